From an optimization exercise on the open Yosys and OpenROAD flow, aimed at small area, a short achievable clock period and few clock cycles per item; shortcuts taken in it are not production practice.
At most, simulation tests tie the RTL to the original design; equivalence was not proved.
Order is by start time. A run may have started before the one above it ended, and the first run may already hold edits.
Some runs may be left out. An edit can pass the tests and still lose a function that they never use.
Only the layout flow was run in runs 2 to 4, 6, 8 to 10, 13 to 15 and 18; the RTL was not checked for function there.
Power figures rest on the tool's default switching activity, not on a simulated workload.

## flow/run.sh

```bash
#!/bin/bash
# synth_recipe.tcl (not shown) runs the flow's synth.tcl, then flattens the netlist and writes it again
# the make line also repeats each setting of config.mk as NAME=value (left out here)
make -C /OpenROAD-flow-scripts/flow DESIGN_CONFIG=/design/flow/config.mk WORK_HOME=/design/flow/orfs CLKGATE_MAP_FILE= SYNTH_SCRIPT=/design/flow/synth_recipe.tcl finish
```

## flow/config.mk

```make
export PLATFORM = sky130hd
export DESIGN_NAME = monarco_conv
export DESIGN_NICKNAME = monarco_conv
export VERILOG_FILES = /design/flow/design.v
export SDC_FILE = /design/flow/constraint.sdc
export NUM_CORES = 4
export LEC_CHECK = 0
export CAP_MARGIN = 20
export CORE_MARGIN = 2
export CORE_UTILIZATION = 40
export SLEW_MARGIN = 20
```

## flow/constraint.sdc

```tcl
create_clock -name core_clock -period 10.0 [get_ports {clk}]
set_input_delay 2.0000 -clock core_clock [delete_from_list [all_inputs] [get_ports {clk}]]
set_output_delay 2.0000 -clock core_clock [all_outputs]
set_load 0.01 [all_outputs]
```

## flow/design.v

```verilog
module monarco_conv (
    input  wire        clk,
    input  wire        rst,
    input  wire        in_valid,
    output wire        in_ready,
    input  wire [31:0] in_word,
    input  wire [63:0] in_payload,
    output wire        out_valid,
    input  wire        out_ready,
    output reg  [15:0] out_code,
    output reg  [2:0]  out_status,
    output reg  [1:0]  out_warn
);
    localparam [7:0] OP_DUTY = 8'h12;
    localparam [7:0] OP_FREQ = 8'h13;
    localparam [7:0] OP_AOUT = 8'h14;
    localparam [2:0] ST_OK         = 3'd0;
    localparam [2:0] ST_UNKNOWN_OP = 3'd1;
    localparam [2:0] ST_RESERVED   = 3'd2;
    localparam [2:0] ST_INDEX      = 3'd3;
    localparam [2:0] ST_DOMAIN     = 3'd4;
    localparam [1:0] WARN_NONE = 2'b00;
    localparam [1:0] WARN_LOW  = 2'b01;
    localparam [1:0] WARN_HIGH = 2'b10;
    localparam [1:0] S_IDLE = 2'd0;
    localparam [1:0] S_PREP = 2'd1;
    localparam [1:0] S_DIV  = 2'd2;
    localparam [1:0] S_DONE = 2'd3;
    reg [1:0]  state;
    reg [31:0] word_q;
    reg [63:0] payload_q;
    reg [56:0] rem_q;       
    reg [50:0] dsr_q;       
    reg [15:0] quo_q;
    reg [3:0]  step_q;
    reg [1:0]  tier_q;      
    reg        mask_q;      
    assign in_ready  = (state == S_IDLE);
    assign out_valid = (state == S_DONE);
    wire [7:0]  opcode = word_q[31:24];
    wire [3:0]  index  = word_q[3:0];
    wire        resv   = |word_q[23:4];
    wire [31:0] num    = payload_q[63:32];    
    wire [31:0] den    = payload_q[31:0];     
    wire        num_neg  = num[31];
    wire        num_zero = (num == 32'd0);
    wire [63:0] n64      = {32'd0, num};      
    wire [63:0] d64      = {32'd0, den};
    wire known_op = (opcode == OP_DUTY) || (opcode == OP_FREQ) || (opcode == OP_AOUT);
    wire idx_bad  = (opcode == OP_DUTY) ? (index > 4'd3) : (index > 4'd1);
    wire duty_out = (opcode == OP_DUTY) && (num_neg || (n64 > d64));
    reg [2:0] chk_status;
    always @(*) begin
        if (!known_op)           chk_status = ST_UNKNOWN_OP;
        else if (resv)           chk_status = ST_RESERVED;
        else if (idx_bad)        chk_status = ST_INDEX;
        else if (den == 32'd0)   chk_status = ST_DOMAIN;
        else if (duty_out)       chk_status = ST_DOMAIN;
        else                     chk_status = ST_OK;
    end
    wire f_lt1      = num_neg || num_zero || (n64 < d64);
    wire f_lt10     = n64 < d64 * 64'd10;
    wire f_lt100    = n64 < d64 * 64'd100;
    wire f_lt1000   = n64 < d64 * 64'd1000;
    wire f_lt100000 = n64 < d64 * 64'd100000;
    wire [63:0] den10  = d64 * 64'd10;
    wire        v_high = !num_neg && (n64 >= den10);
    always @(posedge clk) begin
        if (rst) begin
            state      <= S_IDLE;
            out_code   <= 16'd0;
            out_status <= 3'd0;
            out_warn   <= 2'd0;
        end else begin
            case (state)
            S_IDLE: begin
                if (in_valid) begin
                    word_q    <= in_word;
                    payload_q <= in_payload;
                    state     <= S_PREP;
                end
            end
            S_PREP: begin
                out_status <= chk_status;
                out_warn   <= WARN_NONE;
                out_code   <= 16'd0;
                quo_q      <= 16'd0;
                step_q     <= 4'd15;
                tier_q     <= 2'd0;
                mask_q     <= 1'b0;
                state      <= S_DONE;
                if (chk_status == ST_OK) begin
                    case (opcode)
                    OP_DUTY: begin
                        rem_q <= n64[56:0] * 57'd65535;
                        dsr_q <= {d64[35:0], 15'd0};
                        state <= S_DIV;
                    end
                    OP_FREQ: begin
                        mask_q <= 1'b1;
                        dsr_q  <= {n64[35:0], 15'd0};
                        if (f_lt1 || !f_lt100000) begin
                            out_code <= 16'd0;
                        end else if (f_lt10) begin
                            tier_q <= 2'd3;
                            rem_q  <= d64[56:0] * 57'd62500;
                            state  <= S_DIV;
                        end else if (f_lt100) begin
                            tier_q <= 2'd2;
                            rem_q  <= d64[56:0] * 57'd500000;
                            state  <= S_DIV;
                        end else if (f_lt1000) begin
                            tier_q <= 2'd1;
                            rem_q  <= d64[56:0] * 57'd4000000;
                            state  <= S_DIV;
                        end else begin
                            tier_q <= 2'd0;
                            rem_q  <= d64[56:0] * 57'd32000000;
                            state  <= S_DIV;
                        end
                    end
                    default: begin  
                        if (num_neg) begin
                            out_code <= 16'd0;
                            out_warn <= WARN_LOW;
                        end else if (v_high) begin
                            out_code <= 16'd4095;
                            out_warn <= WARN_HIGH;
                        end else begin
                            rem_q <= n64[56:0] * 57'd4095;
                            dsr_q <= {den10[35:0], 15'd0};
                            state <= S_DIV;
                        end
                    end
                    endcase
                end
            end
            S_DIV: begin
                if ({6'd0, dsr_q} <= rem_q) begin
                    rem_q <= rem_q - {6'd0, dsr_q};
                    quo_q <= {quo_q[14:0], 1'b1};
                end else begin
                    quo_q <= {quo_q[14:0], 1'b0};
                end
                dsr_q  <= dsr_q >> 1;
                step_q <= step_q - 4'd1;
                if (step_q == 4'd0) begin
                    state <= S_DONE;
                    if (mask_q)
                        out_code <= ({quo_q[14:0], ({6'd0, dsr_q} <= rem_q)} & 16'hFFFC) + {14'd0, tier_q};
                    else
                        out_code <= {quo_q[14:0], ({6'd0, dsr_q} <= rem_q)};
                end
            end
            S_DONE: begin
                if (out_ready)
                    state <= S_IDLE;
            end
            endcase
        end
    end
endmodule
```

==> run summary, run 1 <==
* CP required at 10.31 ns
* CP most frequent cell: inv_1
* GP Congestion at 0.997
* Hpwl dp at 148000 um
* Cell area after synthesis at 53300 um2
* Synth top area share at 27.0%
* FF+latch count, synth at 248
* Slowest CP cell: edfxtp_1
* Crit end category: flip-flop
* Core Region at 132000 um2
* Fmax at 0.106 GHz
* Final net count at 7480
* Num rows at 133
* CP startpoint kind: flip-flop
* Status: no timing/DRC/antenna violations
* Hold Fails Final Rpt at 0
* Warnings from Yosys at 1
* Largest net degree at the start of global routing at 71
* CTS max path bufs at 3
* Clk root buf: clkbuf_16
* Die area at 136000 um2
* Grt ovf at 0
* Total wire length at 177000 um
* Crit path time final at 9.43 ns
* Crit Path Category: flip-flop to flip-flop
* Area grow syn2layout at 9.19%
* # fillers at 12800
* Vias in the first global route at 42600
* Crit path max fanout at 46
* WP buf/inv at 7
* Starting density of the core at 40.4%
* Ports at 123
* Post-synth top area cell: fa_1
* Syn_area_per_cell at 9.23 um2
* Global-route wire length before repair at 267000 um
* 1st-pass router iterations at 6
* Hold buffers post-CTS at 0
* Initial antenna violation count at 6
* Vias at 43300
* Initial DRC count at 4180
* Post-CTS setup buffers at 0
* EDFF count, synth at 225
* Unique masters post-synth at 103
* TNS Setup at 0 ns
* Maxcap violations at 0
* IO Port Bufs at 121
* Tcrit/Tclk final at 94.3%
* H-tree lvl count at 2
* Worst-margin pin slew at 1.19 ns
* CP delay by family, top: adder cells
* Clock insertion delay at the later pin of the skew report at 0.65 ns
* Setup violations, final at 0
* Max incr delay on CP at 0.56 ns
* Post-synthesis sequential area ratio at 13.5%
* DIE HEIGHT at 369 um
* Die W at 369 um
* Post-CTS Resized at 0
* Clk sinks at 248
* Via-to-Cell Ratio at 5.64
* CTS tree: done
* Syn Inst Count at 5774
* Synth area leaders: fa_1, ha_1, edfxtp_1
* Synth Flop Type: edfxtp_1
* Final ANT Viol Nets at 0
* Total Routing Usage GR at 26.0%
* TritonCTS Buffers at 39
* Synth async-reset ratio at 0%
* Syn_nets at 7360
* Rel. slew slack at 20.1%
* Final Max Tran Viols at 0
* RSZ-0062 raised after global routing: false
* Min-delay worst type: flip-flop to flip-flop
* WL per Instance at 23.0 um
* DRC Markers at 0
* Final Skew at 0.0542 ns
* Clock slew at reported path FFs at 0.06 ns
* Crit path DAT at 9.74 ns
* Layout cell share with drive strength beyond 1 at 3.78%
-- cell families (layout without fill, tap and decap cells) --
logic type | after synthesis | count (layout) | synth area share, %
adder cells (fa/ha/maj) | 1486 | 1486 | 45.0
AO/OA/AOI/OAI | 1378 | 1378 | 17.2
buffers and inverters | 1272 | 1419 | 9.09
AND/OR/NAND/NOR | 1051 | 1051 | 9.48
XOR/XNOR | 287 | 287 | 4.71
flip-flops | 248 | 248 | 13.5
multiplexers | 52 | 52 | 1.01
other | 0 | 2 | 0
-- cells in the final DEF (no fill, tap or decap), types with 23 or more instances in the layout --
cell / synthesis / routed
a211oi_1: 56 / 56
a21o_1: 152 / 152
a21oi_1: 375 / 375
a221oi_1: 28 / 28
a31oi_1: 45 / 45
and2_1: 25 / 24
and3_1: 34 / 34
buf_4: 1 / 88
clkbuf_16: 0 / 40
clkdlybuf4s50_1: 0 / 121
dfxtp_1: 23 / 23
edfxtp_1: 225 / 225
fa_1: 720 / 720
ha_1: 766 / 765
inv_1: 1138 / 1137
mux2i_1: 42 / 42
nand2_1: 322 / 321
nand2b_1: 50 / 50
nand3_1: 105 / 105
nand4_1: 73 / 73
nor2_1: 261 / 261
nor2b_1: 33 / 32
nor3_1: 54 / 54
o211ai_1: 64 / 64
o21a_1: 60 / 60
o21ai_0: 233 / 233
o21ai_1: 33 / 33
o21bai_1: 38 / 38
o221ai_1: 25 / 25
o22ai_1: 24 / 24
xnor2_1: 163 / 163
xor2_1: 124 / 124
-- synth_stat cells, types with 34 or more instances --
| cell type | n |
|---|---|
| o21ai_0 | 233 |
| nand2b_1 | 50 |
| xor2_1 | 124 |
| ha_1 | 766 |
| o211ai_1 | 64 |
| xnor2_1 | 163 |
| fa_1 | 720 |
| a21oi_1 | 375 |
| a31oi_1 | 45 |
| nand2_1 | 322 |
| clkbuf_1 | 101 |
| nand4_1 | 73 |
| and3_1 | 34 |
| o21a_1 | 60 |
| inv_1 | 1138 |
| nor2_1 | 261 |
| edfxtp_1 | 225 |
| nor3_1 | 54 |
| a211oi_1 | 56 |
| nand3_1 | 105 |
| a21o_1 | 152 |
| o21bai_1 | 38 |
| mux2i_1 | 42 |
-- final timing paths --
| kind | from | endpoint | slack [ns] | depth (start not counted) |
|---|---|---|---|---|
| max | payload_q[9] | rem_q[51] | 0.57 | 32 |
| min | out_status[2] | out_status[2] | 0.47 | 2 |
| max reg2reg | payload_q[9] | rem_q[51] | 0.57 | 32 |
| min reg2reg | out_status[2] | out_status[2] | 0.47 | 2 |
-- cell type report --
class	count	area, um2	area share (%)
repair buffers	213	1920	3.30
clock buffers	41	1010	1.74
flip-flops and latches	248	7220	12.4
inverters	1138	4270	7.34
multi-input cells	4254	41300	70.9
clock inverters	27	290	0.499
well taps	1755	2200	3.77
diodes	2	5.00	0.00860
-- metal layers --
| metal | part of all wire (%) | global-route usage (%) | up-vias |
|---|---|---|---|
| met1 | 44 | 36.6 | 21600 |
| met2 | 45 | 41.4 | 1526 |
| met5 | 0.018 | 0 | - |
| li1 | - | - | 20000 |
| met4 | 3.2 | 7.10 | 4 |
| met3 | 7.4 | 4.22 | 232 |
-- worst reg2reg max path, delay by kind of cell (launching register included) --
family | cells | cell delay, ns
adder cells (fa/ha/maj) | 7 | 2.90
AO/OA/AOI/OAI | 11 | 2.38
AND/OR/NAND/NOR | 6 | 1.80
flip-flops | 1 | 0.56
XOR/XNOR | 1 | 0.09
buffers and inverters | 7 | 1.29
-- state kept, by name (all words and copies together), names as in the netlist --
signal	flops
step_q	4
out_code	16
mask_q	1
state	2
payload_q	64
word_q	31
rem_q	57
out_warn	2
quo_q	15
out_status	3
dsr_q	51
tier_q	2
-- metrics by stage --
| stage | setup WS [ns] | cells | area, um2 | hold slack [ns] | utilization (%) |
|---|---|---|---|---|---|
| floorplan | 0.197 | 5774 | 53300 | 0.484 | - |
| global placement | 0.868 | 7605 | 56900 | 0.456 | 43.1 |
| detailed placement | 0.758 | 7606 | 56900 | 0.465 | 43.1 |
| CTS | 0.682 | 7674 | 58200 | 0.474 | 44.1 |
| global route | 0.176 | 7677 | 58200 | 0.502 | 44.1 |
| finish | 0.569 | 7678 | 58200 | 0.473 | 44.1 |
Testbench counts, summed over its fixed seeds: cycles 130,864, items 8,000.
Power of run 1 is not shown: default switching activity piles up to over one toggle a cycle in this logic, so the estimate is an artifact.
==> run 2: changes to the inputs <==
==> flow/design.v (replaced) <==
module monarco_conv (
    input  wire        clk,
    input  wire        rst,
    input  wire        in_valid,
    output wire        in_ready,
    input  wire [31:0] in_word,
    input  wire [63:0] in_payload,
    output reg         out_valid,
    input  wire        out_ready,
    output reg  [15:0] out_code,
    output reg  [2:0]  out_status,
    output reg  [1:0]  out_warn
);
    localparam [1:0] OP_DUTY = 2'd0;
    localparam [1:0] OP_AOUT = 2'd1;
    localparam [1:0] OP_FREQ = 2'd2;
    localparam [2:0] PH_MUL  = 3'd0;    
    localparam [2:0] PH_CMP  = 3'd1;    
    localparam [2:0] PH_DIV  = 3'd2;    
    localparam [2:0] PH_EQ   = 3'd3;    
    localparam [2:0] PH_FIN  = 3'd4;    
    localparam [2:0] PH_PEND = 3'd5;    
    reg        busy;
    reg [1:0]  op;
    reg [2:0]  ph;
    reg [4:0]  cnt;
    reg signed [32:0] R;
    reg [23:0] L;
    reg [31:0] D;
    reg [31:0] N;
    reg [3:0]  m10;       
    wire [7:0]  opcode = in_word[31:24];
    wire [3:0]  index  = in_word[3:0];
    wire [31:0] num    = in_payload[63:32];
    wire [31:0] den    = in_payload[31:0];
    wire is_duty = (opcode == 8'h12);
    wire is_freq = (opcode == 8'h13);
    wire is_aout = (opcode == 8'h14);
    wire known   = is_duty | is_freq | is_aout;
    wire resv    = |in_word[23:4];
    wire idx_bad = is_duty ? (index[3:2] != 2'b00) : (index[3:1] != 3'b000);
    wire den0    = (den == 32'd0);
    wire num_neg = num[31];
    wire num0    = (num == 32'd0);
    reg        imm;
    reg [20:0] imm_res;
    always @(*) begin
        imm     = 1'b1;
        imm_res = 21'd0;
        if (!known)        imm_res = {3'd1, 18'd0};
        else if (resv)     imm_res = {3'd2, 18'd0};
        else if (idx_bad)  imm_res = {3'd3, 18'd0};
        else if (den0)     imm_res = {3'd4, 18'd0};
        else if (is_duty) begin
            if (num_neg)   imm_res = {3'd4, 18'd0};
            else if (num0) imm_res = 21'd0;
            else           imm = 1'b0;
        end else if (is_aout) begin
            if (num_neg)   imm_res = {3'd0, 2'b01, 16'd0};
            else if (num0) imm_res = 21'd0;
            else           imm = 1'b0;
        end else begin
            if (num_neg | num0 | den[31]) imm_res = 21'd0;
            else           imm = 1'b0;
        end
    end
    reg [1:0] mdig;       
    always @(*) begin
        case (cnt[2:0])
        3'd0: mdig = 2'd2;
        3'd1: mdig = 2'd0;
        3'd2: mdig = 2'd1;
        3'd3: mdig = 2'd0;
        3'd4: mdig = 2'd2;
        3'd5: mdig = 2'd2;
        3'd6: mdig = 2'd3;
        default: mdig = 2'd2;
        endcase
    end
    wire        l_in  = (ph == PH_DIV) ? L[23] : 1'b0;
    wire [35:0] A     = {{2{R[32]}}, R, l_in};               
    wire        prep  = (op == OP_AOUT) && (ph == PH_MUL);
    wire        nz12  = |R[11:0];
    reg  [35:0] B;
    reg         cin;
    always @(*) begin
        B   = 36'd0;
        cin = 1'b0;
        case (ph)
        PH_DIV: begin B = ~{4'd0, D}; cin = 1'b1; end
        PH_CMP: begin B = ~{3'd0, N, 1'b0}; cin = 1'b1; end
        default: begin
            if (prep) begin
                if (cnt[0] == 1'b0) begin
                    B   = ~{16'd0, R[31:12], nz12};
                    cin = ~nz12;
                end
            end else begin
                case (mdig)
                2'd1: B = {3'd0, N, 1'b0};
                2'd2: B = {2'd0, N, 2'b0};
                2'd3: begin B = ~{3'd0, N, 1'b0}; cin = 1'b1; end
                default: B = 36'd0;
                endcase
            end
        end
        endcase
    end
    wire [35:0] S   = A + B + {35'd0, cin};
    wire        qb  = ~S[35];                   
    wire [4:0]  v10 = {m10, qb};
    wire        t10 = (v10 >= 5'd10);
    wire [3:0]  m10n = t10 ? (v10 - 5'd10) : v10[3:0];
    wire [15:0] qd   = L[15:0];
    wire [15:0] qd1  = L[15:0] - 16'd1;
    wire [15:0] ta   = {L[14:0], t10};
    wire        a_hi = (ta >= 16'd4095);
    wire [22:0] Z    = L[22:0];
    wire        rz   = (R[31:0] == 32'd0);
    wire f_lt1  = (Z > 23'd8000000) | ((Z == 23'd8000000) & ~rz);
    wire f_t1   = (Z > 23'd800000)  | ((Z == 23'd800000)  & ~rz);
    wire f_t2   = (Z > 23'd80000)   | ((Z == 23'd80000)   & ~rz);
    wire f_t3   = (Z > 23'd8000)    | ((Z == 23'd8000)    & ~rz);
    wire f_hi   = (Z < 23'd80)      | ((Z == 23'd80)      & rz);
    reg  [15:0] fcode;
    always @(*) begin
        if (f_lt1 | f_hi) fcode = 16'd0;
        else if (f_t1)    fcode = {Z[22:9], 2'd3};
        else if (f_t2)    fcode = {Z[19:6], 2'd2};
        else if (f_t3)    fcode = {Z[16:3], 2'd1};
        else              fcode = {Z[13:0], 2'd0};
    end
    wire div_last = (ph == PH_DIV) && (cnt == 5'd0);
    wire last = busy && ((ph == PH_CMP && op == OP_DUTY) ||
                         (div_last && op == OP_AOUT) ||
                         (ph == PH_FIN) || (ph == PH_EQ) || (ph == PH_PEND));
    assign in_ready = ~busy | (last & ~out_valid);
    wire slot_free = ~out_valid | out_ready;
    wire accept    = in_valid & in_ready;
    reg        fin;
    reg [20:0] res;
    always @(*) begin
        fin = 1'b0;
        res = 21'd0;
        if (busy) begin
            case (ph)
            PH_CMP: begin
                if (op == OP_DUTY) begin
                    fin = 1'b1;
                    res = {5'd0, qb ? qd : qd1};
                end else if (qb) begin       
                    fin = 1'b1;
                    res = {3'd0, 2'b10, 16'd4095};
                end
            end
            PH_DIV: begin
                if (cnt == 5'd16 && op == OP_DUTY && qb) begin
                    fin = 1'b0;              
                end else if (cnt == 5'd23 && op == OP_FREQ && qb) begin
                    fin = 1'b1;              
                    res = 21'd0;
                end else if (cnt == 5'd0 && op == OP_AOUT) begin
                    fin = 1'b1;
                    res = a_hi ? {3'd0, 2'b10, 16'd4095} : {5'd0, ta};
                end
            end
            PH_EQ: begin
                fin = 1'b1;
                res = (R[31:0] == 32'd0) ? {5'd0, 16'hFFFF} : {3'd4, 18'd0};
            end
            PH_FIN: begin
                fin = 1'b1;
                res = {5'd0, fcode};
            end
            PH_PEND: begin
                fin = 1'b1;
                res = L[20:0];
            end
            default: ;
            endcase
        end
    end
    wire stall = fin & ~slot_free;
    wire done  = fin & slot_free;
    always @(posedge clk) begin
        if (rst) begin
            busy      <= 1'b0;
            out_valid <= 1'b0;
        end else begin
            if (out_valid & out_ready)
                out_valid <= 1'b0;
            if (done) begin
                out_valid  <= 1'b1;
                {out_status, out_warn, out_code} <= res;
            end else if (accept & imm & ~busy & slot_free) begin
                out_valid  <= 1'b1;
                {out_status, out_warn, out_code} <= imm_res;
            end
            if (accept) begin
                D   <= is_freq ? num : den;
                N   <= is_duty ? num : den;
                m10 <= 4'd0;
                if (imm) begin
                    busy <= ~(~busy & slot_free);
                    ph   <= PH_PEND;
                    L    <= {3'd0, imm_res};
                end else if (is_duty) begin
                    busy <= 1'b1;
                    op   <= OP_DUTY;
                    ph   <= PH_DIV;
                    cnt  <= 5'd16;
                    R    <= {2'b00, num[31:1]};
                    L    <= {num[0], 23'd0};
                end else if (is_aout) begin
                    busy <= 1'b1;
                    op   <= OP_AOUT;
                    ph   <= PH_MUL;
                    cnt  <= 5'd0;
                    R    <= {1'b0, num};
                    L    <= {(~num[11:0]) + 12'd1, 12'd0};
                end else begin
                    busy <= 1'b1;
                    op   <= OP_FREQ;
                    ph   <= PH_MUL;
                    cnt  <= 5'd0;
                    R    <= 33'd0;
                    L    <= 24'd0;
                end
            end else if (busy & ~stall) begin
                if (done)
                    busy <= 1'b0;
                case (ph)
                PH_MUL: begin
                    R   <= S[35:3];
                    L   <= {S[2:1], L[23:2]};
                    cnt <= cnt + 5'd1;
                    if (op == OP_AOUT) begin
                        if (cnt[0]) ph <= PH_CMP;
                    end else if (cnt == 5'd7) begin
                        ph  <= PH_DIV;
                        cnt <= 5'd23;
                    end
                end
                PH_CMP: begin
                    ph  <= PH_DIV;
                    cnt <= 5'd15;
                end
                PH_DIV: begin
                    R   <= qb ? S[32:0] : {R[31:0], L[23]};
                    L   <= {L[22:0], (op == OP_AOUT) ? t10 : qb};
                    m10 <= m10n;
                    cnt <= cnt - 5'd1;
                    if (op == OP_DUTY && cnt == 5'd16 && qb)
                        ph <= PH_EQ;
                    else if (cnt == 5'd0)
                        ph <= (op == OP_FREQ) ? PH_FIN : PH_CMP;
                end
                default: ;
                endcase
            end
        end
    end
endmodule
==> run summary, run 2 <==
* RR Startpoint: op[1] (was payload_q[9])
* 1st-pass router iterations at 5 (was 6)
* Ant diodes at 0 (was 2)
* Worst-path cell chain: nand2b_1, or4_1, nand2b_1, nor2_1, a311oi_1, a21o_1, fa_1, nor2b_1, o31a_1, o31ai_1, o211ai_2, a41oi_2, a21oi_2, a21oi_1, a221o_1, nand3_1, mux2_2
* H-tree lvl count at 4 (was 2)
* Xor/xnor cell area share of the yosys netlist at 4.75% (was 4.71%)
* CP most frequent cell: nand2b_1 (was inv_1)
* Post-CTS setup buffers at 0 (unchanged)
* Layout cell share with drive strength beyond 1 at 8.30% (was 3.78%)
* Post-synthesis mux area share at 4.32% (was 1.01%)
* GP Congestion at 0.966 (was 0.997)
* TNS Setup at 0 ns (unchanged)
* Setup violations, final at 0 (unchanged)
* Final ANT Viol Nets at 0 (unchanged)
* Syn Inst Count at 1552 (was 5774)
* Total Routing Usage GR at 27.2% (was 26.0%)
* Combinational share of power at 26.4%
* RSZ-0062 raised after global routing: false (unchanged)
* Clk sinks at 158 (was 248)
* Rel. slew slack at 20.7% (was 20.1%)
* Syn_area_per_cell at 8.44 um2 (was 9.23 um2)
* Largest reg by FF count: R (was payload_q)
* Clock slew at reported path FFs at 0.07 ns (was 0.06 ns)
* Largest family of logic cells by synthesized area: compound AO/OA/AOI/OAI gates (was adder cells)
* Clk root buf: clkbuf_16 (unchanged)
* Simple-gate share of the synthesized area at 19.6% (was 9.48%)
* Crit path DAT at 7.15 ns (was 9.74 ns)
* Num rows at 66 (was 133)
* Largest net degree at the start of global routing at 82 (was 71)
* Unique masters post-synth at 82 (was 103)
* Compound-Gate Fraction of Synth Area at 26.4% (was 17.2%)
* Synth top area share at 35.7% (was 27.0%)
* Max FFs per register at 33 (was 64)
* Final net count at 1732 (was 7480)
* WP buf/inv at 0 (was 7)
* Maxcap violations at 0 (unchanged)
* Worst-margin pin slew at 1.18 ns (was 1.19 ns)
* Sw frac at 33.5%
* Global-route wire length before repair at 71400 um (was 267000 um)
* CTS max path bufs at 2 (was 3)
* Most frequent cell after synthesis: nand2_1 (was inv_1)
* CP required at 10.19 ns (was 10.31 ns)
* Warnings from Yosys at 1 (unchanged)
* Area grow syn2layout at 15.5% (was 9.19%)
* Starting density of the core at 40.5% (was 40.4%)
* Pwr Density at 132 nW/um2
* Hpwl dp at 31700 um (was 148000 um)
* Post-synth top cells: nand2_1, edfxtp_1, a21oi_1 (was inv_1, ha_1, fa_1)
* Synth area leaders: edfxtp_1, nand2_1, a21oi_1 (was fa_1, ha_1, edfxtp_1)
* Crit path time final at 6.96 ns (was 9.43 ns)
* Via-to-Cell Ratio at 6.35 (was 5.64)
* FF+latch count, synth at 158 (was 248)
* Die area at 34200 um2 (was 136000 um2)
* Internal at 1.33 mW
* Finished Cell Area at 15100 um2 (was 58200 um2)
* Hold buffers post-CTS at 0 (unchanged)
* IO Port Bufs at 121 (unchanged)
* Largest registers: R: 33 flops, D: 32 flops, N: 32 flops (was payload_q: 64 flops, rem_q: 57 flops, dsr_q: 51 flops)
* Max incr delay on CP at 0.76 ns (was 0.56 ns)
* WL per Instance at 22.6 um (was 23.0 um)
* Min-delay worst type: flip-flop to flip-flop (unchanged)
* Cell area after synthesis at 13100 um2 (was 53300 um2)
* EDFF count, synth at 156 (was 225)
* CP delay by family, top: simple AND/OR/NAND/NOR gates (was adder cells)
* Crit Path Category: flip-flop to flip-flop (unchanged)
* Max VDD drop at 0.122 mV
* Crit path launch: op[1] (was payload_q[9])
* Core Region at 32400 um2 (was 132000 um2)
* Most frequent cells in the layout: nand2_1, edfxtp_1, clkdlybuf4s50_1, a21oi_1, nor2_1 (was inv_1, ha_1, fa_1, a21oi_1, nand2_1)
* Final Max Tran Viols at 0 (unchanged)
* Psw at 0.669 mW
* Final Util at 46.8% (was 44.1%)
* Status: no timing/DRC/antenna violations (unchanged)
* Crit path max fanout at 22 (was 46)
* TritonCTS Buffers at 17 (was 39)
* Crit end category: flip-flop (unchanged)
* CP startpoint kind: flip-flop (unchanged)
* Post-synth top area cell: edfxtp_1 (was fa_1)
* Seq pwr share at 40.8%
* Final Skew at 0.0110 ns (was 0.0542 ns)
* Clock insertion delay at the later pin of the skew report at 0.46 ns (was 0.65 ns)
* Initial antenna violation count at 0 (was 6)
* Adder-cell share of the synthesized area at 4.22% (was 45.0%)
* Syn_nets at 1695 (was 7360)
* Pleak at 5.28 nW
* Commonest non-fill, non-tap cell in the layout: nand2_1 (was inv_1)
* Fmax at 0.144 GHz (was 0.106 GHz)
* Post-CTS Resized at 0 (unchanged)
* Die W at 185 um (was 369 um)
* Total wire length at 46200 um (was 177000 um)
* Initial DRC count at 1484 (was 4180)
* Worst setup margin at 3.04 ns (was 0.569 ns)
* DIE HEIGHT at 185 um (was 369 um)
* Ports at 123 (unchanged)
* Hold Crit Start: out_valid (was out_status[2])
* Post-synthesis sequential area ratio at 36.1% (was 13.5%)
* Placed Area at 14600 um2 (was 56900 um2)
* Synth async-reset ratio at 0% (unchanged)
* Vias at 13000 (was 43300)
* Grt ovf at 0 (unchanged)
* Slowest CP cell: nand3_1 (was edfxtp_1)
* Vias in the first global route at 12200 (was 42600)
* DRC Markers at 0 (unchanged)
* Share of power burned in the clock network at 32.7%
* Hold Fails Final Rpt at 0 (unchanged)
* CTS tree: done (unchanged)
* Synth Flop Type: edfxtp_1 (unchanged)
* Tcrit/Tclk final at 69.6% (was 94.3%)
* Setup WS pre-CTS at 3.23 ns (was 0.758 ns)
==> run 2: worst paths after layout <==
path	end	slack [ns]	cells past startpoint
worst max-delay path	out_status[2]	3.04	17
worst min-delay path	out_valid	0.57	2
worst min register to register	out_valid	0.57	2
worst max register to register	out_status[2]	3.04	17
==> run 2: cells by family (layout without fill, tap and decap cells) <==
kind of cell,after synthesis,count (layout)
xor+xnor,71,71
fa+ha+maj,43,43
buf+inv,150,200
mux,52,52
flops,158,158
compound gates,522,522
simple gates,556,556
==> run 2: routing by layer <==
metal  vias up  routed length (um)  global-route usage (%)
met3        83                3570                    4.36
met2       641               21300                    43.7
li1       5987                   -                       -
met4         0                1210                    9.37
met5         -                   0                       0
met1      6263               20200                    37.2
==> run 2: per-stage QoR <==
step | instances | hold slack [ns] | power, mW
final | 2044 | 0.570 | 2.00
after CTS | 2044 | 0.580 | 1.99
after floorplan | 1552 | 0.533 | 1.17
after detailed placement | 2012 | 0.564 | 1.34
after global routing | 2044 | 0.601 | 2.08
after global placement | 2012 | 0.571 | 1.34
==> run 2: worst reg2reg max path, delay by kind of cell, from the launching register on <==
kind            cells  cell delay (ns)
simple gates        6             2.73
compound gates      9             2.50
flops               1             0.50
mux                 1             0.48
fa+ha+maj           1             0.47
==> run 2: layout make-up <==
cell class / instances / area [um2]
Fill cell: 3193 / 17200
Multi-Input combinational cell: 1244 / 7820
Sequential cell: 158 / 4720
Timing Repair Buffer: 144 / 1380
Tap cell: 442 / 553
Clock buffer: 17 / 425
Clock inverter: 15 / 138
Inverter: 24 / 90.1
==> run 2: power by group through the flow <==
stage          clock network (mW)  logic [mW]  registers [mW]
2_1_floorplan                   0       0.362           0.804
3_3_place_gp                    0       0.510           0.828
3_5_place_dp                    0       0.515           0.829
4_1_cts                     0.658       0.519           0.814
5_1_grt                     0.682       0.578           0.819
6_report                    0.653       0.528           0.815
==> run 3: changes to the inputs <==
==> flow/design.v (replaced) <==
module monarco_conv (
    input  wire        clk,
    input  wire        rst,
    input  wire        in_valid,
    output wire        in_ready,
    input  wire [31:0] in_word,
    input  wire [63:0] in_payload,
    output reg         out_valid,
    input  wire        out_ready,
    output reg  [15:0] out_code,
    output reg  [2:0]  out_status,
    output reg  [1:0]  out_warn
);
    reg        busy;
    reg        op_duty, op_aout, op_freq;
    reg        ph_mul;    
    reg        ph_cmp;    
    reg        ph_div;    
    reg        ph_eq;     
    reg        ph_fin;    
    reg        ph_xit;    
    reg        ph_pend;   
    reg [4:0]  cnt;
    reg        cnt0;      
    reg        s_div, s_sub2n, s_add2n, s_add4n, s_prep;
    reg signed [32:0] R;
    reg [23:0] L;
    reg [31:0] D;
    reg [31:0] N;
    reg [3:0]  m10;       
    wire [7:0]  opcode = in_word[31:24];
    wire [3:0]  index  = in_word[3:0];
    wire [31:0] num    = in_payload[63:32];
    wire [31:0] den    = in_payload[31:0];
    wire is_duty = (opcode == 8'h12);
    wire is_freq = (opcode == 8'h13);
    wire is_aout = (opcode == 8'h14);
    wire known   = is_duty | is_freq | is_aout;
    wire resv    = |in_word[23:4];
    wire idx_bad = is_duty ? (index[3:2] != 2'b00) : (index[3:1] != 3'b000);
    wire den0    = (den == 32'd0);
    wire num_neg = num[31];
    wire num0    = (num == 32'd0);
    reg        imm;
    reg [20:0] imm_res;
    always @(*) begin
        imm     = 1'b1;
        imm_res = 21'd0;
        if (!known)        imm_res = {3'd1, 18'd0};
        else if (resv)     imm_res = {3'd2, 18'd0};
        else if (idx_bad)  imm_res = {3'd3, 18'd0};
        else if (den0)     imm_res = {3'd4, 18'd0};
        else if (is_duty) begin
            if (num_neg)   imm_res = {3'd4, 18'd0};
            else if (num0) imm_res = 21'd0;
            else           imm = 1'b0;
        end else if (is_aout) begin
            if (num_neg)   imm_res = {3'd0, 2'b01, 16'd0};
            else if (num0) imm_res = 21'd0;
            else           imm = 1'b0;
        end else begin
            if (num_neg | num0 | den[31]) imm_res = 21'd0;
            else           imm = 1'b0;
        end
    end
    wire        l_in = s_div & L[23];
    wire [35:0] A    = {{2{R[32]}}, R, l_in};
    wire        nz12 = |R[11:0];
    wire [35:0] B    = ({36{s_div}}   & ~{4'd0, D})
                     | ({36{s_sub2n}} & ~{3'd0, N, 1'b0})
                     | ({36{s_add2n}} &  {3'd0, N, 1'b0})
                     | ({36{s_add4n}} &  {2'd0, N, 2'b0})
                     | ({36{s_prep}}  & ~{16'd0, R[31:12], nz12});
    wire        cin  = s_div | s_sub2n | (s_prep & ~nz12);
    wire [35:0] S    = A + B + {35'd0, cin};
    wire        qb   = ~S[35];                   
    wire [4:0]  v10  = {m10, qb};
    wire        t10  = (m10 >= 4'd5);         
    wire [3:0]  m10n = t10 ? (v10 - 5'd10) : v10[3:0];
    wire [15:0] qd   = L[15:0];
    wire [15:0] qd1  = L[15:0] - 16'd1;
    wire        t10_0 = (m10 >= 4'd5);               
    wire        ahi_0 = (L[14:11] != 4'd0) | ((L[10:0] == 11'h7FF) & t10_0);
    wire [20:0] ares  = ahi_0 ? {3'd0, 2'b10, 16'd4095} : {5'd0, L[14:0], t10_0};
    wire [22:0] Z    = L[22:0];
    wire        rz   = (R[31:0] == 32'd0);
    wire f_lt1  = (Z > 23'd8000000) | ((Z == 23'd8000000) & ~rz);
    wire f_t1   = (Z > 23'd800000)  | ((Z == 23'd800000)  & ~rz);
    wire f_t2   = (Z > 23'd80000)   | ((Z == 23'd80000)   & ~rz);
    wire f_t3   = (Z > 23'd8000)    | ((Z == 23'd8000)    & ~rz);
    wire f_hi   = (Z < 23'd80)      | ((Z == 23'd80)      & rz);
    reg  [15:0] fcode;
    always @(*) begin
        if (f_lt1 | f_hi) fcode = 16'd0;
        else if (f_t1)    fcode = {Z[22:9], 2'd3};
        else if (f_t2)    fcode = {Z[19:6], 2'd2};
        else if (f_t3)    fcode = {Z[16:3], 2'd1};
        else              fcode = {Z[13:0], 2'd0};
    end
    wire fin_cmp = ph_cmp & op_duty;
    wire fin_div = ph_div & op_aout & cnt0;
    wire fin  = busy & (fin_cmp | fin_div | ph_fin | ph_eq | ph_xit | ph_pend);
    assign in_ready = ~busy | (fin & ~out_valid);
    wire slot_free = ~out_valid | out_ready;
    wire accept    = in_valid & in_ready;
    wire stall     = fin & ~slot_free;
    wire done      = fin & slot_free;
    wire step      = busy & ~stall;
    reg [20:0] res;
    always @(*) begin
        res = 21'd0;
        if (fin_cmp)      res = {5'd0, qb ? qd : qd1};
        else if (fin_div) res = ares;
        else if (ph_eq)   res = rz ? {5'd0, 16'hFFFF} : {3'd4, 18'd0};
        else if (ph_fin)  res = {5'd0, fcode};
        else if (ph_xit)  res = op_aout ? {3'd0, 2'b10, 16'd4095} : 21'd0;
        else if (ph_pend) res = L[20:0];
    end
    function [1:0] mdig;      
        input [2:0] i;
        case (i)
        3'd0: mdig = 2'd2;
        3'd1: mdig = 2'd0;
        3'd2: mdig = 2'd1;
        3'd3: mdig = 2'd0;
        3'd4: mdig = 2'd2;
        3'd5: mdig = 2'd2;
        3'd6: mdig = 2'd3;
        default: mdig = 2'd2;
        endcase
    endfunction
    wire [1:0] mnext = mdig(cnt[2:0] + 3'd1);
    always @(posedge clk) begin
        if (rst) begin
            busy      <= 1'b0;
            out_valid <= 1'b0;
            ph_mul <= 1'b0; ph_cmp <= 1'b0; ph_div <= 1'b0; ph_eq <= 1'b0;
            ph_fin <= 1'b0; ph_xit <= 1'b0; ph_pend <= 1'b0;
            s_div <= 1'b0; s_sub2n <= 1'b0; s_add2n <= 1'b0; s_add4n <= 1'b0; s_prep <= 1'b0;
        end else begin
            if (out_valid & out_ready)
                out_valid <= 1'b0;
            if (done) begin
                out_valid  <= 1'b1;
                {out_status, out_warn, out_code} <= res;
            end else if (accept & imm & ~busy & slot_free) begin
                out_valid  <= 1'b1;
                {out_status, out_warn, out_code} <= imm_res;
            end
            if (accept) begin
                D   <= is_freq ? num : den;
                N   <= is_duty ? num : den;
                m10 <= 4'd0;
                op_duty <= is_duty;
                op_aout <= is_aout;
                op_freq <= is_freq;
                ph_cmp <= 1'b0; ph_eq <= 1'b0; ph_fin <= 1'b0; ph_xit <= 1'b0;
                s_sub2n <= 1'b0; s_add4n <= 1'b0;
                if (imm) begin
                    busy    <= ~(~busy & slot_free);
                    ph_pend <= 1'b1;
                    ph_mul  <= 1'b0; ph_div <= 1'b0;
                    s_div <= 1'b0; s_add2n <= 1'b0; s_prep <= 1'b0;
                    L       <= {3'd0, imm_res};
                end else begin
                    busy    <= 1'b1;
                    ph_pend <= 1'b0;
                    ph_mul  <= ~is_duty;
                    ph_div  <= is_duty;
                    s_div   <= is_duty;
                    s_prep  <= is_aout;
                    s_add2n <= 1'b0;
                    if (is_freq) begin
                        s_add4n <= 1'b1;            
                    end
                    cnt     <= is_duty ? 5'd16 : 5'd0;
                    cnt0    <= 1'b0;
                    if (is_duty) begin
                        R <= {2'b00, num[31:1]};
                        L <= {num[0], 23'd0};
                    end else if (is_aout) begin
                        R <= {1'b0, num};
                        L <= {(~num[11:0]) + 12'd1, 12'd0};
                    end else begin
                        R <= 33'd0;
                        L <= 24'd0;
                    end
                end
            end else if (step) begin
                if (done) begin
                    busy <= 1'b0;
                    ph_mul <= 1'b0; ph_cmp <= 1'b0; ph_div <= 1'b0; ph_eq <= 1'b0;
                    ph_fin <= 1'b0; ph_xit <= 1'b0; ph_pend <= 1'b0;
                    s_div <= 1'b0; s_sub2n <= 1'b0; s_add2n <= 1'b0; s_add4n <= 1'b0; s_prep <= 1'b0;
                end else if (ph_mul) begin
                    R   <= S[35:3];
                    L   <= {S[2:1], L[23:2]};
                    cnt <= cnt + 5'd1;
                    s_prep <= 1'b0;
                    if (op_aout) begin
                        s_add2n <= 1'b0; s_add4n <= 1'b0;
                        if (cnt[0]) begin
                            ph_mul <= 1'b0; ph_cmp <= 1'b1; s_sub2n <= 1'b1;
                        end else begin
                            s_sub2n <= 1'b0;
                        end
                    end else if (cnt[2:0] == 3'd7) begin
                        ph_mul <= 1'b0; ph_div <= 1'b1;
                        s_div <= 1'b1; s_sub2n <= 1'b0; s_add2n <= 1'b0; s_add4n <= 1'b0;
                        cnt  <= 5'd23;
                    end else begin
                        s_add2n <= (mnext == 2'd1);
                        s_add4n <= (mnext == 2'd2);
                        s_sub2n <= (mnext == 2'd3);
                    end
                end else if (ph_cmp) begin
                    if (qb) begin
                        ph_cmp <= 1'b0; ph_xit <= 1'b1; s_sub2n <= 1'b0;
                    end else begin
                        ph_cmp <= 1'b0; ph_div <= 1'b1; s_sub2n <= 1'b0; s_div <= 1'b1;
                        cnt  <= 5'd15;
                        cnt0 <= 1'b0;
                    end
                end else if (ph_div) begin
                    R   <= qb ? S[32:0] : {R[31:0], L[23]};
                    L   <= {L[22:0], op_aout ? t10 : qb};
                    m10 <= m10n;
                    cnt <= cnt - 5'd1;
                    cnt0 <= (cnt == 5'd1);
                    if (op_duty & (cnt == 5'd16) & qb) begin
                        ph_div <= 1'b0; ph_eq <= 1'b1; s_div <= 1'b0;
                    end else if (op_freq & (cnt == 5'd23) & qb) begin
                        ph_div <= 1'b0; ph_xit <= 1'b1; s_div <= 1'b0;
                    end else if (cnt0) begin
                        ph_div <= 1'b0; s_div <= 1'b0;
                        if (op_freq) ph_fin <= 1'b1;
                        else begin ph_cmp <= 1'b1; s_sub2n <= 1'b1; end
                    end
                end
            end
        end
    end
endmodule
==> run summary, run 3 <==
* Rel. slew slack at 30.3% (was 20.7%)
* Power consumption at 1.83 mW (was 2.00 mW)
* Compound-Gate Fraction of Synth Area at 21.8% (was 26.4%)
* Final ANT Viol Nets at 0 (unchanged)
* Global-route wire length before repair at 72200 um (was 71400 um)
* Max VDD drop at 0.127 mV (was 0.122 mV)
* Hold_ws at 0.541 ns (was 0.570 ns)
* Clock insertion delay at the later pin of the skew report at 0.45 ns (was 0.46 ns)
* CP startpoint kind: flip-flop (unchanged)
* IO Port Bufs at 121 (unchanged)
* FF+latch count, synth at 169 (was 158)
* TNS Setup at 0 ns (unchanged)
* Fmax at 0.170 GHz (was 0.144 GHz)
* Starting density of the core at 40.9% (was 40.5%)
* CTS max path bufs at 2 (unchanged)
* CTS tree: done (unchanged)
* Worst reg-to-reg path cell count at 15 (was 17)
* Min-delay worst type: flip-flop to flip-flop (unchanged)
* Pleak at 5.75 nW (was 5.28 nW)
* Total wire length at 47100 um (was 46200 um)
* Die W at 187 um (was 185 um)
* Die area at 34900 um2 (was 34200 um2)
* WL per Instance at 22.3 um (was 22.6 um)
* Synth area leaders: edfxtp_1, nand2_1, a21oi_1 (unchanged)
* Final net count at 1806 (was 1732)
* Syn_area_per_cell at 8.26 um2 (was 8.44 um2)
* RR Startpoint: s_prep (was op[1])
* Simple-gate share of the synthesized area at 23.4% (was 19.6%)
* Largest family of logic cells by synthesized area: simple AND/OR/NAND/NOR gates (was compound AO/OA/AOI/OAI gates)
* Post-CTS setup buffers at 0 (unchanged)
* Sequential Area at 4940 um2 (was 4720 um2)
* Final Skew at 0.0139 ns (was 0.0110 ns)
* Hold Fails Final Rpt at 0 (unchanged)
* Initial DRC count at 1561 (was 1484)
* Max layer used: met4 (unchanged)
* Unique masters post-synth at 82 (unchanged)
* Clk root buf: clkbuf_16 (unchanged)
* Final Max Tran Viols at 0 (unchanged)
* Crit path time final at 5.87 ns (was 6.96 ns)
* DRC Markers at 0 (unchanged)
* Syn Inst Count at 1618 (was 1552)
* Multi-input logic area at 7780 um2 (was 7820 um2)
* Clock slew at reported path FFs at 0.07 ns (about the same)
* Most frequent cells in the layout: nand2_1, edfxtp_1, a21oi_1, clkdlybuf4s50_1, o21ai_0 (was nand2_1, edfxtp_1, clkdlybuf4s50_1, a21oi_1, nor2_1)
* Vias at 13000 (about the same)
* TritonCTS Buffers at 17 (unchanged)
* Total Routing Usage GR at 26.3% (was 27.2%)
* Synth top area share at 34.8% (was 35.7%)
* Adder-cell share of the synthesized area at 4.51% (was 4.22%)
* DIE HEIGHT at 187 um (was 185 um)
* Hold Crit Start: ph_xit (was out_valid)
* Synth async-reset ratio at 0% (unchanged)
* Via-to-Cell Ratio at 6.15 (was 6.35)
* Post-CTS Resized at 0 (unchanged)
* Tcrit/Tclk final at 58.7% (was 69.6%)
* H-tree lvl count at 4 (unchanged)
* Post-synthesis sequential area ratio at 36.9% (was 36.1%)
* Max FFs per register at 33 (unchanged)
* Layout cell share with drive strength beyond 1 at 5.74% (was 8.30%)
* CP required at 10.34 ns (was 10.19 ns)
* Status: no timing/DRC/antenna violations (unchanged)
* Clk sinks at 169 (was 158)
* Crit path DAT at 6.21 ns (was 7.15 ns)
* Area grow syn2layout at 14.8% (was 15.5%)
* RSZ-0062 raised after global routing: false (unchanged)
* Syn_nets at 1765 (was 1695)
* Met2 WL post-DR at 21600 um (was 21300 um)
* Ant diodes at 0 (unchanged)
* 1st-pass router iterations at 7 (was 5)
* Pwr Density at 119 nW/um2 (was 132 nW/um2)
* Fin cells at 2114 (was 2044)
* Crit end category: flip-flop (unchanged)
* Post-synth top cells: nand2_1, edfxtp_1, a21oi_1 (unchanged)
* Metal3 WL at 3890 um (was 3570 um)
* Commonest non-fill, non-tap cell in the layout: nand2_1 (unchanged)
* Setup violations, final at 0 (unchanged)
* Most frequent cell after synthesis: nand2_1 (unchanged)
* Crit path launch: s_prep (was op[1])
* # fillers at 3261 (was 3193)
* Num rows at 66 (unchanged)
* Dpl cells at 2082 (was 2012)
* Worst-margin pin slew at 1.04 ns (was 1.18 ns)
* Maxcap violations at 0 (unchanged)
* Core Region at 32700 um2 (was 32400 um2)
* WHS Path Cells at 2 (unchanged)
* Vias in the first global route at 12400 (was 12200)
* Post-synth top area cell: edfxtp_1 (unchanged)
* Largest registers: R: 33 flops, D: 32 flops, N: 32 flops (unchanged)
* Synth Flop Type: edfxtp_1 (unchanged)
* Initial antenna violation count at 0 (unchanged)
* Met1 wire length at 20100 um (was 20200 um)
* EDFF count, synth at 155 (was 156)
* Hold buffers post-CTS at 0 (unchanged)
* Crit Path Category: flip-flop to flip-flop (unchanged)
* Xor/xnor cell area share of the yosys netlist at 3.80% (was 4.75%)
* Largest net degree at the start of global routing at 69 (was 82)
* Cell area after synthesis at 13400 um2 (was 13100 um2)
* Grt ovf at 0 (unchanged)
* Hpwl dp at 33500 um (was 31700 um)
* GP Congestion at 0.958 (was 0.966)
* Ports at 123 (unchanged)
* Post-synthesis mux area share at 4.47% (was 4.32%)
* Crit path max fanout at 27 (was 22)
* Largest reg by FF count: R (unchanged)
* Warnings from Yosys at 1 (unchanged)
run 3: cell types whose count changed in the layout (fill, tap and decap cells not counted), moves of 21 or more:
cell	delta
mux2i_1	+39
xor2_1	-22
o22ai_1	-21
a22oi_1	-41
nand2_1	+70
mux2_2	-32
run 3: cell families (layout without fill, tap and decap cells):
family | Yosys count | in the layout
flops | 169 | 169
mux | 59 | 59
buf+inv | 162 | 216
fa+ha+maj | 47 | 47
compound gates | 454 | 454
xor+xnor | 58 | 58
simple gates | 669 | 669
run 3: through the flow:
step | worst slack, ns | util [%] | area, um2
after floorplan | 4.16 | - | 13400
after global placement | 4.01 | 45.3 | 14800
final | 4.13 | 46.9 | 15300
after CTS | 4.25 | 46.9 | 15300
after global routing | 3.85 | 46.9 | 15300
after detailed placement | 4.01 | 45.3 | 14800
run 3: report_power, final:
| group | switching [mW] | internal, mW | leakage, nW |
|---|---|---|---|
| sequential | 0.0453 | 0.820 | 1.56 |
| combinational | 0.192 | 0.134 | 3.93 |
| clock | 0.299 | 0.343 | 0.261 |
| total | 0.536 | 1.30 | 5.75 |
run 3: cell type report:
| type | instances | share of cell area, % |
|---|---|---|
| Inverter | 42 | 1.03 |
| Clock buffer | 21 | 2.87 |
| Multi-Input combinational cell | 1287 | 50.7 |
| Clock inverter | 11 | 0.653 |
| Sequential cell | 169 | 32.2 |
| Timing Repair Buffer | 142 | 8.92 |
| Tap cell | 442 | 3.61 |
run 3: path summary, 6_finish.rpt:
kind	slack, ns	to
worst min register to register	0.54	ph_xit
worst min-delay path	0.54	ph_xit
worst max register to register	4.13	s_sub2n
worst max-delay path	4.13	s_sub2n
run 3: metal layers:
metal  vias up  track usage, %
met3        88            3.44
li1       6065               -
met2       689            42.2
met4         0            9.77
met1      6163            36.4
met5         -               0
run 3: critical path, cell delays in order (launching register included):
cell      delay (ns)
dfxtp_1         0.68
clkinv_1        1.00
o221ai_1        0.48
a221o_1         0.18
ha_1            0.27
and4_1          0.29
nand3_1         0.10
a21oi_2         0.22
o21ai_2         0.15
a21oi_4         0.29
a31oi_4         0.17
a31oi_4         0.75
buf_4           0.52
a211oi_1        0.15
nand4b_1        0.20
a311oi_1        0.29
==> run 4: changes to the inputs <==
--- a/flow/config.mk
+++ b/flow/config.mk
@@ -6,6 +6,8 @@
 export NUM_CORES = 4
 export LEC_CHECK = 0
+export ABC_CLOCK_PERIOD_IN_PS = 4000
 export CAP_MARGIN = 20
 export CORE_MARGIN = 2
 export CORE_UTILIZATION = 40
+export SETUP_SLACK_MARGIN = 5
 export SLEW_MARGIN = 20
==> run summary, run 4 <==
* Placed Area at 14800 um2 (about the same)
* DIE HEIGHT at 187 um (unchanged)
* Crit Path Category: input port to flip-flop (was flip-flop to flip-flop)
* Total Routing Usage GR at 27.6% (was 26.3%)
* Pleak at 5.87 nW (was 5.75 nW)
* Most frequent cells in the layout: nand2_1, edfxtp_1, a21oi_1, clkdlybuf4s50_1, o21ai_0 (unchanged)
* H-tree lvl count at 4 (unchanged)
* Grt ovf at 0 (unchanged)
* CTS max path bufs at 2 (unchanged)
* Via-to-Cell Ratio at 6.22 (was 6.15)
* Final net count at 1819 (was 1806)
* CP startpoint kind: input port (was flip-flop)
* Crit path launch: in_word[29] (was s_prep)
* Rel. slew slack at 30.8% (was 30.3%)
* Syn_area_per_cell at 8.26 um2 (unchanged)
* Met1 usage at 38.2% (was 36.4%)
* GRT Max-Usage Layer: met2 (unchanged)
* Num rows at 66 (unchanged)
* Core Region at 32700 um2 (unchanged)
* Starting density of the core at 40.9% (unchanged)
* Fin cells at 2127 (was 2114)
* Layout cell share with drive strength beyond 1 at 7.12% (was 5.74%)
* Vias at 13200 (was 13000)
* Die area at 34900 um2 (unchanged)
* Unique masters post-synth at 82 (unchanged)
* Hpwl dp at 34800 um (was 33500 um)
* Largest registers: R: 33 flops, D: 32 flops, N: 32 flops (unchanged)
* Crit end category: flip-flop (unchanged)
* Die W at 187 um (unchanged)
* # fillers at 3254 (was 3261)
* Ports at 123 (unchanged)
* Syn_nets at 1765 (unchanged)
* Synth area leaders: edfxtp_1, nand2_1, a21oi_1 (unchanged)
* Total wire length at 49600 um (was 47100 um)
* Largest net degree at the start of global routing at 69 (unchanged)
* Worst reg2reg setup slack at 5.13 ns (was 4.13 ns)
* Final Skew at 0.0152 ns (was 0.0139 ns)
* FF+latch count, synth at 169 (unchanged)
* GP Congestion at 0.935 (was 0.958)
* Max FFs per register at 33 (unchanged)
* CP required at 10.21 ns (was 10.34 ns)
* Area grow syn2layout at 17.1% (was 14.8%)
* IO Port Bufs at 121 (unchanged)
* Most frequent cell after synthesis: nand2_1 (unchanged)
* Initial DRC count at 1767 (was 1561)
* WL per Instance at 23.3 um (was 22.3 um)
* Syn Inst Count at 1618 (unchanged)
* Crit path time final at 4.87 ns (was 5.87 ns)
* Tcrit/Tclk final at 48.7% (was 58.7%)
* TNS Setup at 0 ns (unchanged)
* Clk sinks at 169 (unchanged)
* Dpl cells at 2081 (was 2082)
* Maxcap violations at 0 (unchanged)
* Crit path max fanout at 10 (was 27)
* Global-route wire length before repair at 75200 um (was 72200 um)
* Pwr Density at 121 nW/um2 (was 119 nW/um2)
* Warnings from Yosys at 1 (unchanged)
* Ant diodes at 0 (unchanged)
* Cell area after synthesis at 13400 um2 (unchanged)
* Hold Fails Final Rpt at 0 (unchanged)
* Status: no timing/DRC/antenna violations (unchanged)
* TritonCTS Buffers at 17 (unchanged)
* Clock insertion delay at the later pin of the skew report at 0.44 ns (was 0.45 ns)
* Vias in the first global route at 12700 (was 12400)
* EDFF count, synth at 155 (unchanged)
* Fmax at 0.205 GHz (was 0.170 GHz)
* Commonest non-fill, non-tap cell in the layout: nand2_1 (unchanged)
* RR Startpoint: s_div (was s_prep)
* Final ANT Viol Nets at 0 (unchanged)
* Largest reg by FF count: R (unchanged)
* Synth Flop Type: edfxtp_1 (unchanged)
* Clock slew at reported path FFs at 0.07 ns (about the same)
* Final Max Tran Viols at 0 (unchanged)
* Finished Cell Area at 15600 um2 (was 15300 um2)
* Worst-margin pin slew at 1.03 ns (was 1.04 ns)
* Synth top area share at 34.8% (unchanged)
* Post-synth top cells: nand2_1, edfxtp_1, a21oi_1 (unchanged)
* CTS tree: done (unchanged)
* Post-synth top area cell: edfxtp_1 (unchanged)
* Power consumption at 1.89 mW (was 1.83 mW)
* Post-synthesis sequential area ratio at 36.9% (unchanged)
* Synth async-reset ratio at 0% (unchanged)
* DRC Markers at 0 (unchanged)
* Setup violations, final at 0 (unchanged)
* Min-delay worst type: flip-flop to flip-flop (unchanged)
* Hold Crit Start: ph_xit (unchanged)
* Sequential Area at 4940 um2 (about the same)
* Initial antenna violation count at 0 (unchanged)
* Clk root buf: clkbuf_16 (unchanged)
* RSZ-0062 raised after global routing: true (was false)
* 1st-pass router iterations at 6 (was 7)
* M3 GR Usage at 5.34% (was 3.44%)
* Crit path DAT at 5.08 ns (was 6.21 ns)
* Multi-input logic area at 7860 um2 (was 7780 um2)
* Max VDD drop at 0.120 mV (was 0.127 mV)
* Met2 Resource Use GR at 43.7% (was 42.2%)
==> run 4: layout make-up <==
type	count	area share, %
tap	442	3.54
clock buffer	19	2.77
inverter	42	1.06
sequential	169	31.6
multi-input combinational	1288	50.2
clock inverter	13	0.912
timing repair buffer	154	9.91
==> run 4: worst max-delay path: stages <==
cell,delay [ns]
clkdlybuf4s50_1,0.39
nand2b_1,0.14
or4_4,0.44
or3_4,0.36
buf_12,0.17
a2111o_1,0.50
nor2_4,0.17
a31oi_4,0.15
mux2i_2,0.46
nor3_4,0.09
buf_12,0.20
==> run 4: layer usage <==
| layer | share of wire [%] | vias to the layer above | routed length, um |
|---|---|---|---|
| met5 | 0 | - | 0 |
| met4 | 2.3 | 0 | 1170 |
| met1 | 43 | 6357 | 21400 |
| met2 | 45 | 703 | 22400 |
| li1 | - | 6099 | - |
| met3 | 9.3 | 71 | 4620 |
==> run 4: what timing repair did <==
action                     in CTS  in global routing
hold buffers                    0                  0
setup endpoints to repair      89                 94
resized for setup              11                 13
setup buffers                   3                  8
gates cloned                    1                  2
pin swaps                       4                  6
==> run 4: worst paths after layout <==
| path | end | depth (start not counted) |
|---|---|---|
| setup reg to reg | R[30] | 17 |
| hold / removal | ph_xit | 2 |
| hold reg to reg | ph_xit | 2 |
| setup / recovery | out_code[13] | 11 |
==> run 4: logic make-up after synthesis <==
family | synth area share (%)
fa+ha+maj | 4.51
compound gates | 21.8
buf+inv | 5.08
flops | 36.9
mux | 4.47
simple gates | 23.4
xor+xnor | 3.80
==> run 4: power by group <==
part           switching (mW)  internal [mW]  total [mW]
Clock                   0.312          0.372       0.683
Combinational           0.201          0.141       0.343
Sequential             0.0469          0.820       0.866
Total                   0.560           1.33        1.89
==> run 4: through the flow <==
stage               hold WS [ns]  utilization [%]  setup slack, ns
finish                     0.582             47.8             5.13
floorplan                  0.504                -             5.02
global route               0.624             47.8             4.94
detailed placement         0.566             45.3             3.91
CTS                        0.579             47.3             5.00
global placement           0.555             45.3             3.92
==> run 5: changes to the inputs <==
==> flow/design.v (replaced) <==
module monarco_conv (
    input  wire        clk,
    input  wire        rst,
    input  wire        in_valid,
    output wire        in_ready,
    input  wire [31:0] in_word,
    input  wire [63:0] in_payload,
    output reg         out_valid,
    input  wire        out_ready,
    output reg  [15:0] out_code,
    output reg  [2:0]  out_status,
    output reg  [1:0]  out_warn
);
    reg        busy;
    reg        first;     
    reg        op_duty, op_aout, op_freq;
    reg        c_resv, c_idx, c_den0, c_num0;
    reg        ph_mul;    
    reg        ph_cmp;    
    reg        ph_div;    
    reg        ph_eq;     
    reg        ph_fin;    
    reg        ph_xit;    
    reg [4:0]  cnt;
    reg        cnt0;      
    reg        s_divd, s_divn, s_sub2n, s_sub2d, s_add2d, s_add4d, s_prep;
    reg signed [32:0] R;
    reg [23:0] L;
    reg [31:0] D;         
    reg [31:0] N;         
    reg [3:0]  m10;       
    wire [7:0]  opcode = in_word[31:24];
    wire [3:0]  index  = in_word[3:0];
    wire [31:0] num    = in_payload[63:32];
    wire [31:0] den    = in_payload[31:0];
    wire is_duty = (opcode == 8'h12);
    wire is_freq = (opcode == 8'h13);
    wire is_aout = (opcode == 8'h14);
    wire known   = op_duty | op_aout | op_freq;
    wire num_neg = N[31];
    wire special = ~known | c_resv | c_idx | c_den0 | num_neg | c_num0 | (op_freq & D[31]);
    reg [20:0] sres;      
    always @(*) begin
        if (!known)                 sres = {3'd1, 18'd0};
        else if (c_resv)            sres = {3'd2, 18'd0};
        else if (c_idx)             sres = {3'd3, 18'd0};
        else if (c_den0)            sres = {3'd4, 18'd0};
        else if (op_duty & num_neg) sres = {3'd4, 18'd0};
        else if (op_aout & num_neg) sres = {3'd0, 2'b01, 16'd0};
        else                        sres = 21'd0;    
    end
    wire        l_in = (s_divd | s_divn) & L[23];
    wire [35:0] A    = {{2{R[32]}}, R, l_in};
    wire        nz12 = |R[11:0];
    wire [35:0] B    = ({36{s_divd}}  & ~{4'd0, D})
                     | ({36{s_divn}}  & ~{4'd0, N})
                     | ({36{s_sub2n}} & ~{3'd0, N, 1'b0})
                     | ({36{s_sub2d}} & ~{3'd0, D, 1'b0})
                     | ({36{s_add2d}} &  {3'd0, D, 1'b0})
                     | ({36{s_add4d}} &  {2'd0, D, 2'b0})
                     | ({36{s_prep}}  & ~{16'd0, R[31:12], nz12});
    wire        cin  = s_divd | s_divn | s_sub2n | s_sub2d | (s_prep & ~nz12);
    wire [35:0] S    = A + B + {35'd0, cin};
    wire        qb   = ~S[35];                   
    wire        t10  = (m10 >= 4'd5);            
    wire [4:0]  v10  = {m10, qb};
    wire [3:0]  m10n = t10 ? (v10 - 5'd10) : v10[3:0];
    wire [15:0] qd   = L[15:0];
    wire [15:0] qd1  = L[15:0] - 16'd1;
    wire        a_hi = (L[14:11] != 4'd0) | ((L[10:0] == 11'h7FF) & t10);
    wire [20:0] ares = a_hi ? {3'd0, 2'b10, 16'd4095} : {5'd0, L[14:0], t10};
    wire [22:0] Z    = L[22:0];
    wire        rz   = (R[31:0] == 32'd0);
    wire f_lt1  = (Z > 23'd8000000) | ((Z == 23'd8000000) & ~rz);
    wire f_t1   = (Z > 23'd800000)  | ((Z == 23'd800000)  & ~rz);
    wire f_t2   = (Z > 23'd80000)   | ((Z == 23'd80000)   & ~rz);
    wire f_t3   = (Z > 23'd8000)    | ((Z == 23'd8000)    & ~rz);
    wire f_hi   = (Z < 23'd80)      | ((Z == 23'd80)      & rz);
    reg  [15:0] fcode;
    always @(*) begin
        if (f_lt1 | f_hi) fcode = 16'd0;
        else if (f_t1)    fcode = {Z[22:9], 2'd3};
        else if (f_t2)    fcode = {Z[19:6], 2'd2};
        else if (f_t3)    fcode = {Z[16:3], 2'd1};
        else              fcode = {Z[13:0], 2'd0};
    end
    wire fin_cmp = ph_cmp & op_duty;
    wire fin_div = ph_div & op_aout & cnt0;
    wire fin_ok  = fin_cmp | fin_div | ph_fin | ph_eq | ph_xit;
    wire fin_sp  = first & special;
    wire fin     = busy & (fin_sp | (~first & fin_ok));
    assign in_ready = ~busy | (fin_ok & ~out_valid);
    wire slot_free = ~out_valid | out_ready;
    wire accept    = in_valid & in_ready;
    wire stall     = fin & ~slot_free;
    wire done      = fin & slot_free;
    wire step      = busy & ~stall;
    reg [20:0] res;
    always @(*) begin
        if (first)        res = sres;
        else if (fin_cmp) res = {5'd0, qb ? qd : qd1};
        else if (fin_div) res = ares;
        else if (ph_eq)   res = rz ? {5'd0, 16'hFFFF} : {3'd4, 18'd0};
        else if (ph_fin)  res = {5'd0, fcode};
        else              res = op_aout ? {3'd0, 2'b10, 16'd4095} : 21'd0;    
    end
    function [1:0] mdig;      
        input [2:0] i;
        case (i)
        3'd0: mdig = 2'd2;
        3'd1: mdig = 2'd0;
        3'd2: mdig = 2'd1;
        3'd3: mdig = 2'd0;
        3'd4: mdig = 2'd2;
        3'd5: mdig = 2'd2;
        3'd6: mdig = 2'd3;
        default: mdig = 2'd2;
        endcase
    endfunction
    wire [1:0] mnext = mdig(cnt[2:0] + 3'd1);
    always @(posedge clk) begin
        if (rst) begin
            busy      <= 1'b0;
            out_valid <= 1'b0;
            first     <= 1'b0;
            ph_mul <= 1'b0; ph_cmp <= 1'b0; ph_div <= 1'b0; ph_eq <= 1'b0;
            ph_fin <= 1'b0; ph_xit <= 1'b0;
            s_divd <= 1'b0; s_divn <= 1'b0; s_sub2n <= 1'b0; s_sub2d <= 1'b0;
            s_add2d <= 1'b0; s_add4d <= 1'b0; s_prep <= 1'b0;
        end else begin
            if (out_valid & out_ready)
                out_valid <= 1'b0;
            if (done) begin
                out_valid  <= 1'b1;
                {out_status, out_warn, out_code} <= res;
            end
            if (accept) begin
                busy    <= 1'b1;
                first   <= 1'b1;
                D       <= den;
                N       <= num;
                m10     <= 4'd0;
                op_duty <= is_duty;
                op_aout <= is_aout;
                op_freq <= is_freq;
                c_resv  <= |in_word[23:4];
                c_idx   <= is_duty ? (index[3:2] != 2'b00) : (index[3:1] != 3'b000);
                c_den0  <= (den == 32'd0);
                c_num0  <= (num == 32'd0);
                ph_mul  <= ~is_duty;
                ph_div  <= is_duty;
                ph_cmp  <= 1'b0; ph_eq <= 1'b0; ph_fin <= 1'b0; ph_xit <= 1'b0;
                s_divd  <= is_duty;
                s_divn  <= 1'b0;
                s_prep  <= is_aout;
                s_add4d <= ~is_duty & ~is_aout;     
                s_add2d <= 1'b0; s_sub2n <= 1'b0; s_sub2d <= 1'b0;
                cnt     <= is_duty ? 5'd16 : 5'd0;
                cnt0    <= 1'b0;
                R       <= is_duty ? {2'b00, num[31:1]} : (is_aout ? {1'b0, num} : 33'd0);
                L       <= {is_duty & num[0], 23'd0};
            end else if (step) begin
                first <= 1'b0;
                if (done) begin
                    busy <= 1'b0;
                    ph_mul <= 1'b0; ph_cmp <= 1'b0; ph_div <= 1'b0; ph_eq <= 1'b0;
                    ph_fin <= 1'b0; ph_xit <= 1'b0;
                    s_divd <= 1'b0; s_divn <= 1'b0; s_sub2n <= 1'b0; s_sub2d <= 1'b0;
                    s_add2d <= 1'b0; s_add4d <= 1'b0; s_prep <= 1'b0;
                end else if (ph_mul) begin
                    R   <= S[35:3];
                    cnt <= cnt + 5'd1;
                    s_prep <= 1'b0;
                    if (op_aout) begin
                        if (cnt[0]) begin
                            L <= {S[2:1], L[23:2]};
                            ph_mul <= 1'b0; ph_cmp <= 1'b1; s_sub2d <= 1'b1;
                        end else begin
                            L <= {S[2:1], (~N[11:0]) + 12'd1, 10'd0};
                        end
                    end else begin
                        L <= {S[2:1], L[23:2]};
                        if (cnt[2:0] == 3'd7) begin
                            ph_mul <= 1'b0; ph_div <= 1'b1;
                            s_divn <= 1'b1; s_sub2n <= 1'b0; s_add2d <= 1'b0; s_add4d <= 1'b0;
                            cnt  <= 5'd23;
                        end else begin
                            s_add2d <= (mnext == 2'd1);
                            s_add4d <= (mnext == 2'd2);
                            s_sub2n <= 1'b0;
                            s_sub2d <= (mnext == 2'd3);
                        end
                    end
                end else if (ph_cmp) begin
                    ph_cmp  <= 1'b0;
                    s_sub2d <= 1'b0;
                    if (qb) begin
                        ph_xit <= 1'b1;
                    end else begin
                        ph_div <= 1'b1; s_divd <= 1'b1;
                        cnt  <= 5'd15;
                        cnt0 <= 1'b0;
                    end
                end else if (ph_div) begin
                    R   <= qb ? S[32:0] : {R[31:0], L[23]};
                    L   <= {L[22:0], op_aout ? t10 : qb};
                    m10 <= m10n;
                    cnt <= cnt - 5'd1;
                    cnt0 <= (cnt == 5'd1);
                    if (op_duty & (cnt == 5'd16) & qb) begin
                        ph_div <= 1'b0; ph_eq <= 1'b1; s_divd <= 1'b0;
                    end else if (op_freq & (cnt == 5'd23) & qb) begin
                        ph_div <= 1'b0; ph_xit <= 1'b1; s_divn <= 1'b0;
                    end else if (cnt0) begin
                        ph_div <= 1'b0; s_divd <= 1'b0; s_divn <= 1'b0;
                        if (op_freq) ph_fin <= 1'b1;
                        else begin ph_cmp <= 1'b1; s_sub2n <= 1'b1; end
                    end
                end
            end
        end
    end
endmodule
==> flow/flow/run.sh (new file) <==
#!/bin/bash
set -euo pipefail
bash standard.sh SETUP_SLACK_MARGIN=6.5 finish > standard_flow.log 2>&1
==> flow/standard.sh (new file) <==
#!/bin/bash
# synth_recipe.tcl (not shown) runs the flow's synth.tcl, then flattens the netlist and writes it again
# the make line also repeats each setting of config.mk as NAME=value (left out here)
make -C /OpenROAD-flow-scripts/flow DESIGN_CONFIG=/design/flow/config.mk WORK_HOME=/design/flow/orfs CLKGATE_MAP_FILE= SYNTH_SCRIPT=/design/flow/synth_recipe.tcl "${@:-finish}"
--- a/flow/config.mk
+++ b/flow/config.mk
@@ -6,8 +6,7 @@
 export NUM_CORES = 4
 export LEC_CHECK = 0
-export ABC_CLOCK_PERIOD_IN_PS = 4000
+export ABC_CLOCK_PERIOD_IN_PS = 3500
 export CAP_MARGIN = 20
 export CORE_MARGIN = 2
 export CORE_UTILIZATION = 40
-export SETUP_SLACK_MARGIN = 5
 export SLEW_MARGIN = 20
removed: flow/run.sh
==> run summary, run 5 <==
* Crit path time final at 4.13 ns (was 4.87 ns)
* Crit path DAT at 4.30 ns (was 5.08 ns)
* Core Region at 31600 um2 (was 32700 um2)
* RSZ-0062 raised after global routing: true (unchanged)
* Hold_ws at 0.523 ns (was 0.582 ns)
* Ant diodes at 0 (unchanged)
* Met1 usage at 37.1% (was 38.2%)
* Warnings from Yosys at 1 (unchanged)
* Met2 Resource Use GR at 46.5% (was 43.7%)
* Initial antenna violation count at 0 (unchanged)
* Syn Inst Count at 1417 (was 1618)
* Clock slew at reported path FFs at 0.08 ns (was 0.07 ns)
* Hold buffers post-CTS at 0 (unchanged)
* Most frequent cells in the layout: edfxtp_1, nand2_1, clkdlybuf4s50_1, a21oi_1, buf_4 (was nand2_1, edfxtp_1, a21oi_1, clkdlybuf4s50_1, o21ai_0)
* Pleak at 6.44 nW (was 5.87 nW)
* Internal at 1.56 mW (was 1.33 mW)
* Share of power burned in the clock network at 29.3% (was 36.1%)
* CP required at 10.17 ns (was 10.21 ns)
* Min-delay worst type: flip-flop to flip-flop (unchanged)
* Grt ovf at 0 (unchanged)
* Num rows at 65 (was 66)
* Final Max Tran Viols at 0 (unchanged)
* Maxcap violations at 0 (unchanged)
* Max VDD drop at 0.128 mV (was 0.120 mV)
* Cell area after synthesis at 12800 um2 (was 13400 um2)
* M3 GR Usage at 4.33% (was 5.34%)
* IO Port Bufs at 121 (unchanged)
* Rel. slew slack at 32.2% (was 30.8%)
* EDFF count, synth at 159 (was 155)
* Crit Path Category: flip-flop to flip-flop (was input port to flip-flop)
* Clock insertion delay at the later pin of the skew report at 0.45 ns (was 0.44 ns)
* Starting density of the core at 40.7% (was 40.9%)
* Syn_area_per_cell at 9.06 um2 (was 8.26 um2)
* Syn_nets at 1564 (was 1765)
* Ports at 123 (unchanged)
* Tcrit/Tclk final at 41.3% (was 48.7%)
* Vias in the first global route at 12100 (was 12700)
* Synth Flop Type: edfxtp_1 (unchanged)
* Seq pwr share at 38.6% (was 45.8%)
* Clk sinks at 175 (was 169)
* 1st-pass router iterations at 8 (was 6)
* Area grow syn2layout at 36.5% (was 17.1%)
* CP startpoint kind: flip-flop (was input port)
* Synth async-reset ratio at 0% (unchanged)
* Hpwl dp at 31800 um (was 34800 um)
* Crit end category: flip-flop (unchanged)
* Finished Cell Area at 17500 um2 (was 15600 um2)
* Vias at 13200 (about the same)
* Post-synth top area cell: edfxtp_1 (unchanged)
* GP Congestion at 0.905 (was 0.935)
* Largest net degree at the start of global routing at 73 (was 69)
* TritonCTS Buffers at 17 (unchanged)
* Via-to-Cell Ratio at 6.53 (was 6.22)
* Most frequent cell after synthesis: edfxtp_1 (was nand2_1)
* GRT Max-Usage Layer: met2 (unchanged)
* FF+latch count, synth at 175 (was 169)
* Clk root buf: clkbuf_16 (unchanged)
* Die W at 183 um (was 187 um)
* DRC Markers at 0 (unchanged)
* Fmax at 0.242 GHz (was 0.205 GHz)
* CTS tree: done (unchanged)
* Sw frac at 34.2% (was 29.6%)
* Placed Area at 14400 um2 (was 14800 um2)
* Hold Fails Final Rpt at 0 (unchanged)
* TNS Setup at 0 ns (unchanged)
* Post-synthesis sequential area ratio at 39.7% (was 36.9%)
* Unique masters post-synth at 80 (was 82)
* Pwr Density at 135 nW/um2 (was 121 nW/um2)
* Synth top area share at 37.2% (was 34.8%)
* Synth area leaders: edfxtp_1, a21oi_1, ha_1 (was edfxtp_1, nand2_1, a21oi_1)
* Crit path max fanout at 4 (was 10)
* DIE HEIGHT at 183 um (was 187 um)
* H-tree lvl count at 4 (unchanged)
* CTS max path bufs at 2 (unchanged)
* Final net count at 1751 (was 1819)
* Final Skew at 0.0193 ns (was 0.0152 ns)
* Post-synth top cells: edfxtp_1, nand2_1, a21oi_1 (was nand2_1, edfxtp_1, a21oi_1)
* Total wire length at 49600 um (about the same)
* Status: no timing/DRC/antenna violations (unchanged)
* Commonest non-fill, non-tap cell in the layout: edfxtp_1 (was nand2_1)
* Worst-margin pin slew at 1.01 ns (was 1.03 ns)
* Initial DRC count at 1908 (was 1767)
* Setup violations, final at 0 (unchanged)
* Total Routing Usage GR at 28.2% (was 27.6%)
* Largest registers: R: 33 flops, D: 32 flops, N: 32 flops (unchanged)
* Max FFs per register at 33 (unchanged)
* Final ANT Viol Nets at 0 (unchanged)
* WL per Instance at 24.6 um (was 23.3 um)
* Layout cell share with drive strength beyond 1 at 22.7% (was 7.12%)
* Combinational share of power at 32.1% (was 18.1%)
* Global-route wire length before repair at 72500 um (was 75200 um)
* Die area at 33500 um2 (was 34900 um2)
* Psw at 0.813 mW (was 0.560 mW)
* Largest reg by FF count: R (unchanged)
-- run 5: final cells by class --
class,instances,area [um2]
Clock buffer,17,425
Clock inverter,15,176
Fill cell,2746,14000
Inverter,58,243
Multi-Input combinational cell,1087,8260
Sequential cell,175,5120
Tap cell,402,503
Timing Repair Buffer,263,2780
Timing Repair inverter,2,15.0
-- run 5: power groups by stage --
stage	sequential, mW	combinational (mW)	clock [mW]
floorplan	0.897	0.363	0
global placement	0.931	0.511	0
detailed placement	0.931	0.517	0
CTS	0.913	0.629	0.700
global route	0.921	0.807	0.728
finish	0.917	0.762	0.695
-- run 5: cells by family after synthesis --
kind of cell | count (synthesis) | synth area share, %
XOR/XNOR | 52 | 3.55
flip-flops | 175 | 39.7
adder cells (fa/ha/maj) | 47 | 4.70
multiplexers | 55 | 4.34
AND/OR/NAND/NOR | 450 | 17.6
AO/OA/AOI/OAI | 482 | 25.3
buffers and inverters | 156 | 4.76
-- run 5: path summary, 6_finish.rpt --
kind | from | end | slack, ns | depth (start not counted)
setup reg to reg | R[9] | R[19] | 5.87 | 15
hold / removal | ph_fin | ph_fin | 0.52 | 1
setup / recovery | R[9] | R[19] | 5.87 | 15
hold reg to reg | ph_fin | ph_fin | 0.52 | 1
-- run 5: metrics by stage --
stage	cells	setup slack, ns	util, %	power [mW]
after floorplan	1417	5.95	-	1.26
after global placement	1858	5.02	45.6	1.44
after detailed placement	1858	5.03	45.6	1.45
after CTS	1974	6.01	52.1	2.24
after global routing	2019	5.73	55.5	2.46
final	2019	5.87	55.5	2.37
-- run 5: metal layers --
layer	up-vias	part of all wire, %
li1	5865	-
met1	6391	39
met2	772	48
met3	156	8.5
met4	0	4.7
met5	-	0
-- run 5: critical path: stages, from the launching register on --
cell	delay [ns]
edfxtp_1	0.42
nor4_2	0.33
nand3_1	0.17
o21a_1	0.24
and3_4	0.19
fa_2	0.36
fa_2	0.39
nor2b_4	0.17
o2111ai_4	0.15
a211o_4	0.41
buf_6	0.13
nand3_4	0.11
a31oi_4	0.11
xnor2_2	0.16
a222oi_1	0.36
o21ai_1	0.15
-- run 5: timing repair --
action | in CTS | in global routing
endpoints found under the setup margin | 230 | 151
setup buffers | 73 | 42
pin swaps | 57 | 90
gates resized for setup | 185 | 145
gates cloned | 11 | 3
Testbench counts for the RTL of run 5, summed over its fixed seeds: cycles 135,508, items 8,000.
==> run 6: changes to the inputs <==
--- a/flow/design.v
+++ b/flow/design.v
@@ -22,7 +22,9 @@
     reg        ph_fin;    
     reg        ph_xit;    
-    reg [4:0]  cnt;
+    reg [3:0]  cnt;
     reg        cnt0;      
-    reg        s_divd, s_divn, s_sub2n, s_sub2d, s_add2d, s_add4d, s_prep;
+    reg        s_divd, s_divn, s_sub2n, s_sub2d, s_prep;
+    reg        s1_add2d, s1_add4d, s1_sub2d;
+    reg        s2_add2d, s2_add4d, s2_sub2d;
     reg signed [32:0] R;
     reg [23:0] L;
@@ -50,24 +52,43 @@
         else                        sres = 21'd0;    
     end
-    wire        l_in = (s_divd | s_divn) & L[23];
-    wire [35:0] A    = {{2{R[32]}}, R, l_in};
-    wire        nz12 = |R[11:0];
-    wire [35:0] B    = ({36{s_divd}}  & ~{4'd0, D})
-                     | ({36{s_divn}}  & ~{4'd0, N})
-                     | ({36{s_sub2n}} & ~{3'd0, N, 1'b0})
-                     | ({36{s_sub2d}} & ~{3'd0, D, 1'b0})
-                     | ({36{s_add2d}} &  {3'd0, D, 1'b0})
-                     | ({36{s_add4d}} &  {2'd0, D, 2'b0})
-                     | ({36{s_prep}}  & ~{16'd0, R[31:12], nz12});
-    wire        cin  = s_divd | s_divn | s_sub2n | s_sub2d | (s_prep & ~nz12);
-    wire [35:0] S    = A + B + {35'd0, cin};
-    wire        qb   = ~S[35];                   
-    wire        t10  = (m10 >= 4'd5);            
-    wire [4:0]  v10  = {m10, qb};
-    wire [3:0]  m10n = t10 ? (v10 - 5'd10) : v10[3:0];
+    wire        sdiv  = s_divd | s_divn;
+    wire [31:0] V     = s_divd ? D : N;              
+    wire        l1    = sdiv & L[23];
+    wire [35:0] A1    = {{2{R[32]}}, R, l1};
+    wire        nz12  = |R[11:0];
+    wire [35:0] B1    = ({36{sdiv}}     & ~{4'd0, V})
+                      | ({36{s_sub2n}}  & ~{3'd0, N, 1'b0})
+                      | ({36{s_sub2d | s1_sub2d}} & ~{3'd0, D, 1'b0})
+                      | ({36{s1_add2d}} &  {3'd0, D, 1'b0})
+                      | ({36{s1_add4d}} &  {2'd0, D, 2'b0})
+                      | ({36{s_prep}}   & ~{16'd0, R[31:12], nz12});
+    wire        c1    = sdiv | s_sub2n | s_sub2d | s1_sub2d | (s_prep & ~nz12);
+    wire [35:0] S1    = A1 + B1 + {35'd0, c1};
+    wire        q1    = ~S1[35];                      
+    wire signed [32:0] Rd1 = q1 ? S1[32:0] : {R[31:0], L[23]};    
+    wire signed [32:0] Rm1 = S1[35:3];                            
+    wire signed [32:0] R1  = ph_div ? Rd1 : Rm1;
+    wire        l2    = sdiv & L[22];
+    wire [35:0] A2    = {{2{R1[32]}}, R1, l2};
+    wire [35:0] B2    = ({36{sdiv}}     & ~{4'd0, V})
+                      | ({36{s2_sub2d}} & ~{3'd0, D, 1'b0})
+                      | ({36{s2_add2d}} &  {3'd0, D, 1'b0})
+                      | ({36{s2_add4d}} &  {2'd0, D, 2'b0});
+    wire        c2    = sdiv | s2_sub2d;
+    wire [35:0] S2    = A2 + B2 + {35'd0, c2};
+    wire        q2    = ~S2[35];
+    wire signed [32:0] Rd2 = q2 ? S2[32:0] : {R1[31:0], L[22]};
+    wire signed [32:0] Rm2 = S2[35:3];
+    wire        ta   = (m10 >= 4'd5);
+    wire [4:0]  va   = {m10, q1};
+    wire [3:0]  ma   = ta ? (va - 5'd10) : va[3:0];
+    wire        tb   = (ma >= 4'd5);
+    wire [4:0]  vb   = {ma, q2};
+    wire [3:0]  mb   = tb ? (vb - 5'd10) : vb[3:0];
     wire [15:0] qd   = L[15:0];
     wire [15:0] qd1  = L[15:0] - 16'd1;
-    wire        a_hi = (L[14:11] != 4'd0) | ((L[10:0] == 11'h7FF) & t10);
-    wire [20:0] ares = a_hi ? {3'd0, 2'b10, 16'd4095} : {5'd0, L[14:0], t10};
+    wire [15:0] ta16 = {L[13:0], ta, tb};
+    wire        a_hi = (ta16 >= 16'd4095);
+    wire [20:0] ares = a_hi ? {3'd0, 2'b10, 16'd4095} : {5'd0, ta16};
     wire [22:0] Z    = L[22:0];
     wire        rz   = (R[31:0] == 32'd0);
@@ -99,24 +120,10 @@
     always @(*) begin
         if (first)        res = sres;
-        else if (fin_cmp) res = {5'd0, qb ? qd : qd1};
+        else if (fin_cmp) res = {5'd0, q1 ? qd : qd1};
         else if (fin_div) res = ares;
-        else if (ph_eq)   res = rz ? {5'd0, 16'hFFFF} : {3'd4, 18'd0};
+        else if (ph_eq)   res = (rz & ~L[1]) ? {5'd0, 16'hFFFF} : {3'd4, 18'd0};
         else if (ph_fin)  res = {5'd0, fcode};
         else              res = op_aout ? {3'd0, 2'b10, 16'd4095} : 21'd0;    
     end
-    function [1:0] mdig;      
-        input [2:0] i;
-        case (i)
-        3'd0: mdig = 2'd2;
-        3'd1: mdig = 2'd0;
-        3'd2: mdig = 2'd1;
-        3'd3: mdig = 2'd0;
-        3'd4: mdig = 2'd2;
-        3'd5: mdig = 2'd2;
-        3'd6: mdig = 2'd3;
-        default: mdig = 2'd2;
-        endcase
-    endfunction
-    wire [1:0] mnext = mdig(cnt[2:0] + 3'd1);
     always @(posedge clk) begin
         if (rst) begin
@@ -126,6 +133,7 @@
             ph_mul <= 1'b0; ph_cmp <= 1'b0; ph_div <= 1'b0; ph_eq <= 1'b0;
             ph_fin <= 1'b0; ph_xit <= 1'b0;
-            s_divd <= 1'b0; s_divn <= 1'b0; s_sub2n <= 1'b0; s_sub2d <= 1'b0;
-            s_add2d <= 1'b0; s_add4d <= 1'b0; s_prep <= 1'b0;
+            s_divd <= 1'b0; s_divn <= 1'b0; s_sub2n <= 1'b0; s_sub2d <= 1'b0; s_prep <= 1'b0;
+            s1_add2d <= 1'b0; s1_add4d <= 1'b0; s1_sub2d <= 1'b0;
+            s2_add2d <= 1'b0; s2_add4d <= 1'b0; s2_sub2d <= 1'b0;
         end else begin
             if (out_valid & out_ready)
@@ -154,10 +162,12 @@
                 s_divn  <= 1'b0;
                 s_prep  <= is_aout;
-                s_add4d <= ~is_duty & ~is_aout;     
-                s_add2d <= 1'b0; s_sub2n <= 1'b0; s_sub2d <= 1'b0;
-                cnt     <= is_duty ? 5'd16 : 5'd0;
+                s_sub2n <= 1'b0; s_sub2d <= 1'b0;
+                s1_add4d <= ~is_duty & ~is_aout;
+                s1_add2d <= 1'b0; s1_sub2d <= 1'b0;
+                s2_add2d <= 1'b0; s2_add4d <= 1'b0; s2_sub2d <= 1'b0;
+                cnt     <= is_duty ? 4'd8 : 4'd0;
                 cnt0    <= 1'b0;
-                R       <= is_duty ? {2'b00, num[31:1]} : (is_aout ? {1'b0, num} : 33'd0);
-                L       <= {is_duty & num[0], 23'd0};
+                R       <= is_duty ? {3'b000, num[31:2]} : (is_aout ? {1'b0, num} : 33'd0);
+                L       <= {is_duty ? num[1:0] : 2'b00, 22'd0};
             end else if (step) begin
                 first <= 1'b0;
@@ -166,49 +176,56 @@
                     ph_mul <= 1'b0; ph_cmp <= 1'b0; ph_div <= 1'b0; ph_eq <= 1'b0;
                     ph_fin <= 1'b0; ph_xit <= 1'b0;
-                    s_divd <= 1'b0; s_divn <= 1'b0; s_sub2n <= 1'b0; s_sub2d <= 1'b0;
-                    s_add2d <= 1'b0; s_add4d <= 1'b0; s_prep <= 1'b0;
+                    s_divd <= 1'b0; s_divn <= 1'b0; s_sub2n <= 1'b0; s_sub2d <= 1'b0; s_prep <= 1'b0;
+                    s1_add2d <= 1'b0; s1_add4d <= 1'b0; s1_sub2d <= 1'b0;
+                    s2_add2d <= 1'b0; s2_add4d <= 1'b0; s2_sub2d <= 1'b0;
                 end else if (ph_mul) begin
-                    R   <= S[35:3];
-                    cnt <= cnt + 5'd1;
+                    R   <= Rm2;
+                    cnt <= cnt + 4'd1;
                     s_prep <= 1'b0;
                     if (op_aout) begin
-                        if (cnt[0]) begin
-                            L <= {S[2:1], L[23:2]};
-                            ph_mul <= 1'b0; ph_cmp <= 1'b1; s_sub2d <= 1'b1;
-                        end else begin
-                            L <= {S[2:1], (~N[11:0]) + 12'd1, 10'd0};
-                        end
+                        L <= {S2[2:1], S1[2:1], (~N[11:0]) + 12'd1, 8'd0};
+                        ph_mul <= 1'b0; ph_cmp <= 1'b1; s_sub2d <= 1'b1;
                     end else begin
-                        L <= {S[2:1], L[23:2]};
-                        if (cnt[2:0] == 3'd7) begin
-                            ph_mul <= 1'b0; ph_div <= 1'b1;
-                            s_divn <= 1'b1; s_sub2n <= 1'b0; s_add2d <= 1'b0; s_add4d <= 1'b0;
-                            cnt  <= 5'd23;
-                        end else begin
-                            s_add2d <= (mnext == 2'd1);
-                            s_add4d <= (mnext == 2'd2);
-                            s_sub2n <= 1'b0;
-                            s_sub2d <= (mnext == 2'd3);
-                        end
+                        L <= {S2[2:1], S1[2:1], L[23:4]};
+                        case (cnt[1:0])
+                        2'd0: begin    
+                            s1_add4d <= 1'b0; s1_add2d <= 1'b1; s1_sub2d <= 1'b0;
+                            s2_add4d <= 1'b0; s2_add2d <= 1'b0; s2_sub2d <= 1'b0;
+                        end
+                        2'd1: begin    
+                            s1_add4d <= 1'b1; s1_add2d <= 1'b0; s1_sub2d <= 1'b0;
+                            s2_add4d <= 1'b1; s2_add2d <= 1'b0; s2_sub2d <= 1'b0;
+                        end
+                        2'd2: begin    
+                            s1_add4d <= 1'b0; s1_add2d <= 1'b0; s1_sub2d <= 1'b1;
+                            s2_add4d <= 1'b1; s2_add2d <= 1'b0; s2_sub2d <= 1'b0;
+                        end
+                        default: begin
+                            s1_add4d <= 1'b0; s1_add2d <= 1'b0; s1_sub2d <= 1'b0;
+                            s2_add4d <= 1'b0; s2_add2d <= 1'b0; s2_sub2d <= 1'b0;
+                            ph_mul <= 1'b0; ph_div <= 1'b1; s_divn <= 1'b1;
+                            cnt  <= 4'd11;
+                        end
+                        endcase
                     end
                 end else if (ph_cmp) begin
                     ph_cmp  <= 1'b0;
                     s_sub2d <= 1'b0;
-                    if (qb) begin
+                    if (q1) begin
                         ph_xit <= 1'b1;
                     end else begin
                         ph_div <= 1'b1; s_divd <= 1'b1;
-                        cnt  <= 5'd15;
+                        cnt  <= 4'd7;
                         cnt0 <= 1'b0;
                     end
                 end else if (ph_div) begin
-                    R   <= qb ? S[32:0] : {R[31:0], L[23]};
-                    L   <= {L[22:0], op_aout ? t10 : qb};
-                    m10 <= m10n;
-                    cnt <= cnt - 5'd1;
-                    cnt0 <= (cnt == 5'd1);
-                    if (op_duty & (cnt == 5'd16) & qb) begin
+                    R   <= Rd2;
+                    L   <= {L[21:0], op_aout ? ta : q1, op_aout ? tb : q2};
+                    m10 <= mb;
+                    cnt <= cnt - 4'd1;
+                    cnt0 <= (cnt == 4'd1);
+                    if (op_duty & (cnt == 4'd8) & (q1 | q2)) begin
                         ph_div <= 1'b0; ph_eq <= 1'b1; s_divd <= 1'b0;
-                    end else if (op_freq & (cnt == 5'd23) & qb) begin
+                    end else if (op_freq & (cnt == 4'd11) & q1) begin
                         ph_div <= 1'b0; ph_xit <= 1'b1; s_divn <= 1'b0;
                     end else if (cnt0) begin
==> flow/run.sh (new file) <==
#!/bin/bash
# synth_recipe.tcl (not shown) runs the flow's synth.tcl, then flattens the netlist and writes it again
# the make line also repeats each setting of config.mk as NAME=value (left out here)
make -C /OpenROAD-flow-scripts/flow DESIGN_CONFIG=/design/flow/config.mk WORK_HOME=/design/flow/orfs CLKGATE_MAP_FILE= SYNTH_SCRIPT=/design/flow/synth_recipe.tcl finish
--- a/flow/config.mk
+++ b/flow/config.mk
@@ -6,7 +6,8 @@
 export NUM_CORES = 4
 export LEC_CHECK = 0
-export ABC_CLOCK_PERIOD_IN_PS = 3500
+export ABC_CLOCK_PERIOD_IN_PS = 5000
 export CAP_MARGIN = 20
 export CORE_MARGIN = 2
 export CORE_UTILIZATION = 40
+export SETUP_SLACK_MARGIN = 5
 export SLEW_MARGIN = 20
removed: flow/flow/run.sh
removed: flow/standard.sh
==> run summary, run 6 <==
* Pwr Density at 202 nW/um2 (was 135 nW/um2)
* Die W at 202 um (was 183 um)
* Most frequent cell after synthesis: nand2_1 (was edfxtp_1)
* Crit path max fanout at 8 (was 4)
* Crit end category: flip-flop (unchanged)
* Syn_nets at 1998 (was 1564)
* Final Skew at 0.0122 ns (was 0.0193 ns)
* Worst reg2reg setup slack at 3.33 ns (was 5.87 ns)
* GP Congestion at 0.926 (was 0.905)
* Post-synthesis mux area share at 3.10% (was 4.34%)
* Finished Cell Area at 20400 um2 (was 17500 um2)
* Largest family of logic cells by synthesized area: compound AO/OA/AOI/OAI gates (unchanged)
* Final net count at 2159 (was 1751)
* Cell area after synthesis at 15600 um2 (was 12800 um2)
* Synth area leaders: edfxtp_1, ha_1, nand2_1 (was edfxtp_1, a21oi_1, ha_1)
* Compound-Gate Fraction of Synth Area at 28.0% (was 25.3%)
* Simple-gate share of the synthesized area at 19.8% (was 17.6%)
* Crit path time final at 6.67 ns (was 4.13 ns)
* Global-route wire length before repair at 92000 um (was 72500 um)
* Ports at 123 (unchanged)
* Max VDD drop at 0.171 mV (was 0.128 mV)
* Starting density of the core at 40.5% (was 40.7%)
* Hold Fails Final Rpt at 0 (unchanged)
* Worst reg-to-reg path cell count at 27 (was 15)
* Fmax at 0.150 GHz (was 0.242 GHz)
* Post-synth top area cell: edfxtp_1 (unchanged)
* Vias in the first global route at 15500 (was 12100)
* DRC Markers at 0 (unchanged)
* WHS Path Cells at 2 (was 1)
* Setup WS pre-CTS at 1.58 ns (was 5.03 ns)
* Xor/xnor cell area share of the yosys netlist at 5.15% (was 3.55%)
* # fillers at 3501 (was 2746)
* Warnings from Yosys at 1 (unchanged)
* Status: no timing/DRC/antenna violations (unchanged)
* Total wire length at 60700 um (was 49600 um)
* Die area at 40700 um2 (was 33500 um2)
* Total Routing Usage GR at 29.1% (was 28.2%)
* Pleak at 7.76 nW (was 6.44 nW)
* Max FFs per register at 33 (unchanged)
* Post-synth top cells: nand2_1, edfxtp_1, nor2_1 (was edfxtp_1, nand2_1, a21oi_1)
* Layout cell share with drive strength beyond 1 at 18.3% (was 22.7%)
* DIE HEIGHT at 202 um (was 183 um)
* Crit Path Category: flip-flop to flip-flop (unchanged)
* Maxcap violations at 0 (unchanged)
* Final Max Tran Viols at 0 (unchanged)
* 1st-pass router iterations at 8 (unchanged)
* Synth Flop Type: edfxtp_1 (unchanged)
* Clk sinks at 176 (was 175)
* Min-delay worst type: flip-flop to flip-flop (unchanged)
* Synth top area share at 30.3% (was 37.2%)
* Dpl cells at 2355 (was 1858)
* EDFF count, synth at 158 (was 159)
* Hold_ws at 0.526 ns (was 0.523 ns)
* Worst setup margin at 3.33 ns (was 5.87 ns)
* Area grow syn2layout at 30.1% (was 36.5%)
* Clock slew at reported path FFs at 0.07 ns (was 0.08 ns)
* Worst-margin pin slew at 1.01 ns (about the same)
* Via-to-Cell Ratio at 6.43 (was 6.53)
* Crit path DAT at 6.85 ns (was 4.30 ns)
* Fin cells at 2504 (was 2019)
* Hpwl dp at 40000 um (was 31800 um)
* FF+latch count, synth at 176 (was 175)
* Tcrit/Tclk final at 66.7% (was 41.3%)
* IO Port Bufs at 121 (unchanged)
* Syn Inst Count at 1812 (was 1417)
* Grt ovf at 0 (unchanged)
* CTS tree: done (unchanged)
* Unique masters post-synth at 97 (was 80)
* Power consumption at 4.11 mW (was 2.37 mW)
* Adder-cell share of the synthesized area at 7.07% (was 4.70%)
* FF-to-FF End: R[22] (was R[19])
* Most frequent cells in the layout: nand2_1, edfxtp_1, nor2_1, a21oi_1, clkdlybuf4s50_1 (was edfxtp_1, nand2_1, clkdlybuf4s50_1, a21oi_1, buf_4)
* Synth async-reset ratio at 0% (unchanged)
* Largest net degree at the start of global routing at 72 (was 73)
* Ant diodes at 0 (unchanged)
* CP startpoint kind: flip-flop (unchanged)
* TritonCTS Buffers at 17 (unchanged)
* Crit path launch: s1_sub2d (was R[9])
* Final ANT Viol Nets at 0 (unchanged)
* Hold Crit Start: ph_xit (was ph_fin)
* Rel. slew slack at 32.6% (was 32.2%)
* H-tree lvl count at 4 (unchanged)
* Hold buffers post-CTS at 0 (unchanged)
* Final Util at 52.7% (was 55.5%)
* TNS Setup at 0 ns (unchanged)
* WL per Instance at 24.2 um (was 24.6 um)
* Syn_area_per_cell at 8.63 um2 (was 9.06 um2)
* Commonest non-fill, non-tap cell in the layout: nand2_1 (was edfxtp_1)
* Initial antenna violation count at 1 (was 0)
* Hold Path End: ph_xit (was ph_fin)
* Largest registers: R: 33 flops, D: 32 flops, N: 32 flops (unchanged)
* Core Region at 38600 um2 (was 31600 um2)
* RR Startpoint: s1_sub2d (was R[9])
* Post-synthesis sequential area ratio at 32.6% (was 39.7%)
* RSZ-0062 raised after global routing: true (unchanged)
* Vias at 16100 (was 13200)
* Clock insertion delay at the later pin of the skew report at 0.46 ns (was 0.45 ns)
* Initial DRC count at 1793 (was 1908)
* Num rows at 72 (was 65)
* Setup violations, final at 0 (unchanged)
* Placed Area at 17500 um2 (was 14400 um2)
* CTS max path bufs at 2 (unchanged)
* Clk root buf: clkbuf_16 (unchanged)
* Largest reg by FF count: R (unchanged)
* CP required at 10.17 ns (about the same)
[run 6: cell types whose count changed after synthesis, sizes merged, moves of 13 or more]
cell,before,now
nor2,102,153
xor2,25,39
buf,16,32
xnor2,27,53
a22o,26,2
a21o,16,70
a2111o,1,19
nor2b,12,38
o21ai,93,114
nand2,128,189
inv,56,41
ha,45,82
a21oi,123,136
[run 6: repair_timing]
| action | CTS | global route |
|---|---|---|
| setup buffers | 74 | 31 |
| resized for setup | 159 | 73 |
| setup endpoints to repair | 70 | 53 |
| pin swaps | 52 | 46 |
| gates cloned | 10 | 1 |
[run 6: layer usage]
layer | GRT usage, % | share of wire, %
met1 | 37.1 | 39
met2 | 48.3 | 46
met3 | 4.34 | 8.4
met4 | 14.5 | 5.9
met5 | 0 | 0.021
[run 6: where the power goes]
group / switching (mW) / internal [mW]
sequential: 0.0913 / 0.901
combinational: 1.32 / 1.09
clock: 0.327 / 0.378
total: 1.74 / 2.37
[run 6: cell type report]
type	instances	area (um2)	share of cell area, %
inverters	43	198	0.971
clock buffers	18	439	2.16
flip-flops and latches	176	5120	25.1
multi-input cells	1478	11100	54.6
clock inverters	14	154	0.756
well taps	518	648	3.18
repair buffers	256	2670	13.1
repair inverters	1	8.76	0.0430
[run 6: worst max-delay path: stages (launching register included)]
cell       delay (ns)
dfxtp_2          0.34
nor2_4           0.22
buf_6            0.15
buf_16           0.14
o221ai_2         0.09
a2111o_1         0.41
ha_4             0.27
buf_4            0.14
a21oi_2          0.27
o211ai_1         0.16
nor3b_1          0.16
a2111oi_0        0.50
nor2_1           0.26
a311oi_1         0.35
xor2_1           0.26
nor2b_1          0.19
nor2b_1          0.08
ha_1             0.39
a21o_1           0.24
a31oi_1          0.17
a31oi_1          0.07
a31o_4           0.27
a31oi_4          0.19
buf_12           0.15
nor3_4           0.05
buf_12           0.18
a222oi_1         0.46
o211ai_1         0.18
[run 6: worst max path at each step]
stage | endpoint | depth (start not counted) | slack (ns)
final | R[22] | 27 | 3.33
after global routing | R[22] | 27 | 3.18
after CTS | R[7] | 28 | 3.54
after detailed placement | R[11] | 27 | 1.58
after global placement | R[18] | 28 | 1.62
after floorplan | D[0] | 3 | 4.15
[run 6: kinds of logic (layout without fill, tap and decap cells)]
group                      count (synthesis)  count (layout)
and+or+nand+nor                          624             627
adders and majority gates                 86              86
AOI/OAI and AO/OA                        626             626
muxes                                     47              47
xor gates and xnor gates                  92              92
buffers and inverters                    161             332
DFF                                      176             176
==> run 7: changes to the inputs <==
==> flow/design.v: back to that of run 5 <==
--- a/flow/config.mk
+++ b/flow/config.mk
@@ -6,5 +6,5 @@
 export NUM_CORES = 4
 export LEC_CHECK = 0
-export ABC_CLOCK_PERIOD_IN_PS = 5000
+export ABC_CLOCK_PERIOD_IN_PS = 3500
 export CAP_MARGIN = 20
 export CORE_MARGIN = 2
==> run summary, run 7 <==
* Hold buffers post-CTS at 0 (unchanged)
* Crit Path Category: flip-flop to flip-flop (unchanged)
* Crit path time final at 4.77 ns (was 6.67 ns)
* Clk root buf: clkbuf_16 (unchanged)
* Power consumption at 2.16 mW (was 4.11 mW)
* TritonCTS Buffers at 17 (unchanged)
* # fillers at 3035 (was 3501)
* CTS tree: done (unchanged)
* Clk sinks at 175 (was 176)
* Syn_nets at 1564 (was 1998)
* Largest net degree at the start of global routing at 73 (was 72)
* Setup violations, final at 0 (unchanged)
* Die W at 183 um (was 202 um)
* Num rows at 65 (was 72)
* Final ANT Viol Nets at 0 (unchanged)
* Post-synthesis sequential area ratio at 39.7% (was 32.6%)
* CP most frequent cell: a21o_1
* Core Region at 31600 um2 (was 38600 um2)
* Maxcap violations at 0 (unchanged)
* Synth async-reset ratio at 0% (unchanged)
* Tcrit/Tclk final at 47.7% (was 66.7%)
* Syn_area_per_cell at 9.06 um2 (was 8.63 um2)
* Synth Flop Type: edfxtp_1 (unchanged)
* Cell area after synthesis at 12800 um2 (was 15600 um2)
* Total wire length at 44100 um (was 60700 um)
* Slowest CP cell: dfxtp_1 (was a2111oi_0)
* Via-to-Cell Ratio at 6.43 (about the same)
* Worst-path cell chain: clkinvlp_4, o22ai_1, a211o_1, ha_1, a21o_1, o31ai_1, nand2_1, a22oi_2, a21o_1, buf_4, nand4_1, or4b_1, nand3_1
* Post-synth top area cell: edfxtp_1 (unchanged)
* EDFF count, synth at 159 (was 158)
* H-tree lvl count at 4 (unchanged)
* Largest reg by FF count: R (unchanged)
* Final Skew at 0.0206 ns (was 0.0122 ns)
* DIE HEIGHT at 183 um (was 202 um)
* Status: no timing/DRC/antenna violations (unchanged)
* Ant diodes at 0 (unchanged)
* Worst-margin pin slew at 0.999 ns (was 1.01 ns)
* CP required at 10.31 ns (was 10.17 ns)
* TNS Setup at 0 ns (unchanged)
* Layout cell share with drive strength beyond 1 at 6.03% (was 18.3%)
* Initial antenna violation count at 0 (was 1)
* Crit path max fanout at 32 (was 8)
* Multi-input logic area at 7170 um2 (was 11100 um2)
* Starting density of the core at 40.7% (was 40.5%)
* Syn Inst Count at 1417 (was 1812)
* Largest registers: R: 33 flops, D: 32 flops, N: 32 flops (unchanged)
* Hold Fails Final Rpt at 0 (unchanged)
* 1st-pass router iterations at 6 (was 8)
* Rel. slew slack at 33.4% (was 32.6%)
* Commonest non-fill, non-tap cell in the layout: edfxtp_1 (was nand2_1)
* Clock insertion delay at the later pin of the skew report at 0.46 ns (about the same)
* Dpl cells at 1858 (was 2355)
* Total Routing Usage GR at 25.8% (was 29.1%)
* Most frequent cell after synthesis: edfxtp_1 (was nand2_1)
* FF+latch count, synth at 175 (was 176)
* Fmax at 0.210 GHz (was 0.150 GHz)
* GP Congestion at 0.932 (was 0.926)
* Worst reg2reg setup slack at 5.23 ns (was 3.33 ns)
* WL per Instance at 23.3 um (was 24.2 um)
* Grt ovf at 0 (unchanged)
* Initial DRC count at 1566 (was 1793)
* RSZ-0062 raised after global routing: false (was true)
* Vias in the first global route at 11400 (was 15500)
* CP startpoint kind: flip-flop (unchanged)
* Fin cells at 1895 (was 2504)
* Synth top area share at 37.2% (was 30.3%)
* Vias at 12200 (was 16100)
* Area grow syn2layout at 16.9% (was 30.1%)
* Die area at 33500 um2 (was 40700 um2)
* Sequential Area at 5100 um2 (was 5120 um2)
* Pleak at 5.47 nW (was 7.76 nW)
* Synth area leaders: edfxtp_1, a21oi_1, ha_1 (was edfxtp_1, ha_1, nand2_1)
* Hpwl dp at 31800 um (was 40000 um)
* Final net count at 1627 (was 2159)
* Max VDD drop at 0.130 mV (was 0.171 mV)
* Max FFs per register at 33 (unchanged)
* Most frequent cells in the layout: edfxtp_1, nand2_1, a21oi_1, clkdlybuf4s50_1, nor2_1 (was nand2_1, edfxtp_1, nor2_1, a21oi_1, clkdlybuf4s50_1)
* CTS max path bufs at 2 (unchanged)
* Global-route wire length before repair at 66900 um (was 92000 um)
* IO Port Bufs at 121 (unchanged)
* Max incr delay on CP at 0.62 ns (was 0.50 ns)
* Final Max Tran Viols at 0 (unchanged)
* Min-delay worst type: flip-flop to flip-flop (unchanged)
* Pwr Density at 144 nW/um2 (was 202 nW/um2)
* Crit end category: flip-flop (unchanged)
* Unique masters post-synth at 80 (was 97)
* Warnings from Yosys at 1 (unchanged)
* Ports at 123 (unchanged)
* Post-synth top cells: edfxtp_1, nand2_1, a21oi_1 (was nand2_1, edfxtp_1, nor2_1)
* Crit path DAT at 5.07 ns (was 6.85 ns)
* DRC Markers at 0 (unchanged)
* Clock slew at reported path FFs at 0.08 ns (was 0.07 ns)
run 7: cell count changes after synthesis, sizes merged, moves of 14 or more:
cell    delta
a2111o    -18
a21o      -54
a22o      +24
buf       -16
ha        -37
inv       +15
nand2     -61
nor2      -51
nor2b     -26
o21ai     -21
xnor2     -26
xor2      -14
run 7: logic make-up after synthesis:
group	Yosys count	share of synthesized area, %
buf+inv	156	4.76
flops	175	39.7
simple gates	450	17.6
xor+xnor	52	3.55
fa+ha+maj	47	4.70
compound gates	482	25.3
mux	55	4.34
run 7: final cells by class:
type,count,area share [%]
multi-input cells,1086,47.8
well taps,402,3.35
clock inverters,15,1.36
flip-flops and latches,175,34.0
clock buffers,17,2.84
inverters,58,1.53
repair buffers,140,9.05
repair inverters,2,0.0834
run 7: what timing repair did:
action                                  in CTS  in global routing
gates resized for setup                      5                  4
endpoints found under the setup margin      20                 13
cloned                                       0                  2
pin swaps                                    0                  0
setup buffers                                0                  3
run 7: power breakdown:
part	internal (mW)	switching, mW	total, mW
sequential	0.856	0.0619	0.918
combinational	0.208	0.316	0.524
clock	0.346	0.372	0.718
run 7: critical path, delay by kind of cell, from the launching register on:
kind	cells	cell delay (ns)
buffers and inverters	2	0.82
adder cells (fa/ha/maj)	1	0.29
flip-flops	1	0.62
AND/OR/NAND/NOR	4	1.23
AO/OA/AOI/OAI	6	1.62
run 7: final timing paths:
kind / from / end / cells past startpoint
hold / removal: ph_xit / ph_xit / 1
hold reg to reg: ph_xit / ph_xit / 1
setup reg to reg: s_prep / out_code[13] / 13
setup / recovery: s_prep / out_code[13] / 13
run 7: routing by layer:
metal	up-vias	global-route usage, %	wire [um]
met3	83	4.53	3580
met5	-	0	0
met1	5851	35.1	18700
met4	0	9.22	1340
met2	631	41.3	20500
li1	5619	-	-
run 7: metrics by stage:
step	worst slack (ns)	util (%)	instance area [um2]	hold WS, ns
finish	5.23	47.5	15000	0.479
global placement	4.70	45.3	14300	0.452
floorplan	5.34	-	12800	0.442
CTS	5.06	47.4	14900	0.483
global route	5.00	47.5	15000	0.524
detailed placement	4.72	45.3	14300	0.464
Testbench counts for the RTL of run 7, summed over its fixed seeds: cycles 135,508, items 8,000.
==> run 8: changes to the inputs <==
==> flow/design.v: back to that of run 6 <==
--- a/flow/config.mk
+++ b/flow/config.mk
@@ -6,8 +6,8 @@
 export NUM_CORES = 4
 export LEC_CHECK = 0
-export ABC_CLOCK_PERIOD_IN_PS = 3500
+export ABC_CLOCK_PERIOD_IN_PS = 7000
 export CAP_MARGIN = 20
 export CORE_MARGIN = 2
 export CORE_UTILIZATION = 40
-export SETUP_SLACK_MARGIN = 5
+export SETUP_SLACK_MARGIN = 3
 export SLEW_MARGIN = 20
==> run summary, run 8 <==
* Power consumption at 3.61 mW (was 2.16 mW)
* WHS Path Cells at 2 (was 1)
* Via-to-Cell Ratio at 6.38 (was 6.43)
* Unique masters post-synth at 97 (was 80)
* Vias in the first global route at 14700 (was 11400)
* Initial antenna violation count at 0 (unchanged)
* Setup WS pre-CTS at 1.84 ns (was 4.72 ns)
* Post-synth top area cell: edfxtp_1 (unchanged)
* Synth Flop Type: edfxtp_1 (unchanged)
* Dpl cells at 2360 (was 1858)
* CP startpoint kind: flip-flop (unchanged)
* Fmax at 0.144 GHz (was 0.210 GHz)
* CP required at 10.19 ns (was 10.31 ns)
* Most frequent cell after synthesis: nand2_1 (was edfxtp_1)
* TritonCTS Buffers at 17 (unchanged)
* Clock slew at reported path FFs at 0.08 ns (about the same)
* Clock insertion delay at the later pin of the skew report at 0.46 ns (about the same)
* Most frequent cells in the layout: nand2_1, edfxtp_1, nor2_1, a21oi_1, clkdlybuf4s50_1 (was edfxtp_1, nand2_1, a21oi_1, clkdlybuf4s50_1, nor2_1)
* DIE HEIGHT at 202 um (was 183 um)
* Total Routing Usage GR at 26.7% (was 25.8%)
* CP delay by family, top: compound AO/OA/AOI/OAI gates (unchanged)
* Worst setup margin at 3.05 ns (was 5.23 ns)
* Pleak at 7.17 nW (was 5.47 nW)
* Tcrit/Tclk final at 69.5% (was 47.7%)
* Max FFs per register at 33 (unchanged)
* Syn Inst Count at 1812 (was 1417)
* H-tree lvl count at 4 (unchanged)
* Core Region at 38600 um2 (was 31600 um2)
* Final ANT Viol Nets at 0 (unchanged)
* Clk root buf: clkbuf_16 (unchanged)
* Max incr delay on CP at 0.47 ns (was 0.62 ns)
* Starting density of the core at 40.5% (was 40.7%)
* WL per Instance at 23.6 um (was 23.3 um)
* Status: no timing/DRC/antenna violations (unchanged)
* IO Port Bufs at 121 (unchanged)
* Worst-margin pin slew at 1.04 ns (was 0.999 ns)
* Final Skew at 0.0174 ns (was 0.0206 ns)
* Fin cells at 2439 (was 1895)
* Grt ovf at 0 (unchanged)
* Warnings from Yosys at 1 (unchanged)
* Syn_area_per_cell at 8.63 um2 (was 9.06 um2)
* GP Congestion at 0.932 (about the same)
* Commonest non-fill, non-tap cell in the layout: nand2_1 (was edfxtp_1)
* Initial DRC count at 1526 (was 1566)
* Final Max Tran Viols at 0 (unchanged)
* Worst reg-to-reg path cell count at 31 (was 13)
* Num rows at 72 (was 65)
* Maxcap violations at 0 (unchanged)
* Post-synthesis sequential area ratio at 32.6% (was 39.7%)
* Largest reg by FF count: R (unchanged)
* Final Util at 48.6% (was 47.5%)
* Die area at 40700 um2 (was 33500 um2)
* Synth top area share at 30.3% (was 37.2%)
* Largest net degree at the start of global routing at 72 (was 73)
* Post-synth top cells: nand2_1, edfxtp_1, nor2_1 (was edfxtp_1, nand2_1, a21oi_1)
* 1st-pass router iterations at 9 (was 6)
* Layout cell share with drive strength beyond 1 at 11.4% (was 6.03%)
* CTS max path bufs at 2 (unchanged)
* Total wire length at 57500 um (was 44100 um)
* WP buf/inv at 9 (was 2)
* Synth area leaders: edfxtp_1, ha_1, nand2_1 (was edfxtp_1, a21oi_1, ha_1)
* Setup violations, final at 0 (unchanged)
* Crit Path Category: flip-flop to flip-flop (unchanged)
* EDFF count, synth at 158 (was 159)
* Hold Fails Final Rpt at 0 (unchanged)
* Crit path time final at 6.95 ns (was 4.77 ns)
* Die W at 202 um (was 183 um)
* DRC Markers at 0 (unchanged)
* RSZ-0062 raised after global routing: true (was false)
* Critical path depth at 31 (was 13)
* Final net count at 2094 (was 1627)
* Ant diodes at 0 (unchanged)
* CTS tree: done (unchanged)
* Crit path DAT at 7.14 ns (was 5.07 ns)
* TNS Setup at 0 ns (unchanged)
* Ports at 123 (unchanged)
* Pwr Density at 192 nW/um2 (was 144 nW/um2)
* Rel. slew slack at 30.6% (was 33.4%)
* Crit end category: flip-flop (unchanged)
* Crit path max fanout at 10 (was 32)
* Cell area after synthesis at 15600 um2 (was 12800 um2)
* Max VDD drop at 0.157 mV (was 0.130 mV)
* Global-route wire length before repair at 85300 um (was 66900 um)
* Clk sinks at 176 (was 175)
* Vias at 15500 (was 12200)
* Largest registers: R: 33 flops, D: 32 flops, N: 32 flops (unchanged)
* FF+latch count, synth at 176 (was 175)
* Hpwl dp at 40400 um (was 31800 um)
* Min-delay worst type: flip-flop to flip-flop (unchanged)
* Area grow syn2layout at 20.2% (was 16.9%)
* CP most frequent cell: buf_4 (was a21o_1)
* Syn_nets at 1998 (was 1564)
* Synth async-reset ratio at 0% (unchanged)
* Slowest CP cell: a2111o_1 (was dfxtp_1)
[run 8: cell count changes after synthesis, moves of 26 or more]
cell	before	now
a21o_1	16	70
ha_1	45	82
nand2_1	128	189
nor2_1	101	152
nor2b_1	12	38
xnor2_1	27	53
[run 8: final timing paths]
kind	from	endpoint	slack (ns)
worst min-delay path	s1_sub2d	s1_sub2d	0.51
worst max register to register	s_divd	R[22]	3.05
worst min register to register	s1_sub2d	s1_sub2d	0.51
worst max-delay path	s_divd	R[22]	3.05
[run 8: worst min-delay path: cells and delay by family, from the launching register on]
family	cells	cell delay (ns)
flip-flops	1	0.34
AND/OR/NAND/NOR	1	0.07
AO/OA/AOI/OAI	1	0.05
[run 8: logic make-up (layout without fill, tap and decap cells)]
| kind of cell | count (synthesis) | in the layout | share of synthesized area [%] |
|---|---|---|---|
| compound gates | 626 | 626 | 28.0 |
| simple gates | 624 | 626 | 19.8 |
| flops | 176 | 176 | 32.6 |
| buf+inv | 161 | 268 | 4.21 |
| xor+xnor | 92 | 92 | 5.15 |
| fa+ha+maj | 86 | 86 | 7.07 |
| mux | 47 | 47 | 3.10 |
[run 8: timing repair]
item                                    CTS  global route
resized for setup                        27            88
cloned                                    1             6
hold buffers                              0             0
pin swaps                                 6            35
setup buffers                            14            26
endpoints found under the setup margin   42            37
[run 8: area by class of cell]
cell class | count | area (um2)
multi-input cells | 1477 | 10400
repair inverters | 2 | 12.5
repair buffers | 191 | 1870
clock buffers | 22 | 497
clock inverters | 10 | 87.6
fillers | 3631 | 19900
inverters | 43 | 174
flip-flops and latches | 176 | 5110
well taps | 518 | 648
[run 8: metrics by stage]
| stage | hold slack, ns | instance area, um2 |
|---|---|---|
| 6_report | 0.506 | 18800 |
| 5_1_grt | 0.529 | 18800 |
| 4_1_cts | 0.505 | 18100 |
| 3_5_place_dp | 0.488 | 17300 |
| 3_3_place_gp | 0.485 | 17300 |
| 2_1_floorplan | 0.441 | 15600 |
[run 8: report_power, final]
group | internal, mW | total (mW) | leakage (nW) | switching (mW)
combinational | 0.796 | 1.92 | 5.27 | 1.13
sequential | 0.901 | 0.990 | 1.63 | 0.0890
clock | 0.362 | 0.694 | 0.281 | 0.332
[run 8: per-layer routing]
| layer | GRT usage (%) | routed length (um) | share of wire [%] | vias up |
|---|---|---|---|---|
| met5 | 0 | 0 | 0 | - |
| li1 | - | - | - | 7176 |
| met3 | 3.47 | 4010 | 7.0 | 122 |
| met4 | 10.5 | 2210 | 3.8 | 0 |
| met1 | 35.2 | 24200 | 42 | 7473 |
| met2 | 44.6 | 27100 | 47 | 778 |
==> run 9: changes to the inputs <==
--- a/flow/design.v
+++ b/flow/design.v
@@ -24,7 +24,8 @@
     reg [3:0]  cnt;
     reg        cnt0;      
-    reg        s_divd, s_divn, s_sub2n, s_sub2d, s_prep;
+    reg        s_divd, s_divn, s_sub2d, s_prep;
     reg        s1_add2d, s1_add4d, s1_sub2d;
     reg        s2_add2d, s2_add4d, s2_sub2d;
+    reg        s2_corr;   
     reg signed [32:0] R;
     reg [23:0] L;
@@ -58,10 +59,9 @@
     wire        nz12  = |R[11:0];
     wire [35:0] B1    = ({36{sdiv}}     & ~{4'd0, V})
-                      | ({36{s_sub2n}}  & ~{3'd0, N, 1'b0})
                       | ({36{s_sub2d | s1_sub2d}} & ~{3'd0, D, 1'b0})
                       | ({36{s1_add2d}} &  {3'd0, D, 1'b0})
                       | ({36{s1_add4d}} &  {2'd0, D, 2'b0})
                       | ({36{s_prep}}   & ~{16'd0, R[31:12], nz12});
-    wire        c1    = sdiv | s_sub2n | s_sub2d | s1_sub2d | (s_prep & ~nz12);
+    wire        c1    = sdiv | s_sub2d | s1_sub2d | (s_prep & ~nz12);
     wire [35:0] S1    = A1 + B1 + {35'd0, c1};
     wire        q1    = ~S1[35];                      
@@ -69,7 +69,8 @@
     wire signed [32:0] Rm1 = S1[35:3];                            
     wire signed [32:0] R1  = ph_div ? Rd1 : Rm1;
-    wire        l2    = sdiv & L[22];
+    wire        l2    = sdiv & ~s2_corr & L[22];
     wire [35:0] A2    = {{2{R1[32]}}, R1, l2};
-    wire [35:0] B2    = ({36{sdiv}}     & ~{4'd0, V})
+    wire [35:0] B2    = ({36{sdiv & ~s2_corr}} & ~{4'd0, V})
+                      | ({36{s2_corr}}  & ~{3'd0, N, 1'b0})
                       | ({36{s2_sub2d}} & ~{3'd0, D, 1'b0})
                       | ({36{s2_add2d}} &  {3'd0, D, 1'b0})
@@ -86,6 +87,6 @@
     wire [4:0]  vb   = {ma, q2};
     wire [3:0]  mb   = tb ? (vb - 5'd10) : vb[3:0];
-    wire [15:0] qd   = L[15:0];
-    wire [15:0] qd1  = L[15:0] - 16'd1;
+    wire [14:0] qdm  = L[14:0] - 15'd1;
+    wire [15:0] qd   = q2 ? {L[14:0], q1} : (q1 ? {L[14:0], 1'b0} : {qdm, 1'b1});
     wire [15:0] ta16 = {L[13:0], ta, tb};
     wire        a_hi = (ta16 >= 16'd4095);
@@ -106,11 +107,10 @@
         else              fcode = {Z[13:0], 2'd0};
     end
-    wire fin_cmp = ph_cmp & op_duty;
-    wire fin_div = ph_div & op_aout & cnt0;
-    wire fin_ok  = fin_cmp | fin_div | ph_fin | ph_eq | ph_xit;
+    wire fin_div = ph_div & (op_aout | op_duty) & cnt0;
+    wire fin_ok  = fin_div | ph_fin | ph_eq | ph_xit;
     wire fin_sp  = first & special;
     wire fin     = busy & (fin_sp | (~first & fin_ok));
-    assign in_ready = ~busy | (fin_ok & ~out_valid);
     wire slot_free = ~out_valid | out_ready;
+    assign in_ready = ~busy | (fin & slot_free);
     wire accept    = in_valid & in_ready;
     wire stall     = fin & ~slot_free;
@@ -120,7 +120,6 @@
     always @(*) begin
         if (first)        res = sres;
-        else if (fin_cmp) res = {5'd0, q1 ? qd : qd1};
-        else if (fin_div) res = ares;
-        else if (ph_eq)   res = (rz & ~L[1]) ? {5'd0, 16'hFFFF} : {3'd4, 18'd0};
+        else if (fin_div) res = op_duty ? {5'd0, qd} : ares;
+        else if (ph_eq)   res = (rz & ~L[0]) ? {5'd0, 16'hFFFF} : {3'd4, 18'd0};
         else if (ph_fin)  res = {5'd0, fcode};
         else              res = op_aout ? {3'd0, 2'b10, 16'd4095} : 21'd0;    
@@ -133,7 +132,7 @@
             ph_mul <= 1'b0; ph_cmp <= 1'b0; ph_div <= 1'b0; ph_eq <= 1'b0;
             ph_fin <= 1'b0; ph_xit <= 1'b0;
-            s_divd <= 1'b0; s_divn <= 1'b0; s_sub2n <= 1'b0; s_sub2d <= 1'b0; s_prep <= 1'b0;
+            s_divd <= 1'b0; s_divn <= 1'b0; s_sub2d <= 1'b0; s_prep <= 1'b0;
             s1_add2d <= 1'b0; s1_add4d <= 1'b0; s1_sub2d <= 1'b0;
-            s2_add2d <= 1'b0; s2_add4d <= 1'b0; s2_sub2d <= 1'b0;
+            s2_add2d <= 1'b0; s2_add4d <= 1'b0; s2_sub2d <= 1'b0; s2_corr <= 1'b0;
         end else begin
             if (out_valid & out_ready)
@@ -162,12 +161,12 @@
                 s_divn  <= 1'b0;
                 s_prep  <= is_aout;
-                s_sub2n <= 1'b0; s_sub2d <= 1'b0;
+                s_sub2d <= 1'b0;
                 s1_add4d <= ~is_duty & ~is_aout;
                 s1_add2d <= 1'b0; s1_sub2d <= 1'b0;
-                s2_add2d <= 1'b0; s2_add4d <= 1'b0; s2_sub2d <= 1'b0;
+                s2_add2d <= 1'b0; s2_add4d <= 1'b0; s2_sub2d <= 1'b0; s2_corr <= 1'b0;
                 cnt     <= is_duty ? 4'd8 : 4'd0;
                 cnt0    <= 1'b0;
-                R       <= is_duty ? {3'b000, num[31:2]} : (is_aout ? {1'b0, num} : 33'd0);
-                L       <= {is_duty ? num[1:0] : 2'b00, 22'd0};
+                R       <= is_duty ? {2'b00, num[31:1]} : (is_aout ? {1'b0, num} : 33'd0);
+                L       <= {is_duty & num[0], 23'd0};
             end else if (step) begin
                 first <= 1'b0;
@@ -176,7 +175,7 @@
                     ph_mul <= 1'b0; ph_cmp <= 1'b0; ph_div <= 1'b0; ph_eq <= 1'b0;
                     ph_fin <= 1'b0; ph_xit <= 1'b0;
-                    s_divd <= 1'b0; s_divn <= 1'b0; s_sub2n <= 1'b0; s_sub2d <= 1'b0; s_prep <= 1'b0;
+                    s_divd <= 1'b0; s_divn <= 1'b0; s_sub2d <= 1'b0; s_prep <= 1'b0;
                     s1_add2d <= 1'b0; s1_add4d <= 1'b0; s1_sub2d <= 1'b0;
-                    s2_add2d <= 1'b0; s2_add4d <= 1'b0; s2_sub2d <= 1'b0;
+                    s2_add2d <= 1'b0; s2_add4d <= 1'b0; s2_sub2d <= 1'b0; s2_corr <= 1'b0;
                 end else if (ph_mul) begin
                     R   <= Rm2;
@@ -225,5 +224,5 @@
                     cnt <= cnt - 4'd1;
                     cnt0 <= (cnt == 4'd1);
-                    if (op_duty & (cnt == 4'd8) & (q1 | q2)) begin
+                    if (op_duty & (cnt == 4'd8) & q1) begin
                         ph_div <= 1'b0; ph_eq <= 1'b1; s_divd <= 1'b0;
                     end else if (op_freq & (cnt == 4'd11) & q1) begin
@@ -231,6 +230,7 @@
                     end else if (cnt0) begin
                         ph_div <= 1'b0; s_divd <= 1'b0; s_divn <= 1'b0;
-                        if (op_freq) ph_fin <= 1'b1;
-                        else begin ph_cmp <= 1'b1; s_sub2n <= 1'b1; end
+                        ph_fin <= 1'b1;                  
+                    end else if (op_duty & (cnt == 4'd1)) begin
+                        s2_corr <= 1'b1;
                     end
                 end
==> run summary, run 9 <==
* Syn_nets at 2086 (was 1998)
* Min-delay worst type: flip-flop to flip-flop (unchanged)
* Pwr Density at 145 nW/um2 (was 192 nW/um2)
* Setup violations, final at 0 (unchanged)
* TNS Setup at 0 ns (unchanged)
* DIE HEIGHT at 203 um (was 202 um)
* Crit Path Category: flip-flop to flip-flop (unchanged)
* Slowest CP cell: o41a_1 (was a2111o_1)
* IO Port Bufs at 121 (unchanged)
* Sequential Area at 5120 um2 (was 5110 um2)
* Max incr delay on CP at 0.48 ns (was 0.47 ns)
* Initial DRC count at 1557 (was 1526)
* Num rows at 72 (unchanged)
* Clock slew at reported path FFs at 0.08 ns (about the same)
* Synth Flop Type: edfxtp_1 (unchanged)
* TritonCTS Buffers at 17 (unchanged)
* Rel. slew slack at 38.0% (was 30.6%)
* Vias at 15800 (was 15500)
* Clk root buf: clkbuf_16 (unchanged)
* Final Max Tran Viols at 0 (unchanged)
* H-tree lvl count at 4 (unchanged)
* # fillers at 3793 (was 3631)
* CTS max path bufs at 2 (unchanged)
* Final ANT Viol Nets at 0 (unchanged)
* RSZ-0062 raised after global routing: false (was true)
* Most frequent cells in the layout: nand2_1, edfxtp_1, nor2_1, a21oi_1, o21ai_0 (was nand2_1, edfxtp_1, nor2_1, a21oi_1, clkdlybuf4s50_1)
* Max FFs per register at 33 (unchanged)
* CP most frequent cell: buf_4 (unchanged)
* Post-synth top area cell: edfxtp_1 (unchanged)
* Layout cell share with drive strength beyond 1 at 9.33% (was 11.4%)
* Internal at 1.66 mW (was 2.06 mW)
* Die W at 203 um (was 202 um)
* Worst reg-to-reg path cell count at 25 (was 31)
* Commonest non-fill, non-tap cell in the layout: nand2_1 (unchanged)
* Status: no timing/DRC/antenna violations (unchanged)
* RR Startpoint: s1_add2d (was s_divd)
* Largest reg by FF count: R (unchanged)
* Initial antenna violation count at 0 (unchanged)
* Crit path time final at 6.83 ns (was 6.95 ns)
* Crit end category: flip-flop (unchanged)
* Post-synth top cells: nand2_1, edfxtp_1, nor2_1 (unchanged)
* Crit path launch: s1_add2d (was s_divd)
* Total wire length at 56400 um (was 57500 um)
* Psw at 1.04 mW (was 1.55 mW)
* Largest net degree at the start of global routing at 66 (was 72)
* CTS tree: done (unchanged)
* Max VDD drop at 0.138 mV (was 0.157 mV)
* Via-to-Cell Ratio at 6.29 (was 6.38)
* Unique masters post-synth at 93 (was 97)
* Sw frac at 38.5% (was 42.9%)
* Worst setup path endpoint: R[29] (was R[22])
* Pleak at 7.09 nW (was 7.17 nW)
* WL per Instance at 22.4 um (was 23.6 um)
* Die area at 41200 um2 (was 40700 um2)
* Grt ovf at 0 (unchanged)
* Ports at 123 (unchanged)
* CP startpoint kind: flip-flop (unchanged)
* Maxcap violations at 0 (unchanged)
* Warnings from Yosys at 1 (unchanged)
* Post-synthesis sequential area ratio at 32.2% (was 32.6%)
* CP required at 10.23 ns (was 10.19 ns)
* Global-route wire length before repair at 86600 um (was 85300 um)
* Share of power burned in the clock network at 25.4% (was 19.2%)
* Clk sinks at 176 (unchanged)
* Ant diodes at 0 (unchanged)
* Starting density of the core at 40.7% (was 40.5%)
* Vias in the first global route at 15100 (was 14700)
* Fmax at 0.147 GHz (was 0.144 GHz)
* Syn_area_per_cell at 8.34 um2 (was 8.63 um2)
* GP Congestion at 0.931 (was 0.932)
* Area grow syn2layout at 17.4% (was 20.2%)
* Core Region at 38900 um2 (was 38600 um2)
* FF+latch count, synth at 176 (unchanged)
* Multi-input logic area at 10300 um2 (was 10400 um2)
* Total Routing Usage GR at 27.0% (was 26.7%)
* EDFF count, synth at 158 (unchanged)
* 1st-pass router iterations at 7 (was 9)
* Fin cells at 2511 (was 2439)
* Synth async-reset ratio at 0% (unchanged)
* Seq pwr share at 35.4% (was 27.5%)
* FF-to-FF End: R[29] (was R[22])
* DRC Markers at 0 (unchanged)
* Dpl cells at 2455 (was 2360)
* Hold Fails Final Rpt at 0 (unchanged)
* Synth area leaders: edfxtp_1, ha_1, nand2_1 (unchanged)
* Combinational share of power at 39.2% (was 53.3%)
* Final Skew at 0.0187 ns (was 0.0174 ns)
* Most frequent cell after synthesis: nand2_1 (unchanged)
* Hpwl dp at 41500 um (was 40400 um)
* Tcrit/Tclk final at 68.3% (was 69.5%)
* Crit path max fanout at 29 (was 10)
* Hold Crit Start: ph_fin (was s1_sub2d)
* Clock insertion delay at the later pin of the skew report at 0.48 ns (was 0.46 ns)
* Synth top area share at 29.9% (was 30.3%)
* Syn Inst Count at 1901 (was 1812)
* Largest registers: R: 33 flops, D: 32 flops, N: 32 flops (unchanged)
* Crit path DAT at 7.05 ns (was 7.14 ns)
* Cell area after synthesis at 15900 um2 (was 15600 um2)
* Worst reg2reg setup slack at 3.17 ns (was 3.05 ns)
* Final net count at 2165 (was 2094)
* Worst-margin pin slew at 0.922 ns (was 1.04 ns)
==> run 9: changes by cell type in the layout (fill, tap and decap cells not counted), moves of 16 or more <==
cell / change
a2111o_1: -18
a21o_1: -23
ha_1: +16
inv_1: +20
mux2_2: +23
nand2_1: +51
nor2b_1: -20
o21ai_0: +46
o221ai_1: -24
or3_1: +21
xor2_1: -16
==> run 9: area by class of cell <==
class / count / area share (%)
Clock buffer: 21 / 2.60
Inverter: 60 / 1.37
Multi-Input combinational cell: 1548 / 55.5
Sequential cell: 176 / 27.5
Timing Repair Buffer: 176 / 8.99
Clock inverter: 11 / 0.491
Tap cell: 518 / 3.48
Timing Repair inverter: 1 / 0.0403
==> run 9: critical path: cells and delay by family (launching register included) <==
kind                     cells  cell delay [ns]
AO/OA/AOI/OAI               13             3.03
buffers and inverters        4             0.91
adder cells (fa/ha/maj)      2             0.85
AND/OR/NAND/NOR              4             0.71
multiplexers                 2             0.58
flip-flops                   1             0.46
==> run 9: metal layers <==
layer  GRT usage [%]  wire (um)  vias to the layer above
met1            34.3      23400                     7586
met2            45.9      27200                      702
met3            4.11       3890                      105
li1                -          -                     7409
met5               0          0                        -
met4            10.9       1850                        0
==> run 9: cell families (layout without fill, tap and decap cells) <==
family / after synthesis / count (layout) / share of synthesized area (%)
simple gates: 672 / 672 / 20.3
buf+inv: 177 / 269 / 4.33
mux: 61 / 61 / 4.06
xor+xnor: 77 / 77 / 4.25
compound gates: 653 / 653 / 27.9
fa+ha+maj: 85 / 85 / 6.90
flops: 176 / 176 / 32.2
==> run 9: worst min-delay path by stage <==
stage                     slack [ns]  cells past startpoint  endpoint
final                           0.50                      2    ph_fin
after global routing            0.53                      2    ph_xit
after CTS                       0.50                      2    ph_fin
after detailed placement        0.48                      2    ph_fin
after global placement          0.48                      2    ph_xit
after floorplan                 0.46                      2    ph_fin
==> run 9: stage by stage <==
stage,worst slack [ns],cell area (um2),total power [mW],util (%),hold slack (ns)
final,3.17,18600,2.70,47.8,0.502
after detailed placement,2.15,17500,1.93,45.0,0.478
after floorplan,3.53,15900,1.63,-,0.459
after global routing,2.95,18600,2.83,47.8,0.531
after global placement,2.19,17500,1.93,45.0,0.483
after CTS,3.01,18300,2.66,46.9,0.497
==> run 9: power by group through the flow <==
| stage | combinational, mW | sequential [mW] | clock (mW) |
|---|---|---|---|
| floorplan | 0.707 | 0.921 | 0 |
| global placement | 0.957 | 0.968 | 0 |
| detailed placement | 0.966 | 0.968 | 0 |
| CTS | 1.01 | 0.952 | 0.695 |
| global route | 1.15 | 0.961 | 0.717 |
| finish | 1.06 | 0.956 | 0.684 |
==> run 9: timing repair <==
| item | 4_1_cts | 5_1_grt |
|---|---|---|
| gates resized for setup | 22 | 44 |
| endpoints found under the hold margin | 0 | 0 |
| setup buffers | 8 | 15 |
| setup endpoints to repair | 51 | 50 |
| hold buffers | 0 | 0 |
| pin swaps | 4 | 12 |
| cloned | 0 | 1 |
==> run 10: changes to the inputs <==
--- a/flow/design.v
+++ b/flow/design.v
@@ -24,8 +24,9 @@
     reg [3:0]  cnt;
     reg        cnt0;      
-    reg        s_divd, s_divn, s_sub2d, s_prep;
-    reg        s1_add2d, s1_add4d, s1_sub2d;
+    reg        s_divd, s_divn;
     reg        s2_add2d, s2_add4d, s2_sub2d;
     reg        s2_corr;   
+    reg [35:0] B1r;       
+    reg        c1r;
     reg signed [32:0] R;
     reg [23:0] L;
@@ -57,12 +58,5 @@
     wire        l1    = sdiv & L[23];
     wire [35:0] A1    = {{2{R[32]}}, R, l1};
-    wire        nz12  = |R[11:0];
-    wire [35:0] B1    = ({36{sdiv}}     & ~{4'd0, V})
-                      | ({36{s_sub2d | s1_sub2d}} & ~{3'd0, D, 1'b0})
-                      | ({36{s1_add2d}} &  {3'd0, D, 1'b0})
-                      | ({36{s1_add4d}} &  {2'd0, D, 2'b0})
-                      | ({36{s_prep}}   & ~{16'd0, R[31:12], nz12});
-    wire        c1    = sdiv | s_sub2d | s1_sub2d | (s_prep & ~nz12);
-    wire [35:0] S1    = A1 + B1 + {35'd0, c1};
+    wire [35:0] S1    = A1 + B1r + {35'd0, c1r};
     wire        q1    = ~S1[35];                      
     wire signed [32:0] Rd1 = q1 ? S1[32:0] : {R[31:0], L[23]};    
@@ -132,6 +126,5 @@
             ph_mul <= 1'b0; ph_cmp <= 1'b0; ph_div <= 1'b0; ph_eq <= 1'b0;
             ph_fin <= 1'b0; ph_xit <= 1'b0;
-            s_divd <= 1'b0; s_divn <= 1'b0; s_sub2d <= 1'b0; s_prep <= 1'b0;
-            s1_add2d <= 1'b0; s1_add4d <= 1'b0; s1_sub2d <= 1'b0;
+            s_divd <= 1'b0; s_divn <= 1'b0;
             s2_add2d <= 1'b0; s2_add4d <= 1'b0; s2_sub2d <= 1'b0; s2_corr <= 1'b0;
         end else begin
@@ -160,12 +153,15 @@
                 s_divd  <= is_duty;
                 s_divn  <= 1'b0;
-                s_prep  <= is_aout;
-                s_sub2d <= 1'b0;
-                s1_add4d <= ~is_duty & ~is_aout;
-                s1_add2d <= 1'b0; s1_sub2d <= 1'b0;
                 s2_add2d <= 1'b0; s2_add4d <= 1'b0; s2_sub2d <= 1'b0; s2_corr <= 1'b0;
                 cnt     <= is_duty ? 4'd8 : 4'd0;
                 cnt0    <= 1'b0;
                 R       <= is_duty ? {2'b00, num[31:1]} : (is_aout ? {1'b0, num} : 33'd0);
+                if (is_duty) begin
+                    B1r <= ~{4'd0, den};                                   c1r <= 1'b1;
+                end else if (is_aout) begin
+                    B1r <= ~{16'd0, num[31:12], |num[11:0]};               c1r <= ~|num[11:0];
+                end else begin
+                    B1r <= {2'd0, den, 2'b00};                             c1r <= 1'b0;
+                end
                 L       <= {is_duty & num[0], 23'd0};
             end else if (step) begin
@@ -175,33 +171,32 @@
                     ph_mul <= 1'b0; ph_cmp <= 1'b0; ph_div <= 1'b0; ph_eq <= 1'b0;
                     ph_fin <= 1'b0; ph_xit <= 1'b0;
-                    s_divd <= 1'b0; s_divn <= 1'b0; s_sub2d <= 1'b0; s_prep <= 1'b0;
-                    s1_add2d <= 1'b0; s1_add4d <= 1'b0; s1_sub2d <= 1'b0;
+                    s_divd <= 1'b0; s_divn <= 1'b0;
                     s2_add2d <= 1'b0; s2_add4d <= 1'b0; s2_sub2d <= 1'b0; s2_corr <= 1'b0;
                 end else if (ph_mul) begin
                     R   <= Rm2;
                     cnt <= cnt + 4'd1;
-                    s_prep <= 1'b0;
                     if (op_aout) begin
                         L <= {S2[2:1], S1[2:1], (~N[11:0]) + 12'd1, 8'd0};
-                        ph_mul <= 1'b0; ph_cmp <= 1'b1; s_sub2d <= 1'b1;
+                        ph_mul <= 1'b0; ph_cmp <= 1'b1;
+                        B1r <= ~{3'd0, D, 1'b0}; c1r <= 1'b1;
                     end else begin
                         L <= {S2[2:1], S1[2:1], L[23:4]};
                         case (cnt[1:0])
                         2'd0: begin    
-                            s1_add4d <= 1'b0; s1_add2d <= 1'b1; s1_sub2d <= 1'b0;
+                            B1r <= {3'd0, D, 1'b0}; c1r <= 1'b0;
                             s2_add4d <= 1'b0; s2_add2d <= 1'b0; s2_sub2d <= 1'b0;
                         end
                         2'd1: begin    
-                            s1_add4d <= 1'b1; s1_add2d <= 1'b0; s1_sub2d <= 1'b0;
+                            B1r <= {2'd0, D, 2'b0}; c1r <= 1'b0;
                             s2_add4d <= 1'b1; s2_add2d <= 1'b0; s2_sub2d <= 1'b0;
                         end
                         2'd2: begin    
-                            s1_add4d <= 1'b0; s1_add2d <= 1'b0; s1_sub2d <= 1'b1;
+                            B1r <= ~{3'd0, D, 1'b0}; c1r <= 1'b1;
                             s2_add4d <= 1'b1; s2_add2d <= 1'b0; s2_sub2d <= 1'b0;
                         end
                         default: begin
-                            s1_add4d <= 1'b0; s1_add2d <= 1'b0; s1_sub2d <= 1'b0;
                             s2_add4d <= 1'b0; s2_add2d <= 1'b0; s2_sub2d <= 1'b0;
                             ph_mul <= 1'b0; ph_div <= 1'b1; s_divn <= 1'b1;
+                            B1r <= ~{4'd0, N}; c1r <= 1'b1;
                             cnt  <= 4'd11;
                         end
@@ -210,9 +205,9 @@
                 end else if (ph_cmp) begin
                     ph_cmp  <= 1'b0;
-                    s_sub2d <= 1'b0;
                     if (q1) begin
                         ph_xit <= 1'b1;
                     end else begin
                         ph_div <= 1'b1; s_divd <= 1'b1;
+                        B1r <= ~{4'd0, D}; c1r <= 1'b1;
                         cnt  <= 4'd7;
                         cnt0 <= 1'b0;
==> run summary, run 10 <==
* Status: no timing/DRC/antenna violations (unchanged)
* Post-CTS setup buffers at 0 (was 8)
* EDFF count, synth at 194 (was 158)
* Min-delay worst type: flip-flop to flip-flop (unchanged)
* Placed Area at 19800 um2 (was 17500 um2)
* Syn_area_per_cell at 8.34 um2 (about the same)
* Clock insertion delay at the later pin of the skew report at 0.56 ns (was 0.48 ns)
* IO Port Bufs at 121 (unchanged)
* CTS tree: done (unchanged)
* Synth top area share at 32.0% (was 29.9%)
* Initial antenna violation count at 0 (unchanged)
* Starting density of the core at 40.3% (was 40.7%)
* Crit path time final at 6.72 ns (was 6.83 ns)
* Worst setup margin at 3.28 ns (was 3.17 ns)
* Most frequent cells in the layout: nand2_1, a21oi_1, edfxtp_1, nor2_1, o21ai_0 (was nand2_1, edfxtp_1, nor2_1, a21oi_1, o21ai_0)
* Share of power burned in the clock network at 29.0% (was 25.4%)
* Combinational share of power at 38.2% (was 39.2%)
* DRC Markers at 0 (unchanged)
* Crit Path Category: flip-flop to flip-flop (unchanged)
* Vias at 17800 (was 15800)
* Hpwl dp at 48600 um (was 41500 um)
* Hold Crit Start: ph_xit (was ph_fin)
* Post-synthesis sequential area ratio at 33.4% (was 32.2%)
* Psw at 1.27 mW (was 1.04 mW)
* Power consumption at 3.39 mW (was 2.70 mW)
* CP required at 10.31 ns (was 10.23 ns)
* Die area at 47300 um2 (was 41200 um2)
* Rel. slew slack at 30.2% (was 38.0%)
* FF-to-FF End: R[26] (was R[29])
* Largest family of logic cells by synthesized area: compound AO/OA/AOI/OAI gates (unchanged)
* Syn Inst Count at 2186 (was 1901)
* Worst reg2reg setup slack at 3.28 ns (was 3.17 ns)
* Post-synthesis mux area share at 6.08% (was 4.06%)
* Ports at 123 (unchanged)
* Total wire length at 67600 um (was 56400 um)
* Area grow syn2layout at 13.7% (was 17.4%)
* Seq pwr share at 32.8% (was 35.4%)
* Initial DRC count at 1820 (was 1557)
* Largest reg by FF count: B1r (was R)
* 1st-pass router iterations at 6 (was 7)
* RR Startpoint: s_divn (was s1_add2d)
* Pleak at 7.74 nW (was 7.09 nW)
* Clk sinks at 207 (was 176)
* WL per Instance at 24.0 um (was 22.4 um)
* RSZ-0062 raised after global routing: false (unchanged)
* Core Region at 45200 um2 (was 38900 um2)
* CTS max path bufs at 3 (was 2)
* Die W at 217 um (was 203 um)
* Sw frac at 37.5% (was 38.5%)
* Largest net degree at the start of global routing at 69 (was 66)
* Hold Path End: ph_xit (was ph_fin)
* Final ANT Viol Nets at 0 (unchanged)
* Cell area after synthesis at 18200 um2 (was 15900 um2)
* Unique masters post-synth at 88 (was 93)
* WHS Path Cells at 2 (unchanged)
* Clk root buf: clkbuf_16 (unchanged)
* Worst reg-to-reg path cell count at 22 (was 25)
* CP startpoint kind: flip-flop (unchanged)
* Post-synth top cells: nand2_1, a21oi_1, edfxtp_1 (was nand2_1, edfxtp_1, nor2_1)
* Final Max Tran Viols at 0 (unchanged)
* Final net count at 2387 (was 2165)
* DIE HEIGHT at 217 um (was 203 um)
* TritonCTS Buffers at 25 (was 17)
* Num rows at 78 (was 72)
* Adder-cell share of the synthesized area at 6.00% (was 6.90%)
* Layout cell share with drive strength beyond 1 at 7.29% (was 9.33%)
* TNS Setup at 0 ns (unchanged)
* Crit path DAT at 7.03 ns (was 7.05 ns)
* Post-synth top area cell: edfxtp_1 (unchanged)
* Clock slew at reported path FFs at 0.06 ns (was 0.08 ns)
* GP Congestion at 0.906 (was 0.931)
* FF+latch count, synth at 207 (was 176)
* H-tree lvl count at 1 (was 4)
* Xor/xnor cell area share of the yosys netlist at 4.23% (was 4.25%)
* Synth Flop Type: edfxtp_1 (unchanged)
* Setup violations, final at 0 (unchanged)
* Synth area leaders: edfxtp_1, nand2_1, ha_1 (was edfxtp_1, ha_1, nand2_1)
* Final Skew at 0.0120 ns (was 0.0187 ns)
* Pwr Density at 164 nW/um2 (was 145 nW/um2)
* Simple-gate share of the synthesized area at 17.9% (was 20.3%)
* Crit path max fanout at 34 (was 29)
* Finished Cell Area at 20700 um2 (was 18600 um2)
* Vias in the first global route at 16800 (was 15100)
* # fillers at 4372 (was 3793)
* Tcrit/Tclk final at 67.2% (was 68.3%)
* Max VDD drop at 0.135 mV (was 0.138 mV)
* Max FFs per register at 35 (was 33)
* Global-route wire length before repair at 101000 um (was 86600 um)
* Grt ovf at 0 (unchanged)
* Largest registers: B1r: 35 flops, R: 33 flops (was R: 33 flops, D: 32 flops, N: 32 flops)
* Fmax at 0.149 GHz (was 0.147 GHz)
* Most frequent cell after synthesis: nand2_1 (unchanged)
* Final Util at 45.9% (was 47.8%)
* Crit end category: flip-flop (unchanged)
* Synth async-reset ratio at 0% (unchanged)
* Hold Fails Final Rpt at 0 (unchanged)
* Internal at 2.12 mW (was 1.66 mW)
* Compound-Gate Fraction of Synth Area at 27.7% (was 27.9%)
* Syn_nets at 2371 (was 2086)
* Ant diodes at 0 (unchanged)
* Via-to-Cell Ratio at 6.33 (was 6.29)
* Commonest non-fill, non-tap cell in the layout: nand2_1 (unchanged)
* Worst-margin pin slew at 1.05 ns (was 0.922 ns)
* Total Routing Usage GR at 27.5% (was 27.0%)
* Warnings from Yosys at 1 (unchanged)
* Setup WS pre-CTS at 2.96 ns (was 2.15 ns)
* Maxcap violations at 0 (unchanged)
## run 10: cell type report
type,instances,area (um2),area share [%]
clock buffer,25,626,3.02
timing repair buffer,148,1420,6.84
clock inverter,21,239,1.15
tap,600,751,3.62
multi-input combinational,1766,11400,55.0
sequential,207,6090,29.4
inverter,54,203,0.978
## run 10: cells by family after synthesis
group	Yosys count
multiplexers	105
AO/OA/AOI/OAI	774
adder cells (fa/ha/maj)	85
buffers and inverters	213
AND/OR/NAND/NOR	714
flip-flops	207
XOR/XNOR	88
## run 10: worst max-delay path by stage
stage / from / to / slack [ns] / cells past startpoint
floorplan: out_ready / D[0] / 3.36 / 7
global placement: s_divn / out_code[11] / 3.19 / 23
detailed placement: s_divn / out_code[11] / 2.96 / 23
CTS: s_divn / out_code[11] / 3.18 / 23
global route: s_divn / out_code[11] / 3.05 / 24
finish: s_divn / R[26] / 3.28 / 22
## run 10: metrics by stage
| step | hold WS (ns) | cells |
|---|---|---|
| after floorplan | 0.480 | 2186 |
| after global placement | 0.496 | 2775 |
| after detailed placement | 0.510 | 2775 |
| after CTS | 0.524 | 2821 |
| after global routing | 0.570 | 2821 |
| final | 0.533 | 2821 |
## run 10: timing repair
| item | in CTS | in global routing |
|---|---|---|
| cloned | 0 | 0 |
| hold buffers | 0 | 0 |
| setup endpoints to repair | 1 | 11 |
| gates resized for setup | 1 | 7 |
## run 10: worst max-delay path, cell delays in order, from the launching register on
cell,delay (ns)
dfxtp_1,0.41
or2_2,0.19
nand2_1,0.08
fa_1,0.42
nor2b_1,0.18
o31a_1,0.22
nand3_1,0.18
a31o_1,0.29
o21a_4,0.27
o21ai_4,0.17
buf_6,0.32
nand2_1,0.10
a31oi_1,0.31
ha_1,0.37
a2111oi_2,0.42
o21ai_1,0.32
nand3_1,0.31
a21oi_1,0.14
o22ai_2,0.13
buf_4,0.31
nand2b_1,0.75
o221ai_1,0.26
a31o_2,0.27
## run 10: power by group through the flow
stage | combinational (mW) | sequential (mW) | clock (mW)
final | 1.29 | 1.11 | 0.983
after global routing | 1.40 | 1.12 | 1.02
after CTS | 1.26 | 1.11 | 0.997
after detailed placement | 1.25 | 1.13 | 0
after global placement | 1.24 | 1.13 | 0
after floorplan | 0.919 | 1.09 | 0
## run 10: metal layers
metal | vias up | share of wire, % | wire, um | GRT usage (%)
met5 | - | 0 | 0 | 0
met4 | 0 | 3.2 | 2180 | 9.61
met3 | 115 | 7.9 | 5330 | 4.07
met2 | 810 | 46 | 31300 | 45.3
met1 | 8626 | 43 | 28800 | 36.8
li1 | 8295 | - | - | -
==> run 11: changes to the inputs <==
--- a/flow/design.v
+++ b/flow/design.v
@@ -21,12 +21,12 @@
     reg        ph_eq;     
     reg        ph_fin;    
+    reg        ph_shf;    
     reg        ph_xit;    
     reg [3:0]  cnt;
     reg        cnt0;      
-    reg        s_divd, s_divn;
+    reg        s_divd, s_divn, s_sub2d, s_prep;
+    reg        s1_add2d, s1_add4d, s1_sub2d;
     reg        s2_add2d, s2_add4d, s2_sub2d;
     reg        s2_corr;   
-    reg [35:0] B1r;       
-    reg        c1r;
     reg signed [32:0] R;
     reg [23:0] L;
@@ -58,5 +58,12 @@
     wire        l1    = sdiv & L[23];
     wire [35:0] A1    = {{2{R[32]}}, R, l1};
-    wire [35:0] S1    = A1 + B1r + {35'd0, c1r};
+    wire        nz12  = |R[11:0];
+    wire [35:0] B1    = ({36{sdiv}}     & ~{4'd0, V})
+                      | ({36{s_sub2d | s1_sub2d}} & ~{3'd0, D, 1'b0})
+                      | ({36{s1_add2d}} &  {3'd0, D, 1'b0})
+                      | ({36{s1_add4d}} &  {2'd0, D, 2'b0})
+                      | ({36{s_prep}}   & ~{16'd0, R[31:12], nz12});
+    wire        c1    = sdiv | s_sub2d | s1_sub2d | (s_prep & ~nz12);
+    wire [35:0] S1    = A1 + B1 + {35'd0, c1};
     wire        q1    = ~S1[35];                      
     wire signed [32:0] Rd1 = q1 ? S1[32:0] : {R[31:0], L[23]};    
@@ -81,4 +88,11 @@
     wire [4:0]  vb   = {ma, q2};
     wire [3:0]  mb   = tb ? (vb - 5'd10) : vb[3:0];
+    reg fast;
+    integer j;
+    always @(*) begin
+        fast = 1'b0;
+        for (j = 1; j <= 22; j = j + 1)
+            fast = fast | (((D >> j) == 32'd0) & ((N >> (j + 9)) != 32'd0));
+    end
     wire [14:0] qdm  = L[14:0] - 15'd1;
     wire [15:0] qd   = q2 ? {L[14:0], q1} : (q1 ? {L[14:0], 1'b0} : {qdm, 1'b1});
@@ -125,6 +139,7 @@
             first     <= 1'b0;
             ph_mul <= 1'b0; ph_cmp <= 1'b0; ph_div <= 1'b0; ph_eq <= 1'b0;
-            ph_fin <= 1'b0; ph_xit <= 1'b0;
-            s_divd <= 1'b0; s_divn <= 1'b0;
+            ph_fin <= 1'b0; ph_xit <= 1'b0; ph_shf <= 1'b0;
+            s_divd <= 1'b0; s_divn <= 1'b0; s_sub2d <= 1'b0; s_prep <= 1'b0;
+            s1_add2d <= 1'b0; s1_add4d <= 1'b0; s1_sub2d <= 1'b0;
             s2_add2d <= 1'b0; s2_add4d <= 1'b0; s2_sub2d <= 1'b0; s2_corr <= 1'b0;
         end else begin
@@ -150,18 +165,15 @@
                 ph_mul  <= ~is_duty;
                 ph_div  <= is_duty;
-                ph_cmp  <= 1'b0; ph_eq <= 1'b0; ph_fin <= 1'b0; ph_xit <= 1'b0;
+                ph_cmp  <= 1'b0; ph_eq <= 1'b0; ph_fin <= 1'b0; ph_xit <= 1'b0; ph_shf <= 1'b0;
                 s_divd  <= is_duty;
                 s_divn  <= 1'b0;
+                s_prep  <= is_aout;
+                s_sub2d <= 1'b0;
+                s1_add4d <= ~is_duty & ~is_aout;
+                s1_add2d <= 1'b0; s1_sub2d <= 1'b0;
                 s2_add2d <= 1'b0; s2_add4d <= 1'b0; s2_sub2d <= 1'b0; s2_corr <= 1'b0;
                 cnt     <= is_duty ? 4'd8 : 4'd0;
                 cnt0    <= 1'b0;
                 R       <= is_duty ? {2'b00, num[31:1]} : (is_aout ? {1'b0, num} : 33'd0);
-                if (is_duty) begin
-                    B1r <= ~{4'd0, den};                                   c1r <= 1'b1;
-                end else if (is_aout) begin
-                    B1r <= ~{16'd0, num[31:12], |num[11:0]};               c1r <= ~|num[11:0];
-                end else begin
-                    B1r <= {2'd0, den, 2'b00};                             c1r <= 1'b0;
-                end
                 L       <= {is_duty & num[0], 23'd0};
             end else if (step) begin
@@ -170,44 +182,56 @@
                     busy <= 1'b0;
                     ph_mul <= 1'b0; ph_cmp <= 1'b0; ph_div <= 1'b0; ph_eq <= 1'b0;
-                    ph_fin <= 1'b0; ph_xit <= 1'b0;
-                    s_divd <= 1'b0; s_divn <= 1'b0;
+                    ph_fin <= 1'b0; ph_xit <= 1'b0; ph_shf <= 1'b0;
+                    s_divd <= 1'b0; s_divn <= 1'b0; s_sub2d <= 1'b0; s_prep <= 1'b0;
+                    s1_add2d <= 1'b0; s1_add4d <= 1'b0; s1_sub2d <= 1'b0;
                     s2_add2d <= 1'b0; s2_add4d <= 1'b0; s2_sub2d <= 1'b0; s2_corr <= 1'b0;
                 end else if (ph_mul) begin
                     R   <= Rm2;
                     cnt <= cnt + 4'd1;
+                    s_prep <= 1'b0;
                     if (op_aout) begin
                         L <= {S2[2:1], S1[2:1], (~N[11:0]) + 12'd1, 8'd0};
-                        ph_mul <= 1'b0; ph_cmp <= 1'b1;
-                        B1r <= ~{3'd0, D, 1'b0}; c1r <= 1'b1;
+                        ph_mul <= 1'b0; ph_cmp <= 1'b1; s_sub2d <= 1'b1;
                     end else begin
                         L <= {S2[2:1], S1[2:1], L[23:4]};
                         case (cnt[1:0])
                         2'd0: begin    
-                            B1r <= {3'd0, D, 1'b0}; c1r <= 1'b0;
+                            s1_add4d <= 1'b0; s1_add2d <= 1'b1; s1_sub2d <= 1'b0;
                             s2_add4d <= 1'b0; s2_add2d <= 1'b0; s2_sub2d <= 1'b0;
                         end
                         2'd1: begin    
-                            B1r <= {2'd0, D, 2'b0}; c1r <= 1'b0;
+                            s1_add4d <= 1'b1; s1_add2d <= 1'b0; s1_sub2d <= 1'b0;
                             s2_add4d <= 1'b1; s2_add2d <= 1'b0; s2_sub2d <= 1'b0;
                         end
                         2'd2: begin    
-                            B1r <= ~{3'd0, D, 1'b0}; c1r <= 1'b1;
+                            s1_add4d <= 1'b0; s1_add2d <= 1'b0; s1_sub2d <= 1'b1;
                             s2_add4d <= 1'b1; s2_add2d <= 1'b0; s2_sub2d <= 1'b0;
                         end
                         default: begin
+                            s1_add4d <= 1'b0; s1_add2d <= 1'b0; s1_sub2d <= 1'b0;
                             s2_add4d <= 1'b0; s2_add2d <= 1'b0; s2_sub2d <= 1'b0;
-                            ph_mul <= 1'b0; ph_div <= 1'b1; s_divn <= 1'b1;
-                            B1r <= ~{4'd0, N}; c1r <= 1'b1;
-                            cnt  <= 4'd11;
+                            ph_mul <= 1'b0;
+                            if (fast) begin
+                                ph_shf <= 1'b1;
+                            end else begin
+                                ph_div <= 1'b1; s_divn <= 1'b1;
+                                cnt  <= 4'd11;
+                            end
                         end
                         endcase
                     end
+                end else if (ph_shf) begin
+                    R      <= {R[22:0], L[23:14]};
+                    L      <= {L[13:0], 10'd0};
+                    ph_shf <= 1'b0;
+                    ph_div <= 1'b1; s_divn <= 1'b1;
+                    cnt    <= 4'd6;
                 end else if (ph_cmp) begin
                     ph_cmp  <= 1'b0;
+                    s_sub2d <= 1'b0;
                     if (q1) begin
                         ph_xit <= 1'b1;
                     end else begin
                         ph_div <= 1'b1; s_divd <= 1'b1;
-                        B1r <= ~{4'd0, D}; c1r <= 1'b1;
                         cnt  <= 4'd7;
                         cnt0 <= 1'b0;
==> run summary, run 11 <==
* Final ANT Viol Nets at 0 (unchanged)
* Core Region at 40700 um2 (was 45200 um2)
* Worst-margin pin slew at 1.16 ns (was 1.05 ns)
* Largest registers: R: 33 flops, D: 32 flops, N: 32 flops (was B1r: 35 flops, R: 33 flops)
* CP delay by family, top: compound AO/OA/AOI/OAI gates (unchanged)
* GP Congestion at 0.945 (was 0.906)
* Crit Path Category: flip-flop to flip-flop (unchanged)
* DRC Markers at 0 (unchanged)
* Rel. slew slack at 22.8% (was 30.2%)
* WP buf/inv at 6 (was 2)
* TNS Setup at 0 ns (unchanged)
* DIE HEIGHT at 207 um (was 217 um)
* Total Routing Usage GR at 29.7% (was 27.5%)
* M3 GR Usage at 5.93% (was 4.07%)
* Synth top area share at 28.7% (was 32.0%)
* Pleak at 7.29 nW (was 7.74 nW)
* 1st-pass router iterations at 6 (unchanged)
* CP startpoint kind: flip-flop (unchanged)
* Initial antenna violation count at 1 (was 0)
* CP most frequent cell: buf_4
* Commonest non-fill, non-tap cell in the layout: nand2_1 (unchanged)
* Grt ovf at 0 (unchanged)
* Setup WS pre-CTS at 1.80 ns (was 2.96 ns)
* Post-synth top area cell: edfxtp_1 (unchanged)
* IO Port Bufs at 121 (unchanged)
* Clock insertion delay at the later pin of the skew report at 0.47 ns (was 0.56 ns)
* Cell area after synthesis at 16500 um2 (was 18200 um2)
* Met1 usage at 40.4% (was 36.8%)
* Dpl cells at 2559 (was 2775)
* Final net count at 2264 (was 2387)
* Syn Inst Count at 2006 (was 2186)
* Max incr delay on CP at 0.46 ns (was 0.75 ns)
* Warnings from Yosys at 1 (unchanged)
* Hold Fails Final Rpt at 0 (unchanged)
* Syn_area_per_cell at 8.23 um2 (was 8.34 um2)
* Max FFs per register at 33 (was 35)
* Post-synthesis sequential area ratio at 31.0% (was 33.4%)
* Final Skew at 0.0194 ns (was 0.0120 ns)
* Ports at 123 (unchanged)
* Clk sinks at 177 (was 207)
* Layout cell share with drive strength beyond 1 at 11.1% (was 7.29%)
* GRT Max-Usage Layer: met2 (unchanged)
* EDFF count, synth at 158 (was 194)
* Most frequent cell after synthesis: nand2_1 (unchanged)
* Synth area leaders: edfxtp_1, ha_1, nand2_1 (was edfxtp_1, nand2_1, ha_1)
* H-tree lvl count at 4 (was 1)
* Die W at 207 um (was 217 um)
* Max VDD drop at 0.139 mV (was 0.135 mV)
* Min-delay worst type: flip-flop to flip-flop (unchanged)
* Global-route wire length before repair at 99000 um (was 101000 um)
* Largest reg by FF count: R (was B1r)
* # fillers at 3994 (was 4372)
* Via-to-Cell Ratio at 6.60 (was 6.33)
* Crit path DAT at 7.19 ns (was 7.03 ns)
* Slowest CP cell: a222oi_1 (was nand2b_1)
* Final Util at 47.7% (was 45.9%)
* Met2 Resource Use GR at 46.2% (was 45.3%)
* Initial DRC count at 2264 (was 1820)
* RSZ-0062 raised after global routing: false (unchanged)
* Die area at 42900 um2 (was 47300 um2)
* Syn_nets at 2190 (was 2371)
* Synth Flop Type: edfxtp_1 (unchanged)
* Vias in the first global route at 16000 (was 16800)
* Maxcap violations at 0 (unchanged)
* Largest net degree at the start of global routing at 72 (was 69)
* Status: no timing/DRC/antenna violations (unchanged)
* Crit end category: flip-flop (unchanged)
* Area grow syn2layout at 17.7% (was 13.7%)
* Total wire length at 67100 um (was 67600 um)
* Setup violations, final at 0 (unchanged)
* Tcrit/Tclk final at 70.0% (was 67.2%)
* CTS tree: done (unchanged)
* Crit path max fanout at 16 (was 34)
* Final Max Tran Viols at 0 (unchanged)
* Power consumption at 3.52 mW (was 3.39 mW)
* FF+latch count, synth at 177 (was 207)
* Unique masters post-synth at 93 (was 88)
* Hpwl dp at 48100 um (was 48600 um)
* Num rows at 74 (was 78)
* Pwr Density at 181 nW/um2 (was 164 nW/um2)
* Crit path time final at 7.00 ns (was 6.72 ns)
* Post-synth top cells: nand2_1, edfxtp_1, o21ai_0 (was nand2_1, a21oi_1, edfxtp_1)
* Most frequent cells in the layout: nand2_1, edfxtp_1, o21ai_0, a21oi_1, nor2_1 (was nand2_1, a21oi_1, edfxtp_1, nor2_1, o21ai_0)
* Vias at 17300 (was 17800)
* TritonCTS Buffers at 17 (was 25)
* Clk root buf: clkbuf_16 (unchanged)
* CP required at 10.19 ns (was 10.31 ns)
* Worst setup margin at 3.00 ns (was 3.28 ns)
* Starting density of the core at 40.5% (was 40.3%)
* Synth async-reset ratio at 0% (unchanged)
* WL per Instance at 25.6 um (was 24.0 um)
* Fin cells at 2626 (was 2821)
* CTS max path bufs at 2 (was 3)
* Clock slew at reported path FFs at 0.09 ns (was 0.06 ns)
* Fmax at 0.143 GHz (was 0.149 GHz)
==> run 11: cell families (layout without fill, tap and decap cells) <==
| group | after synthesis | in the layout | share of synthesized area, % |
|---|---|---|---|
| AO/OA/AOI/OAI | 679 | 679 | 27.4 |
| XOR/XNOR | 87 | 87 | 4.62 |
| adder cells (fa/ha/maj) | 84 | 84 | 6.55 |
| buffers and inverters | 194 | 281 | 4.68 |
| flip-flops | 177 | 177 | 31.0 |
| multiplexers | 69 | 69 | 4.36 |
| other | 0 | 1 | 0 |
| AND/OR/NAND/NOR | 716 | 716 | 21.3 |
==> run 11: layer usage <==
| metal | vias to the layer above | wire [um] |
|---|---|---|
| met1 | 8234 | 27100 |
| met4 | 0 | 2800 |
| met5 | - | 0 |
| li1 | 7800 | - |
| met2 | 1121 | 29700 |
| met3 | 175 | 7470 |
==> run 11: metrics by stage <==
stage / area [um2] / hold WS [ns]
6_report: 19400 / 0.483
3_3_place_gp: 18100 / 0.464
3_5_place_dp: 18100 / 0.458
5_1_grt: 19400 / 0.504
2_1_floorplan: 16500 / 0.421
4_1_cts: 19000 / 0.470
==> run 11: final cells by class <==
cell class | count | area [um2] | share of cell area [%]
clock inverters | 15 | 119 | 0.612
clock buffers | 17 | 425 | 2.19
flip-flops and latches | 177 | 5140 | 26.4
well taps | 532 | 666 | 3.43
multi-input cells | 1635 | 11000 | 56.6
repair inverters | 1 | 7.51 | 0.0386
inverters | 60 | 238 | 1.22
diodes | 1 | 2.50 | 0.0129
repair buffers | 188 | 1830 | 9.43
==> run 11: worst min-delay path: cells and delay by family (launching register included) <==
family | cells | cell delay (ns)
flops | 1 | 0.32
simple gates | 1 | 0.06
compound gates | 1 | 0.06
==> run 11: report_power, final <==
part           total [mW]  leakage (nW)  switching [mW]  internal [mW]
clock               0.667         0.271           0.342          0.325
sequential           1.02          1.63           0.116          0.902
combinational        1.84          5.38            1.10          0.731
==> run 11: what timing repair did <==
action	in CTS	in global routing
setup buffers	14	16
endpoints found under the setup margin	51	48
pin swaps	6	19
hold buffers	0	0
gates cloned	1	3
gates resized for setup	42	69
==> run 11: final timing paths <==
| kind | start | to | slack [ns] | cells past startpoint |
|---|---|---|---|---|
| max | s_divd | R[12] | 3.00 | 29 |
| min | ph_xit | ph_xit | 0.48 | 2 |
| max reg2reg | s_divd | R[12] | 3.00 | 29 |
| min reg2reg | ph_xit | ph_xit | 0.48 | 2 |
Testbench counts for the RTL of run 11, summed over its fixed seeds: cycles 66,471, items 8,000.
==> run 12: changes to the inputs <==
--- a/flow/config.mk
+++ b/flow/config.mk
@@ -6,8 +6,6 @@
 export NUM_CORES = 4
 export LEC_CHECK = 0
-export ABC_CLOCK_PERIOD_IN_PS = 7000
 export CAP_MARGIN = 20
 export CORE_MARGIN = 2
 export CORE_UTILIZATION = 40
-export SETUP_SLACK_MARGIN = 3
 export SLEW_MARGIN = 20
==> run summary, run 12 <==
* Grt ovf at 0 (unchanged)
* Commonest non-fill, non-tap cell in the layout: nand2_1 (unchanged)
* Largest registers: R: 33 flops, D: 32 flops, N: 32 flops (unchanged)
* Starting density of the core at 40.5% (unchanged)
* Vias in the first global route at 15800 (was 16000)
* Via-to-Cell Ratio at 6.58 (was 6.60)
* Final Skew at 0.0172 ns (was 0.0194 ns)
* 1st-pass router iterations at 6 (unchanged)
* Initial antenna violation count at 1 (unchanged)
* CP required at 10.29 ns (was 10.19 ns)
* Hold buffers post-CTS at 0 (unchanged)
* Warnings from Yosys at 1 (unchanged)
* Die W at 207 um (unchanged)
* Post-CTS setup buffers at 0 (was 14)
* Max VDD drop at 0.128 mV (was 0.139 mV)
* Largest net degree at the start of global routing at 72 (unchanged)
* Status: no timing/DRC/antenna violations (unchanged)
* Pwr Density at 180 nW/um2 (was 181 nW/um2)
* Die area at 42900 um2 (unchanged)
* Hpwl dp at 48100 um (unchanged)
* Num rows at 74 (unchanged)
* Simple-gate share of the synthesized area at 21.3% (unchanged)
* Post-synthesis mux area share at 4.36% (unchanged)
* Tcrit/Tclk final at 85.6% (was 70.0%)
* Layout cell share with drive strength beyond 1 at 6.95% (was 11.1%)
* Clk sinks at 177 (unchanged)
* Placed Area at 18100 um2 (unchanged)
* Vias at 17100 (was 17300)
* GP Congestion at 0.945 (unchanged)
* Post-synthesis sequential area ratio at 31.0% (unchanged)
* Total wire length at 65200 um (was 67100 um)
* Final net count at 2230 (was 2264)
* Pleak at 7.03 nW (was 7.29 nW)
* Final Max Tran Viols at 0 (unchanged)
* DIE HEIGHT at 207 um (unchanged)
* Final ANT Viol Nets at 0 (unchanged)
* Total Routing Usage GR at 29.5% (was 29.7%)
* Most frequent cells in the layout: nand2_1, edfxtp_1, o21ai_0, a21oi_1, nor2_1 (unchanged)
* Crit path DAT at 8.85 ns (was 7.19 ns)
* Post-synth top cells: nand2_1, edfxtp_1, o21ai_0 (unchanged)
* Fmax at 0.117 GHz (was 0.143 GHz)
* CTS tree: done (unchanged)
* Worst-margin pin slew at 1.18 ns (was 1.16 ns)
* Crit end category: flip-flop (unchanged)
* H-tree lvl count at 4 (unchanged)
* CP most frequent cell: o21ai_0 (was buf_4)
* Synth async-reset ratio at 0% (unchanged)
* Unique masters post-synth at 93 (unchanged)
* Hold Fails Final Rpt at 0 (unchanged)
* Compound-Gate Fraction of Synth Area at 27.4% (unchanged)
* WHS Path Cells at 2 (unchanged)
* Setup violations, final at 0 (unchanged)
* Ports at 123 (unchanged)
* Syn_area_per_cell at 8.23 um2 (unchanged)
* Hold_ws at 0.477 ns (was 0.483 ns)
* CP startpoint kind: flip-flop (unchanged)
* Core Region at 40700 um2 (unchanged)
* Dpl cells at 2559 (unchanged)
* Worst reg-to-reg path cell count at 26 (was 29)
* Most frequent cell after synthesis: nand2_1 (unchanged)
* Crit Path Category: flip-flop to flip-flop (unchanged)
* Synth Flop Type: edfxtp_1 (unchanged)
* Syn Inst Count at 2006 (unchanged)
* Synth area leaders: edfxtp_1, ha_1, nand2_1 (unchanged)
* Largest reg by FF count: R (unchanged)
* Crit path max fanout at 20 (was 16)
* Final Util at 45.8% (was 47.7%)
* CTS max path bufs at 2 (unchanged)
* Syn_nets at 2190 (unchanged)
* Max incr delay on CP at 0.95 ns (was 0.46 ns)
* Initial DRC count at 2249 (was 2264)
* Largest family of logic cells by synthesized area: compound AO/OA/AOI/OAI gates (unchanged)
* Clk root buf: clkbuf_16 (unchanged)
* RSZ-0062 raised after global routing: false (unchanged)
* Min-delay worst type: flip-flop to flip-flop (unchanged)
* Post-CTS Resized at 0 (was 42)
* TritonCTS Buffers at 17 (unchanged)
* Adder-cell share of the synthesized area at 6.55% (unchanged)
* WL per Instance at 25.2 um (was 25.6 um)
* Cell area after synthesis at 16500 um2 (unchanged)
* Area grow syn2layout at 13.1% (was 17.7%)
* Global-route wire length before repair at 98200 um (was 99000 um)
* Crit path time final at 8.56 ns (was 7.00 ns)
* Max FFs per register at 33 (unchanged)
* Slowest CP cell: dfxtp_1 (was a222oi_1)
* Rel. slew slack at 21.3% (was 22.8%)
* FF+latch count, synth at 177 (unchanged)
* TNS Setup at 0 ns (unchanged)
* Synth top area share at 28.7% (unchanged)
* Xor/xnor cell area share of the yosys netlist at 4.62% (unchanged)
* Post-synth top area cell: edfxtp_1 (unchanged)
* Fin cells at 2592 (was 2626)
* Finished Cell Area at 18700 um2 (was 19400 um2)
* DRC Markers at 0 (unchanged)
* Clock insertion delay at the later pin of the skew report at 0.47 ns (about the same)
* EDFF count, synth at 158 (unchanged)
* IO Port Bufs at 121 (unchanged)
* Clock slew at reported path FFs at 0.07 ns (was 0.09 ns)
* Maxcap violations at 0 (unchanged)
run 12: cell counts after synthesis:
No cell type changed its count.
run 12: worst paths after layout:
| kind | startpoint | end | slack, ns |
|---|---|---|---|
| worst max-delay path | s_prep | out_code[7] | 1.44 |
| worst min-delay path | ph_xit | ph_xit | 0.48 |
| worst max register to register | s_prep | out_code[7] | 1.44 |
| worst min register to register | ph_xit | ph_xit | 0.48 |
run 12: cell type report:
type | instances | area, um2
Antenna cell | 1 | 2.50
Fill cell | 4064 | 22100
Tap cell | 532 | 666
Inverter | 60 | 225
Timing Repair Buffer | 155 | 1470
Multi-Input combinational cell | 1635 | 10600
Clock buffer | 17 | 425
Sequential cell | 177 | 5130
Clock inverter | 15 | 119
run 12: cell families after synthesis:
family,after synthesis
compound gates,679
xor+xnor,87
fa+ha+maj,84
buf+inv,194
flops,177
mux,69
simple gates,716
run 12: critical path, delay by kind of cell, from the launching register on:
family,cells,cell delay (ns)
AO/OA/AOI/OAI,14,4.04
buffers and inverters,3,1.10
AND/OR/NAND/NOR,7,1.43
flip-flops,1,0.95
adder cells (fa/ha/maj),2,0.85
run 12: report_power, final:
group | switching [mW] | internal (mW) | leakage, nW
registers | 0.123 | 0.903 | 1.63
logic | 1.03 | 0.640 | 5.12
clock network | 0.339 | 0.325 | 0.271
run 12: per-layer routing:
| metal | track usage, % | wire length (um) |
|---|---|---|
| met1 | 40.4 | 27200 |
| met2 | 46.0 | 28800 |
| met3 | 5.44 | 6800 |
| met4 | 11.7 | 2400 |
| met5 | 0 | 0 |
run 12: per-stage QoR:
step	setup slack, ns	total power [mW]
2_1_floorplan	3.78	2.14
3_3_place_gp	1.82	2.63
3_5_place_dp	1.80	2.65
4_1_cts	1.75	3.31
5_1_grt	1.24	3.51
6_report	1.44	3.36
==> run 13: changes to the inputs <==
--- a/flow/design.v
+++ b/flow/design.v
@@ -155,5 +155,4 @@
                 D       <= den;
                 N       <= num;
-                m10     <= 4'd0;
                 op_duty <= is_duty;
                 op_aout <= is_aout;
@@ -175,6 +174,4 @@
                 cnt     <= is_duty ? 4'd8 : 4'd0;
                 cnt0    <= 1'b0;
-                R       <= is_duty ? {2'b00, num[31:1]} : (is_aout ? {1'b0, num} : 33'd0);
-                L       <= {is_duty & num[0], 23'd0};
             end else if (step) begin
                 first <= 1'b0;
@@ -187,12 +184,9 @@
                     s2_add2d <= 1'b0; s2_add4d <= 1'b0; s2_sub2d <= 1'b0; s2_corr <= 1'b0;
                 end else if (ph_mul) begin
-                    R   <= Rm2;
                     cnt <= cnt + 4'd1;
                     s_prep <= 1'b0;
                     if (op_aout) begin
-                        L <= {S2[2:1], S1[2:1], (~N[11:0]) + 12'd1, 8'd0};
                         ph_mul <= 1'b0; ph_cmp <= 1'b1; s_sub2d <= 1'b1;
                     end else begin
-                        L <= {S2[2:1], S1[2:1], L[23:4]};
                         case (cnt[1:0])
                         2'd0: begin    
@@ -222,6 +216,4 @@
                     end
                 end else if (ph_shf) begin
-                    R      <= {R[22:0], L[23:14]};
-                    L      <= {L[13:0], 10'd0};
                     ph_shf <= 1'b0;
                     ph_div <= 1'b1; s_divn <= 1'b1;
@@ -238,7 +230,4 @@
                     end
                 end else if (ph_div) begin
-                    R   <= Rd2;
-                    L   <= {L[21:0], op_aout ? ta : q1, op_aout ? tb : q2};
-                    m10 <= mb;
                     cnt <= cnt - 4'd1;
                     cnt0 <= (cnt == 4'd1);
@@ -257,3 +246,25 @@
         end
     end
+    wire upd   = ~accept & step & ~done;
+    wire r_div = upd & ph_div;
+    wire r_mul = upd & ph_mul;
+    wire r_shf = upd & ph_shf;
+    always @(posedge clk) begin
+        if (r_div) begin
+            R   <= Rd2;
+            L   <= {L[21:0], op_aout ? ta : q1, op_aout ? tb : q2};
+            m10 <= mb;
+        end else if (r_mul) begin
+            R   <= Rm2;
+            L   <= op_aout ? {S2[2:1], S1[2:1], (~N[11:0]) + 12'd1, 8'd0}
+                           : {S2[2:1], S1[2:1], L[23:4]};
+        end else if (r_shf) begin
+            R   <= {R[22:0], L[23:14]};
+            L   <= {L[13:0], 10'd0};
+        end else if (accept) begin
+            R   <= is_duty ? {2'b00, num[31:1]} : (is_aout ? {1'b0, num} : 33'd0);
+            L   <= {is_duty & num[0], 23'd0};
+            m10 <= 4'd0;
+        end
+    end
 endmodule
--- a/flow/config.mk
+++ b/flow/config.mk
@@ -6,6 +6,8 @@
 export NUM_CORES = 4
 export LEC_CHECK = 0
+export ABC_CLOCK_PERIOD_IN_PS = 7000
 export CAP_MARGIN = 20
 export CORE_MARGIN = 2
 export CORE_UTILIZATION = 40
+export SETUP_SLACK_MARGIN = 3
 export SLEW_MARGIN = 20
==> run summary, run 13 <==
* Syn Inst Count at 2002 (was 2006)
* Clock slew at reported path FFs at 0.07 ns (about the same)
* Pleak at 7.44 nW (was 7.03 nW)
* Compound-Gate Fraction of Synth Area at 26.4% (was 27.4%)
* Synth Flop Type: edfxtp_1 (unchanged)
* Unique masters post-synth at 84 (was 93)
* Total wire length at 69300 um (was 65200 um)
* Crit end category: flip-flop (unchanged)
* FF+latch count, synth at 177 (unchanged)
* Cell area after synthesis at 16300 um2 (was 16500 um2)
* IO Port Bufs at 121 (unchanged)
* 1st-pass router iterations at 9 (was 6)
* GP Congestion at 0.971 (was 0.945)
* TritonCTS Buffers at 17 (unchanged)
* Largest registers: R: 33 flops, D: 32 flops, N: 32 flops (unchanged)
* DRC Markers at 0 (unchanged)
* H-tree lvl count at 4 (unchanged)
* Global-route wire length before repair at 101000 um (was 98200 um)
* Post-synth top area cell: edfxtp_1 (unchanged)
* Core Region at 40000 um2 (was 40700 um2)
* Commonest non-fill, non-tap cell in the layout: nand2_1 (unchanged)
* Adder-cell share of the synthesized area at 6.55% (about the same)
* Layout cell share with drive strength beyond 1 at 12.5% (was 6.95%)
* WP buf/inv at 4 (was 3)
* Total Routing Usage GR at 32.0% (was 29.5%)
* Final Max Tran Viols at 0 (unchanged)
* Initial DRC count at 2265 (was 2249)
* Starting density of the core at 40.8% (was 40.5%)
* Crit path max fanout at 16 (was 20)
* Power consumption at 3.13 mW (was 3.36 mW)
* Maxcap violations at 0 (unchanged)
* Pwr Density at 160 nW/um2 (was 180 nW/um2)
* Post-synthesis mux area share at 5.25% (was 4.36%)
* Tcrit/Tclk final at 68.9% (was 85.6%)
* Setup violations, final at 0 (unchanged)
* Simple-gate share of the synthesized area at 21.1% (was 21.3%)
* Clk sinks at 177 (unchanged)
* Post-synthesis sequential area ratio at 31.4% (was 31.0%)
* Hold Crit Start: ph_xit (unchanged)
* Largest net degree at the start of global routing at 68 (was 72)
* Via-to-Cell Ratio at 6.57 (was 6.58)
* CP required at 10.31 ns (was 10.29 ns)
* Most frequent cell after synthesis: nand2_1 (unchanged)
* Fmax at 0.145 GHz (was 0.117 GHz)
* Final Skew at 0.0158 ns (was 0.0172 ns)
* Crit Path Category: flip-flop to flip-flop (unchanged)
* Synth async-reset ratio at 0% (unchanged)
* Hold buffers post-CTS at 0 (unchanged)
* Rel. slew slack at 25.0% (was 21.3%)
* Warnings from Yosys at 1 (unchanged)
* Xor/xnor cell area share of the yosys netlist at 4.56% (was 4.62%)
* RR Startpoint: s_divd (was s_prep)
* Final net count at 2287 (was 2230)
* Ports at 123 (unchanged)
* Vias in the first global route at 16200 (was 15800)
* Crit path launch: s_divd (was s_prep)
* Max incr delay on CP at 0.46 ns (was 0.95 ns)
* Vias at 17400 (was 17100)
* Initial antenna violation count at 0 (was 1)
* Final Util at 49.0% (was 45.8%)
* Die area at 42400 um2 (was 42900 um2)
* Grt ovf at 0 (unchanged)
* Area grow syn2layout at 20.1% (was 13.1%)
* Final ANT Viol Nets at 0 (unchanged)
* TNS Setup at 0 ns (unchanged)
* CP most frequent cell: buf_12 (was o21ai_0)
* CTS tree: done (unchanged)
* Syn_nets at 2185 (was 2190)
* RSZ-0062 raised after global routing: false (unchanged)
* Min-delay worst type: flip-flop to flip-flop (unchanged)
* Max VDD drop at 0.125 mV (was 0.128 mV)
* Clock insertion delay at the later pin of the skew report at 0.47 ns (about the same)
* WL per Instance at 26.2 um (was 25.2 um)
* Most frequent cells in the layout: nand2_1, o21ai_0, edfxtp_1, nor2_1, a21oi_1 (was nand2_1, edfxtp_1, o21ai_0, a21oi_1, nor2_1)
* CP delay by family, top: compound AO/OA/AOI/OAI gates (unchanged)
* Synth top area share at 29.1% (was 28.7%)
* Crit path DAT at 7.20 ns (was 8.85 ns)
* Worst reg2reg setup slack at 3.11 ns (was 1.44 ns)
* Max FFs per register at 33 (unchanged)
* Largest family of logic cells by synthesized area: compound AO/OA/AOI/OAI gates (unchanged)
* Largest reg by FF count: R (unchanged)
* Hpwl dp at 50100 um (was 48100 um)
* Die W at 206 um (was 207 um)
* DIE HEIGHT at 206 um (was 207 um)
* Slowest CP cell: or3_1 (was dfxtp_1)
* Worst-margin pin slew at 1.12 ns (was 1.18 ns)
* Status: no timing/DRC/antenna violations (unchanged)
* Ant diodes at 0 (was 1)
* Clk root buf: clkbuf_16 (unchanged)
* Num rows at 73 (was 74)
* CP startpoint kind: flip-flop (unchanged)
* EDFF count, synth at 158 (unchanged)
* Crit path time final at 6.89 ns (was 8.56 ns)
* Synth area leaders: edfxtp_1, nand2_1, ha_1 (was edfxtp_1, ha_1, nand2_1)
* Hold Fails Final Rpt at 0 (unchanged)
* Post-synth top cells: nand2_1, o21ai_0, edfxtp_1 (was nand2_1, edfxtp_1, o21ai_0)
* Syn_area_per_cell at 8.15 um2 (was 8.23 um2)
* CTS max path bufs at 2 (unchanged)
## run 13: changes by cell type after synthesis, moves of 13 or more
cell	before	now
a22oi_1	42	20
nor2_1	134	149
nand3_1	56	39
nand2_1	247	268
a21o_1	40	27
o21ai_0	156	180
xnor2_1	61	47
## run 13: logic make-up (layout without fill, tap and decap cells)
family	count (synthesis)	after routing
AO/OA/AOI/OAI	665	666
flip-flops	177	177
buffers and inverters	192	304
XOR/XNOR	85	85
AND/OR/NAND/NOR	718	720
multiplexers	82	82
adder cells (fa/ha/maj)	83	83
## run 13: layout make-up
type / count / area (um2)
clock buffer: 19 / 433
clock inverter: 13 / 159
fill: 3911 / 20400
inverter: 61 / 240
multi-input combinational: 1636 / 11000
sequential: 177 / 5130
tap: 525 / 657
timing repair buffer: 210 / 2000
timing repair inverter: 1 / 7.51
## run 13: worst paths after layout
path	depth (start not counted)	endpoint
min reg2reg	2	ph_xit
max	26	out_code[4]
max reg2reg	26	out_code[4]
min	2	ph_xit
## run 13: report_power, final
group          internal (mW)  leakage (nW)  switching, mW
registers              0.862          1.68         0.0987
clock network          0.394         0.292          0.317
logic                  0.581          5.46          0.879
total                   1.84          7.44           1.30
## run 13: through the flow
| stage | std cells | hold slack (ns) | worst slack [ns] | cell area (um2) |
|---|---|---|---|---|
| 6_report | 2642 | 0.502 | 3.11 | 19600 |
| 2_1_floorplan | 2002 | 0.428 | 3.76 | 16300 |
| 4_1_cts | 2596 | 0.495 | 3.04 | 18800 |
| 3_5_place_dp | 2548 | 0.461 | 1.47 | 17900 |
| 5_1_grt | 2642 | 0.524 | 2.95 | 19600 |
| 3_3_place_gp | 2548 | 0.447 | 1.56 | 17900 |
## run 13: timing repair
action,in CTS,in global routing
pin swaps,7,36
setup buffers,14,41
gates cloned,2,4
gates resized for setup,44,93
setup endpoints to repair,51,49
## run 13: worst min-delay path, delay by kind of cell (launching register included)
kind,cells,cell delay (ns)
DFF,1,0.34
AOI/OAI and AO/OA,1,0.05
and+or+nand+nor,1,0.08
## run 13: layer usage
metal	part of all wire [%]	vias up	track usage, %
li1	-	7821	-
met1	38	8175	40.3
met2	46	1121	51.9
met3	9.7	241	4.38
met4	6.8	0	19.6
met5	0	-	0
==> run 14: changes to the inputs <==
--- a/flow/design.v
+++ b/flow/design.v
@@ -128,5 +128,5 @@
     always @(*) begin
         if (first)        res = sres;
-        else if (fin_div) res = op_duty ? {5'd0, qd} : ares;
+        else if (fin_div) res = ares;
         else if (ph_eq)   res = (rz & ~L[0]) ? {5'd0, 16'hFFFF} : {3'd4, 18'd0};
         else if (ph_fin)  res = {5'd0, fcode};
@@ -146,8 +146,6 @@
             if (out_valid & out_ready)
                 out_valid <= 1'b0;
-            if (done) begin
+            if (done)
                 out_valid  <= 1'b1;
-                {out_status, out_warn, out_code} <= res;
-            end
             if (accept) begin
                 busy    <= 1'b1;
@@ -246,4 +244,11 @@
         end
     end
+    wire fin_duty = ~first & fin_div & op_duty;
+    always @(posedge clk) begin
+        if (done & fin_duty)
+            {out_status, out_warn, out_code} <= {5'd0, qd};
+        else if (done)
+            {out_status, out_warn, out_code} <= res;
+    end
     wire upd   = ~accept & step & ~done;
     wire r_div = upd & ph_div;
==> run summary, run 14 <==
* Status: no timing/DRC/antenna violations (unchanged)
* CP required at 10.24 ns (was 10.31 ns)
* Setup WS pre-CTS at 2.17 ns (was 1.47 ns)
* DIE HEIGHT at 208 um (was 206 um)
* FF+latch count, synth at 177 (unchanged)
* GP Congestion at 0.982 (was 0.971)
* Vias in the first global route at 16200 (about the same)
* Min-delay worst type: flip-flop to flip-flop (unchanged)
* Initial antenna violation count at 0 (unchanged)
* Total wire length at 66300 um (was 69300 um)
* EDFF count, synth at 153 (was 158)
* Maxcap violations at 0 (unchanged)
* Post-synth top area cell: edfxtp_1 (unchanged)
* Global-route wire length before repair at 98900 um (was 101000 um)
* Warnings from Yosys at 1 (unchanged)
* Ant diodes at 0 (unchanged)
* Max VDD drop at 0.126 mV (was 0.125 mV)
* CTS tree: done (unchanged)
* Crit path max fanout at 6 (was 16)
* Syn Inst Count at 2038 (was 2002)
* Internal at 1.72 mW (was 1.84 mW)
* Num rows at 74 (was 73)
* DRC Markers at 0 (unchanged)
* Fmax at 0.145 GHz (about the same)
* Largest reg by FF count: R (unchanged)
* Psw at 1.18 mW (was 1.30 mW)
* Starting density of the core at 40.6% (was 40.8%)
* Layout cell share with drive strength beyond 1 at 10.1% (was 12.5%)
* Ports at 123 (unchanged)
* Die W at 208 um (was 206 um)
* Initial DRC count at 2472 (was 2265)
* Synth async-reset ratio at 0% (unchanged)
* Max incr delay on CP at 0.62 ns (was 0.46 ns)
* Pleak at 7.44 nW (about the same)
* Largest net degree at the start of global routing at 69 (was 68)
* CP startpoint kind: flip-flop (unchanged)
* Final Skew at 0.0133 ns (was 0.0158 ns)
* Area grow syn2layout at 17.5% (was 20.1%)
* Cell area after synthesis at 16600 um2 (was 16300 um2)
* Synth area leaders: edfxtp_1, nand2_1, ha_1 (unchanged)
* Vias at 17600 (was 17400)
* Final net count at 2283 (was 2287)
* Hpwl dp at 48300 um (was 50100 um)
* Die area at 43100 um2 (was 42400 um2)
* Crit end category: flip-flop (unchanged)
* Most frequent cell after synthesis: nand2_1 (unchanged)
* Post-synth top cells: nand2_1, nor2_1, edfxtp_1 (was nand2_1, o21ai_0, edfxtp_1)
* Total Routing Usage GR at 29.7% (was 32.0%)
* Worst setup margin at 3.10 ns (was 3.11 ns)
* Crit Path Category: flip-flop to flip-flop (unchanged)
* Clk sinks at 177 (unchanged)
* Hold Fails Final Rpt at 0 (unchanged)
* Post-synthesis sequential area ratio at 30.6% (was 31.4%)
* Worst-margin pin slew at 1.05 ns (was 1.12 ns)
* Power consumption at 2.90 mW (was 3.13 mW)
* TNS Setup at 0 ns (unchanged)
* Dpl cells at 2589 (was 2548)
* Placed Area at 18200 um2 (was 17900 um2)
* Via-to-Cell Ratio at 6.64 (was 6.57)
* WP buf/inv at 3 (was 4)
* CP most frequent cell: nand2_1 (was buf_12)
* Seq pwr share at 33.0% (was 30.7%)
* Crit path time final at 6.90 ns (was 6.89 ns)
* RSZ-0062 raised after global routing: false (unchanged)
* Rel. slew slack at 29.5% (was 25.0%)
* Core Region at 40900 um2 (was 40000 um2)
* Most frequent cells in the layout: nand2_1, nor2_1, edfxtp_1, a21oi_1, o21ai_0 (was nand2_1, o21ai_0, edfxtp_1, nor2_1, a21oi_1)
* CTS max path bufs at 2 (unchanged)
* Clk root buf: clkbuf_16 (unchanged)
* Synth top area share at 27.7% (was 29.1%)
* Tcrit/Tclk final at 69.0% (was 68.9%)
* Setup violations, final at 0 (unchanged)
* Combinational share of power at 41.7% (was 46.6%)
* Grt ovf at 0 (unchanged)
* CP delay by family, top: compound AO/OA/AOI/OAI gates (unchanged)
* WL per Instance at 25.0 um (was 26.2 um)
* 1st-pass router iterations at 10 (was 9)
* H-tree lvl count at 4 (unchanged)
* IO Port Bufs at 121 (unchanged)
* Crit path DAT at 7.14 ns (was 7.20 ns)
* Largest registers: R: 33 flops, D: 32 flops, N: 32 flops (unchanged)
* Syn_area_per_cell at 8.14 um2 (was 8.15 um2)
* Commonest non-fill, non-tap cell in the layout: nand2_1 (unchanged)
* Sw frac at 40.6% (was 41.3%)
* Final ANT Viol Nets at 0 (unchanged)
* Pwr Density at 149 nW/um2 (was 160 nW/um2)
* Max FFs per register at 33 (unchanged)
* Fin cells at 2645 (was 2642)
* Finished Cell Area at 19500 um2 (was 19600 um2)
* Clock insertion delay at the later pin of the skew report at 0.50 ns (was 0.47 ns)
* Clock slew at reported path FFs at 0.08 ns (was 0.07 ns)
* TritonCTS Buffers at 17 (unchanged)
* Slowest CP cell: o311ai_1 (was or3_1)
* Synth Flop Type: edfxtp_1 (unchanged)
* Unique masters post-synth at 94 (was 84)
* Share of power burned in the clock network at 25.3% (was 22.7%)
* Final Max Tran Viols at 0 (unchanged)
* Syn_nets at 2221 (was 2185)
-- run 14: layer usage --
metal	part of all wire, %	track usage, %	routed length, um
met2	44	45.4	29100
met3	11	6.17	7120
met5	0	0	0
met1	41	40.6	27400
met4	4.0	12.7	2630
-- run 14: power by group through the flow --
stage / sequential, mW / combinational, mW / clock, mW
5_1_grt: 0.961 / 1.30 / 0.764
6_report: 0.958 / 1.21 / 0.733
4_1_cts: 0.953 / 1.11 / 0.743
3_3_place_gp: 0.970 / 1.06 / 0
2_1_floorplan: 0.913 / 0.773 / 0
3_5_place_dp: 0.969 / 1.07 / 0
-- run 14: timing repair --
item,CTS,global route
gates resized for setup,36,72
hold buffers,0,0
pin swaps,7,9
endpoints found under the setup margin,51,51
gates cloned,1,2
setup buffers,6,15
-- run 14: cells by family after synthesis --
kind of cell | after synthesis | share of synthesized area [%]
buffers and inverters | 199 | 4.88
adders and majority gates | 83 | 6.44
and+or+nand+nor | 757 | 22.3
AOI/OAI and AO/OA | 661 | 26.5
xor gates and xnor gates | 82 | 4.33
muxes | 79 | 4.98
DFF | 177 | 30.6
-- run 14: worst reg2reg max path: cells and delay by family (launching register included) --
family | cells | cell delay [ns]
xor+xnor | 1 | 0.23
compound gates | 10 | 2.72
buf+inv | 3 | 0.58
flops | 1 | 0.53
mux | 1 | 0.28
simple gates | 9 | 1.45
fa+ha+maj | 2 | 0.84
-- run 14: final cells by class --
class	instances	area, um2
clock buffer	17	425
clock inverter	15	183
fill	4028	21400
inverter	63	249
multi-input combinational	1662	11100
sequential	177	5080
tap	532	666
timing repair buffer	177	1730
timing repair inverter	2	15.0
-- run 14: final timing paths --
| check | slack, ns | cells past startpoint | end | from |
|---|---|---|---|---|
| max | 3.10 | 26 | R[29] | R[2] |
| min | 0.44 | 2 | out_status[0] | out_status[0] |
| max reg2reg | 3.10 | 26 | R[29] | R[2] |
| min reg2reg | 0.44 | 2 | out_status[0] | out_status[0] |
-- run 14: per-stage QoR --
stage | util, % | hold slack [ns]
6_report | 47.6 | 0.436
5_1_grt | 47.6 | 0.481
4_1_cts | 46.5 | 0.439
3_5_place_dp | 44.5 | 0.429
3_3_place_gp | 44.5 | 0.434
2_1_floorplan | - | 0.438
==> run 15: changes to the inputs <==
--- a/flow/config.mk
+++ b/flow/config.mk
@@ -6,5 +6,5 @@
 export NUM_CORES = 4
 export LEC_CHECK = 0
-export ABC_CLOCK_PERIOD_IN_PS = 7000
+export ABC_AREA = 1
 export CAP_MARGIN = 20
 export CORE_MARGIN = 2
==> run summary, run 15 <==
* Status: no timing/DRC/antenna violations (unchanged)
* Largest net degree at the start of global routing at 65 (was 69)
* Rel. slew slack at 25.1% (was 29.5%)
* Post-synth top area cell: edfxtp_1 (unchanged)
* Met2 Resource Use GR at 46.1% (was 45.4%)
* IO Port Bufs at 121 (unchanged)
* 1st-pass router iterations at 6 (was 10)
* GP Congestion at 0.980 (was 0.982)
* CTS tree: done (unchanged)
* Synth top area share at 25.8% (was 27.7%)
* FF+latch count, synth at 177 (unchanged)
* Grt ovf at 0 (unchanged)
* Die W at 215 um (was 208 um)
* H-tree lvl count at 4 (unchanged)
* Synth async-reset ratio at 0% (unchanged)
* Final Max Tran Viols at 0 (unchanged)
* Syn_nets at 2811 (was 2221)
* Ports at 123 (unchanged)
* TNS Setup at 0 ns (unchanged)
* Commonest non-fill, non-tap cell in the layout: nand2_1 (unchanged)
* Tcrit/Tclk final at 67.4% (was 69.0%)
* Pwr Density at 138 nW/um2 (was 149 nW/um2)
* Hold buffers post-CTS at 0 (unchanged)
* RSZ-0062 raised after global routing: false (unchanged)
* Crit path time final at 6.74 ns (was 6.90 ns)
* Pleak at 8.29 nW (was 7.44 nW)
* Num rows at 77 (was 74)
* Crit path max fanout at 22 (was 6)
* Max VDD drop at 0.167 mV (was 0.126 mV)
* TritonCTS Buffers at 17 (unchanged)
* Largest registers: R: 33 flops, D: 32 flops, N: 32 flops (unchanged)
* Met1 usage at 48.2% (was 40.6%)
* Final ANT Viol Nets at 0 (unchanged)
* Global-route wire length before repair at 114000 um (was 98900 um)
* Most frequent cells in the layout: nand2_1, inv_1, nor2_1, o21ai_0, a21oi_1 (was nand2_1, nor2_1, edfxtp_1, a21oi_1, o21ai_0)
* Dpl cells at 3252 (was 2589)
* Synth Flop Type: edfxtp_1 (unchanged)
* Synth area leaders: edfxtp_1, nand2_1, o21ai_0 (was edfxtp_1, nand2_1, ha_1)
* DRC Markers at 0 (unchanged)
* Unique masters post-synth at 66 (was 94)
* Crit Path Category: flip-flop to flip-flop (unchanged)
* Total Routing Usage GR at 32.5% (was 29.7%)
* EDFF count, synth at 153 (unchanged)
* Slowest CP cell: fa_1 (was o311ai_1)
* Layout cell share with drive strength beyond 1 at 5.37% (was 10.1%)
* Area grow syn2layout at 13.8% (was 17.5%)
* Worst-margin pin slew at 1.12 ns (was 1.05 ns)
* # fillers at 4626 (was 4028)
* Vias at 20000 (was 17600)
* Min-delay worst type: flip-flop to flip-flop (unchanged)
* Syn_area_per_cell at 6.77 um2 (was 8.14 um2)
* CP startpoint kind: flip-flop (unchanged)
* Vias in the first global route at 18300 (was 16200)
* CTS max path bufs at 2 (unchanged)
* Die area at 46200 um2 (was 43100 um2)
* Initial DRC count at 2584 (was 2472)
* Warnings from Yosys at 1 (unchanged)
* GRT Max-Usage Layer: met1 (was met2)
* Starting density of the core at 40.4% (was 40.6%)
* Total wire length at 76400 um (was 66300 um)
* Clock insertion delay at the later pin of the skew report at 0.51 ns (was 0.50 ns)
* Clk root buf: clkbuf_16 (unchanged)
* Post-synth top cells: nand2_1, inv_1, nor2_1 (was nand2_1, nor2_1, edfxtp_1)
* Syn Inst Count at 2628 (was 2038)
* WL per Instance at 23.2 um (was 25.0 um)
* Final net count at 2869 (was 2283)
* Crit end category: flip-flop (unchanged)
* Clk sinks at 177 (unchanged)
* Most frequent cell after synthesis: nand2_1 (unchanged)
* Maxcap violations at 0 (unchanged)
* Core Region at 44000 um2 (was 40900 um2)
* Max FFs per register at 33 (unchanged)
* Ant diodes at 0 (unchanged)
* Via-to-Cell Ratio at 6.08 (was 6.64)
* Hpwl dp at 60800 um (was 48300 um)
* Final Skew at 0.0193 ns (was 0.0133 ns)
* Initial antenna violation count at 4 (was 0)
* Setup violations, final at 0 (unchanged)
* Largest reg by FF count: R (unchanged)
* Fmax at 0.148 GHz (was 0.145 GHz)
* Cell area after synthesis at 17800 um2 (was 16600 um2)
* Hold Fails Final Rpt at 0 (unchanged)
* CP required at 10.37 ns (was 10.24 ns)
* Max incr delay on CP at 0.51 ns (was 0.62 ns)
* DIE HEIGHT at 215 um (was 208 um)
* Clock slew at reported path FFs at 0.08 ns (about the same)
* Fin cells at 3291 (was 2645)
* Post-synthesis sequential area ratio at 28.5% (was 30.6%)
* CP most frequent cell: nand2_1 (unchanged)
* Crit path DAT at 7.11 ns (was 7.14 ns)
* M3 GR Usage at 7.91% (was 6.17%)
==> run 15: area by class of cell <==
type,count,area (um2),area share [%]
inverters,309,1180,5.80
multi-input cells,2038,11300,55.5
clock inverters,14,159,0.784
repair buffers,143,1400,6.91
clock buffers,18,450,2.22
flip-flops and latches,177,5080,25.1
well taps,592,741,3.65
==> run 15: path summary, 6_finish.rpt <==
| path | startpoint | endpoint | slack [ns] | cells past startpoint |
|---|---|---|---|---|
| worst max-delay path | R[3] | R[26] | 3.26 | 34 |
| worst min-delay path | out_status[0] | out_status[0] | 0.46 | 2 |
| worst max register to register | R[3] | R[26] | 3.26 | 34 |
| worst min register to register | out_status[0] | out_status[0] | 0.46 | 2 |
==> run 15: timing repair <==
action                     4_1_cts  5_1_grt
hold endpoints to repair         0        0
setup endpoints to repair       51       51
setup buffers                    2        5
resized for setup               26       21
pin swaps                        2        1
==> run 15: cell families after synthesis <==
group / count (synthesis) / share of synthesized area [%]
simple gates: 1190 / 28.9
buf+inv: 413 / 9.28
compound gates: 694 / 23.8
fa+ha+maj: 83 / 6.00
xor+xnor: 71 / 3.49
flops: 177 / 28.5
==> run 15: critical path, delay by kind of cell (launching register included) <==
kind	cells	cell delay, ns
compound gates	8	1.47
flops	1	0.49
buf+inv	6	0.88
xor+xnor	1	0.14
fa+ha+maj	3	1.17
simple gates	16	2.43
==> run 15: power by group <==
group	leakage, nW	internal (mW)	total, mW	switching [mW]
clock	0.294	0.349	0.714	0.365
combinational	6.32	0.345	1.13	0.790
sequential	1.67	0.867	0.955	0.0885
total	8.29	1.56	2.80	1.24
==> run 15: metal layers <==
layer,wire (um),vias up,part of all wire (%)
met5,10,-,0.013
li1,-,9320,-
met2,31400,1113,41
met4,1960,2,2.6
met1,34800,9468,46
met3,8250,115,11
==> run 15: metrics by stage <==
step | utilization, % | hold slack (ns) | power, mW | setup WS [ns] | instance area, um2
after floorplan | - | 0.436 | 1.64 | 3.81 | 17800
after global placement | 44.1 | 0.440 | 2.03 | 1.56 | 19400
after detailed placement | 44.1 | 0.452 | 2.03 | 1.49 | 19400
after CTS | 45.7 | 0.468 | 2.76 | 3.00 | 20100
after global routing | 46.0 | 0.493 | 2.94 | 3.01 | 20300
final | 46.0 | 0.464 | 2.80 | 3.26 | 20300
==> run 16: changes to the inputs <==
--- a/flow/design.v
+++ b/flow/design.v
@@ -16,4 +16,5 @@
     reg        op_duty, op_aout, op_freq;
     reg        c_resv, c_idx, c_den0, c_num0;
+    reg        nz12;      
     reg        ph_mul;    
     reg        ph_cmp;    
@@ -58,5 +59,4 @@
     wire        l1    = sdiv & L[23];
     wire [35:0] A1    = {{2{R[32]}}, R, l1};
-    wire        nz12  = |R[11:0];
     wire [35:0] B1    = ({36{sdiv}}     & ~{4'd0, V})
                       | ({36{s_sub2d | s1_sub2d}} & ~{3'd0, D, 1'b0})
@@ -160,4 +160,5 @@
                 c_den0  <= (den == 32'd0);
                 c_num0  <= (num == 32'd0);
+                nz12    <= |num[11:0];
                 ph_mul  <= ~is_duty;
                 ph_div  <= is_duty;
--- a/flow/config.mk
+++ b/flow/config.mk
@@ -6,8 +6,8 @@
 export NUM_CORES = 4
 export LEC_CHECK = 0
-export ABC_AREA = 1
+export ABC_CLOCK_PERIOD_IN_PS = 6000
 export CAP_MARGIN = 20
 export CORE_MARGIN = 2
 export CORE_UTILIZATION = 40
-export SETUP_SLACK_MARGIN = 3
+export SETUP_SLACK_MARGIN = 4
 export SLEW_MARGIN = 20
==> run summary, run 16 <==
* Initial DRC count at 2227 (was 2584)
* WHS Path Cells at 2 (unchanged)
* Max VDD drop at 0.126 mV (was 0.167 mV)
* Final ANT Viol Nets at 0 (unchanged)
* Worst setup margin at 3.18 ns (was 3.26 ns)
* Setup WS pre-CTS at 1.14 ns (was 1.49 ns)
* FF-to-FF End: R[32] (was R[26])
* Largest net degree at the start of global routing at 72 (was 65)
* Pleak at 7.79 nW (was 8.29 nW)
* Largest reg by FF count: R (unchanged)
* Largest registers: R: 33 flops, D: 32 flops, N: 32 flops (unchanged)
* GP Congestion at 1.06 (was 0.980)
* WL per Instance at 24.9 um (was 23.2 um)
* Commonest non-fill, non-tap cell in the layout: nand2_1 (unchanged)
* Vias in the first global route at 15900 (was 18300)
* Power consumption at 3.29 mW (was 2.80 mW)
* Most frequent cells in the layout: nand2_1, o21ai_0, edfxtp_1, nor2_1, clkdlybuf4s50_1 (was nand2_1, inv_1, nor2_1, o21ai_0, a21oi_1)
* Hold Crit Start: out_status[0] (unchanged)
* TNS Setup at 0 ns (unchanged)
* CP required at 10.21 ns (was 10.37 ns)
* Syn_area_per_cell at 8.21 um2 (was 6.77 um2)
* Post-synthesis sequential area ratio at 31.9% (was 28.5%)
* Synth area leaders: edfxtp_1, nand2_1, ha_1 (was edfxtp_1, nand2_1, o21ai_0)
* Hold_ws at 0.443 ns (was 0.464 ns)
* CTS tree: done (unchanged)
* Most frequent cell after synthesis: nand2_1 (unchanged)
* Warnings from Yosys at 1 (unchanged)
* Crit end category: flip-flop (unchanged)
* RR Startpoint: s1_sub2d (was R[3])
* Clock insertion delay at the later pin of the skew report at 0.48 ns (was 0.51 ns)
* Total Routing Usage GR at 30.6% (was 32.5%)
* FF+latch count, synth at 178 (was 177)
* Final Skew at 0.0159 ns (was 0.0193 ns)
* TritonCTS Buffers at 17 (unchanged)
* RSZ-0062 raised after global routing: true (was false)
* Starting density of the core at 40.4% (about the same)
* Final net count at 2280 (was 2869)
* Fmax at 0.147 GHz (was 0.148 GHz)
* Final Max Tran Viols at 0 (unchanged)
* Crit path time final at 6.82 ns (was 6.74 ns)
* Worst reg-to-reg path cell count at 27 (was 34)
* Syn_nets at 2136 (was 2811)
* Initial antenna violation count at 2 (was 4)
* Max FFs per register at 33 (unchanged)
* DRC Markers at 0 (unchanged)
* Min-delay worst type: flip-flop to flip-flop (unchanged)
* Tcrit/Tclk final at 68.2% (was 67.4%)
* CTS max path bufs at 2 (unchanged)
* Clk sinks at 178 (was 177)
* Clk root buf: clkbuf_16 (unchanged)
* Layout cell share with drive strength beyond 1 at 17.3% (was 5.37%)
* Hpwl dp at 44600 um (was 60800 um)
* IO Port Bufs at 121 (unchanged)
* Synth Flop Type: edfxtp_1 (unchanged)
* Setup violations, final at 0 (unchanged)
* Die area at 41700 um2 (was 46200 um2)
* Hold Fails Final Rpt at 0 (unchanged)
* Post-synth top cells: nand2_1, o21ai_0, nor2_1 (was nand2_1, inv_1, nor2_1)
* Synth top area share at 28.9% (was 25.8%)
* Via-to-Cell Ratio at 6.59 (was 6.08)
* Num rows at 73 (was 77)
* Global-route wire length before repair at 96700 um (was 114000 um)
* 1st-pass router iterations at 8 (was 6)
* Core Region at 39600 um2 (was 44000 um2)
* Crit path DAT at 7.03 ns (was 7.11 ns)
* CP startpoint kind: flip-flop (unchanged)
* Worst reg2reg setup slack at 3.18 ns (was 3.26 ns)
* Total wire length at 65600 um (was 76400 um)
* Crit path max fanout at 10 (was 22)
* Unique masters post-synth at 80 (was 66)
* Maxcap violations at 0 (unchanged)
* Pwr Density at 161 nW/um2 (was 138 nW/um2)
* DIE HEIGHT at 204 um (was 215 um)
* Vias at 17400 (was 20000)
* Worst-margin pin slew at 1.04 ns (was 1.12 ns)
* Cell area after synthesis at 16000 um2 (was 17800 um2)
* H-tree lvl count at 4 (unchanged)
* Crit Path Category: flip-flop to flip-flop (unchanged)
* Clock slew at reported path FFs at 0.08 ns (about the same)
* Die W at 204 um (was 215 um)
* EDFF count, synth at 154 (was 153)
* Rel. slew slack at 30.4% (was 25.1%)
* Status: no timing/DRC/antenna violations (unchanged)
* Area grow syn2layout at 27.7% (was 13.8%)
* Crit path launch: s1_sub2d (was R[3])
* Post-synth top area cell: edfxtp_1 (unchanged)
* Grt ovf at 0 (unchanged)
* Ports at 123 (unchanged)
* Hold Path End: out_status[0] (unchanged)
* Syn Inst Count at 1953 (was 2628)
* Synth async-reset ratio at 0% (unchanged)
run 16: changes by cell type after synthesis, sizes merged, moves of 35 or more:
cell / previous run / this run
a21oi: 195 / 108
clkbuf: 49 / 107
inv: 303 / 45
mux2i: 0 / 44
nand2: 647 / 269
nand3: 137 / 38
nand4: 50 / 15
nor2: 252 / 162
o21ai: 248 / 197
o221ai: 70 / 8
or3: 0 / 41
xnor2: 20 / 65
run 16: critical path, stage by stage, from the launching register on:
cell and delay [ns]:
dfxtp_4 0.39, or2_4 0.34, mux2_4 0.29, or3_4 0.34, ha_4 0.23, and2_4 0.16
a221o_1 0.34, nand2b_4 0.15, a221o_1 0.33, a31oi_4 0.26, nor3_4 0.09, or2_4 0.33
buf_12 0.16, buf_16 0.14, nand2_1 0.06, nand3_1 0.12, o21a_1 0.19, ha_1 0.37
and4_2 0.32, a21boi_0 0.30, a22oi_1 0.13, a21bo_4 0.26, nor2_4 0.05, o32ai_4 0.29
o41ai_4 0.13, xnor2_2 0.19, a222oi_1 0.45, o21ai_1 0.12
run 16: area by class of cell:
| cell class | instances | area (um2) |
|---|---|---|
| antenna | 2 | 5.00 |
| clock buffer | 18 | 429 |
| clock inverter | 14 | 144 |
| fill | 3733 | 19200 |
| inverter | 46 | 214 |
| multi-input combinational | 1595 | 11200 |
| sequential | 178 | 5120 |
| tap | 525 | 657 |
| timing repair buffer | 257 | 2660 |
| timing repair inverter | 2 | 23.8 |
run 16: timing repair:
action,4_1_cts,5_1_grt
endpoints found under the setup margin,61,51
cloned,12,0
gates resized for setup,176,55
pin swaps,64,30
hold endpoints to repair,0,0
hold buffers,0,0
setup buffers,75,27
run 16: where the power goes:
group / internal, mW / switching (mW) / leakage [nW]
clock: 0.352 / 0.345 / 0.282
sequential: 0.870 / 0.119 / 1.68
combinational: 0.726 / 0.883 / 5.83
total: 1.95 / 1.35 / 7.79
run 16: how the worst max path moves through the flow:
| stage | to | slack, ns | cells after the start |
|---|---|---|---|
| 2_1_floorplan | R[29] | 3.52 | 30 |
| 3_3_place_gp | R[9] | 1.31 | 28 |
| 3_5_place_dp | R[7] | 1.14 | 28 |
| 4_1_cts | R[32] | 3.25 | 25 |
| 5_1_grt | out_code[13] | 3.11 | 29 |
| 6_report | R[32] | 3.18 | 27 |
run 16: through the flow:
stage          utilization (%)  cells  area, um2
2_1_floorplan                -   1953      16300
3_3_place_gp              44.7   2489      17700
3_5_place_dp              44.7   2489      17700
4_1_cts                   50.3   2608      19900
5_1_grt                   51.6   2635      20500
6_report                  51.6   2637      20500
run 16: cells by family (layout without fill, tap and decap cells):
kind of cell | Yosys count | after routing | share of synthesized area, %
flip-flops | 178 | 178 | 31.9
buffers and inverters | 181 | 337 | 4.61
adder cells (fa/ha/maj) | 83 | 83 | 6.67
AND/OR/NAND/NOR | 722 | 723 | 21.7
XOR/XNOR | 94 | 94 | 5.14
multiplexers | 66 | 66 | 4.29
other | 0 | 2 | 0
AO/OA/AOI/OAI | 629 | 629 | 25.8
run 16: routing by layer:
| metal | part of all wire (%) | global-route usage (%) | routed length (um) | vias up |
|---|---|---|---|---|
| met5 | 0 | 0.238 | 0 | - |
| met4 | 5.2 | 13.9 | 3400 | 0 |
| met3 | 11 | 5.98 | 7450 | 217 |
| met2 | 44 | 48.0 | 28900 | 1197 |
| met1 | 39 | 40.6 | 25900 | 8256 |
| li1 | - | - | - | 7702 |
Testbench counts for the RTL of run 16, summed over its fixed seeds: cycles 66,471, items 8,000.
==> run 17: changes to the inputs <==
--- a/flow/config.mk
+++ b/flow/config.mk
@@ -6,8 +6,8 @@
 export NUM_CORES = 4
 export LEC_CHECK = 0
-export ABC_CLOCK_PERIOD_IN_PS = 6000
+export ABC_CLOCK_PERIOD_IN_PS = 7000
 export CAP_MARGIN = 20
 export CORE_MARGIN = 2
 export CORE_UTILIZATION = 40
-export SETUP_SLACK_MARGIN = 4
+export SETUP_SLACK_MARGIN = 3
 export SLEW_MARGIN = 20
==> run summary, run 17 <==
* Largest reg by FF count: R (unchanged)
* Fmax at 0.144 GHz (was 0.147 GHz)
* TritonCTS Buffers at 17 (unchanged)
* Crit path time final at 6.94 ns (was 6.82 ns)
* # fillers at 3906 (was 3733)
* Post-synthesis sequential area ratio at 31.9% (unchanged)
* Total Routing Usage GR at 29.7% (was 30.6%)
* Crit path max fanout at 22 (was 10)
* Max incr delay on CP at 0.40 ns (was 0.45 ns)
* Commonest non-fill, non-tap cell in the layout: nand2_1 (unchanged)
* Clock slew at reported path FFs at 0.08 ns (about the same)
* M3 GR Usage at 6.58% (was 5.98%)
* Starting density of the core at 40.4% (unchanged)
* Clk sinks at 178 (unchanged)
* Largest registers: R: 33 flops, D: 32 flops, N: 32 flops (unchanged)
* Internal at 1.74 mW (was 1.95 mW)
* Worst setup margin at 3.06 ns (was 3.18 ns)
* Sw frac at 41.6% (was 40.9%)
* Slowest CP cell: dfxtp_4 (was a222oi_1)
* WL per Instance at 25.0 um (was 24.9 um)
* FF+latch count, synth at 178 (unchanged)
* Adder-cell share of the synthesized area at 6.67% (unchanged)
* 1st-pass router iterations at 12 (was 8)
* Rel. slew slack at 23.9% (was 30.4%)
* Synth async-reset ratio at 0% (unchanged)
* Status: no timing/DRC/antenna violations (unchanged)
* Syn_area_per_cell at 8.21 um2 (unchanged)
* Area grow syn2layout at 19.8% (was 27.7%)
* Met2 Resource Use GR at 46.3% (was 48.0%)
* Clock insertion delay at the later pin of the skew report at 0.47 ns (was 0.48 ns)
* Tcrit/Tclk final at 69.4% (was 68.2%)
* Met1 usage at 40.2% (was 40.6%)
* Synth area leaders: edfxtp_1, nand2_1, ha_1 (unchanged)
* Vias in the first global route at 15400 (was 15900)
* Xor/xnor cell area share of the yosys netlist at 5.14% (unchanged)
* DIE HEIGHT at 204 um (unchanged)
* CTS tree: done (unchanged)
* CTS max path bufs at 2 (unchanged)
* Psw at 1.24 mW (was 1.35 mW)
* Most frequent cells in the layout: nand2_1, o21ai_0, nor2_1, edfxtp_1, clkdlybuf4s50_1 (was nand2_1, o21ai_0, edfxtp_1, nor2_1, clkdlybuf4s50_1)
* Global-route wire length before repair at 93900 um (was 96700 um)
* Pleak at 7.24 nW (was 7.79 nW)
* Core Region at 39600 um2 (unchanged)
* CP delay by family, top: compound AO/OA/AOI/OAI gates (unchanged)
* Combinational share of power at 44.4% (was 48.8%)
* DRC Markers at 0 (unchanged)
* Pwr Density at 155 nW/um2 (was 161 nW/um2)
* Hold buffers post-CTS at 0 (unchanged)
* Post-synth top cells: nand2_1, o21ai_0, nor2_1 (unchanged)
* Crit path DAT at 7.13 ns (was 7.03 ns)
* Post-synth top area cell: edfxtp_1 (unchanged)
* EDFF count, synth at 154 (unchanged)
* Cell area after synthesis at 16000 um2 (unchanged)
* H-tree lvl count at 4 (unchanged)
* Setup violations, final at 0 (unchanged)
* Finished Cell Area at 19200 um2 (was 20500 um2)
* Syn_nets at 2136 (unchanged)
* Num rows at 73 (unchanged)
* Layout cell share with drive strength beyond 1 at 12.0% (was 17.3%)
* Synth Flop Type: edfxtp_1 (unchanged)
* Warnings from Yosys at 1 (unchanged)
* CP most frequent cell: buf_12
* CP required at 10.19 ns (was 10.21 ns)
* Crit Path Category: flip-flop to flip-flop (unchanged)
* Final net count at 2215 (was 2280)
* Largest net degree at the start of global routing at 71 (was 72)
* Max FFs per register at 33 (unchanged)
* Vias at 17000 (was 17400)
* Clk root buf: clkbuf_16 (unchanged)
* Placed Area at 17600 um2 (was 17700 um2)
* Via-to-Cell Ratio at 6.61 (was 6.59)
* RSZ-0062 raised after global routing: true (unchanged)
* Crit end category: flip-flop (unchanged)
* Hpwl dp at 45200 um (was 44600 um)
* GRT Max-Usage Layer: met2 (unchanged)
* Ports at 123 (unchanged)
* Min-delay worst type: flip-flop to flip-flop (unchanged)
* Share of power burned in the clock network at 22.4% (was 21.2%)
* Initial antenna violation count at 2 (unchanged)
* Max VDD drop at 0.125 mV (was 0.126 mV)
* Worst-margin pin slew at 1.14 ns (was 1.04 ns)
* Largest family of logic cells by synthesized area: compound AO/OA/AOI/OAI gates (unchanged)
* Post-synthesis mux area share at 4.29% (unchanged)
* Unique masters post-synth at 80 (unchanged)
* Die area at 41700 um2 (unchanged)
* Total wire length at 64300 um (was 65600 um)
* Hold_ws at 0.438 ns (was 0.443 ns)
* Grt ovf at 0 (unchanged)
* TNS Setup at 0 ns (unchanged)
* Seq pwr share at 33.2% (was 30.0%)
* Syn Inst Count at 1953 (unchanged)
* Simple-gate share of the synthesized area at 21.7% (unchanged)
* Die W at 204 um (unchanged)
* WP buf/inv at 6 (was 2)
* Initial DRC count at 2758 (was 2227)
* Final Max Tran Viols at 0 (unchanged)
* Maxcap violations at 0 (unchanged)
* CP startpoint kind: flip-flop (unchanged)
* Most frequent cell after synthesis: nand2_1 (unchanged)
* Final Skew at 0.0177 ns (was 0.0159 ns)
* Hold Fails Final Rpt at 0 (unchanged)
* Synth top area share at 28.9% (unchanged)
* Final ANT Viol Nets at 0 (unchanged)
* GP Congestion at 0.962 (was 1.06)
* Compound-Gate Fraction of Synth Area at 25.8% (unchanged)
* Power consumption at 2.98 mW (was 3.29 mW)
* Setup WS pre-CTS at 1.36 ns (was 1.14 ns)
* IO Port Bufs at 121 (unchanged)
[run 17: cell count changes in the layout (fill, tap and decap cells not counted), moves of 7 or more]
| cell | delta |
|---|---|
| a21oi_2 | -7 |
| o21ai_0 | +15 |
| buf_6 | -14 |
| o21ai_1 | -11 |
| a21oi_1 | +7 |
| buf_4 | -38 |
[run 17: routing by layer]
layer / up-vias / wire (um)
met5: - / 10
met3: 184 / 7340
met2: 1144 / 28700
met1: 8120 / 25800
met4: 2 / 2480
li1: 7551 / -
[run 17: what timing repair did]
| item | 4_1_cts | 5_1_grt |
|---|---|---|
| cloned | 4 | 4 |
| setup endpoints to repair | 51 | 51 |
| setup buffers | 17 | 22 |
| resized for setup | 55 | 77 |
| pin swaps | 11 | 28 |
[run 17: cells by family after synthesis]
| group | Yosys count |
|---|---|
| compound gates | 629 |
| xor+xnor | 94 |
| fa+ha+maj | 83 |
| buf+inv | 181 |
| flops | 178 |
| mux | 66 |
| simple gates | 722 |
[run 17: final timing paths]
check / from / end / depth (start not counted) / slack [ns]
setup / recovery: s1_sub2d / out_code[15] / 29 / 3.06
setup reg to reg: s1_sub2d / out_code[15] / 29 / 3.06
hold / removal: out_status[0] / out_status[0] / 2 / 0.44
hold reg to reg: out_status[0] / out_status[0] / 2 / 0.44
[run 17: cell type report]
class | instances | area [um2] | share of cell area [%]
Antenna cell | 1 | 2.50 | 0.0130
Clock buffer | 17 | 425 | 2.22
Clock inverter | 15 | 130 | 0.678
Inverter | 46 | 193 | 1.00
Multi-Input combinational cell | 1597 | 10800 | 56.0
Sequential cell | 178 | 5120 | 26.7
Tap cell | 525 | 657 | 3.42
Timing Repair Buffer | 191 | 1900 | 9.91
Timing Repair inverter | 1 | 7.51 | 0.0391
[run 17: through the flow]
stage	utilization, %	instances
after global placement	44.3	2491
after floorplan	-	1953
after detailed placement	44.3	2491
after CTS	46.9	2544
after global routing	48.4	2570
final	48.4	2571
[run 17: power groups by stage]
stage / sequential [mW] / clock, mW / combinational (mW)
floorplan: 0.924 / 0 / 0.789
global placement: 0.996 / 0 / 1.07
detailed placement: 0.995 / 0 / 1.08
CTS: 0.979 / 0.676 / 1.17
global route: 0.991 / 0.703 / 1.41
finish: 0.989 / 0.668 / 1.32
[run 17: tightest hold or removal path, stage by stage (launching register included)]
cell and delay, ns:
dfxtp_1 0.31, nand2_1 0.05, nand2_1 0.04
==> run 18: changes to the inputs <==
--- a/flow/design.v
+++ b/flow/design.v
@@ -88,11 +88,17 @@
     wire [4:0]  vb   = {ma, q2};
     wire [3:0]  mb   = tb ? (vb - 5'd10) : vb[3:0];
-    reg fast;
-    integer j;
-    always @(*) begin
-        fast = 1'b0;
-        for (j = 1; j <= 22; j = j + 1)
-            fast = fast | (((D >> j) == 32'd0) & ((N >> (j + 9)) != 32'd0));
-    end
+    function [4:0] msb;
+        input [31:0] x;
+        integer i;
+        begin
+            msb = 5'd0;
+            for (i = 1; i < 32; i = i + 1)
+                if (x[i]) msb = i;
+        end
+    endfunction
+    wire [5:0] lod = {1'b0, msb(D)};
+    wire [5:0] lon = {1'b0, msb(N)};
+    wire fast   = (lon >= lod + 6'd10);
+    wire near16 = (lon <= lod + 6'd3);
     wire [14:0] qdm  = L[14:0] - 15'd1;
     wire [15:0] qd   = q2 ? {L[14:0], q1} : (q1 ? {L[14:0], 1'b0} : {qdm, 1'b1});
@@ -186,5 +192,11 @@
                     s_prep <= 1'b0;
                     if (op_aout) begin
-                        ph_mul <= 1'b0; ph_cmp <= 1'b1; s_sub2d <= 1'b1;
+                        ph_mul <= 1'b0;
+                        if (near16) begin
+                            ph_div <= 1'b1; s_divd <= 1'b1;
+                            cnt  <= 4'd7;
+                        end else begin
+                            ph_cmp <= 1'b1; s_sub2d <= 1'b1;
+                        end
                     end else begin
                         case (cnt[1:0])
--- a/flow/config.mk
+++ b/flow/config.mk
@@ -9,5 +9,5 @@
 export CAP_MARGIN = 20
 export CORE_MARGIN = 2
-export CORE_UTILIZATION = 40
+export CORE_UTILIZATION = 50
 export SETUP_SLACK_MARGIN = 3
 export SLEW_MARGIN = 20
==> run summary, run 18 <==
* Warnings from Yosys at 1 (unchanged)
* Syn Inst Count at 2101 (was 1953)
* Post-synth top area cell: edfxtp_1 (unchanged)
* Via-to-Cell Ratio at 6.83 (was 6.61)
* Maxcap violations at 0 (unchanged)
* Most frequent cells in the layout: nand2_1, nor2_1, a21oi_1, edfxtp_1, o21ai_0 (was nand2_1, o21ai_0, nor2_1, edfxtp_1, clkdlybuf4s50_1)
* Largest reg by FF count: R (unchanged)
* Total Routing Usage GR at 37.2% (was 29.7%)
* Global-route wire length before repair at 100000 um (was 93900 um)
* Worst-margin pin slew at 1.14 ns (about the same)
* Synth Flop Type: edfxtp_1 (unchanged)
* DIE HEIGHT at 188 um (was 204 um)
* WL per Instance at 25.9 um (was 25.0 um)
* Placed Area at 18400 um2 (was 17600 um2)
* 1st-pass router iterations at 7 (was 12)
* Final Max Tran Viols at 0 (unchanged)
* EDFF count, synth at 154 (unchanged)
* Max FFs per register at 33 (unchanged)
* Die W at 188 um (was 204 um)
* Crit path time final at 6.91 ns (was 6.94 ns)
* Starting density of the core at 50.6% (was 40.4%)
* Final ANT Viol Nets at 0 (unchanged)
* FF+latch count, synth at 178 (unchanged)
* Status: no timing/DRC/antenna violations (unchanged)
* Commonest non-fill, non-tap cell in the layout: nand2_1 (unchanged)
* Setup violations, final at 0 (unchanged)
* Hpwl dp at 49600 um (was 45200 um)
* Clk root buf: clkbuf_16 (unchanged)
* Min-delay worst type: flip-flop to flip-flop (unchanged)
* Crit path DAT at 7.12 ns (was 7.13 ns)
* Fin cells at 2633 (was 2571)
* Hold buffers post-CTS at 0 (unchanged)
* Core Region at 33400 um2 (was 39600 um2)
* Grt ovf at 0 (unchanged)
* Layout cell share with drive strength beyond 1 at 10.9% (was 12.0%)
* Crit path max fanout at 17 (was 22)
* Initial antenna violation count at 0 (was 2)
* Max incr delay on CP at 0.40 ns (about the same)
* Post-synthesis sequential area ratio at 30.2% (was 31.9%)
* Hold_ws at 0.443 ns (was 0.438 ns)
* Rel. slew slack at 23.9% (about the same)
* Clk sinks at 178 (unchanged)
* Final net count at 2368 (was 2215)
* Tcrit/Tclk final at 69.1% (was 69.4%)
* Crit end category: flip-flop (unchanged)
* Finished Cell Area at 19900 um2 (was 19200 um2)
* Ports at 123 (unchanged)
* Dpl cells at 2558 (was 2491)
* Pwr Density at 188 nW/um2 (was 155 nW/um2)
* Pleak at 7.53 nW (was 7.24 nW)
* Syn_nets at 2297 (was 2136)
* Synth area leaders: edfxtp_1, ha_1, nand2_1 (was edfxtp_1, nand2_1, ha_1)
* Unique masters post-synth at 89 (was 80)
* Initial DRC count at 2358 (was 2758)
* Hold Fails Final Rpt at 0 (unchanged)
* Total wire length at 68300 um (was 64300 um)
* Most frequent cell after synthesis: nand2_1 (unchanged)
* Final Skew at 0.0122 ns (was 0.0177 ns)
* Cell area after synthesis at 16900 um2 (was 16000 um2)
* TNS Setup at 0 ns (unchanged)
* Clock insertion delay at the later pin of the skew report at 0.47 ns (about the same)
* Die area at 35300 um2 (was 41700 um2)
* Clock slew at reported path FFs at 0.07 ns (was 0.08 ns)
* Largest registers: R: 33 flops, D: 32 flops, N: 32 flops (unchanged)
* Fmax at 0.145 GHz (was 0.144 GHz)
* TritonCTS Buffers at 17 (unchanged)
* Slowest CP cell: or3_1 (was dfxtp_4)
* CTS max path bufs at 2 (unchanged)
* GP Congestion at 1.00 (was 0.962)
* Area grow syn2layout at 17.5% (was 19.8%)
* Crit Path Category: flip-flop to flip-flop (unchanged)
* Synth top area share at 27.3% (was 28.9%)
* Post-synth top cells: nand2_1, nor2_1, a21oi_1 (was nand2_1, o21ai_0, nor2_1)
* Vias at 18000 (was 17000)
* Vias in the first global route at 16600 (was 15400)
* Largest net degree at the start of global routing at 71 (unchanged)
* CP required at 10.21 ns (was 10.19 ns)
* CP delay by family, top: simple AND/OR/NAND/NOR gates (was compound AO/OA/AOI/OAI gates)
* # fillers at 3018 (was 3906)
* H-tree lvl count at 4 (unchanged)
* DRC Markers at 0 (unchanged)
* Syn_area_per_cell at 8.06 um2 (was 8.21 um2)
* Power consumption at 3.75 mW (was 2.98 mW)
* Max VDD drop at 0.145 mV (was 0.125 mV)
* Ant diodes at 0 (was 1)
* Synth async-reset ratio at 0% (unchanged)
* CP startpoint kind: flip-flop (unchanged)
* RSZ-0062 raised after global routing: false (was true)
* Num rows at 67 (was 73)
* CTS tree: done (unchanged)
* WP buf/inv at 5 (was 6)
* IO Port Bufs at 121 (unchanged)
## run 18: logic make-up after synthesis
| family | after synthesis | share of synthesized area [%] |
|---|---|---|
| buffers and inverters | 215 | 5.03 |
| multiplexers | 71 | 4.45 |
| flip-flops | 178 | 30.2 |
| AND/OR/NAND/NOR | 751 | 21.2 |
| adder cells (fa/ha/maj) | 96 | 7.27 |
| AO/OA/AOI/OAI | 703 | 27.4 |
| XOR/XNOR | 87 | 4.50 |
## run 18: worst register-to-register path: cells and delay by family, from the launching register on
family	cells	cell delay, ns
AO/OA/AOI/OAI	10	1.59
adder cells (fa/ha/maj)	2	0.74
buffers and inverters	5	0.85
flip-flops	1	0.36
multiplexers	3	0.88
AND/OR/NAND/NOR	10	2.25
## run 18: metal layers
metal | share of wire (%) | track usage (%) | wire, um | up-vias
li1 | - | - | - | 8103
met1 | 38 | 46.1 | 26200 | 8470
met2 | 45 | 60.1 | 30700 | 1144
met3 | 8.2 | 4.10 | 5620 | 263
met4 | 8.4 | 27.6 | 5740 | 0
met5 | 0 | 0 | 0 | -
## run 18: power by group
part | internal (mW) | switching, mW | total, mW | leakage, nW
Combinational | 0.775 | 1.19 | 1.97 | 5.53
Clock | 0.456 | 0.326 | 0.782 | 0.318
Sequential | 0.876 | 0.122 | 0.998 | 1.68
Total | 2.11 | 1.64 | 3.75 | 7.53
## run 18: timing repair
action	4_1_cts	5_1_grt
pin swaps	12	27
setup endpoints to repair	51	50
cloned	1	5
setup buffers	13	24
resized for setup	42	69
## run 18: cell type report
type                    instances  area (um2)  share of cell area [%]
clock inverters                13         220                    1.11
flip-flops and latches        178        5110                    25.7
repair inverters                2        16.3                  0.0818
well taps                     448         561                    2.82
repair buffers                189        1810                    9.09
multi-input cells            1711       11400                    57.5
inverters                      73         293                    1.47
clock buffers                  19         443                    2.23
## run 18: path summary, 6_finish.rpt
path / from / endpoint / slack, ns / depth (start not counted)
min reg2reg: out_status[2] / out_status[2] / 0.44 / 2
min: out_status[2] / out_status[2] / 0.44 / 2
max reg2reg: s_sub2d / out_code[14] / 3.09 / 30
max: s_sub2d / out_code[14] / 3.09 / 30
## run 18: through the flow
step                utilization [%]  worst slack (ns)
floorplan                         -              3.21
finish                         59.5              3.09
global placement               54.9              1.70
global route                   59.5              2.97
detailed placement             54.9              1.66
CTS                            57.8              3.01
==> run 19: changes to the inputs <==
--- a/flow/design.v
+++ b/flow/design.v
@@ -88,17 +88,11 @@
     wire [4:0]  vb   = {ma, q2};
     wire [3:0]  mb   = tb ? (vb - 5'd10) : vb[3:0];
-    function [4:0] msb;
-        input [31:0] x;
-        integer i;
-        begin
-            msb = 5'd0;
-            for (i = 1; i < 32; i = i + 1)
-                if (x[i]) msb = i;
-        end
-    endfunction
-    wire [5:0] lod = {1'b0, msb(D)};
-    wire [5:0] lon = {1'b0, msb(N)};
-    wire fast   = (lon >= lod + 6'd10);
-    wire near16 = (lon <= lod + 6'd3);
+    reg fast;
+    integer j;
+    always @(*) begin
+        fast = 1'b0;
+        for (j = 1; j <= 22; j = j + 1)
+            fast = fast | (((D >> j) == 32'd0) & ((N >> (j + 9)) != 32'd0));
+    end
     wire [14:0] qdm  = L[14:0] - 15'd1;
     wire [15:0] qd   = q2 ? {L[14:0], q1} : (q1 ? {L[14:0], 1'b0} : {qdm, 1'b1});
@@ -192,11 +186,5 @@
                     s_prep <= 1'b0;
                     if (op_aout) begin
-                        ph_mul <= 1'b0;
-                        if (near16) begin
-                            ph_div <= 1'b1; s_divd <= 1'b1;
-                            cnt  <= 4'd7;
-                        end else begin
-                            ph_cmp <= 1'b1; s_sub2d <= 1'b1;
-                        end
+                        ph_mul <= 1'b0; ph_cmp <= 1'b1; s_sub2d <= 1'b1;
                     end else begin
                         case (cnt[1:0])
==> run summary, run 19 <==
* Area grow syn2layout at 18.6% (was 17.5%)
* Xor/xnor cell area share of the yosys netlist at 5.14% (was 4.50%)
* Adder-cell share of the synthesized area at 6.67% (was 7.27%)
* Post-synthesis mux area share at 4.29% (was 4.45%)
* CP required at 10.21 ns (about the same)
* Commonest non-fill, non-tap cell in the layout: nand2_1 (unchanged)
* Syn_area_per_cell at 8.21 um2 (was 8.06 um2)
* Grt ovf at 0 (unchanged)
* Crit path max fanout at 20 (was 17)
* Hpwl dp at 44300 um (was 49600 um)
* Clock slew at reported path FFs at 0.08 ns (was 0.07 ns)
* Max VDD drop at 0.127 mV (was 0.145 mV)
* Largest reg by FF count: R (unchanged)
* DRC Markers at 0 (unchanged)
* Post-synth top area cell: edfxtp_1 (unchanged)
* Worst setup path endpoint: R[21] (was out_code[14])
* Vias in the first global route at 15600 (was 16600)
* Synth Flop Type: edfxtp_1 (unchanged)
* Starting density of the core at 50.8% (was 50.6%)
* Met1 wire length at 24500 um (was 26200 um)
* Multi-input logic area at 10700 um2 (was 11400 um2)
* CP startpoint kind: flip-flop (unchanged)
* Post-synth top cells: nand2_1, o21ai_0, nor2_1 (was nand2_1, nor2_1, a21oi_1)
* Die area at 33500 um2 (was 35300 um2)
* Crit path DAT at 7.09 ns (was 7.12 ns)
* Core Region at 31600 um2 (was 33400 um2)
* GP Congestion at 0.929 (was 1.00)
* Initial antenna violation count at 0 (unchanged)
* Final Max Tran Viols at 0 (unchanged)
* Via-to-Cell Ratio at 6.96 (was 6.83)
* Synth top area share at 28.9% (was 27.3%)
* CTS max path bufs at 2 (unchanged)
* Maxcap violations at 0 (unchanged)
* EDFF count, synth at 154 (unchanged)
* FF-to-FF End: R[21] (was out_code[14])
* TritonCTS Buffers at 17 (unchanged)
* Worst reg-to-reg path cell count at 27 (was 30)
* Crit Path Category: flip-flop to flip-flop (unchanged)
* CTS tree: done (unchanged)
* Initial DRC count at 2697 (was 2358)
* Largest registers: R: 33 flops, D: 32 flops, N: 32 flops (unchanged)
* Synth async-reset ratio at 0% (unchanged)
* Synth area leaders: edfxtp_1, nand2_1, ha_1 (was edfxtp_1, ha_1, nand2_1)
* Layout cell share with drive strength beyond 1 at 11.8% (was 10.9%)
* Pleak at 7.22 nW (was 7.53 nW)
* RSZ-0062 raised after global routing: false (unchanged)
* WL per Instance at 25.7 um (was 25.9 um)
* Crit end category: flip-flop (unchanged)
* Rel. slew slack at 27.6% (was 23.9%)
* Sequential Area at 5120 um2 (was 5110 um2)
* Crit path launch: s1_sub2d (was s_sub2d)
* Hold Fails Final Rpt at 0 (unchanged)
* Max layer used: met4 (unchanged)
* Num rows at 65 (was 67)
* Pwr Density at 156 nW/um2 (was 188 nW/um2)
* Final ANT Viol Nets at 0 (unchanged)
* Cell area after synthesis at 16000 um2 (was 16900 um2)
* H-tree lvl count at 4 (unchanged)
* 1st-pass router iterations at 8 (was 7)
* Ant diodes at 0 (unchanged)
* Most frequent cells in the layout: nand2_1, o21ai_0, nor2_1, edfxtp_1, clkdlybuf4s50_1 (was nand2_1, nor2_1, a21oi_1, edfxtp_1, o21ai_0)
* Syn_nets at 2136 (was 2297)
* Warnings from Yosys at 1 (unchanged)
* Compound-Gate Fraction of Synth Area at 25.8% (was 27.4%)
* Status: no timing/DRC/antenna violations (unchanged)
* FF+latch count, synth at 178 (unchanged)
* Syn Inst Count at 1953 (was 2101)
* Min-delay worst type: flip-flop to flip-flop (unchanged)
* TNS Setup at 0 ns (unchanged)
* IO Port Bufs at 121 (unchanged)
* Total Routing Usage GR at 35.8% (was 37.2%)
* Setup violations, final at 0 (unchanged)
* # fillers at 2868 (was 3018)
* Clock insertion delay at the later pin of the skew report at 0.47 ns (about the same)
* Largest family of logic cells by synthesized area: compound AO/OA/AOI/OAI gates (unchanged)
* Crit path time final at 6.88 ns (was 6.91 ns)
* Vias at 17000 (was 18000)
* Die W at 183 um (was 188 um)
* Final net count at 2215 (was 2368)
* DIE HEIGHT at 183 um (was 188 um)
* Post-synthesis sequential area ratio at 31.9% (was 30.2%)
* Total wire length at 62800 um (was 68300 um)
* Global-route wire length before repair at 91600 um (was 100000 um)
* Most frequent cell after synthesis: nand2_1 (unchanged)
* Largest net degree at the start of global routing at 72 (was 71)
* Final Skew at 0.0220 ns (was 0.0122 ns)
* Worst reg2reg setup slack at 3.12 ns (was 3.09 ns)
* Tcrit/Tclk final at 68.8% (was 69.1%)
* Met2 WL post-DR at 28700 um (was 30700 um)
* Unique masters post-synth at 80 (was 89)
* Max FFs per register at 33 (unchanged)
* Clk sinks at 178 (unchanged)
* Hold buffers post-CTS at 0 (unchanged)
* Metal3 WL at 6940 um (was 5620 um)
* RR Startpoint: s1_sub2d (was s_sub2d)
* Ports at 123 (unchanged)
* Clk root buf: clkbuf_16 (unchanged)
* Fmax at 0.145 GHz (about the same)
* Worst-margin pin slew at 1.09 ns (was 1.14 ns)
* Final Util at 60.2% (was 59.5%)
* Simple-gate share of the synthesized area at 21.7% (was 21.2%)
[run 19: cell types whose count changed after synthesis, sizes merged, moves of 9 or more]
| cell | previous run | this run |
|---|---|---|
| a21oi | 173 | 108 |
| o221ai | 23 | 8 |
| inv | 69 | 45 |
| a211oi | 27 | 14 |
| or4 | 13 | 4 |
| xnor2 | 54 | 65 |
| mux2 | 34 | 22 |
| o21ai | 163 | 197 |
| clkbuf | 121 | 107 |
| nor3 | 59 | 49 |
| nor2 | 195 | 162 |
| nand2 | 242 | 269 |
| ha | 92 | 79 |
[run 19: what timing repair did]
| action | in CTS | in global routing |
|---|---|---|
| gates resized for setup | 48 | 71 |
| endpoints found under the setup margin | 51 | 51 |
| gates cloned | 3 | 7 |
| setup buffers | 24 | 13 |
| pin swaps | 12 | 22 |
[run 19: cell families after synthesis]
kind of cell | count (synthesis)
xor gates and xnor gates | 94
and+or+nand+nor | 722
muxes | 66
adders and majority gates | 83
buffers and inverters | 181
AOI/OAI and AO/OA | 629
DFF | 178
[run 19: power breakdown]
group / total (mW) / switching, mW / internal [mW] / leakage (nW)
clock: 0.697 / 0.361 / 0.336 / 0.289
combinational: 1.28 / 0.759 / 0.525 / 5.24
sequential: 0.990 / 0.120 / 0.870 / 1.68
total: 2.97 / 1.24 / 1.73 / 7.22
[run 19: worst max-delay path, stage by stage (launching register included)]
cell and delay, ns:
dfxtp_4 0.39, or2_4 0.31, mux2_2 0.27, or3_1 0.33, ha_2 0.32, a21o_1 0.22, a221o_1 0.32, nand2b_1 0.16
a221o_1 0.33, a31oi_4 0.22, buf_12 0.14, nor3_4 0.06, or2_4 0.34, clkbuf_16 0.20, mux2i_1 0.11, mux2_2 0.33
ha_4 0.31, and3_1 0.20, nand3_1 0.11, nor2_1 0.14, nand3_2 0.15, a31o_4 0.30, o31ai_4 0.24, o31a_1 0.28
buf_12 0.20, nor2_1 0.07, buf_6 0.19, a221o_1 0.35
[run 19: metrics by stage]
step	cell area [um2]	instances	power, mW	setup slack, ns	hold slack [ns]
finish	19000	2447	2.97	3.12	0.440
global route	19000	2447	3.08	2.90	0.467
CTS	18500	2427	2.81	2.95	0.446
detailed placement	17400	2368	2.05	1.34	0.436
global placement	17400	2368	2.04	1.43	0.426
floorplan	16000	1953	1.71	3.12	0.438
[run 19: how the worst min path moves through the flow]
stage,from,end,slack [ns],depth (start not counted)
after CTS,out_status[2],out_status[2],0.45,2
after detailed placement,out_status[2],out_status[2],0.44,2
after global routing,out_status[0],out_status[0],0.47,2
final,out_status[0],out_status[0],0.44,2
after floorplan,ph_xit,ph_xit,0.44,2
after global placement,out_status[0],out_status[0],0.43,2
[run 19: final cells by class]
cell class                 instances  area share, %
multi-input combinational       1596           56.2
sequential                       178           26.9
timing repair buffer             190           10.0
tap                              402           2.65
clock buffer                      17           2.24
inverter                          46           1.01
clock inverter                    15          0.843
timing repair inverter             3         0.0922
[run 19: per-layer routing]
layer,track usage [%],vias to the layer above
li1,-,7551
met1,48.4,8072
met4,13.0,0
met2,58.0,1206
met5,0,-
met3,5.62,193
Testbench counts for the RTL of run 19, summed over its fixed seeds: cycles 66,471, items 8,000.
==> run 20: changes to the inputs <==
--- a/flow/config.mk
+++ b/flow/config.mk
@@ -6,5 +6,4 @@
 export NUM_CORES = 4
 export LEC_CHECK = 0
-export ABC_CLOCK_PERIOD_IN_PS = 7000
 export CAP_MARGIN = 20
 export CORE_MARGIN = 2
==> run summary, run 20 <==
* Status: no timing/DRC/antenna violations (unchanged)
* Vias at 17000 (unchanged)
* Warnings from Yosys at 1 (unchanged)
* Worst-margin pin slew at 1.09 ns (unchanged)
* Largest registers: R: 33 flops, D: 32 flops, N: 32 flops (unchanged)
* Crit Path Category: flip-flop to flip-flop (unchanged)
* Commonest non-fill, non-tap cell in the layout: nand2_1 (unchanged)
* Ports at 123 (unchanged)
* Layout cell share with drive strength beyond 1 at 11.8% (unchanged)
* Crit path max fanout at 20 (unchanged)
* Vias in the first global route at 15600 (unchanged)
* Power consumption at 2.97 mW (unchanged)
* Clk sinks at 178 (unchanged)
* Syn_nets at 2136 (unchanged)
* Initial DRC count at 2697 (unchanged)
* H-tree lvl count at 4 (unchanged)
* CP most frequent cell: a221o_1 (unchanged)
* Largest net degree at the start of global routing at 72 (unchanged)
* Tcrit/Tclk final at 68.8% (unchanged)
* Fmax at 0.145 GHz (unchanged)
* Post-synth top cells: nand2_1, o21ai_0, nor2_1 (unchanged)
* Area grow syn2layout at 18.6% (unchanged)
* Hold_ws at 0.440 ns (unchanged)
* Max FFs per register at 33 (unchanged)
* Final Skew at 0.0220 ns (unchanged)
* Finished Cell Area at 19000 um2 (unchanged)
* CTS max path bufs at 2 (unchanged)
* Crit path time final at 6.88 ns (unchanged)
* GP Congestion at 0.929 (unchanged)
* Max VDD drop at 0.127 mV (unchanged)
* Total wire length at 62800 um (unchanged)
* TNS Setup at 0 ns (unchanged)
* WL per Instance at 25.7 um (unchanged)
* Total Routing Usage GR at 35.8% (unchanged)
* Final net count at 2215 (unchanged)
* DIE HEIGHT at 183 um (unchanged)
* Synth area leaders: edfxtp_1, nand2_1, ha_1 (unchanged)
* Core Region at 31600 um2 (unchanged)
* Clock slew at reported path FFs at 0.08 ns (about the same)
* Pwr Density at 156 nW/um2 (unchanged)
* Placed Area at 17400 um2 (unchanged)
* Grt ovf at 0 (unchanged)
* Synth async-reset ratio at 0% (unchanged)
* Starting density of the core at 50.8% (unchanged)
* Most frequent cell after synthesis: nand2_1 (unchanged)
* Crit end category: flip-flop (unchanged)
* CP required at 10.21 ns (about the same)
* Via-to-Cell Ratio at 6.96 (unchanged)
* Syn_area_per_cell at 8.21 um2 (unchanged)
* Maxcap violations at 0 (unchanged)
* Cell area after synthesis at 16000 um2 (unchanged)
* DRC Markers at 0 (unchanged)
* Setup violations, final at 0 (unchanged)
* Final Util at 60.2% (unchanged)
* CP startpoint kind: flip-flop (unchanged)
* Final ANT Viol Nets at 0 (unchanged)
* TritonCTS Buffers at 17 (unchanged)
* IO Port Bufs at 121 (unchanged)
* Largest reg by FF count: R (unchanged)
* Num rows at 65 (unchanged)
* Synth top area share at 28.9% (unchanged)
* Ant diodes at 0 (unchanged)
* RSZ-0062 raised after global routing: false (unchanged)
* Max incr delay on CP at 0.39 ns (about the same)
* CTS tree: done (unchanged)
* WP buf/inv at 4 (unchanged)
* FF+latch count, synth at 178 (unchanged)
* Global-route wire length before repair at 91600 um (unchanged)
* Post-synthesis sequential area ratio at 31.9% (unchanged)
* Hpwl dp at 44300 um (unchanged)
* Min-delay worst type: flip-flop to flip-flop (unchanged)
* Rel. slew slack at 27.6% (unchanged)
* Crit path DAT at 7.09 ns (about the same)
* 1st-pass router iterations at 8 (unchanged)
* Most frequent cells in the layout: nand2_1, o21ai_0, nor2_1, edfxtp_1, clkdlybuf4s50_1 (unchanged)
* Synth Flop Type: edfxtp_1 (unchanged)
* Initial antenna violation count at 0 (unchanged)
* Final Max Tran Viols at 0 (unchanged)
* Syn Inst Count at 1953 (unchanged)
* Clock insertion delay at the later pin of the skew report at 0.47 ns (about the same)
* Unique masters post-synth at 80 (unchanged)
* Post-synth top area cell: edfxtp_1 (unchanged)
* Slowest CP cell: dfxtp_4 (unchanged)
* Clk root buf: clkbuf_16 (unchanged)
* Worst reg2reg setup slack at 3.12 ns (about the same)
* Pleak at 7.22 nW (unchanged)
* Die area at 33500 um2 (unchanged)
* EDFF count, synth at 154 (unchanged)
* Die W at 183 um (unchanged)
* CP delay by family, top: compound AO/OA/AOI/OAI gates (unchanged)
* Hold Fails Final Rpt at 0 (unchanged)
## run 20: cell counts in the layout (fill, tap and decap cells not counted)
No cell type changed its count.
## run 20: area by class of cell
class,count,area (um2)
Clock inverter,15,160
Tap cell,402,503
Inverter,46,191
Fill cell,2868,12500
Multi-Input combinational cell,1596,10700
Sequential cell,178,5120
Timing Repair inverter,3,17.5
Timing Repair Buffer,190,1900
Clock buffer,17,425
## run 20: per-stage QoR
stage / setup WS, ns / std cells
final: 3.12 / 2447
after global routing: 2.90 / 2447
after floorplan: 3.12 / 1953
after global placement: 1.43 / 2368
after detailed placement: 1.34 / 2368
after CTS: 2.95 / 2427
## run 20: timing repair
item	CTS	global route
setup buffers	24	13
setup endpoints to repair	51	51
hold buffers	0	0
pin swaps	12	22
gates cloned	3	7
resized for setup	48	71
## run 20: kinds of logic after synthesis
group                      synth area share (%)
xor gates and xnor gates                   5.14
muxes                                      4.29
buffers and inverters                      4.61
AOI/OAI and AO/OA                          25.8
DFF                                        31.9
and+or+nand+nor                            21.7
adders and majority gates                  6.67
## run 20: where the power goes
group	total (mW)	internal (mW)	leakage, nW	switching [mW]
Clock	0.697	0.336	0.289	0.361
Combinational	1.28	0.525	5.24	0.759
Sequential	0.990	0.870	1.68	0.120
## run 20: worst paths after layout
| path | from | end | cells past startpoint |
|---|---|---|---|
| min | out_status[0] | out_status[0] | 2 |
| min reg2reg | out_status[0] | out_status[0] | 2 |
| max | s1_sub2d | R[21] | 27 |
| max reg2reg | s1_sub2d | R[21] | 27 |
## run 20: layer usage
metal / GRT usage (%) / routed length, um / up-vias
li1: - / - / 7551
met1: 48.4 / 24500 / 8072
met2: 58.0 / 28700 / 1206
met3: 5.62 / 6940 / 193
met4: 13.0 / 2690 / 0
met5: 0 / 0 / -
## run 20: worst reg2reg max path: stages, from the launching register on
cell       delay [ns]
dfxtp_4          0.39
or2_4            0.31
mux2_2           0.27
or3_1            0.33
ha_2             0.32
a21o_1           0.22
a221o_1          0.32
nand2b_1         0.16
a221o_1          0.33
a31oi_4          0.22
buf_12           0.14
nor3_4           0.06
or2_4            0.34
clkbuf_16        0.21
mux2i_1          0.11
mux2_2           0.33
ha_4             0.31
and3_1           0.20
nand3_1          0.11
nor2_1           0.14
nand3_2          0.15
a31o_4           0.30
o31ai_4          0.24
o31a_1           0.28
buf_12           0.20
nor2_1           0.08
buf_6            0.19
a221o_1          0.35

-- separate check: timing with driven ports --
The results above use ideal ports. As a check the final layouts listed here were re-extracted and re-timed, cells and wires unchanged.
Step 1 (the two cells are an assumption about what drives the block):
set clk [get_ports {clk}]
set_driving_cell -lib_cell sky130_fd_sc_hd__clkbuf_16 $clk
set_driving_cell -lib_cell sky130_fd_sc_hd__buf_2 [delete_from_list [all_inputs] $clk]
Step 2, shift: input delay + t, output delay - t, t = (earliest + latest rising clock arrival at the registers) / 2. This alone moves slack from input paths to output paths.
Three values: ideal, step 1, step 2; two values: the first two.
run | shift t [ns] | setup slack, ns | worst setup path at the end | latest minus earliest clock arrival (ns) | cell pins on the clock port's net
run 1 | 0.693 | 0.569 / 0.569 / 0.569 | register to register | 0.054 / 0.054 | 1
run 2 | 0.508 | 3.043 / 3.043 / 3.043 | register to register | 0.011 / 0.011 | 1
run 3 | 0.495 | 4.131 / 4.131 / 4.034 | input to register | 0.014 / 0.014 | 1
run 4 | 0.487 | 5.126 / 5.128 / 4.668 | input to register | 0.016 / 0.015 | 1
run 5 | 0.491 | 5.873 / 5.873 / 5.698 | input to register | 0.019 / 0.019 | 1
run 6 | 0.512 | 3.325 / 3.325 / 3.325 | register to register | 0.012 / 0.013 | 1
run 7 | 0.498 | 5.234 / 5.212 / 5.158 | input to register | 0.021 / 0.020 | 1
run 8 | 0.510 | 3.046 / 3.046 / 3.046 | register to register | 0.017 / 0.017 | 1
run 9 | 0.526 | 3.175 / 3.175 / 3.175 | register to register | 0.019 / 0.019 | 1
run 10 | 0.609 | 3.281 / 3.281 / 3.281 | register to register | 0.012 / 0.013 | 1
run 11 | 0.520 | 3.001 / 3.001 / 3.001 | register to register | 0.020 / 0.020 | 1
run 12 | 0.519 | 1.440 / 1.440 / 1.440 | register to register | 0.018 / 0.018 | 1
run 13 | 0.518 | 3.109 / 3.109 / 3.109 | register to register | 0.016 / 0.016 | 1
run 14 | 0.548 | 3.100 / 3.100 / 3.100 | register to register | 0.013 / 0.013 | 1
run 15 | 0.562 | 3.264 / 3.264 / 3.264 | register to register | 0.020 / 0.020 | 1
run 16 | 0.521 | 3.179 / 3.179 / 3.179 | register to register | 0.016 / 0.016 | 1
run 17 | 0.515 | 3.056 / 3.056 / 3.056 | register to register | 0.018 / 0.018 | 1
run 18 | 0.523 | 3.091 / 3.091 / 3.091 | register to register | 0.012 / 0.012 | 1
run 19 | 0.514 | 3.119 / 3.119 / 3.119 | register to register | 0.022 / 0.022 | 1
run 20 | 0.514 | 3.119 / 3.119 / 3.119 | register to register | 0.022 / 0.022 | 1
After both steps setup and hold are still met in every run listed. The setup slack of run 4, which loses most, moves by +0.002 ns with the drivers and by -0.458 ns with both steps.
